This design comes from an exercise in tuning for small area, a short achievable clock period and few clock cycles per item on the open sky130 flow, not from production work. Where RTL was checked, it was by simulation tests only, not by an equivalence proof against the original. The runs stand in the order in which they began. Some may have run side by side, so a run need not build on the results above it, and the first need not be the original design. Not every run is shown, and edits may drop behaviour that the tests do not exercise. Only the layout flow was run in runs 1 to 5; the RTL was not checked for function there. Power figures rest on the tool's default switching activity, not on a simulated workload.

**design.v**
```verilog
module pixel_packer #(
    parameter OUTBUF_BYTES = 128
) (
    input  wire        clk,
    input  wire        rst,           
    input  wire        req_valid,
    output wire        req_ready,
    input  wire        req_sp,        
    input  wire        req_we,        
    input  wire [29:0] req_addr,
    input  wire [31:0] req_wdata,
    output reg         resp_valid,
    output reg  [31:0] resp_rdata,
    output wire        irq
);
    localparam [1:0] ST_IDLE  = 2'd0;
    localparam [1:0] ST_BUSY  = 2'd1;
    localparam [1:0] ST_DONE  = 2'd2;
    localparam [1:0] ST_ERROR = 2'd3;
    localparam [5:0] O_CTRL      = 6'h00;
    localparam [5:0] O_STATUS    = 6'h01;
    localparam [5:0] O_MODE      = 6'h02;
    localparam [5:0] O_WIDTH     = 6'h03;
    localparam [5:0] O_HEIGHT    = 6'h04;
    localparam [5:0] O_PLANES    = 6'h05;
    localparam [5:0] O_PAL_LEN   = 6'h06;
    localparam [5:0] O_INTEN     = 6'h07;
    localparam [5:0] O_OUT_LEN   = 6'h08;
    localparam [5:0] O_ERR_POS   = 6'h09;
    localparam [5:0] O_ERR_RGB   = 6'h0A;
    localparam [5:0] O_POS       = 6'h0B;
    localparam [5:0] O_ACC       = 6'h0C;
    localparam [5:0] O_CAPS      = 6'h0D;
    localparam [5:0] O_PIXEL     = 6'h18;
    localparam [5:0] O_ROW_END   = 6'h19;
    localparam [5:0] O_FRAME_END = 6'h1A;
    reg  [1:0]  state;
    reg         dropped;
    reg  [1:0]  err_kind;
    reg  [2:0]  err_detail;
    reg  [1:0]  mode;
    reg  [15:0] width;
    reg  [15:0] height;
    reg  [31:0] planes;
    reg  [7:0]  pal_len;
    reg  [1:0]  inten;
    reg  [23:0] err_rgb;
    reg  [9:0]  pos_x;       
    reg  [15:0] pos_y;
    reg  [7:0]  acc0;
    reg  [7:0]  acc1;
    reg  [23:0] pal [0:7];
    reg  [7:0]  fw;          
    reg  [7:0]  pb;          
    reg         two;         
    wire busy = (state == ST_BUSY);
    reg         ready_q;
    reg         a_v, a_sp, a_we, a_hiz;
    reg  [7:0]  a_addr;
    reg  [31:0] a_wd;
    assign req_ready = ready_q;
    wire fire = req_valid && ready_q;
    wire start_like = !req_sp && req_we && (req_addr[7:0] == 8'd0) && req_wdata[0];
    wire       reg_sel = !a_sp && a_hiz && (a_addr[1:0] == 2'd0);
    wire [5:0] off     = a_addr[7:2];
    wire       wr      = a_v && a_we && reg_sel;
    wire       is_pal  = (off[5:3] == 3'b010);
    wire       w_pal   = wr && is_pal;
    wire       w_ctrl  = wr && (off == O_CTRL);
    wire       w_mode  = wr && (off == O_MODE);
    wire       w_width = wr && (off == O_WIDTH);
    wire       w_height= wr && (off == O_HEIGHT);
    wire       w_planes= wr && (off == O_PLANES);
    wire       w_pallen= wr && (off == O_PAL_LEN);
    wire       w_inten = wr && (off == O_INTEN);
    wire       w_pixel = wr && (off == O_PIXEL);
    wire       w_rowend= wr && (off == O_ROW_END);
    wire       w_frmend= wr && (off == O_FRAME_END);
    wire       w_cfg   = w_pal || w_mode || w_width || w_height || w_planes || w_pallen;
    wire       w_stream= w_pixel || w_rowend || w_frmend;
    wire       abort   = w_ctrl && a_wd[1];
    wire       start   = w_ctrl && !a_wd[1] && a_wd[0];
    wire [23:0] key = a_wd[31:8];
    wire [6:0]  eq;
    genvar gi;
    generate
        for (gi = 0; gi < 7; gi = gi + 1) begin : g_eq
            assign eq[gi] = (pal[gi] == key);
        end
    endgenerate
    wire m1 = (mode == 2'd1);
    wire m0 = (mode == 2'd0);
    reg        found;
    reg  [2:0] code;
    always @(*) begin
        if (m0 && eq[6])      begin found = 1'b1; code = 3'd6; end
        else if (m0 && eq[5]) begin found = 1'b1; code = 3'd5; end
        else if (m0 && eq[4]) begin found = 1'b1; code = 3'd4; end
        else if (m0 && eq[3]) begin found = 1'b1; code = 3'd3; end
        else if (eq[2])       begin found = 1'b1; code = 3'd2; end
        else if (eq[1])       begin found = 1'b1; code = 3'd1; end
        else if (eq[0])       begin found = 1'b1; code = 3'd0; end
        else                  begin found = 1'b0; code = 3'd0; end
    end
    wire [3:0] nib = m0 ? {1'b0, code} :
                     (code == 3'd1) ? 4'h3 : (code == 3'd2) ? 4'h4 : 4'h0;
    wire [7:0] acc0_next = m1 ? {acc0[6:0], (code == 3'd1)} : {acc0[3:0], nib};
    wire [7:0] acc1_next = {acc1[6:0], (code == 3'd2)};
    wire y_at_h = (pos_y == height);
    wire x_at_w = ({6'd0, pos_x} == width);
    wire last_in_byte = m1 ? (pos_x[2:0] == 3'd7) : pos_x[0];
    wire pix_ok = w_pixel && busy && !y_at_h && !x_at_w && found;
    wire [14:0] wq     = m1 ? {2'd0, width[15:3]} : width[15:1];
    wire        h_sml  = (height[15:4] == 12'd0) && (height[3:0] <= 4'd11);
    wire        w_sml  = (wq[14:4] == 11'd0) && (wq[3:0] <= 4'd11);
    reg         g_zero, g_big, g_m1;
    reg  [3:0]  g_s;
    reg  [7:0]  g_l;
    always @(posedge clk) begin
        g_zero <= (height == 16'd0) || (wq == 15'd0);
        g_big  <= !(h_sml && (wq[14:8] == 7'd0)) && !(w_sml && (height[15:8] == 8'd0));
        g_m1   <= m1;
        g_s    <= h_sml ? height[3:0] : wq[3:0];
        g_l    <= h_sml ? wq[7:0] : height[7:0];
    end
    wire [11:0] prod = g_s * g_l;
    reg         cap_ok_q;
    reg  [7:0]  pbytes_q;
    always @(posedge clk) begin
        cap_ok_q <= g_zero || (!g_big && (prod <= (g_m1 ? 12'd64 : 12'd128)));
        pbytes_q <= g_zero ? 8'd0 : prod[7:0];
    end
    wire [3:0] cur_n   = m0 ? 4'd7 : 4'd3;
    wire       align_ok = m1 ? (width[2:0] == 3'd0) : !width[0];
    reg st_p2, st_wait, cfg_chg;
    wire st_run = st_p2;
    always @(posedge clk) begin
        a_sp   <= req_sp;
        a_we   <= req_we;
        a_hiz  <= (req_addr[29:8] == 22'd0);
        a_addr <= req_addr[7:0];
        a_wd   <= req_wdata;
        if (rst) begin
            ready_q <= 1'b1;
            a_v     <= 1'b0;
        end else begin
            ready_q <= !(fire && start_like) && !(start && cfg_chg);
            a_v     <= fire;
        end
    end
    reg        w_en;
    reg  [6:0] w_k;
    reg  [7:0] w_d0, w_d1;
    always @(posedge clk) begin
        w_en <= !rst && pix_ok && last_in_byte;
        w_k  <= fw[6:0];
        w_d0 <= acc0_next;
        w_d1 <= m1 ? acc1_next : acc0_next;
    end
    wire [8*OUTBUF_BYTES-1:0] outbuf_flat;
    genvar b;
    generate
        for (b = 0; b < OUTBUF_BYTES; b = b + 1) begin : g_outbuf
            reg [7:0] data;    
            wire sel = w_en && (w_k[5:0] == b[5:0]) && (two || (w_k[6] == b[6]));
            always @(posedge clk) begin
                if (sel)
                    data <= (b < 64) ? w_d0 : w_d1;
            end
            assign outbuf_flat[8*b +: 8] = data;
        end
    endgenerate
    integer i;
    always @(posedge clk) begin
        if (rst) begin
            state      <= ST_IDLE;
            dropped    <= 1'b0;
            err_kind   <= 2'd0;
            err_detail <= 3'd0;
            mode       <= 2'd0;
            width      <= 16'd0;
            height     <= 16'd0;
            planes     <= 32'd0;
            pal_len    <= 8'd0;
            inten      <= 2'd0;
            err_rgb    <= 24'd0;
            pos_x      <= 10'd0;
            pos_y      <= 16'd0;
            acc0       <= 8'd0;
            acc1       <= 8'd0;
            st_p2      <= 1'b0;
            st_wait    <= 1'b0;
            cfg_chg    <= 1'b0;
            for (i = 0; i < 8; i = i + 1) pal[i] <= 24'd0;
        end else begin
            st_p2   <= (start && !cfg_chg) || st_wait;
            st_wait <= start && cfg_chg;
            cfg_chg <= !busy && (w_mode || w_width || w_height);
            if (st_run) begin
                dropped <= 1'b0;
                err_rgb <= 24'd0;
                pos_x   <= 10'd0;
                pos_y   <= 16'd0;
                acc0    <= 8'd0;
                acc1    <= 8'd0;
                if (pal_len != {4'd0, cur_n}) begin
                    state <= ST_ERROR; err_kind <= 2'd1; err_detail <= 3'd0;
                end else if (!align_ok) begin
                    state <= ST_ERROR; err_kind <= 2'd2; err_detail <= 3'd1;
                end else if (!cap_ok_q) begin
                    state <= ST_ERROR; err_kind <= 2'd2; err_detail <= 3'd2;
                end else begin
                    state <= ST_BUSY;  err_kind <= 2'd0; err_detail <= 3'd0;
                    fw  <= 8'd0;
                    pb  <= pbytes_q;
                    two <= m1;
                end
            end
            if (abort) begin
                state      <= ST_IDLE;
                dropped    <= 1'b0;
                err_kind   <= 2'd0;
                err_detail <= 3'd0;
                err_rgb    <= 24'd0;
                pos_x      <= 10'd0;
                pos_y      <= 16'd0;
                acc0       <= 8'd0;
                acc1       <= 8'd0;
            end
            if ((w_cfg && busy) || (w_stream && !busy))
                dropped <= 1'b1;
            if (!busy) begin
                if (w_pal)    pal[off[2:0]] <= a_wd[23:0];
                if (w_mode && a_wd[1:0] != 2'd3) mode <= a_wd[1:0];
                if (w_width)  width   <= a_wd[15:0];
                if (w_height) height  <= a_wd[15:0];
                if (w_planes) planes  <= a_wd;
                if (w_pallen) pal_len <= a_wd[7:0];
            end
            if (w_inten) inten <= a_wd[1:0];
            if (w_pixel && busy) begin
                if (y_at_h) begin
                    state <= ST_ERROR; err_kind <= 2'd2; err_detail <= 3'd5;
                end else if (x_at_w) begin
                    state <= ST_ERROR; err_kind <= 2'd2; err_detail <= 3'd3;
                end else if (!found) begin
                    state <= ST_ERROR; err_kind <= 2'd3; err_detail <= 3'd0;
                    err_rgb <= key;
                end else begin
                    acc0  <= acc0_next;
                    if (m1) acc1 <= acc1_next;
                    pos_x <= pos_x + 10'd1;
                    if (last_in_byte) fw <= fw + 8'd1;
                end
            end
            if (w_rowend && busy) begin
                if (y_at_h) begin
                    state <= ST_ERROR; err_kind <= 2'd2; err_detail <= 3'd5;
                end else if (!x_at_w) begin
                    state <= ST_ERROR; err_kind <= 2'd2; err_detail <= 3'd4;
                end else begin
                    pos_y <= pos_y + 16'd1;
                    pos_x <= 10'd0;
                    acc0  <= 8'd0;
                    acc1  <= 8'd0;
                end
            end
            if (w_frmend && busy) begin
                if (!y_at_h) begin
                    state <= ST_ERROR; err_kind <= 2'd2; err_detail <= 3'd6;
                end else begin
                    state <= ST_DONE;
                end
            end
        end
    end
    wire [6:0] ra    = a_addr[6:0];
    wire [7:0] rdiff = {1'b0, ra} - pb;
    wire       upper = two && !rdiff[7];           
    wire [6:0] rk    = upper ? rdiff[6:0] : ra;
    wire [6:0] rp    = upper ? {1'b1, rdiff[5:0]} : ra;
    wire       rok   = a_hiz && !a_addr[7] && ({1'b0, rk} < fw);
    reg        r_v, r_out, r_ok, r_reg, r_pal;
    reg  [6:0] r_p;
    reg  [5:0] r_off;
    always @(posedge clk) begin
        r_v   <= !rst && a_v && !a_we;
        r_out <= a_sp;
        r_ok  <= rok;
        r_p   <= rp;
        r_reg <= reg_sel;
        r_pal <= reg_sel && is_pal;
        r_off <= off;
    end
    wire irq_now = ((state == ST_DONE) && inten[0]) || ((state == ST_ERROR) && inten[1]);
    wire err_st  = (state == ST_ERROR);
    wire len_st  = (state == ST_BUSY) || (state == ST_DONE);
    reg [31:0] reg_rdata;
    always @(*) begin
        reg_rdata = 32'd0;
        if (r_pal) begin
            reg_rdata = {8'd0, pal[r_off[2:0]]};
        end else if (r_reg) begin
            case (r_off)
                O_STATUS:  reg_rdata = {20'd0, 1'b0, err_detail, 2'd0, err_kind, irq_now, dropped, state};
                O_MODE:    reg_rdata = {30'd0, mode};
                O_WIDTH:   reg_rdata = {16'd0, width};
                O_HEIGHT:  reg_rdata = {16'd0, height};
                O_PLANES:  reg_rdata = planes;
                O_PAL_LEN: reg_rdata = {24'd0, pal_len};
                O_INTEN:   reg_rdata = {30'd0, inten};
                O_OUT_LEN: reg_rdata = len_st ? {24'd0, two ? {pb[6:0], 1'b0} : pb} : 32'd0;
                O_ERR_POS: reg_rdata = err_st ? {pos_y, 6'd0, pos_x} : 32'd0;
                O_ERR_RGB: reg_rdata = {8'd0, err_rgb};
                O_POS:     reg_rdata = {pos_y, 6'd0, pos_x};
                O_ACC:     reg_rdata = {16'd0, acc1, acc0};
                O_CAPS:    reg_rdata = OUTBUF_BYTES;
                default:   reg_rdata = 32'd0;
            endcase
        end
    end
    wire [7:0] out_byte = outbuf_flat[8*r_p +: 8];
    reg irq_q;
    assign irq = irq_q;
    always @(posedge clk) begin
        resp_rdata <= r_out ? {24'd0, r_ok ? out_byte : 8'd0} : reg_rdata;
        if (rst) begin
            resp_valid <= 1'b0;
            irq_q      <= 1'b0;
        end else begin
            resp_valid <= r_v;
            irq_q      <= irq_now;
        end
    end
endmodule
```
**run.sh**
```bash
#!/bin/bash
# synth_recipe.tcl (not shown) runs the flow's synth.tcl, then flattens the netlist and writes it again
# the make line also repeats each setting of config.mk as NAME=value (left out here)
make -C /OpenROAD-flow-scripts/flow DESIGN_CONFIG=/design/flow/config.mk WORK_HOME=/design/flow/orfs CLKGATE_MAP_FILE= SYNTH_SCRIPT=/design/flow/synth_recipe.tcl finish
```
**config.mk**
```make
export PLATFORM = sky130hd
export DESIGN_NAME = pixel_packer
export DESIGN_NICKNAME = pixel_packer
export VERILOG_FILES = /design/flow/design.v
export SDC_FILE = /design/flow/constraint.sdc
export NUM_CORES = 4
export LEC_CHECK = 0
export ABC_CLOCK_PERIOD_IN_PS = 3000
export CAP_MARGIN = 20
export CORE_MARGIN = 2
export CORE_UTILIZATION = 40
export SETUP_SLACK_MARGIN = 5
export SLEW_MARGIN = 20
```
**constraint.sdc**
```tcl
create_clock -name core_clock -period 12.0 [get_ports {clk}]
set_input_delay 2.4000 -clock core_clock [delete_from_list [all_inputs] [get_ports {clk}]]
set_output_delay 2.4000 -clock core_clock [all_outputs]
set_load 0.01 [all_outputs]
```
==> results of run 1 <==
[logic make-up (layout without fill, tap and decap cells)]
kind of cell / after synthesis / count (layout)
other: 0 / 3
XOR/XNOR: 212 / 212
AND/OR/NAND/NOR: 1042 / 1042
multiplexers: 465 / 465
buffers and inverters: 310 / 546
flip-flops: 1531 / 1531
AO/OA/AOI/OAI: 357 / 357
adder cells (fa/ha/maj): 51 / 51
[power by group through the flow]
stage               logic, mW  registers, mW  clock network (mW)
CTS                     0.408           5.77                5.07
global placement        0.406           5.88                   0
detailed placement      0.407           5.88                   0
global route            0.428           5.77                5.29
finish                  0.405           5.77                4.99
floorplan               0.285           5.83                   0
[metrics by stage]
stage | instance area, sq um | instances
4_1_cts | 72400 | 6276
6_report | 72500 | 6279
3_5_place_dp | 67100 | 5979
5_1_grt | 72400 | 6276
2_1_floorplan | 63700 | 3968
3_3_place_gp | 67000 | 5977
[worst paths after layout]
path / startpoint / end / slack (ns) / cells past startpoint
max: r_p[0] / resp_rdata[4] / 7.32 / 7
min: pbytes_q[1] / pb[1] / 0.40 / 0
max reg2reg: r_p[0] / resp_rdata[4] / 7.32 / 7
min reg2reg: pbytes_q[1] / pb[1] / 0.40 / 0
[routing by layer]
layer / wire length [um] / part of all wire [%]
met5: 13 / 0.0075
met2: 81200 / 47
met3: 13300 / 7.7
met1: 72700 / 42
met4: 4990 / 2.9
[Yosys cell counts (6+ instances only)]
master,number
sky130_fd_sc_hd__nor3_1,44
sky130_fd_sc_hd__clkbuf_1,160
sky130_fd_sc_hd__a22oi_1,22
sky130_fd_sc_hd__o211ai_1,6
sky130_fd_sc_hd__nor2_1,250
sky130_fd_sc_hd__dfxtp_1,298
sky130_fd_sc_hd__nor2b_1,17
sky130_fd_sc_hd__buf_1,26
sky130_fd_sc_hd__fa_1,13
sky130_fd_sc_hd__nand4_1,39
sky130_fd_sc_hd__inv_1,58
sky130_fd_sc_hd__a31oi_1,13
sky130_fd_sc_hd__a21o_1,10
sky130_fd_sc_hd__and3_1,21
sky130_fd_sc_hd__o2bb2ai_1,7
sky130_fd_sc_hd__nand2_1,230
sky130_fd_sc_hd__a222oi_1,22
sky130_fd_sc_hd__or3_1,8
sky130_fd_sc_hd__a21oi_1,133
sky130_fd_sc_hd__or4_1,7
sky130_fd_sc_hd__nand2b_1,16
sky130_fd_sc_hd__mux2i_1,85
sky130_fd_sc_hd__buf_4,9
sky130_fd_sc_hd__o21ai_0,64
sky130_fd_sc_hd__xor2_1,96
sky130_fd_sc_hd__buf_2,55
sky130_fd_sc_hd__mux4_2,375
sky130_fd_sc_hd__and2_1,225
sky130_fd_sc_hd__edfxtp_1,1233
sky130_fd_sc_hd__nand3_1,92
sky130_fd_sc_hd__nand3b_1,23
sky130_fd_sc_hd__ha_1,38
sky130_fd_sc_hd__a221oi_1,14
sky130_fd_sc_hd__xnor2_1,116
sky130_fd_sc_hd__nor4_1,43
sky130_fd_sc_hd__o22ai_1,18
sky130_fd_sc_hd__o21bai_1,6
[layout make-up]
type                    instances  area (sq um)
diodes                          3          7.51
clock buffers                 213          4370
clock inverters                84           970
fillers                     13600         85900
inverters                      58           218
multi-input cells            2127         19600
flip-flops and latches       1531         43000
well taps                    2072          2590
repair buffers                191          1700
==> impl.org, run 1 <==
** CTS
- Clock Latency Late Sink :: 0.82 ns
- Once the clock tree was built, the setup fixing pass inserted 0 buffers.
- TritonCTS built the clock tree.
- In this run the clock root is driven by a sky130_fd_sc_hd__clkbuf_16.
- Post-CTS resize count :: 0
- CTS built an H-tree with a depth of 4.
- Number of clock sinks :: 1,531
- Counting along the longest clock path gives a buffer depth of 3.
- The number of hold buffers added after CTS was 0.
- Buffers inserted during clock tree synthesis total around 160.
- Clock-pin slew was measured on the worst setup and hold paths at about 0.060 ns.

** STA
- Derived from the worst setup path, the maximum achievable clock frequency is ~0.21 GHz.
- Largest clock skew in the final design :: 0.0877 ns
- Final setup violation count :: 0
- Transition time at the pin with the least slew margin :: 1.16 ns
- Period utilisation layout :: between 30% and 40%
- Setup repair after global routing left no endpoint under its margin.
- Setup slack closes at about 7.3 ns.
- Tmin final :: approximately 4.7 ns
- Setup total negative slack on the finished layout was measured at 0 ns.
- WHS :: 0.402 ns
- Max-Slew Margin vs Limit :: 22.2%
- Count of final hold-check violations :: 0
- The max-slew violation count came to 0.

** Drt
- In the routed design, unresolved DRC markers number 0.
- Vias post-DR :: 36.1k
- Vias per std cell :: 5.75
- Routed len/inst :: 27.4 um
- In this run, the number of DRC markers left after iteration 0 of detailed routing was 4,477.
- The count of nets left with antenna violations once routing finished came out at 0.
- Wires add up to about 170 mm.
- Number of optimization iterations in the first detailed-route pass :: 8

** Critical path
- The worst setup path is launched from a flip-flop.
- Among cell families on the critical path, the largest total delay comes from buffers and inverters.
- Along the worst path, the maximum fanout reaches 42.
- Type of the worst setup path :: flip-flop to flip-flop
- CP max stage cell :: sky130_fd_sc_hd__dfxtp_4
- At the worst endpoint, the required time is between 10 and 15 ns.
- Crit path buf inv count :: 2
- In this design, the stage delay of the slowest critical-path cell is 0.87 ns.
- STA classifies the critical path endpoint as a flip-flop.
- The critical path goes through buf_4 > buf_4 > mux4_2 > mux4_2 > mux2i_1 > nor2_1 > or4_1.
- Data on the critical path arrives at its endpoint at 5.32 ns.

** Finish
- The library cell used most frequently in the layout, excluding fill and tap cells, is sky130_fd_sc_hd__edfxtp_1.
- Cells with a size suffix above 1 make up between 10% and 20% of the layout.
- The register with the most flip-flops in the final layout is g_outbuf.data.
- For this run, the post-layout net count is 4,186.
- Relative to the synthesized area, the layout overhead comes to 13.7%.
- Most used cells in the layout excluding fill and tap cells :: 1,233 x sky130_fd_sc_hd__edfxtp_1, 375 x sky130_fd_sc_hd__mux4_2, 274 x sky130_fd_sc_hd__dfxtp_1
- Number of flip-flops under the largest register name :: 1,024
- Core Util, Final :: 45.7%

** Power
- Static power due to leakage :: 24.7 nW
- Switching power :: between 2 and 2.5 mW
- The internal power of the cells totals a little under 9 mW.
- Combinational logic burns around 3.6% of the power.
- Net switching is between 20 and 25% of the power.
- Maximum vdd ir drop :: 0.125 mV
- Power density of the placed cells :: 154 mW/mm^2
- Per report_power, the clock group accounts for about 45% of the total.
- Summing internal, switching and leakage power gives 11.2 mW.
- Sequential cells account for 51.7% of the total power.

** GRT
- In the global route stage, overall resource usage came out at 21.2%.
- Global-route wire length before repair :: 251 mm
- For this run, global-route usage on met2 was measured as between 30% and 40%.
- After global routing, the most crowded layer is met2.
- Global routing consumed, on the met3 layer, 3.96% of the routing resources.
- Via count of the first global-routing pass :: 35.8k
- Summed over all layers, the global routing overflow is 0.
- Met1 capacity usage during global routing :: 29.7%
- Entering global routing, the biggest net connects between 60 and 70 pins.
- Initial antenna violation count :: 4

** Die
- Area of the die :: 0.163 sq mm
- Die height :: 403 um
- Number of standard-cell rows in the floorplan :: 146
- Once the floorplan was initialized, standard cells occupied 40.2% of the core.
- The region available for standard cell placement spans 0.158 sq mm.
- The die is 403 um wide.
- Number of ports placed on the die boundary :: roughly 100

** Run
- The tool flagged a number of max-cap violations equal to 0.

** Yosys
- Counting every net in the synthesized netlist gives 4,086.
- Synthesis instantiated about 70 different standard cells from the library.
- After synthesis the cells add up to 0.0637 sq mm.
- In this run, synthesis produced a sequential element count of 1,531.
- Main combinational cell family by area after synthesis :: multiplexers
- Sorting the synthesized cells by area gives the leading types as sky130_fd_sc_hd__edfxtp_1 58%, sky130_fd_sc_hd__mux4_2 13%, sky130_fd_sc_hd__dfxtp_1 9.4%, sky130_fd_sc_hd__and2_1 2.2%, sky130_fd_sc_hd__xnor2_1 1.6%.
- Of the post-synthesis cell area, the part taken by muxes is 14.7%.
- For this run, the number of Yosys warnings is 1.
- Area leader, netlist :: sky130_fd_sc_hd__edfxtp_1
- Share of Yosys cell area claimed by the top area cell type :: 58.1%
- Yosys mapped a number of flops with a built-in enable equal to 1,233.
- Of the total synthesized cell area, the portion taken by full adders, half adders and majority gates is 1.15%.
- After synthesis, flip-flops and latches occupy 67.5% of the total area.
- The synthesized netlist devotes 3.56% of its cell area to compound gates.
- Most frequently used flop master after synthesis :: sky130_fd_sc_hd__edfxtp_1
- After synthesis, the share of flip-flops with an asynchronous set or reset is 0%.
- Avg Inst Size Synth :: 16.1 sq um
- Fraction of synthesized cell area in xor and xnor cells :: 2.91%
- Summing the areas of all and, or, nand and nor instances in the mapped netlist gives 8.23% of the synthesized area.
- Synthesis produced a netlist whose cell count is 3,968.

** Placed design
- Placer congestion estimate :: 0.918
- Port Buffer Count :: 101
- The HPWL after detailed placement is ~110 mm.
- Before CTS, the worst setup slack after placement is approximately 6.5 ns.

** Outcome
- Outcome :: finished clean

** Hold path
- Hold/Removal Path Class :: flip-flop to flip-flop
==> run 2, diff against run 1 <==
==> flow/run.sh (new file) <==
#!/bin/bash
# The standard layout (standard.sh: ORFS synthesis to finish),
# with repair_timing asked for 8 ns of setup slack at the design's 12 ns
# clock, so that the resizer keeps working on paths well below the period.
set -e
export SETUP_SLACK_MARGIN=8
bash standard.sh > standard.log 2>&1
==> standard.sh (new file) <==
#!/bin/bash
# synth_recipe.tcl (not shown) runs the flow's synth.tcl, then flattens the netlist and writes it again
# the make line also repeats each setting of config.mk as NAME=value (left out here)
make -C /OpenROAD-flow-scripts/flow DESIGN_CONFIG=/design/flow/config.mk WORK_HOME=/design/flow/orfs CLKGATE_MAP_FILE= SYNTH_SCRIPT=/design/flow/synth_recipe.tcl "${@:-finish}"
--- a/config.mk
+++ b/config.mk
@@ -10,4 +10,3 @@
 export CORE_MARGIN = 2
 export CORE_UTILIZATION = 40
-export SETUP_SLACK_MARGIN = 5
 export SLEW_MARGIN = 20
removed: run.sh
==> impl.org, run 2 <==
** Critical path
- R2r endpoint :: err_rgb[13]
- Arrival @ worst endpoint :: 1.54 ns (-3.78 ns)
- Crit end category :: output port
- Kind of start point of the critical path :: flip-flop
- By startpoint and endpoint, the worst setup path is classified as flip-flop to output port.
- Cell-by-cell listing of the critical path :: clkdlybuf4s15_1
- Worst Reg-to-Reg Cells :: 7 (unchanged)
- The startpoint identified for the worst register-to-register timing path is a_sp.
- The peak fanout along the critical path came to 1 (-98%).
- Largest stage delay on the critical path :: 0.43 ns (-0.44 ns)
- Crit path buf inv count :: 1 (-1)
- CP max stage cell :: sky130_fd_sc_hd__dfxtp_1
- Cell family with the largest share of critical-path delay :: flip-flops
- The critical path required time is 9.60 ns (-3.04 ns).
- Register-to-register setup slack :: 8.09 ns (+0.77 ns)

** Power
- Overall power consumption :: 11.2 mW (+0.14%)
- Maximum vdd ir drop :: 0.155 mV (+24%)
- Static power due to leakage :: 25.0 nW (+1.1%)
- The total power per unit cell area came to 154 mW/mm^2 (about the same).

** CTS
- CTS buffer count :: 162 (+1.9%)
- The cts-stage hold buffer count was 0 (unchanged).
- Clock root buffer :: sky130_fd_sc_hd__clkbuf_16
- Clock slew at the register clock pins of the worst setup and hold paths :: 0.06 ns (about the same)
- Clock Latency Late Sink :: 0.81 ns (about the same)
- The clock sink count was 1,531 (unchanged).
- TritonCTS built the clock tree.
- The count of H-tree levels built during CTS was 4 (unchanged).
- The buffer levels on the longest clock path was 3 (unchanged).

** Finish
- The final instance area is 0.0726 sq mm (+0.21%).
- The sequential cell area in the final layout is 0.0431 sq mm (about the same).
- Largest register by flop count :: g_outbuf.data
- The number of fillers in the final layout was 13.5k (-0.64%).
- The ratio of cells with drive above 1 in the final layout is 18.5% (+0.63 points).
- Number of flip-flops under the largest register name :: 1,024 (unchanged)
- The library cells used most frequently in the layout, excluding fill and tap cells, are 1,233 x sky130_fd_sc_hd__edfxtp_1, 375 x sky130_fd_sc_hd__mux4_2, 261 x sky130_fd_sc_hd__dfxtp_1.
- Leaving out fill and tap cells, the most frequent cell in the layout is sky130_fd_sc_hd__edfxtp_1.
- Area Overhead vs Synth :: 13.9%
- Area of combinational cells with multiple inputs :: 0.0196 sq mm (+0.24%)
- Fin nets :: 4,201 (+0.36%)

** Die
- The core region area came to 0.158 sq mm (unchanged).
- Area of the die :: 0.163 sq mm (unchanged)
- The die outline height came to 403 um (unchanged).
- The initial core utilization was 40.2% (unchanged).
- Number of standard-cell rows in the floorplan :: 146 (unchanged)
- The boundary pin count is 102 (unchanged).
- The die width came to 403 um (unchanged).

** Yosys
- Library cells used by synthesis :: 72 (unchanged)
- The count of state elements after synthesis was 1,531 (unchanged).
- The post-synthesis instance area came to 0.0637 sq mm (unchanged).
- Area leader, netlist :: sky130_fd_sc_hd__edfxtp_1
- The number of warnings issued by yosys came to 1 (unchanged).
- Synth area leaders :: sky130_fd_sc_hd__edfxtp_1 58%, sky130_fd_sc_hd__mux4_2 13%, sky130_fd_sc_hd__dfxtp_1 9.4%, sky130_fd_sc_hd__and2_1 2.2%, sky130_fd_sc_hd__xnor2_1 1.6%
- Seq/Total Area, Yosys :: 67.5% (unchanged)
- Net count after synthesis :: 4,086 (unchanged)
- The fraction of registers with async set or reset after synthesis came to 0% (unchanged).
- Avg Inst Size Synth :: 16.1 sq um (unchanged)
- The area share of the leading cell type in the synthesized netlist is 58.1% (unchanged).
- The count of mapped cells out of synthesis came to 3,968 (unchanged).
- Most frequently used cell type in the post-synthesis netlist :: sky130_fd_sc_hd__edfxtp_1
- Count of flip-flops with a built-in enable after synthesis :: 1,233 (unchanged)
- For this run, the leading register cell type out of synthesis is sky130_fd_sc_hd__edfxtp_1.
- Most common library cells after synthesis :: 1,233 x sky130_fd_sc_hd__edfxtp_1, 375 x sky130_fd_sc_hd__mux4_2, 298 x sky130_fd_sc_hd__dfxtp_1

** Drt
- The initial detailed-routing violation count was 4,312 (-3.7%).
- Routed len/inst :: 27.8 um (+1.2%)
- Max layer used :: met5
- Vias post-DR :: 36.3k (+0.62%)
- The number of design rule violations left after detail routing came to 0 (unchanged).
- The detailed-router iteration count before antenna repair came to 8 (unchanged).
- The via density per instance was 5.78 (+0.49%).
- Total wire length after detailed routing :: 175 mm (+1.3%)
- Met3 routed wirelength :: 16.3 mm (+23%)
- Met1 routed wirelength after detailed routing :: 72.4 mm (-0.39%)
- Remaining antenna violation count after routing :: 0 (unchanged)
- Met2 WL post-DR :: 80.7 mm (-0.62%)

** Outcome
- Outcome :: finished clean

** Placed design
- The number of buffer cells added on primary ports is 101 (unchanged).
- The total cell area at the placement stage was 0.0671 sq mm (about the same).
- Placer congestion estimate :: 0.922 (+0.35%)
- DP Wirelength :: 110 mm (+2.2%)

** GRT
- The number of global-route vias before repair came to 35.7k (-0.29%).
- The first-pass GRT wire length came to 253 mm (+0.49%).
- The pin count of the biggest net entering global routing came to 69 (+6.2%).
- Initial antenna violation count :: 10 (+6)
- Overall track demand over capacity in global routing :: 21.3% (+0.19 points)
- The global-route congestion overflow total came to 0 (unchanged).

** STA
- The worst setup skew after layout is 0.0380 ns (-0.0496 ns).
- The headroom to the max-slew limit came to 23.6% (+1.4 points).
- RSZ-0062 raised after global routing :: yes
- The achievable clock frequency came to 0.254 GHz (+19%).
- The setup TNS after final layout is 0 ns (unchanged).
- Count of final hold-check violations :: 0 (unchanged)
- The max-slew violation count is 0 (unchanged).
- The transition at the pin with the smallest max-transition slack came to 1.14 ns (-0.0202 ns).
- Period utilisation layout :: 32.8% (-6.1 points)
- Final setup violation count :: 0 (unchanged)
- The clock period minus worst slack is 3.94 ns (-0.737 ns).

** Hold path
- Start point of the worst hold path :: pbytes_q[5]
- Sink of the worst hold path :: pb[5]
- The worst hold path stage count came to 0 (unchanged).
- Hold/Removal Path Class :: flip-flop to flip-flop

** Run
- The max-capacitance violation count came to 0 (unchanged).
run 2: cell types whose count changed in the layout (fill, tap and decap cells not counted), sizes merged:
cell           previous run  this run
clkinvlp                  4         0
buf                      91       103
clkdlybuf4s50           100        63
diode                     3         2
clkdlybuf4s15             0         1
clkbuf                  213       205
bufinv                   12        14
clkinv                   65        69
dlygate4sd2               0        36
inv                      61        64
run 2: repair_timing:
action	CTS	global route
resized for setup	66	25
hold endpoints to repair	0	0
pin swaps	1	4
endpoints found under the setup margin	48	36
setup buffers	0	10
run 2: cell families after synthesis:
| group | after synthesis | synth area share (%) |
|---|---|---|
| AO/OA/AOI/OAI | 357 | 3.56 |
| XOR/XNOR | 212 | 2.91 |
| adder cells (fa/ha/maj) | 51 | 1.15 |
| buffers and inverters | 310 | 2.01 |
| flip-flops | 1531 | 67.5 |
| multiplexers | 465 | 14.7 |
| AND/OR/NAND/NOR | 1042 | 8.23 |
run 2: per-layer routing:
metal	global-route usage (%)	vias to the layer above
li1	-	15600
met1	30.3	18800
met2	33.1	1675
met3	4.74	286
met4	6.21	12
met5	0	-
run 2: worst max-delay path by stage:
stage	start	endpoint	slack [ns]	cells after the start
after global routing	pb[1]	r_ok	7.91	14
after global placement	req_addr[24]	a_hiz	6.97	4
after floorplan	rst	pal[2][0]	7.89	4
after CTS	r_p[1]	resp_rdata[4]	7.96	7
after detailed placement	req_addr[24]	a_hiz	6.94	4
final	resp_rdata[1]	resp_rdata[1]	8.06	1
run 2: area by class of cell:
type | instances | share of cell area [%]
multi-input cells | 2127 | 27.0
clock buffers | 205 | 6.00
clock inverters | 89 | 1.31
flip-flops and latches | 1531 | 59.3
diodes | 2 | 0.00689
repair buffers | 203 | 2.51
inverters | 58 | 0.300
well taps | 2072 | 3.57
run 2: metrics by stage:
stage / hold WS, ns / cells / util (%) / worst slack [ns]
after floorplan: 0.327 / 3968 / - / 7.89
after global placement: 0.390 / 5981 / 42.4 / 6.97
after detailed placement: 0.389 / 5981 / 42.4 / 6.94
after CTS: 0.407 / 6275 / 45.7 / 7.96
after global routing: 0.411 / 6285 / 45.8 / 7.91
final: 0.406 / 6287 / 45.8 / 8.06
run 2: power by group:
part | switching [mW] | internal [mW]
clock network | 2.11 | 2.88
logic | 0.244 | 0.177
registers | 0.0620 | 5.70
total | 2.42 | 8.76
==> run 3, diff against run 2 <==
--- a/design.v
+++ b/design.v
@@ -54,4 +54,5 @@
     reg  [7:0]  pb;          
     reg         two;         
+    reg  [7:0]  pbfw;        
     wire busy = (state == ST_BUSY);
     reg         ready_q;
@@ -124,11 +125,14 @@
         g_l    <= h_sml ? wq[7:0] : height[7:0];
     end
-    wire [11:0] prod = g_s * g_l;
-    reg         cap_ok_q;
-    reg  [7:0]  pbytes_q;
+    reg  [11:0] prod_q;
+    reg         z_q, b_q, m1_q;
     always @(posedge clk) begin
-        cap_ok_q <= g_zero || (!g_big && (prod <= (g_m1 ? 12'd64 : 12'd128)));
-        pbytes_q <= g_zero ? 8'd0 : prod[7:0];
+        prod_q <= g_s * g_l;
+        z_q    <= g_zero;
+        b_q    <= g_big;
+        m1_q   <= g_m1;
     end
+    wire       cap_ok_q = z_q || (!b_q && (prod_q <= (m1_q ? 12'd64 : 12'd128)));
+    wire [7:0] pbytes_q = z_q ? 8'd0 : prod_q[7:0];
     wire [3:0] cur_n   = m0 ? 4'd7 : 4'd3;
     wire       align_ok = m1 ? (width[2:0] == 3'd0) : !width[0];
@@ -212,6 +216,7 @@
                 end else begin
                     state <= ST_BUSY;  err_kind <= 2'd0; err_detail <= 3'd0;
-                    fw  <= 8'd0;
-                    pb  <= pbytes_q;
+                    fw   <= 8'd0;
+                    pb   <= pbytes_q;
+                    pbfw <= pbytes_q;
                     two <= m1;
                 end
@@ -251,5 +256,8 @@
                     if (m1) acc1 <= acc1_next;
                     pos_x <= pos_x + 10'd1;
-                    if (last_in_byte) fw <= fw + 8'd1;
+                    if (last_in_byte) begin
+                        fw   <= fw + 8'd1;
+                        pbfw <= pbfw + 8'd1;
+                    end
                 end
             end
@@ -275,54 +283,67 @@
         end
     end
-    wire [6:0] ra    = a_addr[6:0];
-    wire [7:0] rdiff = {1'b0, ra} - pb;
-    wire       upper = two && !rdiff[7];           
-    wire [6:0] rk    = upper ? rdiff[6:0] : ra;
-    wire [6:0] rp    = upper ? {1'b1, rdiff[5:0]} : ra;
-    wire       rok   = a_hiz && !a_addr[7] && ({1'b0, rk} < fw);
-    reg        r_v, r_out, r_ok, r_reg, r_pal;
-    reg  [6:0] r_p;
-    reg  [5:0] r_off;
+    wire [6:0] ra     = a_addr[6:0];
+    wire       in_rng = a_sp && a_hiz && !a_addr[7];
+    wire       ge_pb  = two && ({1'b0, ra} >= pb);
+    wire       rok    = in_rng && (({1'b0, ra} < fw) || (ge_pb && ({1'b0, ra} < pbfw)));
+    wire [6:0] rdiff  = ra - pb[6:0];
+    wire [6:0] rp     = ge_pb ? {1'b1, rdiff[5:0]} : ra;
+    reg        r_v;
+    reg [15:0] r_hi;
+    reg [7:0]  r_lo;
+    reg [7:0]  r_pal;
+    reg        r_status, r_mode, r_width, r_height, r_planes, r_pallen, r_inten;
+    reg        r_outlen, r_errpos, r_errrgb, r_pos, r_acc, r_caps;
+    integer j;
     always @(posedge clk) begin
-        r_v   <= !rst && a_v && !a_we;
-        r_out <= a_sp;
-        r_ok  <= rok;
-        r_p   <= rp;
-        r_reg <= reg_sel;
-        r_pal <= reg_sel && is_pal;
-        r_off <= off;
+        r_v <= !rst && a_v && !a_we;
+        for (j = 0; j < 16; j = j + 1) r_hi[j] <= rok && (rp[6:3] == j);
+        for (j = 0; j < 8; j = j + 1)  r_lo[j] <= (rp[2:0] == j);
+        for (j = 0; j < 8; j = j + 1)  r_pal[j] <= reg_sel && is_pal && (off[2:0] == j);
+        r_status <= reg_sel && (off == O_STATUS);
+        r_mode   <= reg_sel && (off == O_MODE);
+        r_width  <= reg_sel && (off == O_WIDTH);
+        r_height <= reg_sel && (off == O_HEIGHT);
+        r_planes <= reg_sel && (off == O_PLANES);
+        r_pallen <= reg_sel && (off == O_PAL_LEN);
+        r_inten  <= reg_sel && (off == O_INTEN);
+        r_outlen <= reg_sel && (off == O_OUT_LEN);
+        r_errpos <= reg_sel && (off == O_ERR_POS);
+        r_errrgb <= reg_sel && (off == O_ERR_RGB);
+        r_pos    <= reg_sel && (off == O_POS);
+        r_acc    <= reg_sel && (off == O_ACC);
+        r_caps   <= reg_sel && (off == O_CAPS);
     end
     wire irq_now = ((state == ST_DONE) && inten[0]) || ((state == ST_ERROR) && inten[1]);
     wire err_st  = (state == ST_ERROR);
     wire len_st  = (state == ST_BUSY) || (state == ST_DONE);
-    reg [31:0] reg_rdata;
+    wire [7:0] out_len = two ? {pb[6:0], 1'b0} : pb;
+    reg [31:0] rdata;
+    integer k;
     always @(*) begin
-        reg_rdata = 32'd0;
-        if (r_pal) begin
-            reg_rdata = {8'd0, pal[r_off[2:0]]};
-        end else if (r_reg) begin
-            case (r_off)
-                O_STATUS:  reg_rdata = {20'd0, 1'b0, err_detail, 2'd0, err_kind, irq_now, dropped, state};
-                O_MODE:    reg_rdata = {30'd0, mode};
-                O_WIDTH:   reg_rdata = {16'd0, width};
-                O_HEIGHT:  reg_rdata = {16'd0, height};
-                O_PLANES:  reg_rdata = planes;
-                O_PAL_LEN: reg_rdata = {24'd0, pal_len};
-                O_INTEN:   reg_rdata = {30'd0, inten};
-                O_OUT_LEN: reg_rdata = len_st ? {24'd0, two ? {pb[6:0], 1'b0} : pb} : 32'd0;
-                O_ERR_POS: reg_rdata = err_st ? {pos_y, 6'd0, pos_x} : 32'd0;
-                O_ERR_RGB: reg_rdata = {8'd0, err_rgb};
-                O_POS:     reg_rdata = {pos_y, 6'd0, pos_x};
-                O_ACC:     reg_rdata = {16'd0, acc1, acc0};
-                O_CAPS:    reg_rdata = OUTBUF_BYTES;
-                default:   reg_rdata = 32'd0;
-            endcase
-        end
+        rdata = 32'd0;
+        for (k = 0; k < OUTBUF_BYTES; k = k + 1)
+            rdata[7:0] = rdata[7:0] | ({8{r_hi[k / 8] && r_lo[k % 8]}} & outbuf_flat[8*k +: 8]);
+        for (k = 0; k < 8; k = k + 1)
+            rdata = rdata | ({32{r_pal[k]}} & {8'd0, pal[k]});
+        rdata = rdata
+            | ({32{r_status}} & {20'd0, 1'b0, err_detail, 2'd0, err_kind, irq_now, dropped, state})
+            | ({32{r_mode}}   & {30'd0, mode})
+            | ({32{r_width}}  & {16'd0, width})
+            | ({32{r_height}} & {16'd0, height})
+            | ({32{r_planes}} & planes)
+            | ({32{r_pallen}} & {24'd0, pal_len})
+            | ({32{r_inten}}  & {30'd0, inten})
+            | ({32{r_outlen && len_st}} & {24'd0, out_len})
+            | ({32{r_errpos && err_st}} & {pos_y, 6'd0, pos_x})
+            | ({32{r_errrgb}} & {8'd0, err_rgb})
+            | ({32{r_pos}}    & {pos_y, 6'd0, pos_x})
+            | ({32{r_acc}}    & {16'd0, acc1, acc0})
+            | ({32{r_caps}}   & OUTBUF_BYTES);
     end
-    wire [7:0] out_byte = outbuf_flat[8*r_p +: 8];
     reg irq_q;
     assign irq = irq_q;
     always @(posedge clk) begin
-        resp_rdata <= r_out ? {24'd0, r_ok ? out_byte : 8'd0} : reg_rdata;
+        resp_rdata <= rdata;
         if (rst) begin
             resp_valid <= 1'b0;
==> flow/run.sh (replaced) <==
#!/bin/bash
# The standard layout (standard.sh: ORFS synthesis to finish),
# with repair_timing asked for extra setup slack at the design's 12 ns
# clock, so that the resizer keeps working on paths well below the period.
set -e
export SETUP_SLACK_MARGIN=8.5
bash standard.sh > standard.log 2>&1
==> impl.org, run 3 <==
** Outcome
- The run finished with no timing, DRC or antenna violations.

** STA
- The headroom to the max-slew limit is 8.26% (-15 points).
- Final setup violation count :: 0 (unchanged)
- Transition time at the pin with the least slew margin :: 1.37 ns (+0.232 ns)
- RSZ-0062 raised after global routing :: yes
- Period utilisation layout :: 30.7% (-2.1 points)
- The setup TNS after final layout is 0 ns (unchanged).
- Tmin final :: 3.68 ns (-0.256 ns)
- Max-slew violation count :: 0 (unchanged)
- The worst hold-check slack is 0.326 ns (-0.0802 ns).
- The achievable clock frequency came to 0.271 GHz (+6.9%).
- Largest clock skew in the final design :: 0.0752 ns (+0.0372 ns)
- Count of final hold-check violations :: 0 (unchanged)

** CTS
- The insertion delay of the later-clocked pin in the worst-skew pair came to 0.87 ns (+0.06 ns).
- Clock tree from TritonCTS :: done
- Clock slew at the register clock pins of the worst setup and hold paths :: 0.06 ns (about the same)
- The clock sink count is 1,573 (+2.7%).
- The buffer levels on the longest clock path is 3 (unchanged).
- CTS buffer count :: 159 (-1.9%)
- The root buffer cell chosen for the clock tree is sky130_fd_sc_hd__clkbuf_16.
- The count of H-tree levels built during CTS came to 4 (unchanged).

** Critical path
- The cell family contributing the most delay on the critical path is simple AND/OR/NAND/NOR gates.
- By startpoint and endpoint, the worst setup path is classified as flip-flop to flip-flop.
- The worst setup path is captured at a flip-flop.
- Largest stage delay on the critical path :: 0.56 ns (+0.13 ns)
- CP Data Required Time :: 12.54 ns (+2.94 ns)
- Arrival @ worst endpoint :: 4.23 ns (+2.69 ns)
- The worst reg2reg path depth came to 10 (+3).
- In this run the critical register-to-register path is captured at pbfw[6].
- The peak fanout along the critical path is 23 (+22).
- The startpoint identified for the worst register-to-register timing path is a_wd[15].
- The register-to-register path setup slack came to 8.32 ns (+0.23 ns).
- Cell-by-cell listing of the critical path :: buf_4 > xnor2_1 > nand4_1 > or4_4 > nor4_4 > and4b_4 > a211oi_4 > buf_6 > mux2_2 > a221o_1
- The buffer and inverter count on the worst path came to 2 (+1).
- Kind of start point of the critical path :: flip-flop
- CP max stage cell :: sky130_fd_sc_hd__or4_4

** Die
- The die outline height was 403 um (about the same).
- Overall die width :: 403 um (about the same)
- Area of the die :: 0.163 sq mm (about the same)
- Number of ports placed on the die boundary :: 102 (unchanged)
- Core box area :: 0.158 sq mm (unchanged)
- The initial core utilization is 40.3% (about the same).
- Number of standard-cell rows in the floorplan :: 146 (unchanged)

** Yosys
- Total of warnings raised by yosys :: 1 (unchanged)
- Main combinational cell family by area after synthesis :: simple AND/OR/NAND/NOR gates
- The sequential area share after synthesis came to 68.9% (+1.4 points).
- Simple-gate area share of the yosys netlist :: 11.7% (+3.5 points)
- The count of state elements after synthesis is 1,573 (+2.7%).
- Cells after Synth :: 4,753 (+20%)
- Most frequently used flop master after synthesis :: sky130_fd_sc_hd__edfxtp_1
- The most common cell in the synthesized netlist is sky130_fd_sc_hd__edfxtp_1.
- The number of flops mapped to enable cells by yosys was 1,241 (+0.65%).
- Synthesized-area fraction occupied by ao, oa, aoi and oai cells :: 11.7% (+8.1 points)
- The xor and xnor fraction of the mapped netlist area came to 2.90% (-0.017 points).
- The adder and majority cell fraction of the synthesized area came to 1.29% (+0.14 points).
- Synth area leaders :: sky130_fd_sc_hd__edfxtp_1 58%, sky130_fd_sc_hd__dfxtp_1 10%, sky130_fd_sc_hd__a22oi_1 2.6%, sky130_fd_sc_hd__and2_1 2.4%, sky130_fd_sc_hd__a22o_1 1.8%
- The number of library cell types mapped by synthesis came to 80 (+11%).
- The post-synthesis instance area came to 0.0638 sq mm (about the same).
- Mux cell area share after synthesis :: 1.00% (-14 points)
- Area leader, netlist :: sky130_fd_sc_hd__edfxtp_1
- Share of Yosys cell area claimed by the top area cell type :: 58.5% (+0.36 points)
- The net count after synthesis is 4,878 (+19%).
- The mean instance size in the synthesized netlist is 13.4 sq um (-16%).
- The fraction of registers with async set or reset after synthesis came to 0% (unchanged).
- Most common library cells after synthesis :: 1,241 x sky130_fd_sc_hd__edfxtp_1, 332 x sky130_fd_sc_hd__dfxtp_1, 303 x sky130_fd_sc_hd__nand2_1

** Placed design
- Port Buffer Count :: 101 (unchanged)
- Placer congestion estimate :: 1.05 (+13%)
- Placed Instances :: 6,757 (+13%)
- The post-detailed-placement half-perimeter wirelength came to 175 mm (+59%).
- Total placed instance area :: 0.0678 sq mm (+1.1%)

** Finish
- Area of combinational cells with multiple inputs :: 0.0191 sq mm (-2.8%)
- Fin nets :: 4,988 (+19%)
- Share of cells above drive strength 1 :: 14.3% (-4.2 points)
- Sequential cell area in the final layout :: 0.0440 sq mm (+2.2%)
- Number of flip-flops under the largest register name :: 1,024 (unchanged)
- Non-filler instance count after layout :: 7,081 (+13%)
- The register with the most flip-flops in the final layout is g_outbuf.data.
- The library cells used most frequently in the layout, excluding fill and tap cells, are 1,241 x sky130_fd_sc_hd__edfxtp_1, 302 x sky130_fd_sc_hd__nand2_1, 265 x sky130_fd_sc_hd__dfxtp_1.
- Area Overhead vs Synth :: 15.4%
- FILL cells :: 13.9k (+2.8%)
- Commonest non-fill, non-tap cell in the layout :: sky130_fd_sc_hd__edfxtp_1
- Final Cell Area :: 0.0736 sq mm (+1.4%)

** Power
- The post-layout total power came to 11.1 mW (-0.35%).
- Static power due to leakage :: 25.4 nW (+1.4%)
- The worst ir drop on vdd is 0.135 mV (-13%).
- Power density of the placed cells :: 151 mW/mm^2 (-1.7%)

** Hold path
- The worst hold path stage count is 0 (unchanged).
- The min-delay analysis places its worst path in the category flip-flop to flip-flop.
- Start point of the worst hold path :: g_zero
- Sink of the worst hold path :: z_q

** GRT
- The total routing resource utilization after global routing is 33.5% (+12 points).
- Grt total ovfl :: 0 (unchanged)
- Via count of the first global-routing pass :: 43.7k (+22%)
- Initial antenna violation count :: 26 (+16)
- Global-route wire length before repair :: 373 mm (+48%)
- The pin count of the biggest net entering global routing came to 79 (+14%).

** Drt
- The sum of routed wire length over all layers came to 279 mm (+60%).
- The number of design rule violations left after detail routing was 0 (unchanged).
- The initial detailed-routing violation count is 9,717 (+130%).
- Number of optimization iterations in the first detailed-route pass :: 10 (+2)
- Vias post-DR :: 48.1k (+32%)
- Routed len/inst :: 39.4 um (+42%)
- The via density per instance was 6.80 (+18%).
- Remaining antenna violation count after routing :: 0 (unchanged)

** Run
- Max-cap viol count :: 0 (unchanged)
-- run 3: layer usage --
layer	track usage, %	vias up	part of all wire [%]
met5	0.922	-	0.12
met4	21.2	28	8.1
met3	15.6	1070	17
met2	46.9	4648	41
met1	41.6	23800	34
li1	-	18600	-
-- run 3: logic make-up after synthesis --
logic type | after synthesis
AO/OA/AOI/OAI | 985
XOR/XNOR | 210
adder cells (fa/ha/maj) | 58
buffers and inverters | 410
flip-flops | 1573
multiplexers | 63
AND/OR/NAND/NOR | 1454
-- run 3: repair_timing --
action                                  CTS  global route
pin swaps                                10             8
hold buffers                              0             0
endpoints found under the setup margin  290           432
gates resized for setup                 193            81
setup buffers                             5             0
cloned                                    6             1
-- run 3: cell type report --
cell class	instances	share of cell area, %
timing repair buffer	290	3.39
antenna	13	0.0442
clock buffer	223	5.97
clock inverter	71	1.04
tap	2072	3.52
inverter	62	0.338
sequential	1573	59.8
multi-input combinational	2777	25.9
-- run 3: worst max-delay path by stage --
stage,start,to,slack [ns],depth (start not counted)
global placement,rst,pal[3][11],7.08,6
floorplan,rst,pal[0][0],8.10,5
finish,a_wd[15],pbfw[6],8.32,10
CTS,a_wd[11],pbfw[6],8.28,11
global route,a_wd[15],pbfw[6],8.29,10
detailed placement,rst,pal[3][23],6.98,6
-- run 3: metrics by stage --
step                worst slack [ns]  util (%)
finish                          8.32      46.5
global route                    8.29      46.4
CTS                             8.28      46.2
detailed placement              6.98      42.8
global placement                7.08      42.8
floorplan                       8.10         -
-- run 3: power breakdown --
group | internal (mW) | switching (mW)
registers | 5.84 | 0.0640
clock network | 2.72 | 2.24
logic | 0.0831 | 0.182
==> run 4, diff against run 3 <==
--- a/config.mk
+++ b/config.mk
@@ -9,4 +9,4 @@
 export CAP_MARGIN = 20
 export CORE_MARGIN = 2
-export CORE_UTILIZATION = 40
+export CORE_UTILIZATION = 60
 export SLEW_MARGIN = 20
==> impl.org, run 4 <==
** CTS
- The cts-stage hold buffer count was 0 (unchanged).
- The clock buffer count from CTS was 161 (+1.3%).
- Clock root buffer :: sky130_fd_sc_hd__clkbuf_16
- TritonCTS built the clock tree.
- The clock sink count came to 1,573 (unchanged).
- Clock slew at the register clock pins of the worst setup and hold paths :: 0.06 ns (about the same)
- Maximum number of buffers from clock root to sink :: 3 (unchanged)
- Clock Latency Late Sink :: 0.80 ns (-0.07 ns)
- Total number of H-tree levels :: 4 (unchanged)

** Yosys
- For this run, the leading register cell type out of synthesis is sky130_fd_sc_hd__edfxtp_1.
- Post-synthesis async set-or-reset flop share :: 0% (unchanged)
- The number of warnings issued by yosys came to 1 (unchanged).
- Of all cell types, the one taking the most synthesized area is sky130_fd_sc_hd__edfxtp_1.
- Most common library cells after synthesis :: 1,241 x sky130_fd_sc_hd__edfxtp_1, 332 x sky130_fd_sc_hd__dfxtp_1, 303 x sky130_fd_sc_hd__nand2_1
- The count of state elements after synthesis was 1,573 (unchanged).
- By area the synthesized netlist is led by sky130_fd_sc_hd__edfxtp_1 58%, sky130_fd_sc_hd__dfxtp_1 10%, sky130_fd_sc_hd__a22oi_1 2.6%, sky130_fd_sc_hd__and2_1 2.4%, sky130_fd_sc_hd__a22o_1 1.8%.
- Most frequently used cell type in the post-synthesis netlist :: sky130_fd_sc_hd__edfxtp_1
- The count of mapped cells out of synthesis is 4,753 (unchanged).
- The post-synthesis instance area is 0.0638 sq mm (unchanged).
- The mean instance size in the synthesized netlist came to 13.4 sq um (unchanged).
- The net count after synthesis was 4,878 (unchanged).
- Library cells used by synthesis :: 80 (unchanged)
- The area share of the leading cell type in the synthesized netlist came to 58.5% (unchanged).
- The number of flops mapped to enable cells by yosys came to 1,241 (unchanged).
- Seq/Total Area, Yosys :: 68.9% (unchanged)

** Power
- The post-layout total power is 11.3 mW (+0.98%).
- Maximum vdd ir drop :: 0.182 mV (+35%)
- The static leakage power came to 25.4 nW (+0.35%).
- The total power per unit cell area is 154 mW/mm^2 (+2.0%).

** STA
- Max-Slew Margin vs Limit :: 9.02% (+0.77 points)
- The worst setup skew after layout was 0.0304 ns (-0.0447 ns).
- The transition at the pin with the smallest max-transition slack was 1.36 ns (-0.0115 ns).
- Peak clock frequency supported by timing :: 0.268 GHz (-1.3%)
- The count of endpoints failing setup in the final report was 0 (unchanged).
- Tmin final :: 3.73 ns (+0.0471 ns)
- The count of endpoints failing hold in the final timing report was 0 (unchanged).
- Max-slew violation count :: 0 (unchanged)
- The setup TNS after final layout is 0 ns (unchanged).
- Setup repair after global routing could not meet its margin everywhere.
- Final worst setup slack :: 8.27 ns (-0.0471 ns)
- The post-route fraction of the period consumed by the critical path is 31.1% (+0.39 points).

** Finish
- Core Util, Final :: 69.2% (+23 points)
- Non-filler instance count after layout :: 6,423 (-9.3%)
- Most used cells in the layout excluding fill and tap cells :: 1,241 x sky130_fd_sc_hd__edfxtp_1, 301 x sky130_fd_sc_hd__nand2_1, 257 x sky130_fd_sc_hd__dfxtp_1
- Sequential cell area in the final layout :: 0.0440 sq mm (about the same)
- Commonest non-fill, non-tap cell in the layout :: sky130_fd_sc_hd__edfxtp_1
- Largest register by flop count :: g_outbuf.data
- Area Overhead vs Synth :: 14.3%
- The number of nets in the layout was 5,002 (+0.28%).
- Area of combinational cells with multiple inputs :: 0.0190 sq mm (-0.60%)
- FILL cells :: 7,423 (-46%)
- Number of flip-flops under the largest register name :: 1,024 (unchanged)
- The ratio of cells with drive above 1 in the final layout was 14.1% (-0.16 points).

** GRT
- The number of global-route vias before repair was 44.2k (+1.3%).
- The first-pass GRT wire length came to 366 mm (-1.8%).
- The pin count of the biggest net entering global routing is 65 (-18%).
- Overall track demand over capacity in global routing :: 49.9% (+16 points)
- Grt total ovfl :: 0 (unchanged)
- The initial antenna violation count was 30 (+15%).

** Die
- The boundary pin count came to 102 (unchanged).
- Number of standard-cell rows in the floorplan :: 119 (-18%)
- Core box area :: 0.105 sq mm (-34%)
- Overall die width :: 330 um (-18%)
- The die outline height is 330 um (-18%).
- Area of the die :: 0.109 sq mm (-33%)
- The initial core utilization is 60.6% (+20 points).

** Critical path
- The critical path required time came to 12.56 ns (+0.02 ns).
- By startpoint and endpoint, the worst setup path is classified as flip-flop to flip-flop.
- The most numerous cell type found on the critical path is sky130_fd_sc_hd__buf_4.
- Cell-by-cell listing of the critical path :: buf_4 > buf_4 > a22o_1 > a22oi_1 > o211ai_1 > nor4_1 > nand4b_1
- Worst Reg-to-Reg Cells :: 7 (-3)
- STA classifies the critical path endpoint as a flip-flop.
- The register-to-register path setup slack was 8.27 ns (-0.05 ns).
- The worst endpoint data arrival time is 4.29 ns (+0.06 ns).
- Maximum fanout along the worst path :: 30 (+30%)
- CP max stage cell :: sky130_fd_sc_hd__a22oi_1
- The startpoint identified for the worst register-to-register timing path is r_lo[0].
- Largest stage delay on the critical path :: 0.65 ns (+0.09 ns)
- STA classifies the critical path startpoint as a flip-flop.
- Beginning of the critical path :: r_lo[0]

** Hold path
- In this run the most critical hold path is launched from g_m1.
- The tightest min-delay check is of the flip-flop to flip-flop type.
- Min-Delay Path Depth :: 0 (unchanged)

** Outcome
- Outcome :: finished clean

** Placed design
- The post-placement cell count came to 6,076 (-10%).
- The setup slack at placement was 6.88 ns (-0.0985 ns).
- Placer congestion estimate :: 1.07 (+2.2%)
- Port Buffer Count :: 101 (unchanged)
- DP Wirelength :: 171 mm (-2.2%)

** Drt
- Routed len/inst :: 42.5 um (+8.1%)
- Detailed Route Iter0 Violations :: 11.0k (+13%)
- The via density per instance came to 7.66 (+13%).
- Number of optimization iterations in the first detailed-route pass :: 9 (-1)
- The total via count in the routed design is 49.2k (+2.2%).
- The sum of routed wire length over all layers is 273 mm (-2.0%).
- Remaining antenna violation count after routing :: 0 (unchanged)
- The number of design rule violations left after detail routing was 0 (unchanged).

** Run
- The max-capacitance violation count was 0 (unchanged).
==> run 4: logic make-up (layout without fill, tap and decap cells) <==
family,count (synthesis),after routing,share of synthesized area [%]
DFF,1573,1573,68.9
and+or+nand+nor,1454,1459,11.7
AOI/OAI and AO/OA,985,992,11.7
buffers and inverters,410,662,2.53
xor gates and xnor gates,210,210,2.90
muxes,63,63,1.00
adders and majority gates,58,58,1.29
other,0,15,0
==> run 4: cell type report <==
| class | count | area share [%] |
|---|---|---|
| diodes | 15 | 0.0515 |
| clock buffers | 230 | 6.29 |
| clock inverters | 73 | 0.974 |
| inverters | 62 | 0.357 |
| multi-input cells | 2782 | 26.0 |
| flip-flops and latches | 1573 | 60.4 |
| well taps | 1391 | 2.39 |
| repair buffers | 295 | 3.48 |
| repair inverters | 2 | 0.0309 |
==> run 4: per-stage QoR <==
stage,instance area (sq um),hold slack (ns)
2_1_floorplan,63900,0.310
3_3_place_gp,66800,0.314
3_5_place_dp,66900,0.312
4_1_cts,72500,0.332
5_1_grt,72800,0.334
6_report,72900,0.329
==> run 4: routing by layer <==
metal  part of all wire (%)  track usage [%]
met1                     34             66.0
met2                     39             64.6
met3                     20             28.7
met4                    6.7             25.8
met5                   0.15             2.87
==> run 4: path summary, 6_finish.rpt <==
| kind | end |
|---|---|
| worst min-delay path | m1_q |
| worst min register to register | m1_q |
| worst max-delay path | resp_rdata[3] |
| worst max register to register | resp_rdata[3] |
==> run 4: where the power goes <==
group	total [mW]	leakage, nW	switching (mW)	internal (mW)
combinational	0.266	7.78	0.184	0.0821
sequential	5.91	15.1	0.0629	5.84
clock	5.08	2.58	2.17	2.91
total	11.3	25.4	2.42	8.83
==> run 4: timing repair <==
item,in CTS,in global routing
setup endpoints to repair,527,220
resized for setup,221,55
setup buffers,6,3
cloned,12,2
pin swaps,11,2
==> run 4: critical path: cells and delay by family (launching register included) <==
kind	cells	cell delay (ns)
and+or+nand+nor	2	0.81
buffers and inverters	2	0.72
AOI/OAI and AO/OA	3	1.43
DFF	1	0.47
==> run 5, diff against run 4 <==
--- a/design.v
+++ b/design.v
@@ -57,25 +57,52 @@
     wire busy = (state == ST_BUSY);
     reg         ready_q;
-    reg         a_v, a_sp, a_we, a_hiz;
+    reg         a_v, a_sp, a_we, a_hiz0, a_hiz1, a_regw;
     reg  [7:0]  a_addr;
     reg  [31:0] a_wd;
+    reg  [6:0]  eq;
+    reg         o_pal, o_ctrl, o_mode, o_width, o_height, o_planes, o_pallen;
+    reg         o_inten, o_pixel, o_rowend, o_frmend;
     assign req_ready = ready_q;
     wire fire = req_valid && ready_q;
     wire start_like = !req_sp && req_we && (req_addr[7:0] == 8'd0) && req_wdata[0];
+    wire [5:0] in_off = req_addr[7:2];
+    integer q;
+    always @(posedge clk) begin
+        a_sp     <= req_sp;
+        a_we     <= req_we;
+        a_hiz0   <= (req_addr[18:8] == 11'd0);
+        a_hiz1   <= (req_addr[29:19] == 11'd0);
+        a_regw   <= !req_sp && req_we && (req_addr[1:0] == 2'd0);
+        a_addr   <= req_addr[7:0];
+        a_wd     <= req_wdata;
+        o_pal    <= (in_off[5:3] == 3'b010);
+        o_ctrl   <= (in_off == O_CTRL);
+        o_mode   <= (in_off == O_MODE);
+        o_width  <= (in_off == O_WIDTH);
+        o_height <= (in_off == O_HEIGHT);
+        o_planes <= (in_off == O_PLANES);
+        o_pallen <= (in_off == O_PAL_LEN);
+        o_inten  <= (in_off == O_INTEN);
+        o_pixel  <= (in_off == O_PIXEL);
+        o_rowend <= (in_off == O_ROW_END);
+        o_frmend <= (in_off == O_FRAME_END);
+        for (q = 0; q < 7; q = q + 1) eq[q] <= (pal[q] == req_wdata[31:8]);
+    end
+    wire       a_hiz   = a_hiz0 && a_hiz1;
     wire       reg_sel = !a_sp && a_hiz && (a_addr[1:0] == 2'd0);
     wire [5:0] off     = a_addr[7:2];
-    wire       wr      = a_v && a_we && reg_sel;
     wire       is_pal  = (off[5:3] == 3'b010);
-    wire       w_pal   = wr && is_pal;
-    wire       w_ctrl  = wr && (off == O_CTRL);
-    wire       w_mode  = wr && (off == O_MODE);
-    wire       w_width = wr && (off == O_WIDTH);
-    wire       w_height= wr && (off == O_HEIGHT);
-    wire       w_planes= wr && (off == O_PLANES);
-    wire       w_pallen= wr && (off == O_PAL_LEN);
-    wire       w_inten = wr && (off == O_INTEN);
-    wire       w_pixel = wr && (off == O_PIXEL);
-    wire       w_rowend= wr && (off == O_ROW_END);
-    wire       w_frmend= wr && (off == O_FRAME_END);
+    wire       wr      = a_v && a_regw && a_hiz;
+    wire       w_pal   = wr && o_pal;
+    wire       w_ctrl  = wr && o_ctrl;
+    wire       w_mode  = wr && o_mode;
+    wire       w_width = wr && o_width;
+    wire       w_height= wr && o_height;
+    wire       w_planes= wr && o_planes;
+    wire       w_pallen= wr && o_pallen;
+    wire       w_inten = wr && o_inten;
+    wire       w_pixel = wr && o_pixel;
+    wire       w_rowend= wr && o_rowend;
+    wire       w_frmend= wr && o_frmend;
     wire       w_cfg   = w_pal || w_mode || w_width || w_height || w_planes || w_pallen;
     wire       w_stream= w_pixel || w_rowend || w_frmend;
@@ -83,11 +110,4 @@
     wire       start   = w_ctrl && !a_wd[1] && a_wd[0];
     wire [23:0] key = a_wd[31:8];
-    wire [6:0]  eq;
-    genvar gi;
-    generate
-        for (gi = 0; gi < 7; gi = gi + 1) begin : g_eq
-            assign eq[gi] = (pal[gi] == key);
-        end
-    endgenerate
     wire m1 = (mode == 2'd1);
     wire m0 = (mode == 2'd0);
@@ -139,10 +159,7 @@
     reg st_p2, st_wait, cfg_chg;
     wire st_run = st_p2;
+    reg rst_q;    
     always @(posedge clk) begin
-        a_sp   <= req_sp;
-        a_we   <= req_we;
-        a_hiz  <= (req_addr[29:8] == 22'd0);
-        a_addr <= req_addr[7:0];
-        a_wd   <= req_wdata;
+        rst_q <= rst;
         if (rst) begin
             ready_q <= 1'b1;
@@ -157,5 +174,5 @@
     reg  [7:0] w_d0, w_d1;
     always @(posedge clk) begin
-        w_en <= !rst && pix_ok && last_in_byte;
+        w_en <= pix_ok && last_in_byte;
         w_k  <= fw[6:0];
         w_d0 <= acc0_next;
@@ -177,5 +194,5 @@
     integer i;
     always @(posedge clk) begin
-        if (rst) begin
+        if (rst_q) begin
             state      <= ST_IDLE;
             dropped    <= 1'b0;
==> flow/run.sh (replaced) <==
#!/bin/bash
# The standard layout (standard.sh: ORFS synthesis to finish), with
# two changes to how it is made:
# - repair_timing is asked for extra setup slack at the design's 12 ns
#   clock, so that the resizer keeps working on paths well below the period;
# - every input and output port still gets its buffer from buffer_ports, but
#   a buf_4 rather than the small delay cell it picks by default.
set -e
export SETUP_SLACK_MARGIN=8.5
export BUFFER_PORTS_ARGS="-buffer_cell sky130_fd_sc_hd__buf_4"
bash standard.sh > standard.log 2>&1
--- a/config.mk
+++ b/config.mk
@@ -9,4 +9,4 @@
 export CAP_MARGIN = 20
 export CORE_MARGIN = 2
-export CORE_UTILIZATION = 60
+export CORE_UTILIZATION = 40
 export SLEW_MARGIN = 20
==> impl.org, run 5 <==
** Yosys
- Most frequently used flop master after synthesis :: sky130_fd_sc_hd__edfxtp_1
- Netlist area before placement :: 0.0642 sq mm (+0.68%)
- The synthesized-area fraction occupied by and/or/nand/nor cells is 11.8% (+0.030 points).
- Count of flip-flops with a built-in enable after synthesis :: 1,241 (unchanged)
- The net count after synthesis was 4,974 (+2.0%).
- The count of mapped cells out of synthesis is 4,849 (+2.0%).
- sky130_fd_sc_hd__edfxtp_1 is the most common cell in the netlist.
- After synthesis, the largest family of logic cells by area is compound AO/OA/AOI/OAI gates.
- Number of flip-flops and latches in the synthesized netlist :: 1,594 (+1.3%)
- The mean instance size in the synthesized netlist was 13.2 sq um (-1.3%).
- Library cells used by synthesis :: 78 (-2.5%)
- Fraction of synthesized cell area in xor and xnor cells :: 2.85% (-0.045 points)
- Total of warnings raised by yosys :: 1 (unchanged)
- Of all cell types, the one taking the most synthesized area is sky130_fd_sc_hd__edfxtp_1.
- Post-synthesis async set-or-reset flop share :: 0% (unchanged)
- Synthesized-area fraction occupied by ao, oa, aoi and oai cells :: 12.1% (+0.44 points)
- Counting instances in the post-synthesis netlist gives the leading cell types as 1,241 x sky130_fd_sc_hd__edfxtp_1, 353 x sky130_fd_sc_hd__dfxtp_1, 347 x sky130_fd_sc_hd__nand2_1.
- Synth area leaders :: sky130_fd_sc_hd__edfxtp_1 58%, sky130_fd_sc_hd__dfxtp_1 11%, sky130_fd_sc_hd__a22oi_1 3.3%, sky130_fd_sc_hd__nand3_1 2.3%, sky130_fd_sc_hd__and2_1 2.2%
- Adder-cell area share of the yosys netlist :: 1.28% (-0.0087 points)
- Mux cell area share after synthesis :: 0.456% (-0.55 points)
- The area share of the leading cell type in the synthesized netlist was 58.1% (-0.40 points).
- The sequential area share after synthesis came to 69.1% (+0.19 points).

** Hold path
- Min-Delay Path Depth :: 0 (unchanged)
- Hold/Removal Path Class :: flip-flop to flip-flop
- In this run the most critical hold path is launched from g_big.

** Placed design
- The setup slack at placement was 8.02 ns (+1.13 ns).
- Placed Instances :: 6,884 (+13%)
- Port Buffer Count :: 101 (unchanged)
- The routability-driven placement congestion ratio is 1.06 (-0.91%).
- DP Wirelength :: 184 mm (+7.4%)

** Finish
- Most used cells in the layout excluding fill and tap cells :: 1,241 x sky130_fd_sc_hd__edfxtp_1, 346 x sky130_fd_sc_hd__nand2_1, 290 x sky130_fd_sc_hd__nand3_1
- Leaving out fill and tap cells, the most frequent cell in the layout is sky130_fd_sc_hd__edfxtp_1.
- The number of fillers in the final layout came to 14.1k (+90%).
- The number of flip-flops under the largest register name is 1,024 (unchanged).
- Area Overhead vs Synth :: 15.3%
- Fin nets :: 5,098 (+1.9%)
- The final core utilization is 46.3% (-23 points).
- Largest register by flop count :: g_outbuf.data
- The final non-filler cell total came to 7,212 (+12%).
- Share of cells above drive strength 1 :: 14.8% (+0.67 points)

** GRT
- Overall track demand over capacity in global routing :: 34.3% (-16 points)
- The number of global-route vias before repair is 45.0k (+1.6%).
- The global-route congestion overflow total came to 0 (unchanged).
- Initial antenna violation count :: 26 (-13%)
- The pin count of the biggest net entering global routing was 68 (+4.6%).
- Global-route wire length before repair :: 384 mm (+5.0%)

** Die
- Starting density of the core :: 40.1% (-20 points)
- The number of placement rows is 147 (+24%).
- Die height :: 405 um (+23%)
- Overall die width :: 405 um (+23%)
- The core region area was 0.160 sq mm (+52%).
- Number of ports placed on the die boundary :: 102 (unchanged)
- Area of the die :: 0.164 sq mm (+50%)

** Drt
- The via density per instance came to 6.74 (-12%).
- The met3 wirelength from detailed routing came to 40.7 mm (-26%).
- Remaining antenna violation count after routing :: 0 (unchanged)
- Routed len/inst :: 39.6 um (-6.9%)
- The met2 routed wirelength came to 123 mm (+16%).
- Max layer used :: met5
- The routed metal-1 wire length came to 96.3 mm (+2.3%).
- The number of design rule violations left after detail routing is 0 (unchanged).
- Vias post-DR :: 48.6k (-1.2%)
- Detailed Route Iter0 Violations :: 9,248 (-16%)
- The detailed-router iteration count before antenna repair was 10 (+1).
- Total wire length after detailed routing :: 286 mm (+4.6%)

** Critical path
- Kind of start point of the critical path :: flip-flop
- Largest stage delay on the critical path :: 0.45 ns (-0.20 ns)
- The worst setup path is captured at an output port.
- Type of the worst setup path :: flip-flop to output port
- Cell family with the largest share of critical-path delay :: flip-flops
- Beginning of the critical path :: resp_rdata[5]
- The register-to-register path setup slack was 8.29 ns (+0.02 ns).
- The slowest stage of the critical path belongs to the cell sky130_fd_sc_hd__dfxtp_4.
- The worst endpoint data arrival time is 1.47 ns (-2.82 ns).
- Crit path buf inv count :: 1 (-1)
- Worst Reg-to-Reg Cells :: 8 (+1)
- The count of cell instances traversed by the critical path is 1 (-6).
- CP Data Required Time :: 9.60 ns (-2.96 ns)
- The peak fanout along the critical path is 1 (-97%).
- Cell-by-cell listing of the critical path :: buf_6
- In this run the critical register-to-register path is launched from r_hi[6].

** CTS
- Number of clock sinks :: 1,594 (+1.3%)
- Clock tree from TritonCTS :: done
- Maximum number of buffers from clock root to sink :: 3 (unchanged)
- Total number of H-tree levels :: 4 (unchanged)
- CTS buffer count :: 167 (+3.7%)
- The insertion delay of the later-clocked pin in the worst-skew pair came to 0.90 ns (+0.10 ns).
- Clock root buffer :: sky130_fd_sc_hd__clkbuf_16
- The clock transition at the register clock pins on the worst setup and hold paths after CTS was 0.06 ns (about the same).

** Power
- The static leakage power came to 25.5 nW (about the same).
- The post-layout total power is 11.5 mW (+2.1%).
- Power density of the placed cells :: 155 mW/mm^2 (+0.49%)
- Maximum vdd ir drop :: 0.178 mV (-2.3%)

** Run
- The max-capacitance violation count was 0 (unchanged).

** STA
- RSZ-0062 raised after global routing :: yes
- The worst setup skew after layout was 0.0824 ns (+0.0519 ns).
- The transition at the pin with the smallest max-transition slack was 1.34 ns (-0.0278 ns).
- The max-slew violation count is 0 (unchanged).
- The achievable clock frequency was 0.258 GHz (-3.6%).
- Count of final hold-check violations :: 0 (unchanged)
- Final setup violation count :: 0 (unchanged)
- The worst path setup slack after routing is 8.13 ns (-0.141 ns).
- Max-Slew Margin vs Limit :: 10.9% (+1.9 points)
- The post-route fraction of the period consumed by the critical path came to 32.3% (+1.2 points).
- The clock period minus worst slack is 3.87 ns (+0.141 ns).
- Total Negative Setup Slacks :: 0 ns (unchanged)

** Outcome
- Outcome :: finished clean
-- run 5: changes by cell type after synthesis, sizes merged, moves of 32 or more --
cell	previous run	this run
nand3	211	291
a32oi	116	45
a22oi	219	285
xnor2	126	74
xor2	84	135
nand2	303	347
nor2	290	249
a21oi	164	196
-- run 5: worst paths after layout --
check	endpoint
setup / recovery	resp_rdata[5]
hold / removal	b_q
setup reg to reg	resp_rdata[6]
hold reg to reg	b_q
-- run 5: cell families (layout without fill, tap and decap cells) --
logic type | count (synthesis) | count (layout)
multiplexers | 29 | 29
XOR/XNOR | 209 | 209
AO/OA/AOI/OAI | 1058 | 1058
other | 0 | 11
buffers and inverters | 410 | 676
AND/OR/NAND/NOR | 1491 | 1491
adder cells (fa/ha/maj) | 58 | 58
flip-flops | 1594 | 1594
-- run 5: metal layers --
metal | GRT usage [%] | up-vias
met1 | 41.3 | 24000
li1 | - | 18900
met2 | 51.1 | 4406
met3 | 12.5 | 1185
met4 | 23.7 | 34
met5 | 0.0892 | -
-- run 5: timing repair --
item	4_1_cts	5_1_grt
resized for setup	88	13
setup endpoints to repair	45	115
pin swaps	0	3
hold buffers	0	0
setup buffers	0	5
-- run 5: cell type report --
cell class / instances / area (sq um) / area share, %
Timing Repair Buffer: 295 / 2380 / 3.22
Clock buffer: 221 / 4620 / 6.24
Clock inverter: 90 / 925 / 1.25
Antenna cell: 11 / 27.5 / 0.0372
Multi-Input combinational cell: 2845 / 18700 / 25.3
Sequential cell: 1594 / 44500 / 60.1
Inverter: 70 / 277 / 0.374
Tap cell: 2086 / 2610 / 3.53
-- run 5: power by group --
group	switching, mW	internal (mW)	leakage, nW
combinational	0.168	0.0734	7.59
sequential	0.0829	5.92	15.2
clock	2.36	2.88	2.69
total	2.61	8.87	25.5
-- run 5: metrics by stage --
step	cell area [sq um]	hold slack [ns]
final	74000	0.308
after global routing	74000	0.311
after CTS	73900	0.312
after detailed placement	68100	0.315
after global placement	68000	0.315
after floorplan	64200	0.310
==> run 6, diff against run 5 <==
--- a/design.v
+++ b/design.v
@@ -35,4 +35,32 @@
     localparam [5:0] O_ROW_END   = 6'h19;
     localparam [5:0] O_FRAME_END = 6'h1A;
+    function [4:0] enc3;
+        input [2:0] bw;
+        input [2:0] rd;
+        reg [4:0] t0, t1, t2;
+        begin
+            t0 = bw[0] ? 5'd1 : rd[0] ? 5'd2 : 5'd0;
+            t1 = bw[1] ? 5'd3 : rd[1] ? 5'd6 : 5'd0;
+            t2 = bw[2] ? 5'd9 : rd[2] ? 5'd18 : 5'd0;
+            enc3 = t0 + t1 + t2;
+        end
+    endfunction
+    function [5:0] dec3;
+        input [4:0] v;
+        reg [4:0] r;
+        reg [2:0] bw, rd;
+        begin
+            r = v;
+            bw[2] = 1'b0; rd[2] = 1'b0;
+            if (r >= 5'd18)     begin rd[2] = 1'b1; r = r - 5'd18; end
+            else if (r >= 5'd9) begin bw[2] = 1'b1; r = r - 5'd9;  end
+            bw[1] = 1'b0; rd[1] = 1'b0;
+            if (r >= 5'd6)      begin rd[1] = 1'b1; r = r - 5'd6; end
+            else if (r >= 5'd3) begin bw[1] = 1'b1; r = r - 5'd3; end
+            bw[0] = (r == 5'd1);
+            rd[0] = (r == 5'd2);
+            dec3 = {rd, bw};
+        end
+    endfunction
     reg  [1:0]  state;
     reg         dropped;
@@ -45,10 +73,12 @@
     reg  [7:0]  pal_len;
     reg  [1:0]  inten;
-    reg  [23:0] err_rgb;
+    reg  [23:0] err_rgb;     
     reg  [9:0]  pos_x;       
     reg  [15:0] pos_y;
     reg  [7:0]  acc0;
     reg  [7:0]  acc1;
-    reg  [23:0] pal [0:7];
+    reg  [23:0] pal [0:7];   
+    reg  [7:0]  pal_v;
+    reg         planes_v;    
     reg  [7:0]  fw;          
     reg  [7:0]  pb;          
@@ -87,5 +117,6 @@
         o_rowend <= (in_off == O_ROW_END);
         o_frmend <= (in_off == O_FRAME_END);
-        for (q = 0; q < 7; q = q + 1) eq[q] <= (pal[q] == req_wdata[31:8]);
+        for (q = 0; q < 7; q = q + 1)
+            eq[q] <= pal_v[q] ? (pal[q] == req_wdata[31:8]) : (req_wdata[31:8] == 24'd0);
     end
     wire       a_hiz   = a_hiz0 && a_hiz1;
@@ -171,25 +202,35 @@
     end
     reg        w_en;
-    reg  [6:0] w_k;
-    reg  [7:0] w_d0, w_d1;
+    reg  [5:0] w_slot;
+    reg  [13:0] w_d;
+    reg  [5:0] prev6;
+    wire [5:0] byte6 = {acc0_next[6:4], acc0_next[2:0]};
     always @(posedge clk) begin
-        w_en <= pix_ok && last_in_byte;
-        w_k  <= fw[6:0];
-        w_d0 <= acc0_next;
-        w_d1 <= m1 ? acc1_next : acc0_next;
+        w_en   <= pix_ok && last_in_byte && (m1 || fw[0]);
+        w_slot <= m1 ? fw[5:0] : fw[6:1];
+        w_d    <= m1 ? {acc1_next[7], acc0_next[7], acc1_next[6], acc0_next[6],
+                        enc3(acc0_next[5:3], acc1_next[5:3]),
+                        enc3(acc0_next[2:0], acc1_next[2:0])}
+                     : {2'd0, byte6, prev6};
+        if (pix_ok && last_in_byte && !fw[0])
+            prev6 <= byte6;
     end
-    wire [8*OUTBUF_BYTES-1:0] outbuf_flat;
+    wire [14*64-1:0] outbuf_flat;
     genvar b;
     generate
-        for (b = 0; b < OUTBUF_BYTES; b = b + 1) begin : g_outbuf
-            reg [7:0] data;    
-            wire sel = w_en && (w_k[5:0] == b[5:0]) && (two || (w_k[6] == b[6]));
+        for (b = 0; b < 64; b = b + 1) begin : g_outbuf
+            reg [13:0] data;    
             always @(posedge clk) begin
-                if (sel)
-                    data <= (b < 64) ? w_d0 : w_d1;
+                if (w_en && (w_slot == b))
+                    data <= w_d;
             end
-            assign outbuf_flat[8*b +: 8] = data;
+            assign outbuf_flat[14*b +: 14] = data;
         end
     endgenerate
+    always @(posedge clk) begin
+        if (w_pal && !busy)    pal[off[2:0]] <= a_wd[23:0];
+        if (w_planes && !busy) planes <= a_wd;
+        if (w_pixel && busy)   err_rgb <= key;
+    end
     integer i;
     always @(posedge clk) begin
@@ -202,8 +243,7 @@
             width      <= 16'd0;
             height     <= 16'd0;
-            planes     <= 32'd0;
+            planes_v   <= 1'b0;
             pal_len    <= 8'd0;
             inten      <= 2'd0;
-            err_rgb    <= 24'd0;
             pos_x      <= 10'd0;
             pos_y      <= 16'd0;
@@ -213,5 +253,5 @@
             st_wait    <= 1'b0;
             cfg_chg    <= 1'b0;
-            for (i = 0; i < 8; i = i + 1) pal[i] <= 24'd0;
+            pal_v      <= 8'd0;
         end else begin
             st_p2   <= (start && !cfg_chg) || st_wait;
@@ -220,5 +260,4 @@
             if (st_run) begin
                 dropped <= 1'b0;
-                err_rgb <= 24'd0;
                 pos_x   <= 10'd0;
                 pos_y   <= 16'd0;
@@ -244,5 +283,4 @@
                 err_kind   <= 2'd0;
                 err_detail <= 3'd0;
-                err_rgb    <= 24'd0;
                 pos_x      <= 10'd0;
                 pos_y      <= 16'd0;
@@ -253,9 +291,9 @@
                 dropped <= 1'b1;
             if (!busy) begin
-                if (w_pal)    pal[off[2:0]] <= a_wd[23:0];
+                if (w_pal)    pal_v[off[2:0]] <= 1'b1;
                 if (w_mode && a_wd[1:0] != 2'd3) mode <= a_wd[1:0];
                 if (w_width)  width   <= a_wd[15:0];
                 if (w_height) height  <= a_wd[15:0];
-                if (w_planes) planes  <= a_wd;
+                if (w_planes) planes_v <= 1'b1;
                 if (w_pallen) pal_len <= a_wd[7:0];
             end
@@ -268,5 +306,4 @@
                 end else if (!found) begin
                     state <= ST_ERROR; err_kind <= 2'd3; err_detail <= 3'd0;
-                    err_rgb <= key;
                 end else begin
                     acc0  <= acc0_next;
@@ -305,7 +342,8 @@
     wire       rok    = in_rng && (({1'b0, ra} < fw) || (ge_pb && ({1'b0, ra} < pbfw)));
     wire [6:0] rdiff  = ra - pb[6:0];
-    wire [6:0] rp     = ge_pb ? {1'b1, rdiff[5:0]} : ra;
+    wire [5:0] rslot  = !two ? ra[6:1] : ge_pb ? rdiff[5:0] : ra[5:0];
     reg        r_v;
-    reg [15:0] r_hi;
+    reg [7:0]  r_hi;
+    reg        r_half, r_red, r_pend;
     reg [7:0]  r_lo;
     reg [7:0]  r_pal;
@@ -315,6 +353,9 @@
     always @(posedge clk) begin
         r_v <= !rst && a_v && !a_we;
-        for (j = 0; j < 16; j = j + 1) r_hi[j] <= rok && (rp[6:3] == j);
-        for (j = 0; j < 8; j = j + 1)  r_lo[j] <= (rp[2:0] == j);
+        for (j = 0; j < 8; j = j + 1) r_hi[j] <= rok && (rslot[5:3] == j);
+        for (j = 0; j < 8; j = j + 1) r_lo[j] <= (rslot[2:0] == j);
+        r_half <= ra[0];
+        r_red  <= ge_pb;
+        r_pend <= rok && !two && fw[0] && (ra[6:1] == fw[6:1]) && !ra[0];
         for (j = 0; j < 8; j = j + 1)  r_pal[j] <= reg_sel && is_pal && (off[2:0] == j);
         r_status <= reg_sel && (off == O_STATUS);
@@ -332,16 +373,27 @@
         r_caps   <= reg_sel && (off == O_CAPS);
     end
+    integer k;
     wire irq_now = ((state == ST_DONE) && inten[0]) || ((state == ST_ERROR) && inten[1]);
     wire err_st  = (state == ST_ERROR);
     wire len_st  = (state == ST_BUSY) || (state == ST_DONE);
     wire [7:0] out_len = two ? {pb[6:0], 1'b0} : pb;
+    reg [13:0] slot;
+    always @(*) begin
+        slot = 14'd0;
+        for (k = 0; k < 64; k = k + 1)
+            slot = slot | ({14{r_hi[k / 8] && r_lo[k % 8]}} & outbuf_flat[14*k +: 14]);
+    end
+    wire [5:0] g0 = dec3(slot[4:0]);
+    wire [5:0] g1 = dec3(slot[9:5]);
+    wire [7:0] bw8 = {slot[12], slot[10], g1[2:0], g0[2:0]};
+    wire [7:0] rd8 = {slot[13], slot[11], g1[5:3], g0[5:3]};
+    wire [5:0] s6  = r_pend ? prev6 : r_half ? slot[11:6] : slot[5:0];
+    wire [7:0] out_byte = two ? (r_red ? rd8 : bw8) : {1'b0, s6[5:3], 1'b0, s6[2:0]};
     reg [31:0] rdata;
-    integer k;
     always @(*) begin
         rdata = 32'd0;
-        for (k = 0; k < OUTBUF_BYTES; k = k + 1)
-            rdata[7:0] = rdata[7:0] | ({8{r_hi[k / 8] && r_lo[k % 8]}} & outbuf_flat[8*k +: 8]);
+        rdata[7:0] = out_byte;
         for (k = 0; k < 8; k = k + 1)
-            rdata = rdata | ({32{r_pal[k]}} & {8'd0, pal[k]});
+            rdata = rdata | ({32{r_pal[k] && pal_v[k]}} & {8'd0, pal[k]});
         rdata = rdata
             | ({32{r_status}} & {20'd0, 1'b0, err_detail, 2'd0, err_kind, irq_now, dropped, state})
@@ -349,10 +401,10 @@
             | ({32{r_width}}  & {16'd0, width})
             | ({32{r_height}} & {16'd0, height})
-            | ({32{r_planes}} & planes)
+            | ({32{r_planes && planes_v}} & planes)
             | ({32{r_pallen}} & {24'd0, pal_len})
             | ({32{r_inten}}  & {30'd0, inten})
             | ({32{r_outlen && len_st}} & {24'd0, out_len})
             | ({32{r_errpos && err_st}} & {pos_y, 6'd0, pos_x})
-            | ({32{r_errrgb}} & {8'd0, err_rgb})
+            | ({32{r_errrgb && err_st && (err_kind == 2'd3)}} & {8'd0, err_rgb})
             | ({32{r_pos}}    & {pos_y, 6'd0, pos_x})
             | ({32{r_acc}}    & {16'd0, acc1, acc0})
--- a/config.mk
+++ b/config.mk
@@ -10,3 +10,5 @@
 export CORE_MARGIN = 2
 export CORE_UTILIZATION = 40
+export CTS_CLUSTER_DIAMETER = 80
+export CTS_CLUSTER_SIZE = 20
 export SLEW_MARGIN = 20
==> impl.org, run 6 <==
** Outcome
- The run finished with no timing, DRC or antenna violations.

** Die
- Number of ports placed on the die boundary :: 102 (unchanged)
- The initial core utilization is 40.2% (+0.051 points).
- The die area was 0.151 sq mm (-7.7%).
- The core region area came to 0.147 sq mm (-7.9%).
- The die width is 389 um (-4.0%).
- Die height :: 389 um (-4.0%)
- Number of standard-cell rows in the floorplan :: 141 (-4.1%)

** Placed design
- Total placed instance area :: 0.0628 sq mm (-7.9%)
- The routability-driven placement congestion ratio is 0.973 (-8.2%).
- Worst-case setup slack after placement :: 5.60 ns (-2.42 ns)
- The number of buffer cells added on primary ports came to 101 (unchanged).
- The post-detailed-placement half-perimeter wirelength came to 138 mm (-25%).

** STA
- WHS :: 0.330 ns (+0.0228 ns)
- The setup TNS after final layout is 0 ns (unchanged).
- The count of endpoints failing hold in the final timing report came to 0 (unchanged).
- Peak clock frequency supported by timing :: 0.201 GHz (-22%)
- The headroom to the max-slew limit was 15.4% (+4.6 points).
- Final setup violation count :: 0 (unchanged)
- The post-route fraction of the period consumed by the critical path is 41.5% (+9.2 points).
- The worst setup skew after layout was 0.0715 ns (-0.0109 ns).
- Final worst setup slack :: 7.02 ns (-1.11 ns)
- The max-slew violation count came to 0 (unchanged).
- Transition time at the pin with the least slew margin :: 1.26 ns (-0.0716 ns)
- Setup repair after global routing could not meet its margin everywhere.
- The clock period minus worst slack is 4.98 ns (+1.11 ns).

** Yosys
- Avg Inst Size Synth :: 13.6 sq um (+2.7%)
- The count of state elements after synthesis was 1,473 (-7.6%).
- The number of flops mapped to enable cells by yosys is 1,175 (-5.3%).
- In the synthesized netlist the dominant register cell turns out to be sky130_fd_sc_hd__edfxtp_1.
- Synth area leaders :: sky130_fd_sc_hd__edfxtp_1 60%, sky130_fd_sc_hd__dfxtp_1 10%, sky130_fd_sc_hd__a22oi_1 4.7%, sky130_fd_sc_hd__xor2_1 2.1%, sky130_fd_sc_hd__nand3_1 1.8%
- The sequential area share after synthesis was 69.7% (+0.65 points).
- Post-synthesis async set-or-reset flop share :: 0% (unchanged)
- The number of library cell types mapped by synthesis came to 85 (+9.0%).
- Total of warnings raised by yosys :: 1 (unchanged)
- Most frequently used cell type in the post-synthesis netlist :: sky130_fd_sc_hd__edfxtp_1
- The net count after synthesis was 4,512 (-9.3%).
- The count of mapped cells out of synthesis was 4,353 (-10%).
- Of all cell types, the one taking the most synthesized area is sky130_fd_sc_hd__edfxtp_1.
- The commonest cells after synthesis are 1,175 x sky130_fd_sc_hd__edfxtp_1, 369 x sky130_fd_sc_hd__a22oi_1, 298 x sky130_fd_sc_hd__dfxtp_1.
- The area share of the leading cell type in the synthesized netlist is 59.6% (+1.6 points).
- Netlist area before placement :: 0.0592 sq mm (-7.8%)

** Power
- Static power due to leakage :: 23.0 nW (-9.8%)
- Power density of the placed cells :: 130 mW/mm^2 (-16%)
- The post-layout total power was 8.95 mW (-22%).
- The worst ir drop on vdd is 0.107 mV (-40%).

** Finish
- Share of cells above drive strength 1 :: 17.9% (+3.2 points)
- Commonest non-fill, non-tap cell in the layout :: sky130_fd_sc_hd__edfxtp_1
- Final Cell Area :: 0.0689 sq mm (-6.9%)
- Counting flops per register, the top entry is g_outbuf.data.
- Number of flip-flops under the largest register name :: 896 (-13%)
- Most used cells in the layout excluding fill and tap cells :: 1,175 x sky130_fd_sc_hd__edfxtp_1, 341 x sky130_fd_sc_hd__a22oi_1, 297 x sky130_fd_sc_hd__buf_4
- Fin nets :: 4,747 (-6.9%)
- From synthesis to final layout, the design area changed by 16.4%.

** CTS
- The clock transition at the register clock pins on the worst setup and hold paths after CTS came to 0.08 ns (+0.02 ns).
- The buffer levels on the longest clock path is 3 (unchanged).
- The cts-stage hold buffer count was 0 (unchanged).
- Total number of H-tree levels :: 3 (-1)
- CTS buffer count :: 90 (-46%)
- TritonCTS built the clock tree.
- CTS placed an instance of sky130_fd_sc_hd__clkbuf_16 at the clock tree root.
- Number of clock sinks :: 1,473 (-7.6%)
- The insertion delay of the later-clocked pin in the worst-skew pair was 0.75 ns (-0.15 ns).

** Drt
- DRC errors left :: 0 (unchanged)
- The post-detailed-route wirelength per cell is 34.1 um (-14%).
- Detailed Route Iter0 Violations :: 6,750 (-27%)
- Remaining antenna violation count after routing :: 0 (unchanged)
- The via density per instance is 6.43 (-4.5%).
- The detailed-router iteration count before antenna repair came to 9 (-1).
- Vias post-DR :: 42.3k (-13%)
- Total wire length after detailed routing :: 225 mm (-21%)

** GRT
- The total routing resource utilization after global routing was 29.0% (-5.3 points).
- Global-route wire length before repair :: 310 mm (-19%)
- Grt total ovfl :: 0 (unchanged)
- Initial antenna violation count :: 2 (-92%)
- The pin count of the biggest net entering global routing was 67 (-1.5%).
- Via count of the first global-routing pass :: 40.3k (-10%)

** Hold path
- The tightest min-delay check is of the flip-flop to flip-flop type.

** Run
- Max-cap viol count :: 0 (unchanged)

** Critical path
- CP Data Required Time :: 12.63 ns (+3.03 ns)
- The peak fanout along the critical path was 7 (+6).
- STA classifies the critical path endpoint as a flip-flop.
- The worst setup path is launched from a flip-flop.
- The critical path is of the flip-flop to flip-flop type.
- Arrival @ worst endpoint :: 5.61 ns (+4.14 ns)
[run 6: cell types whose count changed in the layout (fill, tap and decap cells not counted), moves of 51 or more]
cell                        previous run  this run
sky130_fd_sc_hd__a22o_1              145        32
sky130_fd_sc_hd__a22oi_1             285       341
sky130_fd_sc_hd__and2_1              222        37
sky130_fd_sc_hd__clkbuf_16           173        92
sky130_fd_sc_hd__edfxtp_1           1241      1175
sky130_fd_sc_hd__nand2_1             346       257
sky130_fd_sc_hd__nand3_1             290       214
sky130_fd_sc_hd__nor2_1              160       211
[run 6: timing repair]
action | CTS | global route
setup buffers | 133 | 17
gates cloned | 13 | 2
endpoints found under the setup margin | 118 | 90
gates resized for setup | 309 | 83
pin swaps | 59 | 49
[run 6: layout make-up]
type | instances | area [sq um]
Fill cell | 12800 | 78400
Inverter | 99 | 412
Multi-Input combinational cell | 2514 | 17800
Tap cell | 1930 | 2410
Sequential cell | 1473 | 41400
Clock buffer | 121 | 2390
Clock inverter | 26 | 332
Antenna cell | 2 | 5.00
Timing Repair Buffer | 410 | 4180
[run 6: power breakdown]
part | internal, mW | leakage [nW] | total [mW] | switching, mW
Clock | 1.44 | 1.31 | 3.24 | 1.80
Combinational | 0.0799 | 8.05 | 0.221 | 0.141
Sequential | 5.45 | 13.6 | 5.49 | 0.0335
Total | 6.97 | 23.0 | 8.95 | 1.97
[run 6: worst max-delay path, cell delays in order (launching register included)]
cell and delay (ns):
sky130_fd_sc_hd__dfxtp_4 0.36, sky130_fd_sc_hd__buf_12 0.14, sky130_fd_sc_hd__buf_12 0.14, sky130_fd_sc_hd__a222oi_1 0.59, sky130_fd_sc_hd__o22ai_1 0.20, sky130_fd_sc_hd__a211oi_1 0.26
sky130_fd_sc_hd__nand3_1 0.11, sky130_fd_sc_hd__and4bb_4 0.46, sky130_fd_sc_hd__buf_12 0.16, sky130_fd_sc_hd__ha_4 0.14, sky130_fd_sc_hd__nand2_4 0.05, sky130_fd_sc_hd__o21ai_4 0.21
sky130_fd_sc_hd__buf_6 0.12, sky130_fd_sc_hd__o211ai_1 0.10, sky130_fd_sc_hd__buf_4 0.19, sky130_fd_sc_hd__buf_6 0.11, sky130_fd_sc_hd__buf_6 0.10, sky130_fd_sc_hd__buf_6 0.10
sky130_fd_sc_hd__buf_6 0.10, sky130_fd_sc_hd__buf_6 0.11, sky130_fd_sc_hd__buf_6 0.11, sky130_fd_sc_hd__buf_6 0.10, sky130_fd_sc_hd__buf_6 0.10, sky130_fd_sc_hd__buf_6 0.10
sky130_fd_sc_hd__buf_6 0.10, sky130_fd_sc_hd__o221ai_4 0.19, sky130_fd_sc_hd__o21ai_4 0.10, sky130_fd_sc_hd__nand4_1 0.26
[run 6: path summary, 6_finish.rpt]
kind	from	end	slack [ns]	depth (start not counted)
worst min register to register	g_m1	m1_q	0.33	0
worst min-delay path	g_m1	m1_q	0.33	0
worst max-delay path	r_lo[1]	resp_rdata[5]	7.02	27
worst max register to register	r_lo[1]	resp_rdata[5]	7.02	27
[run 6: routing by layer]
metal / global-route usage [%] / up-vias / share of wire, %
met2: 44.5 / 3308 / 44
met4: 16.2 / 4 / 6.8
met3: 8.30 / 695 / 13
met1: 36.8 / 21000 / 35
met5: 0 / - / 0.079
li1: - / 17300 / -
[run 6: stage by stage]
| step | util [%] | std cells |
|---|---|---|
| 3_3_place_gp | 42.6 | 6261 |
| 4_1_cts | 46.4 | 6554 |
| 5_1_grt | 46.8 | 6573 |
| 6_report | 46.8 | 6575 |
| 2_1_floorplan | - | 4353 |
| 3_5_place_dp | 42.6 | 6261 |
[run 6: kinds of logic (layout without fill, tap and decap cells)]
logic type / after synthesis / after routing / synth area share [%]
AOI/OAI and AO/OA: 1035 / 1035 / 12.5
xor gates and xnor gates: 225 / 225 / 3.33
adders and majority gates: 92 / 92 / 2.19
buffers and inverters: 367 / 656 / 2.43
DFF: 1473 / 1473 / 69.7
muxes: 30 / 30 / 0.516
other: 0 / 2 / 0
and+or+nand+nor: 1131 / 1132 / 9.37
Testbench counts for the RTL of run 6, summed over its fixed seeds: cycles 22,353, pixels 14,924.
==> run 7, diff against run 6 <==
--- a/design.v
+++ b/design.v
@@ -38,28 +38,67 @@
         input [2:0] bw;
         input [2:0] rd;
-        reg [4:0] t0, t1, t2;
-        begin
-            t0 = bw[0] ? 5'd1 : rd[0] ? 5'd2 : 5'd0;
-            t1 = bw[1] ? 5'd3 : rd[1] ? 5'd6 : 5'd0;
-            t2 = bw[2] ? 5'd9 : rd[2] ? 5'd18 : 5'd0;
-            enc3 = t0 + t1 + t2;
-        end
+        case ({bw, rd})
+            6'b000000: enc3 = 5'd0;
+            6'b000001: enc3 = 5'd2;
+            6'b000010: enc3 = 5'd6;
+            6'b000011: enc3 = 5'd8;
+            6'b000100: enc3 = 5'd18;
+            6'b000101: enc3 = 5'd20;
+            6'b000110: enc3 = 5'd24;
+            6'b000111: enc3 = 5'd26;
+            6'b001000: enc3 = 5'd1;
+            6'b001010: enc3 = 5'd7;
+            6'b001100: enc3 = 5'd19;
+            6'b001110: enc3 = 5'd25;
+            6'b010000: enc3 = 5'd3;
+            6'b010001: enc3 = 5'd5;
+            6'b010100: enc3 = 5'd21;
+            6'b010101: enc3 = 5'd23;
+            6'b011000: enc3 = 5'd4;
+            6'b011100: enc3 = 5'd22;
+            6'b100000: enc3 = 5'd9;
+            6'b100001: enc3 = 5'd11;
+            6'b100010: enc3 = 5'd15;
+            6'b100011: enc3 = 5'd17;
+            6'b101000: enc3 = 5'd10;
+            6'b101010: enc3 = 5'd16;
+            6'b110000: enc3 = 5'd12;
+            6'b110001: enc3 = 5'd14;
+            6'b111000: enc3 = 5'd13;
+            default: enc3 = 5'd0;
+        endcase
     endfunction
     function [5:0] dec3;
         input [4:0] v;
-        reg [4:0] r;
-        reg [2:0] bw, rd;
-        begin
-            r = v;
-            bw[2] = 1'b0; rd[2] = 1'b0;
-            if (r >= 5'd18)     begin rd[2] = 1'b1; r = r - 5'd18; end
-            else if (r >= 5'd9) begin bw[2] = 1'b1; r = r - 5'd9;  end
-            bw[1] = 1'b0; rd[1] = 1'b0;
-            if (r >= 5'd6)      begin rd[1] = 1'b1; r = r - 5'd6; end
-            else if (r >= 5'd3) begin bw[1] = 1'b1; r = r - 5'd3; end
-            bw[0] = (r == 5'd1);
-            rd[0] = (r == 5'd2);
-            dec3 = {rd, bw};
-        end
+        case (v)
+            5'd0: dec3 = 6'b000000;
+            5'd1: dec3 = 6'b000001;
+            5'd2: dec3 = 6'b001000;
+            5'd3: dec3 = 6'b000010;
+            5'd4: dec3 = 6'b000011;
+            5'd5: dec3 = 6'b001010;
+            5'd6: dec3 = 6'b010000;
+            5'd7: dec3 = 6'b010001;
+            5'd8: dec3 = 6'b011000;
+            5'd9: dec3 = 6'b000100;
+            5'd10: dec3 = 6'b000101;
+            5'd11: dec3 = 6'b001100;
+            5'd12: dec3 = 6'b000110;
+            5'd13: dec3 = 6'b000111;
+            5'd14: dec3 = 6'b001110;
+            5'd15: dec3 = 6'b010100;
+            5'd16: dec3 = 6'b010101;
+            5'd17: dec3 = 6'b011100;
+            5'd18: dec3 = 6'b100000;
+            5'd19: dec3 = 6'b100001;
+            5'd20: dec3 = 6'b101000;
+            5'd21: dec3 = 6'b100010;
+            5'd22: dec3 = 6'b100011;
+            5'd23: dec3 = 6'b101010;
+            5'd24: dec3 = 6'b110000;
+            5'd25: dec3 = 6'b110001;
+            5'd26: dec3 = 6'b111000;
+            default: dec3 = 6'd0;
+        endcase
     endfunction
     reg  [1:0]  state;
==> impl.org, run 7 <==
** STA
- Max-slew violation count :: 0 (unchanged)
- The post-route fraction of the period consumed by the critical path was 31.5% (-10 points).
- Transition time at the pin with the least slew margin :: 1.15 ns (-0.115 ns)
- The headroom to the max-slew limit is 23.2% (+7.7 points).
- Count of final hold-check violations :: 0 (unchanged)
- The clock period minus worst slack was 3.78 ns (-1.20 ns).
- The setup TNS after final layout is 0 ns (unchanged).
- WHS :: 0.328 ns (-0.00181 ns)
- The worst setup skew after layout is 0.0752 ns (+0.00373 ns).
- Setup repair after global routing could not meet its margin everywhere.
- Final setup violation count :: 0 (unchanged)
- Peak clock frequency supported by timing :: 0.265 GHz (+32%)

** Yosys
- By area the synthesized netlist is led by sky130_fd_sc_hd__edfxtp_1 60%, sky130_fd_sc_hd__dfxtp_1 10%, sky130_fd_sc_hd__a22oi_1 3.9%, sky130_fd_sc_hd__xor2_1 2.1%, sky130_fd_sc_hd__nand2_1 1.7%.
- Net count after synthesis :: 4,458 (-1.2%)
- The largest total area in the synthesized netlist belongs to sky130_fd_sc_hd__edfxtp_1.
- Post-synthesis async set-or-reset flop share :: 0% (unchanged)
- Cells after Synth :: 4,308 (-1.0%)
- The area share of the leading cell type in the synthesized netlist is 59.7% (about the same).
- The number of warnings issued by yosys is 1 (unchanged).
- The sequential area share after synthesis was 69.8% (about the same).
- The number of library cell types mapped by synthesis is 85 (unchanged).
- Number of flip-flops and latches in the synthesized netlist :: 1,473 (unchanged)
- The post-synthesis instance area came to 0.0591 sq mm (about the same).
- Avg Inst Size Synth :: 13.7 sq um (+0.95%)
- Most common library cells after synthesis :: 1,175 x sky130_fd_sc_hd__edfxtp_1, 308 x sky130_fd_sc_hd__a22oi_1, 298 x sky130_fd_sc_hd__dfxtp_1
- The number of flops mapped to enable cells by yosys is 1,175 (unchanged).
- Most frequently used cell type in the post-synthesis netlist :: sky130_fd_sc_hd__edfxtp_1
- Most frequently used flop master after synthesis :: sky130_fd_sc_hd__edfxtp_1

** Drt
- Vias post-DR :: 41.6k (-1.6%)
- Detailed Route Iter0 Violations :: 7,187 (+6.5%)
- The post-detailed-route count of antenna-violating nets is 0 (unchanged).
- DRC errors left :: 0 (unchanged)
- Routed len/inst :: 34.6 um (+1.3%)
- Vias per std cell :: 6.47 (+0.54%)
- Total wire length after detailed routing :: 223 mm (-0.87%)
- Number of optimization iterations in the first detailed-route pass :: 11 (+2)

** CTS
- Clock slew at the register clock pins of the worst setup and hold paths :: 0.09 ns (about the same)
- Maximum number of buffers from clock root to sink :: 3 (unchanged)
- Number of clock sinks :: 1,473 (unchanged)
- In this run the clock root is driven by a sky130_fd_sc_hd__clkbuf_16.
- TritonCTS built the clock tree.
- The count of H-tree levels built during CTS is 3 (unchanged).
- The insertion delay of the later-clocked pin in the worst-skew pair came to 0.77 ns (+0.02 ns).
- The clock buffer count from CTS was 92 (+2.2%).

** Finish
- The number of nets in the layout is 4,580 (-3.5%).
- The ratio of cells with drive above 1 in the final layout came to 14.5% (-3.4 points).
- Leaving out fill and tap cells, the most frequent cell in the layout is sky130_fd_sc_hd__edfxtp_1.
- The number of flip-flops under the largest register name was 896 (unchanged).
- The final core utilization came to 45.5% (-1.2 points).
- Most used cells in the layout excluding fill and tap cells :: 1,175 x sky130_fd_sc_hd__edfxtp_1, 303 x sky130_fd_sc_hd__a22oi_1, 273 x sky130_fd_sc_hd__nand2_1
- Relative to the synthesized area, the layout overhead comes to 13.5%.
- Largest register by flop count :: g_outbuf.data
- Antenna diode count :: 0 (-2)

** Critical path
- The register-to-register path setup slack is 8.32 ns (+1.30 ns).
- CP max stage cell :: sky130_fd_sc_hd__dfxtp_4
- CP Data Required Time :: 9.60 ns (-3.03 ns)
- The worst endpoint data arrival time came to 1.38 ns (-4.23 ns).
- Largest stage delay on the critical path :: 0.46 ns (-0.13 ns)
- The worst reg2reg path depth was 11 (-59%).
- The worst setup path is of the flip-flop to output port kind.
- Among cell families on the critical path, the largest total delay comes from flip-flops.
- The worst register-to-register path ends at resp_rdata[3].
- The worst register-to-register path begins at r_hi[4].
- Beginning of the critical path :: resp_rdata[7]
- End point of the critical path :: resp_rdata[7]
- The count of cell instances traversed by the critical path was 1 (-96%).
- Crit end category :: output port
- Kind of start point of the critical path :: flip-flop
- The peak fanout along the critical path came to 1 (-6).
- The critical path goes through buf_6.
- Crit path buf inv count :: 1 (-14)

** Die
- The die width came to 388 um (about the same).
- The initial core utilization was 40.1% (about the same).
- The boundary pin count came to 102 (unchanged).
- The core region area came to 0.147 sq mm (unchanged).
- The die outline height came to 388 um (about the same).
- The number of placement rows came to 141 (unchanged).
- Area of the die :: 0.151 sq mm (about the same)

** Hold path
- The path class of the tightest hold or removal check is flip-flop to flip-flop.

** Run
- Max-cap viol count :: 0 (unchanged)

** Power
- The static leakage power came to 22.8 nW (-0.52%).
- The total power per unit cell area is 136 mW/mm^2 (+4.4%).
- Maximum vdd ir drop :: 0.112 mV (+4.6%)

** GRT
- The first-pass GRT wire length is 304 mm (-1.8%).
- The number of global-route vias before repair came to 38.8k (-3.7%).
- Pin count of the biggest net entering global routing :: 67 (unchanged)
- The global-route congestion overflow total is 0 (unchanged).
- The total routing resource utilization after global routing was 28.5% (-0.51 points).
- Initial antenna violation count :: 4 (+2)

** Placed design
- The routability-driven placement congestion ratio came to 0.989 (+1.6%).
- DP Wirelength :: 140 mm (+1.4%)
- The number of buffer cells added on primary ports is 101 (unchanged).

** Outcome
- Outcome :: finished clean
run 7: cell types whose count changed after synthesis, moves of 9 or more:
cell,before,now
sky130_fd_sc_hd__buf_1,47,31
sky130_fd_sc_hd__a22oi_1,369,308
sky130_fd_sc_hd__a32oi_1,5,49
sky130_fd_sc_hd__o21ai_1,2,20
sky130_fd_sc_hd__a221oi_1,14,33
sky130_fd_sc_hd__o22ai_1,73,55
sky130_fd_sc_hd__a22o_1,32,64
sky130_fd_sc_hd__buf_2,28,55
sky130_fd_sc_hd__a21oi_1,205,176
sky130_fd_sc_hd__nor3_1,53,70
sky130_fd_sc_hd__nand2_1,263,273
sky130_fd_sc_hd__nand3_1,217,141
sky130_fd_sc_hd__nand4_1,83,74
run 7: power breakdown:
part           switching [mW]  total [mW]  internal, mW
registers              0.0372        5.49          5.45
clock network            1.82        3.39          1.58
logic                   0.142       0.213        0.0707
total                    2.00        9.10          7.10
run 7: worst min-delay path by stage:
stage	slack, ns	cells after the start	endpoint	from
after CTS	0.33	0	b_q	g_big
after floorplan	0.31	0	b_q	g_big
after global placement	0.31	0	z_q	g_zero
after detailed placement	0.31	0	z_q	g_zero
after global routing	0.33	0	b_q	g_big
final	0.33	0	b_q	g_big
run 7: cells by family after synthesis:
group	synth area share, %
buf+inv	2.64
simple gates	8.93
fa+ha+maj	1.92
mux	0.690
flops	69.8
xor+xnor	3.27
compound gates	12.8
run 7: layout make-up:
type                       count  area, sq um
clock buffer                 142         2580
clock inverter                26          357
fill                       12900        80200
inverter                      96          404
multi-input combinational   2460        17000
sequential                  1473        41400
tap                         1930         2410
timing repair buffer         307         2930
run 7: per-stage QoR:
stage / cells / power, mW / instance area (sq um) / setup slack [ns]
final: 6434 / 9.10 / 67100 / 8.22
after global routing: 6434 / 9.28 / 67100 / 8.21
after CTS: 6394 / 9.09 / 66300 / 8.22
after detailed placement: 6185 / 5.79 / 62300 / 7.45
after global placement: 6182 / 5.79 / 62300 / 7.55
after floorplan: 4308 / 5.70 / 59100 / 8.51
run 7: worst register-to-register path: stages, from the launching register on:
cell	delay, ns
sky130_fd_sc_hd__dfxtp_4	0.48
sky130_fd_sc_hd__buf_12	0.26
sky130_fd_sc_hd__a222oi_1	0.65
sky130_fd_sc_hd__o22ai_1	0.19
sky130_fd_sc_hd__a211oi_2	0.40
sky130_fd_sc_hd__nand4_1	0.16
sky130_fd_sc_hd__nor4b_2	0.34
sky130_fd_sc_hd__buf_6	0.24
sky130_fd_sc_hd__xor2_1	0.24
sky130_fd_sc_hd__nor2_1	0.08
sky130_fd_sc_hd__a2111oi_0	0.34
sky130_fd_sc_hd__a221oi_1	0.15
run 7: timing repair:
| item | 4_1_cts | 5_1_grt |
|---|---|---|
| hold buffers | 0 | 0 |
| pin swaps | 10 | 17 |
| gates cloned | 1 | 3 |
| setup endpoints to repair | 70 | 73 |
| gates resized for setup | 161 | 88 |
| setup buffers | 40 | 37 |
| endpoints found under the hold margin | 0 | 0 |
run 7: routing by layer:
metal  routed length, um  GRT usage (%)  up-vias
met3               30600           7.70      689
met1               80100           37.4    20600
met5                  48              0        -
met2               96800           42.8     3344
li1                    -              -    17000
met4               15100           15.7        8
Testbench counts for the RTL of run 7, summed over its fixed seeds: cycles 22,353, pixels 14,924.
==> run 8, diff against run 7 <==
--- a/flow/run.sh
+++ b/flow/run.sh
@@ -7,5 +7,5 @@
 #   a buf_4 rather than the small delay cell it picks by default.
 set -e
-export SETUP_SLACK_MARGIN=8.5
+export SETUP_SLACK_MARGIN=9
 export BUFFER_PORTS_ARGS="-buffer_cell sky130_fd_sc_hd__buf_4"
 bash standard.sh > standard.log 2>&1
==> impl.org, run 8 <==
** Die
- The die outline height came to 388 um (unchanged).
- The initial core utilization is 40.1% (unchanged).
- The boundary pin count came to 102 (unchanged).
- Area of the die :: 0.151 sq mm (unchanged)
- Overall die width :: 388 um (unchanged)
- Number of standard-cell rows in the floorplan :: 141 (unchanged)
- The core region area came to 0.147 sq mm (unchanged).

** Yosys
- Area leader, netlist :: sky130_fd_sc_hd__edfxtp_1
- The count of mapped cells out of synthesis is 4,308 (unchanged).
- The number of warnings issued by yosys is 1 (unchanged).
- The count of state elements after synthesis came to 1,473 (unchanged).
- Avg Inst Size Synth :: 13.7 sq um (unchanged)
- The net count after synthesis is 4,458 (unchanged).
- Synth area leaders :: sky130_fd_sc_hd__edfxtp_1 60%, sky130_fd_sc_hd__dfxtp_1 10%, sky130_fd_sc_hd__a22oi_1 3.9%, sky130_fd_sc_hd__xor2_1 2.1%, sky130_fd_sc_hd__nand2_1 1.7%
- Seq/Total Area, Yosys :: 69.8% (unchanged)
- Most frequently used cell type in the post-synthesis netlist :: sky130_fd_sc_hd__edfxtp_1
- The fraction of registers with async set or reset after synthesis came to 0% (unchanged).
- Netlist area before placement :: 0.0591 sq mm (unchanged)
- Most frequently used flop master after synthesis :: sky130_fd_sc_hd__edfxtp_1
- By count the netlist is led by 1,175 x sky130_fd_sc_hd__edfxtp_1, 308 x sky130_fd_sc_hd__a22oi_1, 298 x sky130_fd_sc_hd__dfxtp_1.
- The number of library cell types mapped by synthesis was 85 (unchanged).
- Share of Yosys cell area claimed by the top area cell type :: 59.7% (unchanged)
- Count of flip-flops with a built-in enable after synthesis :: 1,175 (unchanged)

** Placed design
- Placer congestion estimate :: 0.972 (-1.6%)
- The setup slack at placement was 7.60 ns (+0.149 ns).
- DP Wirelength :: 136 mm (-2.3%)
- Port Buffer Count :: 101 (unchanged)

** Critical path
- Cell family with the largest share of critical-path delay :: flip-flops
- The critical path required time is 9.60 ns (about the same).
- Cell-by-cell listing of the critical path :: buf_6
- Kind of start point of the critical path :: flip-flop
- The worst setup path is captured at an output port.
- Beginning of the critical path :: resp_rdata[1]
- The worst endpoint data arrival time was 1.33 ns (-0.05 ns).
- Crit path buf inv count :: 1 (unchanged)
- The peak fanout along the critical path was 1 (unchanged).
- The delay of the slowest cell on the worst path is 0.45 ns (about the same).
- The startpoint identified for the worst register-to-register timing path is r_hi[3].
- The worst setup path is of the flip-flop to output port kind.
- CP max stage cell :: sky130_fd_sc_hd__dfxtp_4

** CTS
- The buffer levels on the longest clock path is 3 (unchanged).
- Clock slew at the register clock pins of the worst setup and hold paths :: 0.09 ns (about the same)
- The count of H-tree levels built during CTS is 3 (unchanged).
- Number of clock sinks :: 1,473 (unchanged)
- Clock root buffer :: sky130_fd_sc_hd__clkbuf_16
- TritonCTS built the clock tree.
- The clock buffer count from CTS is 91 (-1.1%).
- The insertion delay of the later-clocked pin in the worst-skew pair is 0.78 ns (about the same).

** Drt
- Detailed Route Iter0 Violations :: 7,245 (+0.81%)
- The number of design rule violations left after detail routing came to 0 (unchanged).
- Number of optimization iterations in the first detailed-route pass :: 11 (unchanged)
- Routed len/inst :: 35.1 um (+1.3%)
- Vias post-DR :: 42.7k (+2.7%)
- Vias per std cell :: 6.53 (+0.97%)
- The post-detailed-route count of antenna-violating nets is 0 (unchanged).
- The sum of routed wire length over all layers came to 229 mm (+3.1%).

** Hold path
- The worst hold path begins at g_m1.
- The worst hold path belongs to the class flip-flop to flip-flop.

** GRT
- The number of global-route vias before repair came to 39.3k (+1.3%).
- The first-pass GRT wire length came to 311 mm (+2.2%).
- The global-route congestion overflow total came to 0 (unchanged).
- The total routing resource utilization after global routing came to 29.1% (+0.67 points).
- The initial antenna violation count is 10 (+6).
- Most heavily used metal layer in global routing :: met2
- Met1 capacity usage during global routing :: 38.4% (+1.0 points)
- The global-route met2 utilization is 43.4% (+0.68 points).
- Pin count of the biggest net entering global routing :: 67 (unchanged)
- Met3 Track Usage GR :: 9.02% (+1.3 points)

** STA
- Max-slew violation count :: 0 (unchanged)
- Period utilisation layout :: 31.1% (-0.36 points)
- The setup TNS after final layout was 0 ns (unchanged).
- The headroom to the max-slew limit was 20.4% (-2.8 points).
- The count of endpoints failing hold in the final timing report was 0 (unchanged).
- The transition at the pin with the smallest max-transition slack came to 1.19 ns (+0.0455 ns).
- WHS :: 0.337 ns (+0.00832 ns)
- Peak clock frequency supported by timing :: 0.268 GHz (+1.2%)
- Final worst setup slack :: 8.27 ns (+0.0437 ns)
- The clock period minus worst slack was 3.73 ns (-0.0437 ns).
- Final setup violation count :: 0 (unchanged)
- RSZ-0062 raised after global routing :: yes
- The worst setup skew after layout was 0.0746 ns (-0.000571 ns).

** Finish
- Most used cells in the layout excluding fill and tap cells :: 1,175 x sky130_fd_sc_hd__edfxtp_1, 298 x sky130_fd_sc_hd__a22oi_1, 280 x sky130_fd_sc_hd__buf_4
- Area Overhead vs Synth :: 17.4%
- More flip-flops sit in one register than any other, and that register is g_outbuf.data.
- Fin nets :: 4,689 (+2.4%)
- The number of flip-flops under the largest register name came to 896 (unchanged).
- Commonest non-fill, non-tap cell in the layout :: sky130_fd_sc_hd__edfxtp_1
- The ratio of cells with drive above 1 in the final layout was 18.9% (+4.3 points).

** Power
- Maximum vdd ir drop :: 0.141 mV (+25%)
- Power density of the placed cells :: 131 mW/mm^2 (-3.0%)
- Overall power consumption :: 9.13 mW (+0.35%)
- The static leakage power was 23.8 nW (+4.3%).

** Run
- Max-cap viol count :: 0 (unchanged)

** Outcome
- The run finished with no timing, DRC or antenna violations.
[run 8: layer usage]
| layer | wire, um | part of all wire, % |
|---|---|---|
| met1 | 82500 | 36 |
| met2 | 98400 | 43 |
| met3 | 33400 | 15 |
| met4 | 15000 | 6.5 |
| met5 | 122 | 0.053 |
[run 8: worst paths after layout]
kind / end / slack [ns] / depth (start not counted)
worst max-delay path: resp_rdata[1] / 8.27 / 1
worst min-delay path: m1_q / 0.34 / 0
worst max register to register: resp_rdata[4] / 8.61 / 13
worst min register to register: m1_q / 0.34 / 0
[run 8: worst reg2reg max path: stages (launching register included)]
cell and delay, ns:
sky130_fd_sc_hd__dfxtp_4 0.43, sky130_fd_sc_hd__buf_12 0.17, sky130_fd_sc_hd__buf_12 0.16, sky130_fd_sc_hd__a222oi_1 0.85
sky130_fd_sc_hd__o22ai_1 0.27, sky130_fd_sc_hd__a21oi_2 0.29, sky130_fd_sc_hd__nand4_4 0.14, sky130_fd_sc_hd__buf_12 0.19
sky130_fd_sc_hd__buf_12 0.14, sky130_fd_sc_hd__clkbuf_2 0.15, sky130_fd_sc_hd__nor2_1 0.10, sky130_fd_sc_hd__a211oi_1 0.06
sky130_fd_sc_hd__o21ai_0 0.18, sky130_fd_sc_hd__o211ai_1 0.12
[run 8: what timing repair did]
item,4_1_cts,5_1_grt
setup buffers,104,60
resized for setup,347,117
gates cloned,15,10
hold buffers,0,0
setup endpoints to repair,118,81
pin swaps,76,88
[run 8: kinds of logic (layout without fill, tap and decap cells)]
kind of cell	count (synthesis)	in the layout	share of synthesized area (%)
compound gates	1041	1041	12.8
flops	1473	1473	69.8
simple gates	1074	1075	8.93
xor+xnor	221	221	3.27
fa+ha+maj	83	83	1.92
other cells	0	2	0
mux	40	40	0.690
buf+inv	376	678	2.64
[run 8: through the flow]
step	instances	utilization, %	instance area (sq um)
finish	6543	47.1	69400
global placement	6186	42.4	62400
CTS	6470	46.2	68100
detailed placement	6186	42.4	62400
floorplan	4308	-	59500
global route	6541	47.1	69400
[run 8: area by class of cell]
cell class,count,area (sq um)
tap,1930,2410
sequential,1473,41400
timing repair inverter,1,8.76
fill,12700,77900
antenna,2,5.00
multi-input combinational,2460,17700
inverter,96,429
clock buffer,134,2460
timing repair buffer,416,4510
clock inverter,31,453
[run 8: power breakdown]
part / switching (mW) / total [mW] / internal, mW
clock network: 1.83 / 3.39 / 1.56
logic: 0.158 / 0.249 / 0.0904
registers: 0.0335 / 5.48 / 5.45
total: 2.02 / 9.13 / 7.10
==> run 9, diff against run 8 <==
==> flow/run.sh (replaced) <==
#!/bin/bash
# The standard layout (standard.sh: ORFS synthesis to finish), with
# two changes to how it is made:
# - repair_timing is asked for extra setup slack at the design's 12 ns
#   clock, so that the resizer keeps working on paths well below the period;
# - every input and output port still gets its buffer from buffer_ports, but
#   a buf_2 rather than the small delay cell it picks by default.
set -e
export SETUP_SLACK_MARGIN=8.5
export BUFFER_PORTS_ARGS="-buffer_cell sky130_fd_sc_hd__buf_2"
bash standard.sh > standard.log 2>&1
--- a/config.mk
+++ b/config.mk
@@ -9,5 +9,5 @@
 export CAP_MARGIN = 20
 export CORE_MARGIN = 2
-export CORE_UTILIZATION = 40
+export CORE_UTILIZATION = 55
 export CTS_CLUSTER_DIAMETER = 80
 export CTS_CLUSTER_SIZE = 20
==> impl.org, run 9 <==
** Yosys
- The number of library cell types mapped by synthesis is 85 (unchanged).
- The fraction of registers with async set or reset after synthesis came to 0% (unchanged).
- The synthesized-area fraction occupied by and/or/nand/nor cells was 8.93% (unchanged).
- Number of flip-flops and latches in the synthesized netlist :: 1,473 (unchanged)
- The mean instance size in the synthesized netlist came to 13.7 sq um (unchanged).
- Adder-cell area share of the yosys netlist :: 1.92% (unchanged)
- Count of flip-flops with a built-in enable after synthesis :: 1,175 (unchanged)
- The net count after synthesis was 4,458 (unchanged).
- Netlist area before placement :: 0.0591 sq mm (unchanged)
- For this run, the leading register cell type out of synthesis is sky130_fd_sc_hd__edfxtp_1.
- Synthesized-area fraction occupied by ao, oa, aoi and oai cells :: 12.8% (unchanged)
- Most frequently used cell type in the post-synthesis netlist :: sky130_fd_sc_hd__edfxtp_1
- The number of warnings issued by yosys was 1 (unchanged).
- Seq/Total Area, Yosys :: 69.8% (unchanged)
- Mux cell area share after synthesis :: 0.690% (unchanged)
- The area share of the leading cell type in the synthesized netlist came to 59.7% (unchanged).
- In the post-synthesis netlist, the biggest area contributors are sky130_fd_sc_hd__edfxtp_1 60%, sky130_fd_sc_hd__dfxtp_1 10%, sky130_fd_sc_hd__a22oi_1 3.9%, sky130_fd_sc_hd__xor2_1 2.1%, sky130_fd_sc_hd__nand2_1 1.7%.
- Main combinational cell family by area after synthesis :: compound AO/OA/AOI/OAI gates
- Most common library cells after synthesis :: 1,175 x sky130_fd_sc_hd__edfxtp_1, 308 x sky130_fd_sc_hd__a22oi_1, 298 x sky130_fd_sc_hd__dfxtp_1
- Cells after Synth :: 4,308 (unchanged)
- The biggest area contributor in the post-synthesis netlist is sky130_fd_sc_hd__edfxtp_1.
- The xor and xnor fraction of the mapped netlist area was 3.27% (unchanged).

** Finish
- Antenna diode count :: 0 (-2)
- Final Cell Area :: 0.0655 sq mm (-5.6%)
- From synthesis to final layout, the design area changed by 10.8%.
- Fin nets :: 4,548 (-3.0%)
- Most used cells in the layout excluding fill and tap cells :: 1,175 x sky130_fd_sc_hd__edfxtp_1, 304 x sky130_fd_sc_hd__a22oi_1, 273 x sky130_fd_sc_hd__nand2_1
- The sequential cell area in the final layout is 0.0414 sq mm (about the same).
- The area occupied by multi-input gates was 0.0171 sq mm (-3.7%).
- The library cell used most frequently in the layout, excluding fill and tap cells, is sky130_fd_sc_hd__edfxtp_1.
- The final core utilization came to 61.3% (+14 points).
- FILL cells :: 8,360 (-34%)
- Largest register by flop count :: g_outbuf.data
- The ratio of cells with drive above 1 in the final layout was 13.7% (-5.2 points).
- Non-filler instance count after layout :: 5,852 (-11%)
- The number of flip-flops under the largest register name came to 896 (unchanged).

** STA
- The count of endpoints failing setup in the final report was 0 (unchanged).
- Setup repair after global routing could not meet its margin everywhere.
- The worst setup skew after layout was 0.0466 ns (-0.0281 ns).
- The count of endpoints failing hold in the final timing report came to 0 (unchanged).
- The setup TNS after final layout is 0 ns (unchanged).
- The max-slew violation count was 0 (unchanged).
- Period utilisation layout :: 30.7% (-0.43 points)
- The headroom to the max-slew limit is 17.9% (-2.5 points).
- Final worst setup slack :: 8.32 ns (+0.0514 ns)
- The achievable clock frequency was 0.272 GHz (+1.4%).
- Transition time at the pin with the least slew margin :: 1.23 ns (+0.0369 ns)
- The worst hold-check slack came to 0.331 ns (-0.00542 ns).
- Tmin final :: 3.68 ns (-0.0514 ns)

** Placed design
- The setup slack at placement was 7.55 ns (-0.0509 ns).
- The total cell area at the placement stage is 0.0614 sq mm (-1.6%).
- Port Buffer Count :: 101 (unchanged)
- Placed Instances :: 5,649 (-8.7%)
- DP Wirelength :: 140 mm (+2.3%)
- Placer congestion estimate :: 1.02 (+4.8%)

** Drt
- The sum of routed wire length over all layers came to 224 mm (-2.4%).
- The detailed-router iteration count before antenna repair was 8 (-3).
- Remaining antenna violation count after routing :: 0 (unchanged)
- The number of design rule violations left after detail routing was 0 (unchanged).
- The post-detailed-route wirelength per cell came to 38.3 um (+9.1%).
- The via density per instance is 7.09 (+8.5%).
- The initial detailed-routing violation count is 7,732 (+6.7%).
- The total via count in the routed design was 41.5k (-2.9%).

** Critical path
- The signal on the critical path passes through buf_6.
- The delay of the slowest cell on the worst path was 0.43 ns (-0.02 ns).
- Type of the worst setup path :: flip-flop to output port
- The slowest stage of the critical path is the sky130_fd_sc_hd__dfxtp_4 cell.
- Kind of start point of the critical path :: flip-flop
- The critical path required time came to 9.60 ns (about the same).
- The worst endpoint data arrival time was 1.28 ns (-0.05 ns).
- The peak fanout along the critical path was 1 (unchanged).
- The worst setup path is captured at an output port.
- Cell family with the largest share of critical-path delay :: flip-flops
- The buffer and inverter count on the worst path was 1 (unchanged).

** GRT
- Via count of the first global-routing pass :: 38.4k (-2.3%)
- Pin count of the biggest net entering global routing :: 67 (unchanged)
- Initial antenna violation count :: 5 (-5)
- The global-route congestion overflow total is 0 (unchanged).
- The first-pass GRT wire length is 304 mm (-2.1%).
- Overall track demand over capacity in global routing :: 39.6% (+10 points)

** Power
- Power density of the placed cells :: 133 mW/mm^2 (+1.4%)
- Static power due to leakage :: 22.4 nW (-5.9%)
- The worst ir drop on vdd came to 0.139 mV (-0.83%).
- The post-layout total power was 8.73 mW (-4.3%).

** CTS
- The insertion delay of the later-clocked pin in the worst-skew pair came to 0.73 ns (-0.05 ns).
- Clock slew at the register clock pins of the worst setup and hold paths :: 0.09 ns (about the same)
- The count of H-tree levels built during CTS is 3 (unchanged).
- The tree is rooted in a sky130_fd_sc_hd__clkbuf_16.
- The buffer levels on the longest clock path was 3 (unchanged).
- The cts-stage hold buffer count is 0 (unchanged).
- CTS buffer count :: 84 (-7.7%)
- Number of clock sinks :: 1,473 (unchanged)
- TritonCTS built the clock tree.

** Die
- The number of placement rows was 120 (-15%).
- The die area came to 0.110 sq mm (-27%).
- The core region area was 0.107 sq mm (-27%).
- The die width came to 332 um (-15%).
- Die height :: 332 um (-15%)
- Number of ports placed on the die boundary :: 102 (unchanged)
- The initial core utilization came to 55.3% (+15 points).

** Run
- The max-capacitance violation count was 0 (unchanged).

** Outcome
- The flow ran to the end and the layout has no timing, DRC or antenna violations.

** Hold path
- The tightest min-delay check is of the flip-flop to flip-flop type.
-- run 9: cell counts after synthesis --
Identical to the previous run, type by type.
-- run 9: layout make-up --
class / count / area share (%)
Sequential cell: 1473 / 63.2
Multi-Input combinational cell: 2459 / 26.1
Clock inverter: 8 / 0.130
Inverter: 96 / 0.619
Timing Repair Buffer: 284 / 3.76
Tap cell: 1403 / 2.68
Clock buffer: 129 / 3.56
-- run 9: kinds of logic after synthesis --
group / Yosys count
AOI/OAI and AO/OA: 1041
xor gates and xnor gates: 221
adders and majority gates: 83
buffers and inverters: 376
DFF: 1473
muxes: 40
and+or+nand+nor: 1074
-- run 9: report_power, final --
group          switching (mW)  leakage (nW)  internal, mW
logic                   0.143          7.03        0.0635
clock network            1.68          1.17          1.35
registers              0.0366          14.2          5.45
total                    1.86          22.4          6.87
-- run 9: routing by layer --
layer | track usage, % | wire length (um) | vias to the layer above
met1 | 51.0 | 77200 | 20600
met2 | 61.7 | 101000 | 3295
met4 | 26.0 | 18100 | 8
met3 | 7.54 | 27000 | 746
li1 | - | - | 16900
met5 | 0 | 112 | -
-- run 9: timing repair --
item,4_1_cts,5_1_grt
cloned,0,4
pin swaps,8,22
setup buffers,34,28
setup endpoints to repair,66,71
gates resized for setup,122,120
-- run 9: final timing paths --
| check | start | cells past startpoint | slack (ns) | endpoint |
|---|---|---|---|---|
| setup / recovery | resp_rdata[0] | 1 | 8.32 | resp_rdata[0] |
| hold / removal | g_m1 | 0 | 0.33 | m1_q |
| setup reg to reg | r_lo[3] | 11 | 8.39 | resp_rdata[4] |
| hold reg to reg | g_m1 | 0 | 0.33 | m1_q |
==> run 10, diff against run 9 <==
--- a/config.mk
+++ b/config.mk
@@ -9,5 +9,5 @@
 export CAP_MARGIN = 20
 export CORE_MARGIN = 2
-export CORE_UTILIZATION = 55
+export CORE_UTILIZATION = 65
 export CTS_CLUSTER_DIAMETER = 80
 export CTS_CLUSTER_SIZE = 20
==> impl.org, run 10 <==
** STA
- Setup repair after global routing could not meet its margin everywhere.
- The setup TNS after final layout came to 0 ns (unchanged).
- Largest clock skew in the final design :: 0.0389 ns (-0.00772 ns)
- The count of endpoints failing hold in the final timing report was 0 (unchanged).
- Period utilisation layout :: 30.4% (-0.27 points)
- The count of endpoints failing setup in the final report came to 0 (unchanged).
- The achievable clock frequency came to 0.274 GHz (+0.88%).
- The max-slew violation count was 0 (unchanged).
- Final worst setup slack :: 8.35 ns (+0.0321 ns)
- Max-Slew Margin vs Limit :: 18.4% (+0.48 points)
- Transition time at the pin with the least slew margin :: 1.22 ns (-0.00718 ns)
- Tmin final :: 3.65 ns (-0.0321 ns)

** Yosys
- Area leader, netlist :: sky130_fd_sc_hd__edfxtp_1
- Cells after Synth :: 4,308 (unchanged)
- Seq/Total Area, Yosys :: 69.8% (unchanged)
- The number of flops mapped to enable cells by yosys was 1,175 (unchanged).
- Library cells used by synthesis :: 85 (unchanged)
- Total of warnings raised by yosys :: 1 (unchanged)
- Net count after synthesis :: 4,458 (unchanged)
- Share of Yosys cell area claimed by the top area cell type :: 59.7% (unchanged)
- The fraction of registers with async set or reset after synthesis was 0% (unchanged).
- Most common library cells after synthesis :: 1,175 x sky130_fd_sc_hd__edfxtp_1, 308 x sky130_fd_sc_hd__a22oi_1, 298 x sky130_fd_sc_hd__dfxtp_1
- Netlist area before placement :: 0.0591 sq mm (unchanged)
- Avg Inst Size Synth :: 13.7 sq um (unchanged)
- Among all flip-flop cells after synthesis, the most frequent one is sky130_fd_sc_hd__edfxtp_1.
- Most frequently used cell type in the post-synthesis netlist :: sky130_fd_sc_hd__edfxtp_1
- The count of state elements after synthesis came to 1,473 (unchanged).
- In the post-synthesis netlist, the biggest area contributors are sky130_fd_sc_hd__edfxtp_1 60%, sky130_fd_sc_hd__dfxtp_1 10%, sky130_fd_sc_hd__a22oi_1 3.9%, sky130_fd_sc_hd__xor2_1 2.1%, sky130_fd_sc_hd__nand2_1 1.7%.

** Finish
- Largest register by flop count :: g_outbuf.data
- Commonest non-fill, non-tap cell in the layout :: sky130_fd_sc_hd__edfxtp_1
- Share of cells above drive strength 1 :: 13.1% (-0.58 points)
- Fin nets :: 4,561 (+0.29%)
- Most used cells in the layout excluding fill and tap cells :: 1,175 x sky130_fd_sc_hd__edfxtp_1, 304 x sky130_fd_sc_hd__a22oi_1, 272 x sky130_fd_sc_hd__nand2_1
- Number of flip-flops under the largest register name :: 896 (unchanged)
- The number of fillers in the final layout is 6,026 (-28%).
- Area Overhead vs Synth :: 10.2%
- Sequential cell area in the final layout :: 0.0414 sq mm (about the same)
- Area of combinational cells with multiple inputs :: 0.0169 sq mm (-1.2%)

** Placed design
- The setup slack at placement was 7.58 ns (+0.0357 ns).
- The number of buffer cells added on primary ports came to 101 (unchanged).
- The routability-driven placement congestion ratio was 1.04 (+2.1%).
- The post-detailed-placement half-perimeter wirelength is 133 mm (-4.9%).

** Die
- The initial core utilization is 65.7% (+10 points).
- The die area is 0.0934 sq mm (-15%).
- Die height :: 306 um (-7.9%)
- Core box area :: 0.0900 sq mm (-16%)
- The die width came to 306 um (-7.9%).
- The boundary pin count was 102 (unchanged).
- The number of placement rows is 110 (-8.3%).

** GRT
- Met2 GRT Util :: 68.2% (+6.5 points)
- Met3 Track Usage GR :: 11.5% (+4.0 points)
- Via count of the first global-routing pass :: 38.8k (+1.0%)
- The first-pass GRT wire length is 295 mm (-3.2%).
- The pin count of the biggest net entering global routing is 72 (+7.5%).
- The global routing stage identified its most utilized layer as met2.
- The total routing resource utilization after global routing was 45.2% (+5.6 points).
- The initial antenna violation count was 7 (+2).
- Met1 capacity usage during global routing :: 57.0% (+6.0 points)
- The global-route congestion overflow total came to 0 (unchanged).

** CTS
- The insertion delay of the later-clocked pin in the worst-skew pair came to 0.72 ns (about the same).
- The tree is rooted in a sky130_fd_sc_hd__clkbuf_16.
- The cts-stage hold buffer count came to 0 (unchanged).
- The buffer levels on the longest clock path came to 3 (unchanged).
- The count of H-tree levels built during CTS came to 3 (unchanged).
- The clock transition at the register clock pins on the worst setup and hold paths after CTS came to 0.10 ns (about the same).
- CTS buffer count :: 83 (-1.2%)
- Clock tree from TritonCTS :: done
- The clock sink count is 1,473 (unchanged).

** Critical path
- The buffer and inverter count on the worst path is 1 (unchanged).
- The slowest stage of the critical path is the sky130_fd_sc_hd__dfxtp_4 cell.
- The kind of cell with the highest combined delay along the critical path is flip-flops.
- STA classifies the critical path startpoint as a flip-flop.
- STA classifies the critical path endpoint as an output port.
- The peak fanout along the critical path is 1 (unchanged).
- The delay of the slowest cell on the worst path was 0.43 ns (about the same).
- The critical path required time was 9.60 ns (about the same).
- The worst endpoint data arrival time came to 1.25 ns (-0.03 ns).
- Register-to-register setup slack :: 8.40 ns (about the same)
- Type of the worst setup path :: flip-flop to output port
- Traced cell by cell, the critical path runs through buf_6.

** Power
- The clock share of power was 34.4% (-0.4 points).
- Internal power summed over all cells :: 6.87 mW (about the same)
- Part of the total power dissipated in combinational logic :: 2.3% (about the same)
- The total power per unit cell area was 133 mW/mm^2 (about the same).
- Sequential power share :: 63.3% (+0.5 points)
- The net switching power figure is 1.81 mW (-2.7%).
- The worst ir drop on vdd came to 0.133 mV (-4.4%).
- The static leakage power came to 22.4 nW (+0.11%).
- Overall power consumption :: 8.68 mW (-0.61%)
- The switching share of total power was 20.9% (-0.45 points).

** Drt
- Remaining antenna violation count after routing :: 0 (unchanged)
- The total via count in the routed design was 42.2k (+1.8%).
- Detailed Route Iter0 Violations :: 8,312 (+7.5%)
- DRC errors left :: 0 (unchanged)
- Routed len/inst :: 38.1 um (-0.37%)
- The via density per instance came to 7.48 (+5.6%).
- Number of optimization iterations in the first detailed-route pass :: 8 (unchanged)
- The sum of routed wire length over all layers is 215 mm (-3.9%).

** Hold path
- The worst hold path belongs to the class flip-flop to flip-flop.

** Outcome
- Outcome :: finished clean

** Run
- The max-capacitance violation count is 0 (unchanged).
run 10: cell counts after synthesis:
Identical to the previous run, type by type.
run 10: per-layer routing:
| metal | up-vias | part of all wire, % |
|---|---|---|
| li1 | 16900 | - |
| met1 | 20300 | 32 |
| met2 | 4092 | 44 |
| met3 | 941 | 14 |
| met4 | 6 | 9.5 |
| met5 | - | 0.017 |
run 10: layout make-up:
| type | instances | share of cell area, % |
|---|---|---|
| flip-flops and latches | 1473 | 63.5 |
| multi-input cells | 2459 | 25.9 |
| repair buffers | 298 | 3.98 |
| clock buffers | 131 | 3.60 |
| well taps | 1176 | 2.26 |
| inverters | 96 | 0.623 |
| clock inverters | 5 | 0.0903 |
| diodes | 4 | 0.0154 |
run 10: cell families after synthesis:
group,after synthesis,synth area share (%)
AO/OA/AOI/OAI,1041,12.8
XOR/XNOR,221,3.27
adder cells (fa/ha/maj),83,1.92
buffers and inverters,376,2.64
flip-flops,1473,69.8
multiplexers,40,0.690
AND/OR/NAND/NOR,1074,8.93
run 10: final timing paths:
path / from / end / depth (start not counted)
worst max register to register: r_lo[6] / resp_rdata[1] / 10
worst min register to register: g_big / b_q / 0
worst min-delay path: g_big / b_q / 0
worst max-delay path: resp_rdata[5] / resp_rdata[5] / 1
run 10: power groups by stage:
stage          Combinational, mW  Sequential [mW]  Clock [mW]
3_3_place_gp               0.171             5.61           0
6_report                   0.200             5.49        2.99
2_1_floorplan              0.108             5.59           0
4_1_cts                    0.180             5.49        2.97
5_1_grt                    0.206             5.49        3.14
3_5_place_dp               0.171             5.61           0
run 10: worst register-to-register path, delay by kind of cell, from the launching register on:
kind	cells	cell delay (ns)
AO/OA/AOI/OAI	4	1.37
AND/OR/NAND/NOR	2	0.91
buffers and inverters	3	0.65
flip-flops	1	0.32
adder cells (fa/ha/maj)	1	0.28
run 10: per-stage QoR:
stage          hold WS, ns  util, %  instance area (sq um)  cells
2_1_floorplan        0.310        -                  59100   4308
3_5_place_dp         0.313     67.8                  61000   5426
4_1_cts              0.325     71.4                  64200   5592
5_1_grt              0.329     72.3                  65100   5638
6_report             0.327     72.3                  65100   5642
3_3_place_gp         0.314     67.8                  61000   5426
run 10: repair_timing:
| action | 4_1_cts | 5_1_grt |
|---|---|---|
| gates resized for setup | 125 | 85 |
| endpoints found under the setup margin | 85 | 61 |
| setup buffers | 30 | 40 |
| pin swaps | 6 | 16 |
| hold endpoints to repair | 0 | 0 |
| cloned | 0 | 4 |
==> run 11, diff against run 10 <==
--- a/design.v
+++ b/design.v
@@ -123,5 +123,4 @@
     reg  [7:0]  pb;          
     reg         two;         
-    reg  [7:0]  pbfw;        
     wire busy = (state == ST_BUSY);
     reg         ready_q;
@@ -313,5 +312,4 @@
                     fw   <= 8'd0;
                     pb   <= pbytes_q;
-                    pbfw <= pbytes_q;
                     two <= m1;
                 end
@@ -349,8 +347,5 @@
                     if (m1) acc1 <= acc1_next;
                     pos_x <= pos_x + 10'd1;
-                    if (last_in_byte) begin
-                        fw   <= fw + 8'd1;
-                        pbfw <= pbfw + 8'd1;
-                    end
+                    if (last_in_byte) fw <= fw + 8'd1;
                 end
             end
@@ -379,6 +374,6 @@
     wire       in_rng = a_sp && a_hiz && !a_addr[7];
     wire       ge_pb  = two && ({1'b0, ra} >= pb);
-    wire       rok    = in_rng && (({1'b0, ra} < fw) || (ge_pb && ({1'b0, ra} < pbfw)));
     wire [6:0] rdiff  = ra - pb[6:0];
+    wire       rok    = in_rng && (({1'b0, ra} < fw) || (ge_pb && ({1'b0, rdiff} < fw)));
     wire [5:0] rslot  = !two ? ra[6:1] : ge_pb ? rdiff[5:0] : ra[5:0];
     reg        r_v;
@@ -386,7 +381,6 @@
     reg        r_half, r_red, r_pend;
     reg [7:0]  r_lo;
-    reg [7:0]  r_pal;
-    reg        r_status, r_mode, r_width, r_height, r_planes, r_pallen, r_inten;
-    reg        r_outlen, r_errpos, r_errrgb, r_pos, r_acc, r_caps;
+    reg        r_rs;         
+    reg [4:0]  r_off;
     integer j;
     always @(posedge clk) begin
@@ -397,18 +391,6 @@
         r_red  <= ge_pb;
         r_pend <= rok && !two && fw[0] && (ra[6:1] == fw[6:1]) && !ra[0];
-        for (j = 0; j < 8; j = j + 1)  r_pal[j] <= reg_sel && is_pal && (off[2:0] == j);
-        r_status <= reg_sel && (off == O_STATUS);
-        r_mode   <= reg_sel && (off == O_MODE);
-        r_width  <= reg_sel && (off == O_WIDTH);
-        r_height <= reg_sel && (off == O_HEIGHT);
-        r_planes <= reg_sel && (off == O_PLANES);
-        r_pallen <= reg_sel && (off == O_PAL_LEN);
-        r_inten  <= reg_sel && (off == O_INTEN);
-        r_outlen <= reg_sel && (off == O_OUT_LEN);
-        r_errpos <= reg_sel && (off == O_ERR_POS);
-        r_errrgb <= reg_sel && (off == O_ERR_RGB);
-        r_pos    <= reg_sel && (off == O_POS);
-        r_acc    <= reg_sel && (off == O_ACC);
-        r_caps   <= reg_sel && (off == O_CAPS);
+        r_rs  <= reg_sel && !off[5];
+        r_off <= off[4:0];
     end
     integer k;
@@ -429,4 +411,24 @@
     wire [5:0] s6  = r_pend ? prev6 : r_half ? slot[11:6] : slot[5:0];
     wire [7:0] out_byte = two ? (r_red ? rd8 : bw8) : {1'b0, s6[5:3], 1'b0, s6[2:0]};
+    wire [7:0] r_pal;
+    genvar gp;
+    generate
+        for (gp = 0; gp < 8; gp = gp + 1) begin : g_rpal
+            assign r_pal[gp] = r_rs && (r_off == 5'h10 + gp);
+        end
+    endgenerate
+    wire r_status = r_rs && (r_off == O_STATUS);
+    wire r_mode   = r_rs && (r_off == O_MODE);
+    wire r_width  = r_rs && (r_off == O_WIDTH);
+    wire r_height = r_rs && (r_off == O_HEIGHT);
+    wire r_planes = r_rs && (r_off == O_PLANES);
+    wire r_pallen = r_rs && (r_off == O_PAL_LEN);
+    wire r_inten  = r_rs && (r_off == O_INTEN);
+    wire r_outlen = r_rs && (r_off == O_OUT_LEN);
+    wire r_errpos = r_rs && (r_off == O_ERR_POS);
+    wire r_errrgb = r_rs && (r_off == O_ERR_RGB);
+    wire r_pos    = r_rs && (r_off == O_POS);
+    wire r_acc    = r_rs && (r_off == O_ACC);
+    wire r_caps   = r_rs && (r_off == O_CAPS);
     reg [31:0] rdata;
     always @(*) begin
--- a/config.mk
+++ b/config.mk
@@ -9,5 +9,5 @@
 export CAP_MARGIN = 20
 export CORE_MARGIN = 2
-export CORE_UTILIZATION = 65
+export CORE_UTILIZATION = 60
 export CTS_CLUSTER_DIAMETER = 80
 export CTS_CLUSTER_SIZE = 20
==> impl.org, run 11 <==
** Finish
- Area Overhead vs Synth :: 10.3% (about the same)
- The ratio of cells with drive above 1 in the final layout was 13.6% (+0.49 points).
- The number of nets in the layout is 4,583 (+0.48%).
- Largest register by flop count :: g_outbuf.data
- Leaving out fill and tap cells, the most frequent cell in the layout is sky130_fd_sc_hd__edfxtp_1.
- Non-filler instance count after layout :: 5,761 (+2.1%)
- The number of flip-flops under the largest register name came to 896 (unchanged).
- The top cell types in the final layout, fill and taps aside, are 1,167 x sky130_fd_sc_hd__edfxtp_1, 305 x sky130_fd_sc_hd__a22oi_1, 248 x sky130_fd_sc_hd__nand2_1.

** CTS
- The buffer levels on the longest clock path was 3 (unchanged).
- Clock Latency Late Sink :: 0.72 ns (about the same)
- Clock tree from TritonCTS :: done
- Clock slew at the register clock pins of the worst setup and hold paths :: 0.08 ns (-0.02 ns)
- The tree is rooted in a sky130_fd_sc_hd__clkbuf_16.
- Number of clock sinks :: 1,450 (-1.6%)
- CTS buffer count :: 82 (-1.2%)
- Total of hold buffers inserted after clock tree synthesis :: 0 (unchanged)
- Total number of H-tree levels :: 3 (unchanged)

** Drt
- The number of design rule violations left after detail routing was 0 (unchanged).
- Number of optimization iterations in the first detailed-route pass :: 9 (+1)
- Remaining antenna violation count after routing :: 0 (unchanged)
- Vias per std cell :: 7.33 (-2.1%)
- Routed len/inst :: 38.5 um (+1.1%)
- The total via count in the routed design came to 42.2k (unchanged).
- The routed metal-1 wire length came to 74.6 mm (+9.0%).
- The met3 wirelength from detailed routing came to 28.8 mm (-7.8%).
- Detailed Route Iter0 Violations :: 7,921 (-4.7%)
- Signal routing reaches up to met5.
- The sum of routed wire length over all layers is 222 mm (+3.2%).
- Met2 WL post-DR :: 98.6 mm (+3.9%)

** Yosys
- Total of warnings raised by yosys :: 1 (unchanged)
- Netlist area before placement :: 0.0587 sq mm (-0.62%)
- For this run, the leading register cell type out of synthesis is sky130_fd_sc_hd__edfxtp_1.
- Most frequently used cell type in the post-synthesis netlist :: sky130_fd_sc_hd__edfxtp_1
- The count of state elements after synthesis was 1,450 (-1.6%).
- The fraction of registers with async set or reset after synthesis came to 0% (unchanged).
- Area leader, netlist :: sky130_fd_sc_hd__edfxtp_1
- Library cells used by synthesis :: 83 (-2.4%)
- Net count after synthesis :: 4,480 (+0.49%)
- Synth area leaders :: sky130_fd_sc_hd__edfxtp_1 60%, sky130_fd_sc_hd__dfxtp_1 9.6%, sky130_fd_sc_hd__a22oi_1 4.0%, sky130_fd_sc_hd__nand3_1 2.1%, sky130_fd_sc_hd__xor2_1 1.8%
- The count of mapped cells out of synthesis was 4,333 (+0.58%).
- Share of Yosys cell area claimed by the top area cell type :: 59.7% (about the same)
- By count the netlist is led by 1,167 x sky130_fd_sc_hd__edfxtp_1, 310 x sky130_fd_sc_hd__a22oi_1, 283 x sky130_fd_sc_hd__dfxtp_1.
- The sequential area share after synthesis is 69.3% (-0.48 points).
- The mean instance size in the synthesized netlist came to 13.6 sq um (-1.2%).
- The number of flops mapped to enable cells by yosys was 1,167 (-0.68%).

** Critical path
- CP Data Required Time :: 12.55 ns (+2.95 ns)
- The worst setup path is captured at a flip-flop.
- Largest stage delay on the critical path :: 0.99 ns (+0.56 ns)
- Maximum fanout along the worst path :: 37 (+36)
- Worst Reg-to-Reg Cells :: 9 (-1)
- R2r endpoint :: resp_rdata[3]
- The worst setup path is launched from a flip-flop.
- Type of the worst setup path :: flip-flop to flip-flop
- Arrival @ worst endpoint :: 4.27 ns (+3.02 ns)
- CP max stage cell :: sky130_fd_sc_hd__a222oi_1
- Cell-by-cell listing of the critical path :: buf_4 > buf_6 > a22o_1 > a222oi_1 > and4b_4 > xor2_1 > a211oi_1 > a2111oi_2 > o21ai_1
- Worst flop-to-flop path startpoint :: r_lo[5]
- The buffer and inverter count on the worst path is 2 (+1).
- The register-to-register path setup slack came to 8.28 ns (-0.12 ns).
- Cell family with the largest share of critical-path delay :: compound AO/OA/AOI/OAI gates

** Die
- The die outline height came to 317 um (+3.7%).
- Number of standard-cell rows in the floorplan :: 114 (+3.6%)
- Number of ports placed on the die boundary :: 102 (unchanged)
- Area of the die :: 0.100 sq mm (+7.6%)
- Overall die width :: 317 um (+3.7%)
- The initial core utilization is 60.7% (-5.0 points).
- The core region area is 0.0969 sq mm (+7.6%).

** STA
- Tmin final :: 3.72 ns (+0.0724 ns)
- Peak clock frequency supported by timing :: 0.269 GHz (-1.9%)
- Count of final hold-check violations :: 0 (unchanged)
- The worst setup skew after layout is 0.0338 ns (-0.00502 ns).
- RSZ-0062 raised after global routing :: yes
- The worst path setup slack after routing came to 8.28 ns (-0.0724 ns).
- The count of endpoints failing setup in the final report was 0 (unchanged).
- Max-Slew Margin vs Limit :: 16.6% (-1.8 points)
- The worst hold-check slack is 0.324 ns (-0.00245 ns).
- The max-slew violation count is 0 (unchanged).
- Transition time at the pin with the least slew margin :: 1.25 ns (+0.0271 ns)
- The setup TNS after final layout came to 0 ns (unchanged).
- Period utilisation layout :: 31.0% (+0.60 points)

** Placed design
- Placer congestion estimate :: 1.01 (-3.2%)
- Worst-case setup slack after placement :: 7.64 ns (+0.0519 ns)
- DP Wirelength :: 136 mm (+2.5%)
- The number of buffer cells added on primary ports is 101 (unchanged).
- The post-placement cell count was 5,547 (+2.2%).

** GRT
- Via count of the first global-routing pass :: 38.8k (+0.16%)
- The total routing resource utilization after global routing is 43.5% (-1.6 points).
- Initial antenna violation count :: 7 (unchanged)
- The first-pass GRT wire length is 301 mm (+2.2%).
- The global-route congestion overflow total is 0 (unchanged).
- The pin count of the biggest net entering global routing was 80 (+11%).

** Outcome
- Outcome :: finished clean

** Power
- Maximum vdd ir drop :: 0.118 mV (-12%)
- Overall power consumption :: 8.55 mW (-1.5%)
- The total power per unit cell area was 132 mW/mm^2 (-0.98%).
- Static power due to leakage :: 22.2 nW (-1.2%)

** Hold path
- The worst hold path terminates at z_q.
- The worst hold path stage count was 0 (unchanged).
- Hold/Removal Path Class :: flip-flop to flip-flop
- In this run the most critical hold path is launched from g_zero.

** Run
- The max-capacitance violation count is 0 (unchanged).
[run 11: changes by cell type after synthesis, moves of 16 or more]
| cell | change |
|---|---|
| sky130_fd_sc_hd__a21oi_1 | +30 |
| sky130_fd_sc_hd__o21ai_1 | -17 |
| sky130_fd_sc_hd__a22o_1 | -16 |
| sky130_fd_sc_hd__o21ai_0 | +28 |
| sky130_fd_sc_hd__clkbuf_1 | -21 |
| sky130_fd_sc_hd__nand3_1 | +101 |
| sky130_fd_sc_hd__a32oi_1 | -36 |
| sky130_fd_sc_hd__xor2_1 | -26 |
| sky130_fd_sc_hd__nand2_1 | -21 |
| sky130_fd_sc_hd__and2_1 | -22 |
| sky130_fd_sc_hd__buf_6 | +16 |
[run 11: area by class of cell]
| cell class | count | area [sq um] |
|---|---|---|
| Antenna cell | 1 | 2.50 |
| Clock buffer | 128 | 2270 |
| Clock inverter | 4 | 61.3 |
| Fill cell | 7099 | 32100 |
| Inverter | 92 | 385 |
| Multi-Input combinational cell | 2513 | 17100 |
| Sequential cell | 1450 | 40800 |
| Tap cell | 1276 | 1600 |
| Timing Repair Buffer | 297 | 2570 |
[run 11: per-layer routing]
metal | up-vias | global-route usage [%]
met3 | 880 | 11.4
met1 | 20800 | 54.9
li1 | 17000 | -
met2 | 3574 | 66.5
met4 | 8 | 29.7
met5 | - | 0
[run 11: kinds of logic after synthesis]
| group | share of synthesized area, % |
|---|---|
| adders and majority gates | 1.87 |
| muxes | 0.613 |
| xor gates and xnor gates | 3.13 |
| buffers and inverters | 2.84 |
| AOI/OAI and AO/OA | 12.5 |
| and+or+nand+nor | 9.77 |
| DFF | 69.3 |
[run 11: repair_timing]
| action | CTS | global route |
|---|---|---|
| setup buffers | 44 | 29 |
| pin swaps | 14 | 24 |
| gates resized for setup | 121 | 98 |
| setup endpoints to repair | 110 | 120 |
| cloned | 3 | 3 |
[run 11: worst max path at each step]
stage | startpoint | to | slack [ns] | cells past startpoint
floorplan | req_wdata[16] | eq[1] | 8.51 | 7
global placement | r_hi[0] | resp_rdata[1] | 7.65 | 11
CTS | r_hi[6] | resp_rdata[1] | 8.30 | 10
detailed placement | r_hi[0] | resp_rdata[1] | 7.64 | 11
global route | r_lo[6] | resp_rdata[1] | 8.31 | 12
finish | r_lo[5] | resp_rdata[3] | 8.28 | 9
[run 11: per-stage QoR]
stage	area [sq um]	utilization [%]
floorplan	58800	-
finish	64800	66.9
global placement	60700	62.7
detailed placement	60700	62.7
CTS	64000	66.1
global route	64800	66.9
[run 11: power breakdown]
part / switching [mW] / internal (mW)
sequential: 0.0399 / 5.37
combinational: 0.131 / 0.0554
clock: 1.63 / 1.33
Testbench counts for the RTL of run 11, summed over its fixed seeds: cycles 22,353, pixels 14,924.
==> run 12, diff against run 11 <==
--- a/design.v
+++ b/design.v
@@ -226,6 +226,8 @@
     wire [3:0] cur_n   = m0 ? 4'd7 : 4'd3;
     wire       align_ok = m1 ? (width[2:0] == 3'd0) : !width[0];
-    reg st_p2, st_wait, cfg_chg;
-    wire st_run = st_p2;
+    reg  st_pend, cfg_chg, cfg_chg2, hold2;
+    wire whm    = w_mode || w_width || w_height;
+    wire fresh  = !cfg_chg && !cfg_chg2;
+    wire st_run = (start || st_pend) && fresh;
     reg rst_q;    
     always @(posedge clk) begin
@@ -233,7 +235,9 @@
         if (rst) begin
             ready_q <= 1'b1;
+            hold2   <= 1'b0;
             a_v     <= 1'b0;
         end else begin
-            ready_q <= !(fire && start_like) && !(start && cfg_chg);
+            ready_q <= !(fire && start_like && (whm || cfg_chg)) && !hold2;
+            hold2   <= fire && start_like && whm;
             a_v     <= fire;
         end
@@ -288,12 +292,12 @@
             acc0       <= 8'd0;
             acc1       <= 8'd0;
-            st_p2      <= 1'b0;
-            st_wait    <= 1'b0;
+            st_pend    <= 1'b0;
             cfg_chg    <= 1'b0;
+            cfg_chg2   <= 1'b0;
             pal_v      <= 8'd0;
         end else begin
-            st_p2   <= (start && !cfg_chg) || st_wait;
-            st_wait <= start && cfg_chg;
-            cfg_chg <= !busy && (w_mode || w_width || w_height);
+            st_pend  <= (start || st_pend) && !fresh;
+            cfg_chg  <= whm;
+            cfg_chg2 <= cfg_chg;
             if (st_run) begin
                 dropped <= 1'b0;
==> impl.org, run 12 <==
** Outcome
- Outcome :: finished clean

** STA
- Count of final hold-check violations :: 0 (unchanged)
- Transition time at the pin with the least slew margin :: 1.29 ns (+0.0404 ns)
- The max-slew violation count is 0 (unchanged).
- Peak clock frequency supported by timing :: 0.267 GHz (-0.84%)
- The worst setup skew after layout came to 0.0557 ns (+0.0218 ns).
- The headroom to the max-slew limit came to 13.6% (-3.0 points).
- Setup repair after global routing could not meet its margin everywhere.
- The clock period minus worst slack was 3.75 ns (+0.0314 ns).
- Total Negative Setup Slacks :: 0 ns (unchanged)
- Final setup violation count :: 0 (unchanged)
- Period utilisation layout :: 31.3% (+0.26 points)

** Power
- Part of the total power dissipated in the clock network :: 34.9% (+0.4 points)
- The post-layout total power was 8.61 mW (+0.71%).
- Switching part of the total power :: 21.2% (+0.16 points)
- Switching power :: 1.82 mW (+1.5%)
- Maximum vdd ir drop :: 0.134 mV (+14%)
- The total power per unit cell area came to 133 mW/mm^2 (+0.60%).
- Internal power summed over all cells :: 6.79 mW (+0.51%)
- The combinational share of power is 2.3% (about the same).
- The static leakage power was 21.7 nW (-2.1%).
- The relative contribution of sequential cells to total power was 62.9% (-0.4 points).

** Yosys
- Number of flip-flops and latches in the synthesized netlist :: 1,451 (+0.069%)
- Count of flip-flops with a built-in enable after synthesis :: 1,167 (unchanged)
- Library cells used by synthesis :: 89 (+7.2%)
- The number of warnings issued by yosys is 1 (unchanged).
- The sequential area share after synthesis is 69.8% (+0.55 points).
- The net count after synthesis came to 4,405 (-1.7%).
- Among all flip-flop cells after synthesis, the most frequent one is sky130_fd_sc_hd__edfxtp_1.
- The count of mapped cells out of synthesis is 4,258 (-1.7%).
- Sorting the synthesized cells by area gives the leading types as sky130_fd_sc_hd__edfxtp_1 60%, sky130_fd_sc_hd__dfxtp_1 9.8%, sky130_fd_sc_hd__a22oi_1 3.7%, sky130_fd_sc_hd__xor2_1 2.1%, sky130_fd_sc_hd__nor2_1 1.6%.
- The biggest area contributor in the post-synthesis netlist is sky130_fd_sc_hd__edfxtp_1.
- Avg Inst Size Synth :: 13.7 sq um (+1.0%)
- Most common library cells after synthesis :: 1,167 x sky130_fd_sc_hd__edfxtp_1, 291 x sky130_fd_sc_hd__a22oi_1, 284 x sky130_fd_sc_hd__dfxtp_1
- Share of Yosys cell area claimed by the top area cell type :: 60.1% (+0.44 points)
- Netlist area before placement :: 0.0583 sq mm (-0.74%)
- Most frequently used cell type in the post-synthesis netlist :: sky130_fd_sc_hd__edfxtp_1
- The fraction of registers with async set or reset after synthesis came to 0% (unchanged).

** GRT
- Pin count of the biggest net entering global routing :: 65 (-19%)
- The global-route congestion overflow total was 0 (unchanged).
- The initial antenna violation count was 6 (-1).
- Overall track demand over capacity in global routing :: 44.5% (+0.99 points)
- Via count of the first global-routing pass :: 38.6k (-0.54%)
- Global-route wire length before repair :: 306 mm (+1.6%)

** Run
- The max-capacitance violation count is 0 (unchanged).

** Finish
- The top cell types in the final layout, fill and taps aside, are 1,167 x sky130_fd_sc_hd__edfxtp_1, 286 x sky130_fd_sc_hd__a22oi_1, 244 x sky130_fd_sc_hd__nand2_1.
- The sequential cell area in the final layout was 0.0409 sq mm (about the same).
- The final core utilization was 67.2% (+0.27 points).
- The ratio of cells with drive above 1 in the final layout is 13.9% (+0.29 points).
- Number of flip-flops under the largest register name :: 896 (unchanged)
- The number of fillers in the final layout came to 6,892 (-2.9%).
- Commonest non-fill, non-tap cell in the layout :: sky130_fd_sc_hd__edfxtp_1
- Area of combinational cells with multiple inputs :: 0.0166 sq mm (-2.4%)
- Area Overhead vs Synth :: 11.2%
- The number of nets in the layout came to 4,530 (-1.2%).
- Non-filler instance count after layout :: 5,716 (-0.78%)
- Counting flops per register, the top entry is g_outbuf.data.

** Die
- The number of placement rows was 114 (unchanged).
- Number of ports placed on the die boundary :: 102 (unchanged)
- The die outline height is 316 um (-0.36%).
- Core box area :: 0.0966 sq mm (-0.29%)
- The die area is 0.0997 sq mm (-0.73%).
- The die width was 316 um (-0.36%).
- Starting density of the core :: 60.4% (-0.27 points)

** Drt
- Number of optimization iterations in the first detailed-route pass :: 10 (+1)
- Total wire length after detailed routing :: 223 mm (+0.52%)
- DRC errors left :: 0 (unchanged)
- Vias per std cell :: 7.37 (+0.58%)
- Detailed Route Iter0 Violations :: 8,165 (+3.1%)
- The post-detailed-route wirelength per cell came to 39.0 um (+1.3%).
- The total via count in the routed design came to 42.1k (-0.20%).
- The post-detailed-route count of antenna-violating nets came to 0 (unchanged).

** Critical path
- The startpoint identified for the worst register-to-register timing path is r_hi[0].
- The delay of the slowest cell on the worst path was 0.82 ns (-0.17 ns).
- The register-to-register path setup slack is 8.25 ns (-0.03 ns).
- The worst setup path is captured at a flip-flop.
- CP max stage cell :: sky130_fd_sc_hd__a222oi_1
- In this run the worst setup path begins at r_hi[0].
- Type of the worst setup path :: flip-flop to flip-flop
- Maximum fanout along the worst path :: 5 (-86%)
- The worst setup path is launched from a flip-flop.
- The worst endpoint data arrival time came to 4.34 ns (+0.07 ns).
- CP Data Required Time :: 12.59 ns (+0.04 ns)
- Walking the worst path, the cells encountered are buf_12 > buf_16 > a222oi_1 > o22ai_1 > a211oi_2 > nand4_1 > or4b_4 > xnor2_2 > o21ba_4 > a2111oi_4 > o21ai_1.

** Hold path
- Start point of the worst hold path :: g_zero
- The worst hold path belongs to the class flip-flop to flip-flop.

** CTS
- Total number of H-tree levels :: 3 (unchanged)
- The clock buffer count from CTS is 83 (+1.2%).
- Clock slew at the register clock pins of the worst setup and hold paths :: 0.08 ns (about the same)
- Clock tree from TritonCTS :: done
- The buffer levels on the longest clock path is 3 (unchanged).
- The insertion delay of the later-clocked pin in the worst-skew pair was 0.74 ns (+0.02 ns).
- The clock sink count came to 1,451 (+0.069%).
- Clock root buffer :: sky130_fd_sc_hd__clkbuf_16

** Placed design
- Port Buffer Count :: 101 (unchanged)
- The post-detailed-placement half-perimeter wirelength was 138 mm (+1.3%).
- The routability-driven placement congestion ratio is 1.05 (+4.6%).
- The post-placement cell count is 5,491 (-1.0%).
-- run 12: worst paths after layout --
check        cells past startpoint            end
min reg2reg                      0            z_q
max reg2reg                     11  resp_rdata[0]
max                             11  resp_rdata[0]
min                              0            z_q
-- run 12: power by group through the flow --
| stage | logic, mW | clock network [mW] | registers (mW) |
|---|---|---|---|
| global placement | 0.167 | 0 | 5.53 |
| CTS | 0.184 | 2.99 | 5.41 |
| floorplan | 0.104 | 0 | 5.51 |
| detailed placement | 0.168 | 0 | 5.53 |
| finish | 0.195 | 3.00 | 5.41 |
| global route | 0.200 | 3.16 | 5.41 |
-- run 12: repair_timing --
action	4_1_cts	5_1_grt
setup endpoints to repair	67	63
cloned	9	1
resized for setup	171	64
setup buffers	60	11
hold buffers	0	0
pin swaps	34	26
-- run 12: final cells by class --
cell class,instances,area share [%]
Multi-Input combinational cell,2439,25.7
Inverter,92,0.575
Antenna cell,5,0.0193
Tap cell,1276,2.46
Clock buffer,129,3.60
Clock inverter,8,0.131
Sequential cell,1451,63.0
Timing Repair Buffer,316,4.53
-- run 12: critical path, delay by kind of cell, from the launching register on --
kind / cells / cell delay, ns
AO/OA/AOI/OAI: 6 / 1.98
XOR/XNOR: 1 / 0.18
buffers and inverters: 2 / 0.27
flip-flops: 1 / 0.36
AND/OR/NAND/NOR: 2 / 0.82
-- run 12: logic make-up (layout without fill, tap and decap cells) --
logic type               count (synthesis)  count (layout)  share of synthesized area (%)
AO/OA/AOI/OAI                         1021            1021                           12.6
XOR/XNOR                               222             222                           3.33
adder cells (fa/ha/maj)                 80              80                           1.88
buffers and inverters                  368             545                           2.62
flip-flops                            1451            1451                           69.8
multiplexers                            29              29                          0.504
other                                    0               5                              0
AND/OR/NAND/NOR                       1087            1087                           9.21
-- run 12: metrics by stage --
stage / hold WS, ns / instance area, sq um / setup WS, ns
2_1_floorplan: 0.310 / 58300 / 8.50
3_3_place_gp: 0.310 / 60500 / 7.62
3_5_place_dp: 0.313 / 60500 / 7.54
4_1_cts: 0.331 / 64500 / 8.33
5_1_grt: 0.341 / 64800 / 8.29
6_report: 0.330 / 64900 / 8.25
-- run 12: layer usage --
metal | global-route usage, % | routed length [um] | vias to the layer above
li1 | - | - | 16800
met3 | 11.8 | 30900 | 956
met5 | 0 | 32 | -
met4 | 31.0 | 20600 | 6
met2 | 67.2 | 98000 | 3843
met1 | 56.7 | 73500 | 20500
Testbench counts for the RTL of run 12, summed over its fixed seeds: cycles 22,305, pixels 14,924.
==> run 13, diff against run 12 <==
--- a/flow/run.sh
+++ b/flow/run.sh
@@ -7,5 +7,5 @@
 #   a buf_2 rather than the small delay cell it picks by default.
 set -e
-export SETUP_SLACK_MARGIN=8.5
+export SETUP_SLACK_MARGIN=8.3
 export BUFFER_PORTS_ARGS="-buffer_cell sky130_fd_sc_hd__buf_2"
 bash standard.sh > standard.log 2>&1
--- a/config.mk
+++ b/config.mk
@@ -9,5 +9,5 @@
 export CAP_MARGIN = 20
 export CORE_MARGIN = 2
-export CORE_UTILIZATION = 60
+export CORE_UTILIZATION = 55
 export CTS_CLUSTER_DIAMETER = 80
 export CTS_CLUSTER_SIZE = 20
==> impl.org, run 13 <==
** Outcome
- Outcome :: finished clean

** Yosys
- The commonest cells after synthesis are 1,167 x sky130_fd_sc_hd__edfxtp_1, 291 x sky130_fd_sc_hd__a22oi_1, 284 x sky130_fd_sc_hd__dfxtp_1.
- Netlist area before placement :: 0.0583 sq mm (unchanged)
- sky130_fd_sc_hd__edfxtp_1 takes more of the synthesized area than any other cell.
- Number of flip-flops and latches in the synthesized netlist :: 1,451 (unchanged)
- The most used flip-flop cell after synthesis is sky130_fd_sc_hd__edfxtp_1.
- Share of Yosys cell area claimed by the top area cell type :: 60.1% (unchanged)
- The fraction of registers with async set or reset after synthesis is 0% (unchanged).
- The count of mapped cells out of synthesis was 4,258 (unchanged).
- Total of warnings raised by yosys :: 1 (unchanged)
- Count of flip-flops with a built-in enable after synthesis :: 1,167 (unchanged)
- Library cells used by synthesis :: 89 (unchanged)
- The sequential area share after synthesis was 69.8% (unchanged).
- Yosys instantiated no cell more often than sky130_fd_sc_hd__edfxtp_1.
- Synth area leaders :: sky130_fd_sc_hd__edfxtp_1 60%, sky130_fd_sc_hd__dfxtp_1 9.8%, sky130_fd_sc_hd__a22oi_1 3.7%, sky130_fd_sc_hd__xor2_1 2.1%, sky130_fd_sc_hd__nor2_1 1.6%
- The net count after synthesis came to 4,405 (unchanged).
- The mean instance size in the synthesized netlist is 13.7 sq um (unchanged).

** Critical path
- The delay of the slowest cell on the worst path is 0.48 ns (-0.34 ns).
- The largest individual stage delay along the critical path comes from the cell sky130_fd_sc_hd__dfxtp_1.
- Arrival @ worst endpoint :: 1.39 ns (-2.95 ns)
- The buffer and inverter count on the worst path is 1 (-1).
- Traced cell by cell, the critical path runs through buf_2.
- The cell family contributing the most delay on the critical path is flip-flops.
- The worst reg2reg path depth came to 11 (unchanged).
- STA classifies the critical path startpoint as a flip-flop.
- Worst flop-to-flop path startpoint :: r_hi[6]
- Register-to-register setup slack :: 8.23 ns (-0.02 ns)
- By startpoint and endpoint, the worst setup path is classified as flip-flop to output port.
- Maximum fanout along the worst path :: 1 (-4)
- Crit end category :: output port
- CP Data Required Time :: 9.60 ns (-2.99 ns)
- R2r endpoint :: resp_rdata[3]

** Drt
- Met3 routed wirelength :: 25.1 mm (-19%)
- The sum of routed wire length over all layers came to 222 mm (-0.24%).
- Vias post-DR :: 40.8k (-3.1%)
- Max layer used :: met5
- Remaining antenna violation count after routing :: 0 (unchanged)
- The initial detailed-routing violation count came to 7,232 (-11%).
- The routed metal-1 wire length came to 76.9 mm (+4.6%).
- The detailed-router iteration count before antenna repair was 9 (-1).
- DRC errors left :: 0 (unchanged)
- The met2 routed wirelength came to 101 mm (+3.4%).
- The via density per instance was 7.05 (-4.3%).
- Routed len/inst :: 38.4 um (-1.5%)

** GRT
- The pin count of the biggest net entering global routing is 67 (+3.1%).
- Initial antenna violation count :: 6 (unchanged)
- Grt total ovfl :: 0 (unchanged)
- The number of global-route vias before repair was 38.1k (-1.4%).
- Overall track demand over capacity in global routing :: 40.4% (-4.1 points)
- The first-pass GRT wire length came to 303 mm (-0.79%).

** STA
- The transition at the pin with the smallest max-transition slack was 1.13 ns (-0.157 ns).
- Max-Slew Margin vs Limit :: 24.4% (+11 points)
- Total Negative Setup Slacks :: 0 ns (unchanged)
- Max-slew violation count :: 0 (unchanged)
- Largest clock skew in the final design :: 0.0375 ns (-0.0182 ns)
- The clock period minus worst slack came to 3.79 ns (+0.0371 ns).
- RSZ-0062 raised after global routing :: yes
- The achievable clock frequency is 0.264 GHz (-0.98%).
- Final setup violation count :: 0 (unchanged)
- The post-route fraction of the period consumed by the critical path is 31.6% (+0.31 points).
- Count of final hold-check violations :: 0 (unchanged)

** Die
- The number of placement rows is 119 (+4.4%).
- Number of ports placed on the die boundary :: 102 (unchanged)
- Area of the die :: 0.109 sq mm (+9.0%)
- Core box area :: 0.105 sq mm (+9.0%)
- Overall die width :: 330 um (+4.4%)
- Starting density of the core :: 55.4% (-5.0 points)
- The die outline height came to 330 um (+4.4%).

** CTS
- The insertion delay of the later-clocked pin in the worst-skew pair is 0.72 ns (-0.02 ns).
- Total number of H-tree levels :: 3 (unchanged)
- TritonCTS built the clock tree.
- Clock root buffer :: sky130_fd_sc_hd__clkbuf_16
- Clock slew at the register clock pins of the worst setup and hold paths :: 0.10 ns (+0.02 ns)
- The clock buffer count from CTS came to 83 (unchanged).
- The buffer levels on the longest clock path is 3 (unchanged).
- The clock sink count is 1,451 (unchanged).

** Finish
- The number of flip-flops under the largest register name was 896 (unchanged).
- The ratio of cells with drive above 1 in the final layout came to 12.2% (-1.7 points).
- Commonest non-fill, non-tap cell in the layout :: sky130_fd_sc_hd__edfxtp_1
- Most used cells in the layout excluding fill and tap cells :: 1,167 x sky130_fd_sc_hd__edfxtp_1, 288 x sky130_fd_sc_hd__a22oi_1, 245 x sky130_fd_sc_hd__dfxtp_1
- Compared with the post-synthesis result, the final layout area differs by 9.91%.
- Largest register by flop count :: g_outbuf.data
- The number of nets in the layout came to 4,493 (-0.82%).

** Placed design
- The number of buffer cells added on primary ports came to 101 (unchanged).
- The post-detailed-placement half-perimeter wirelength is 141 mm (+2.3%).
- The routability-driven placement congestion ratio was 0.975 (-7.5%).

** Power
- Power density of the placed cells :: 134 mW/mm^2 (+1.1%)
- The static leakage power is 21.4 nW (-1.7%).
- Maximum vdd ir drop :: 0.134 mV (-0.57%)
- Overall power consumption :: 8.61 mW (about the same)

** Hold path
- Start point of the worst hold path :: g_big
- Sink of the worst hold path :: b_q
- Hold/Removal Path Class :: flip-flop to flip-flop
- Min-Delay Path Depth :: 0 (unchanged)

** Run
- Max-cap viol count :: 0 (unchanged)
## run 13: cell count changes in the layout (fill, tap and decap cells not counted), moves of 7 or more
cell                        delta
sky130_fd_sc_hd__buf_2        +19
sky130_fd_sc_hd__buf_4        -17
sky130_fd_sc_hd__buf_6        -23
sky130_fd_sc_hd__bufbuf_16     -9
sky130_fd_sc_hd__dfxtp_1      +21
sky130_fd_sc_hd__dfxtp_2      -14
sky130_fd_sc_hd__dfxtp_4       -7
## run 13: metrics by stage
stage | hold slack [ns] | cell area [sq um] | std cells | setup WS [ns] | utilization, %
CTS | 0.337 | 63500 | 5752 | 8.20 | 60.3
global route | 0.344 | 64100 | 5788 | 8.17 | 60.9
floorplan | 0.310 | 58300 | 4258 | 8.47 | -
detailed placement | 0.315 | 60600 | 5597 | 7.45 | 57.6
global placement | 0.312 | 60600 | 5597 | 7.52 | 57.6
finish | 0.326 | 64100 | 5790 | 8.21 | 60.9
## run 13: layout make-up
type	instances	area (sq um)
diodes	2	5.00
clock buffers	128	2320
clock inverters	8	88.8
fillers	8102	41200
inverters	92	377
multi-input cells	2439	16500
flip-flops and latches	1451	40800
well taps	1391	1740
repair buffers	279	2220
## run 13: worst max-delay path by stage
stage,to,slack (ns),depth (start not counted),from
after detailed placement,resp_rdata[3],7.45,12,r_lo[4]
after floorplan,eq[2],8.47,7,req_wdata[26]
after global placement,resp_rdata[3],7.52,12,r_lo[4]
after CTS,resp_rdata[3],8.20,12,r_lo[0]
after global routing,resp_rdata[3],8.17,12,r_lo[0]
final,resp_rdata[3],8.21,1,resp_rdata[3]
## run 13: metal layers
layer | GRT usage, % | vias to the layer above
li1 | - | 16700
met1 | 51.6 | 20200
met2 | 63.3 | 3114
met3 | 7.62 | 748
met4 | 27.3 | 2
met5 | 0 | -
## run 13: logic make-up after synthesis
| family | synth area share [%] |
|---|---|
| compound gates | 12.6 |
| xor+xnor | 3.33 |
| fa+ha+maj | 1.88 |
| buf+inv | 2.62 |
| flops | 69.8 |
| mux | 0.504 |
| simple gates | 9.21 |
## run 13: report_power, final
part	internal (mW)	switching [mW]
clock	1.35	1.66
combinational	0.0584	0.129
sequential	5.38	0.0390
total	6.78	1.83
## run 13: repair_timing
| action | 4_1_cts | 5_1_grt |
|---|---|---|
| setup endpoints to repair | 32 | 31 |
| setup buffers | 19 | 33 |
| gates resized for setup | 66 | 63 |
| hold buffers | 0 | 0 |
| pin swaps | 13 | 19 |
| gates cloned | 0 | 3 |
==> run 14, diff against run 13 <==
--- a/flow/run.sh
+++ b/flow/run.sh
@@ -7,5 +7,5 @@
 #   a buf_2 rather than the small delay cell it picks by default.
 set -e
-export SETUP_SLACK_MARGIN=8.3
+export SETUP_SLACK_MARGIN=8.5
 export BUFFER_PORTS_ARGS="-buffer_cell sky130_fd_sc_hd__buf_2"
 bash standard.sh > standard.log 2>&1
==> impl.org, run 14 <==
** Power
- Internal power summed over all cells :: 6.80 mW (+0.22%)
- The net switching power figure was 1.84 mW (+0.95%).
- The total power per unit cell area was 132 mW/mm^2 (-2.1%).
- Sequential power share :: 62.7% (-0.2 points)
- Switching part of the total power :: 21.3% (+0.12 points)
- The worst ir drop on vdd was 0.133 mV (-0.45%).
- The post-layout total power was 8.64 mW (+0.38%).
- Part of the total power dissipated in the clock network :: 34.9% (about the same)
- Static power due to leakage :: 22.0 nW (+3.0%)
- Part of the total power dissipated in combinational logic :: 2.4% (+0.2 points)

** Hold path
- The tightest min-delay check is of the flip-flop to flip-flop type.

** Yosys
- The count of state elements after synthesis was 1,451 (unchanged).
- Simple-gate area share of the yosys netlist :: 9.21% (unchanged)
- The count of mapped cells out of synthesis came to 4,258 (unchanged).
- Sorting the synthesized cells by area gives the leading types as sky130_fd_sc_hd__edfxtp_1 60%, sky130_fd_sc_hd__dfxtp_1 9.8%, sky130_fd_sc_hd__a22oi_1 3.7%, sky130_fd_sc_hd__xor2_1 2.1%, sky130_fd_sc_hd__nor2_1 1.6%.
- Total of warnings raised by yosys :: 1 (unchanged)
- The sequential area share after synthesis is 69.8% (unchanged).
- Fraction of synthesized cell area in xor and xnor cells :: 3.33% (unchanged)
- The adder and majority cell fraction of the synthesized area was 1.88% (unchanged).
- Library cells used by synthesis :: 89 (unchanged)
- The portion of netlist area occupied by mux cells was 0.504% (unchanged).
- Area leader, netlist :: sky130_fd_sc_hd__edfxtp_1
- Share of Yosys cell area claimed by the top area cell type :: 60.1% (unchanged)
- The net count after synthesis came to 4,405 (unchanged).
- Counting instances in the post-synthesis netlist gives the leading cell types as 1,167 x sky130_fd_sc_hd__edfxtp_1, 291 x sky130_fd_sc_hd__a22oi_1, 284 x sky130_fd_sc_hd__dfxtp_1.
- After synthesis, the largest family of logic cells by area is compound AO/OA/AOI/OAI gates.
- In the post-synthesis netlist, the cell with the most instances is sky130_fd_sc_hd__edfxtp_1.
- Post-synthesis async set-or-reset flop share :: 0% (unchanged)
- Synthesized-area fraction occupied by ao, oa, aoi and oai cells :: 12.6% (unchanged)
- The number of flops mapped to enable cells by yosys came to 1,167 (unchanged).
- The post-synthesis instance area was 0.0583 sq mm (unchanged).
- Most frequently used flop master after synthesis :: sky130_fd_sc_hd__edfxtp_1
- Avg Inst Size Synth :: 13.7 sq um (unchanged)

** STA
- Setup repair after global routing could not meet its margin everywhere.
- Largest clock skew in the final design :: 0.0447 ns (+0.00729 ns)
- The setup TNS after final layout came to 0 ns (unchanged).
- The transition at the pin with the smallest max-transition slack came to 1.29 ns (+0.153 ns).
- Peak clock frequency supported by timing :: 0.265 GHz (+0.39%)
- The count of endpoints failing setup in the final report was 0 (unchanged).
- Max-slew violation count :: 0 (unchanged)
- Final worst setup slack :: 8.23 ns (+0.0149 ns)
- Count of final hold-check violations :: 0 (unchanged)
- The post-route fraction of the period consumed by the critical path was 31.5% (-0.12 points).
- Tmin final :: 3.77 ns (-0.0149 ns)
- Max-Slew Margin vs Limit :: 13.8% (-11 points)

** Critical path
- Beginning of the critical path :: r_lo[2]
- The startpoint identified for the worst register-to-register timing path is r_lo[2].
- Worst Reg-to-Reg Cells :: 13 (+2)
- Following the worst setup path forward leads to its endpoint at resp_rdata[3].
- STA classifies the critical path startpoint as a flip-flop.
- Register-to-register setup slack :: 8.23 ns (about the same)
- The peak fanout along the critical path came to 3 (+2).
- R2r endpoint :: resp_rdata[3]
- The critical path required time is 12.58 ns (+2.98 ns).
- The worst endpoint data arrival time came to 4.36 ns (+2.97 ns).
- Type of the worst setup path :: flip-flop to flip-flop
- Crit end category :: flip-flop

** Die
- The core region area is 0.105 sq mm (unchanged).
- Number of ports placed on the die boundary :: 102 (unchanged)
- Area of the die :: 0.109 sq mm (unchanged)
- Die height :: 330 um (unchanged)
- The initial core utilization is 55.4% (unchanged).
- Overall die width :: 330 um (unchanged)
- Number of standard-cell rows in the floorplan :: 119 (unchanged)

** Drt
- Max layer used :: met5
- The total via count in the routed design is 42.1k (+3.2%).
- Detailed Route Iter0 Violations :: 7,816 (+8.1%)
- Met1 routed wirelength after detailed routing :: 78.1 mm (+1.6%)
- The post-detailed-route wirelength per cell came to 40.0 um (+4.0%).
- Met3 routed wirelength :: 29.2 mm (+16%)
- Remaining antenna violation count after routing :: 0 (unchanged)
- The detailed-router iteration count before antenna repair was 9 (unchanged).
- Vias per std cell :: 7.19 (+1.9%)
- The sum of routed wire length over all layers was 234 mm (+5.3%).
- DRC errors left :: 0 (unchanged)
- The met2 routed wirelength is 104 mm (+2.3%).

** Finish
- Number of flip-flops under the largest register name :: 896 (unchanged)
- Commonest non-fill, non-tap cell in the layout :: sky130_fd_sc_hd__edfxtp_1
- The number of nets in the layout was 4,568 (+1.7%).
- Largest register by flop count :: g_outbuf.data
- The number of fillers in the final layout came to 8,019 (-1.0%).
- Relative to the synthesized area, the layout overhead comes to 12.7%.
- Share of cells above drive strength 1 :: 15.8% (+3.6 points)
- In the layout the commonest cells are 1,167 x sky130_fd_sc_hd__edfxtp_1, 283 x sky130_fd_sc_hd__a22oi_1, 243 x sky130_fd_sc_hd__nand2_1.

** CTS
- The clock transition at the register clock pins on the worst setup and hold paths after CTS is 0.08 ns (-0.02 ns).
- The count of H-tree levels built during CTS came to 3 (unchanged).
- Clock tree from TritonCTS :: done
- Total of hold buffers inserted after clock tree synthesis :: 0 (unchanged)
- The clock sink count came to 1,451 (unchanged).
- Clock root buffer :: sky130_fd_sc_hd__clkbuf_16
- The insertion delay of the later-clocked pin in the worst-skew pair is 0.74 ns (+0.02 ns).
- The buffer levels on the longest clock path is 3 (unchanged).
- The clock buffer count from CTS came to 83 (unchanged).

** Placed design
- The routability-driven placement congestion ratio came to 1.02 (+4.8%).
- DP Wirelength :: 143 mm (+1.7%)
- The setup slack at placement is 7.59 ns (+0.143 ns).
- The number of buffer cells added on primary ports came to 101 (unchanged).

** Outcome
- Outcome :: finished clean

** GRT
- The number of global-route vias before repair came to 38.9k (+2.3%).
- The global-route congestion overflow total came to 0 (unchanged).
- The first-pass GRT wire length came to 317 mm (+4.4%).
- The pin count of the biggest net entering global routing is 65 (-3.0%).
- Overall track demand over capacity in global routing :: 42.7% (+2.2 points)
- The initial antenna violation count is 9 (+3).

** Run
- The max-capacitance violation count came to 0 (unchanged).
run 14: cell counts after synthesis:
No cell type changed its count.
run 14: layout make-up:
| cell class | count | area [sq um] | share of cell area (%) |
|---|---|---|---|
| Clock buffer | 120 | 2320 | 3.53 |
| Timing Repair Buffer | 354 | 3400 | 5.18 |
| Clock inverter | 8 | 85.1 | 0.130 |
| Antenna cell | 6 | 15.0 | 0.0229 |
| Inverter | 92 | 394 | 0.600 |
| Tap cell | 1391 | 1740 | 2.65 |
| Multi-Input combinational cell | 2439 | 16900 | 25.7 |
| Sequential cell | 1451 | 40900 | 62.2 |
run 14: per-stage QoR:
| stage | cell area [sq um] | instances | hold WS (ns) | utilization [%] |
|---|---|---|---|---|
| 6_report | 65700 | 5861 | 0.319 | 62.4 |
| 5_1_grt | 65700 | 5855 | 0.333 | 62.4 |
| 4_1_cts | 64800 | 5816 | 0.321 | 61.6 |
| 3_5_place_dp | 60600 | 5596 | 0.312 | 57.6 |
| 3_3_place_gp | 60600 | 5595 | 0.313 | 57.5 |
| 2_1_floorplan | 58300 | 4258 | 0.310 | - |
run 14: power by group through the flow:
stage	registers, mW	logic (mW)	clock network [mW]
6_report	5.41	0.209	3.02
5_1_grt	5.42	0.214	3.18
4_1_cts	5.41	0.195	3.01
3_5_place_dp	5.53	0.169	0
3_3_place_gp	5.53	0.169	0
2_1_floorplan	5.51	0.104	0
run 14: worst min path at each step:
stage                       to  depth (start not counted)    from
final                      z_q                          0  g_zero
after global routing       z_q                          0  g_zero
after CTS                  z_q                          0  g_zero
after detailed placement  m1_q                          0    g_m1
after global placement    m1_q                          0    g_m1
after floorplan            b_q                          0   g_big
run 14: worst max-delay path, cell delays in order, from the launching register on:
cell and delay, ns:
sky130_fd_sc_hd__dfxtp_4 0.36, sky130_fd_sc_hd__buf_12 0.12, sky130_fd_sc_hd__buf_12 0.13, sky130_fd_sc_hd__a22o_1 0.23
sky130_fd_sc_hd__a222oi_1 0.83, sky130_fd_sc_hd__nand4bb_1 0.36, sky130_fd_sc_hd__or4_4 0.56, sky130_fd_sc_hd__nor2_4 0.16
sky130_fd_sc_hd__buf_4 0.14, sky130_fd_sc_hd__buf_4 0.10, sky130_fd_sc_hd__mux2i_1 0.06, sky130_fd_sc_hd__nor2_1 0.18
sky130_fd_sc_hd__a2111oi_2 0.06, sky130_fd_sc_hd__a221oi_1 0.33
run 14: kinds of logic after synthesis:
logic type,after synthesis
multiplexers,29
AO/OA/AOI/OAI,1021
flip-flops,1451
buffers and inverters,368
XOR/XNOR,222
AND/OR/NAND/NOR,1087
adder cells (fa/ha/maj),80
run 14: routing by layer:
metal | GRT usage (%) | vias up
li1 | - | 16900
met1 | 52.9 | 20800
met2 | 64.8 | 3526
met3 | 11.2 | 942
met4 | 31.7 | 12
met5 | 0 | -
run 14: repair_timing:
item / 4_1_cts / 5_1_grt
gates resized for setup: 181 / 118
gates cloned: 9 / 2
setup buffers: 83 / 37
pin swaps: 36 / 54
endpoints found under the setup margin: 73 / 73

## separate check: timing with driven ports
The results above use ideal ports. As a check the final layouts listed here were re-extracted and re-timed, cells and wires unchanged. Step 1 (the two cells are an assumption about what drives the block):
set clk [get_ports {clk}]
set_driving_cell -lib_cell sky130_fd_sc_hd__clkbuf_16 $clk
set_driving_cell -lib_cell sky130_fd_sc_hd__buf_2 [delete_from_list [all_inputs] $clk]
Step 2 adds t to the input delays and takes it off the output delays; t is the mean of the earliest and latest rising clock arrival at the registers after step 1. Input paths then give back, and output paths get back, about the clock's delay inside the block. Slacks: no drivers / after step 1 / after step 2; pairs: no drivers / after step 1.
run | t, ns | setup slack, ns | slew at the worst register clock pin (ns)
run 1 | 0.854 | 7.324 / 7.324 / 6.614 | 0.07 / 0.07
run 2 | 0.867 | 8.061 / 7.987 / 7.282 | 0.07 / 0.07
run 3 | 0.905 | 8.316 / 8.249 / 7.525 | 0.07 / 0.07
run 4 | 0.865 | 8.269 / 8.192 / 7.711 | 0.07 / 0.07
run 5 | 0.933 | 8.128 / 8.049 / 8.024 | 0.07 / 0.07
run 6 | 0.805 | 7.021 / 7.021 / 7.021 | 0.09 / 0.09
run 7 | 0.818 | 8.224 / 8.141 / 7.913 | 0.09 / 0.09
run 8 | 0.824 | 8.268 / 8.186 / 8.210 | 0.09 / 0.09
run 9 | 0.787 | 8.319 / 8.243 / 8.026 | 0.10 / 0.10
run 10 | 0.762 | 8.352 / 8.283 / 7.948 | 0.10 / 0.10
run 11 | 0.774 | 8.279 / 8.279 / 7.823 | 0.10 / 0.10
run 12 | 0.791 | 8.248 / 8.248 / 7.878 | 0.09 / 0.09
run 13 | 0.774 | 8.211 / 8.137 / 7.580 | 0.10 / 0.10
run 14 | 0.789 | 8.226 / 8.226 / 7.856 | 0.10 / 0.10
After both steps setup and hold are still met in every run listed. For run 3, which loses most, drivers alone change the setup slack by -0.067 ns; drivers and shift together by -0.791 ns.
